Source: an optimization exercise on an open RTL-to-GDS flow (aim: small area, a short achievable clock period and few clock cycles). Production flows keep margins and buffers that such runs may drop. At most, simulation tests tie the RTL to the original design; equivalence was not proved. Order is by start time. A run may have started before the one above it ended, and the first run may already hold edits. Some runs may be left out. An edit can pass the tests and still lose a function that they never use. Only the layout flow was run in runs 2 to 11, 16 and 18 to 20; the RTL was not checked for function there. Power and IR drop assume default switching activity.

==> flow/design.v <==
module sha256_stream (
    input  wire         clk,
    input  wire         rst,           
    input  wire         start,         
    input  wire         mode,          
    input  wire         in_valid,
    output wire         in_ready,
    input  wire [31:0]  in_data,       
    input  wire         in_last,
    input  wire [2:0]   in_nbytes,     
    output wire [255:0] digest,
    output wire         digest_valid
);
    localparam [2:0] S_IDLE  = 3'd0,
                     S_LOAD  = 3'd1,
                     S_PAD   = 3'd2,
                     S_ROUND = 3'd3,
                     S_FINAL = 3'd4,
                     S_DONE  = 3'd5;
    reg  [2:0]  state;
    reg  [3:0]  widx;         
    reg  [5:0]  rnd;          
    reg  [15:0] nbytes;       
    reg         ended;        
    reg         need80;       
    reg         len_fits;     
    reg         final_blk;    
    reg  [31:0] H [0:7];
    reg  [31:0] a, b, c, d, e, f, g, h;
    reg  [31:0] w [0:15];
    integer i;
    wire [31:0] w1  = w[1];
    wire [31:0] w14 = w[14];
    wire [31:0] bsig0_a = {a[1:0], a[31:2]} ^ {a[12:0], a[31:13]} ^ {a[21:0], a[31:22]};
    wire [31:0] bsig1_e = {e[5:0], e[31:6]} ^ {e[10:0], e[31:11]} ^ {e[24:0], e[31:25]};
    wire [31:0] ch_efg  = (e & f) ^ (~e & g);
    wire [31:0] maj_abc = (a & b) ^ (a & c) ^ (b & c);
    wire [31:0] ssig0_w = {w1[6:0], w1[31:7]} ^ {w1[17:0], w1[31:18]} ^ (w1 >> 3);
    wire [31:0] ssig1_w = {w14[16:0], w14[31:17]} ^ {w14[18:0], w14[31:19]} ^ (w14 >> 10);
    reg  [31:0] k_t;
    always @(*) begin
        case (rnd)
            6'd0:  k_t = 32'h428a2f98; 6'd1:  k_t = 32'h71374491;
            6'd2:  k_t = 32'hb5c0fbcf; 6'd3:  k_t = 32'he9b5dba5;
            6'd4:  k_t = 32'h3956c25b; 6'd5:  k_t = 32'h59f111f1;
            6'd6:  k_t = 32'h923f82a4; 6'd7:  k_t = 32'hab1c5ed5;
            6'd8:  k_t = 32'hd807aa98; 6'd9:  k_t = 32'h12835b01;
            6'd10: k_t = 32'h243185be; 6'd11: k_t = 32'h550c7dc3;
            6'd12: k_t = 32'h72be5d74; 6'd13: k_t = 32'h80deb1fe;
            6'd14: k_t = 32'h9bdc06a7; 6'd15: k_t = 32'hc19bf174;
            6'd16: k_t = 32'he49b69c1; 6'd17: k_t = 32'hefbe4786;
            6'd18: k_t = 32'h0fc19dc6; 6'd19: k_t = 32'h240ca1cc;
            6'd20: k_t = 32'h2de92c6f; 6'd21: k_t = 32'h4a7484aa;
            6'd22: k_t = 32'h5cb0a9dc; 6'd23: k_t = 32'h76f988da;
            6'd24: k_t = 32'h983e5152; 6'd25: k_t = 32'ha831c66d;
            6'd26: k_t = 32'hb00327c8; 6'd27: k_t = 32'hbf597fc7;
            6'd28: k_t = 32'hc6e00bf3; 6'd29: k_t = 32'hd5a79147;
            6'd30: k_t = 32'h06ca6351; 6'd31: k_t = 32'h14292967;
            6'd32: k_t = 32'h27b70a85; 6'd33: k_t = 32'h2e1b2138;
            6'd34: k_t = 32'h4d2c6dfc; 6'd35: k_t = 32'h53380d13;
            6'd36: k_t = 32'h650a7354; 6'd37: k_t = 32'h766a0abb;
            6'd38: k_t = 32'h81c2c92e; 6'd39: k_t = 32'h92722c85;
            6'd40: k_t = 32'ha2bfe8a1; 6'd41: k_t = 32'ha81a664b;
            6'd42: k_t = 32'hc24b8b70; 6'd43: k_t = 32'hc76c51a3;
            6'd44: k_t = 32'hd192e819; 6'd45: k_t = 32'hd6990624;
            6'd46: k_t = 32'hf40e3585; 6'd47: k_t = 32'h106aa070;
            6'd48: k_t = 32'h19a4c116; 6'd49: k_t = 32'h1e376c08;
            6'd50: k_t = 32'h2748774c; 6'd51: k_t = 32'h34b0bcb5;
            6'd52: k_t = 32'h391c0cb3; 6'd53: k_t = 32'h4ed8aa4a;
            6'd54: k_t = 32'h5b9cca4f; 6'd55: k_t = 32'h682e6ff3;
            6'd56: k_t = 32'h748f82ee; 6'd57: k_t = 32'h78a5636f;
            6'd58: k_t = 32'h84c87814; 6'd59: k_t = 32'h8cc70208;
            6'd60: k_t = 32'h90befffa; 6'd61: k_t = 32'ha4506ceb;
            6'd62: k_t = 32'hbef9a3f7; default: k_t = 32'hc67178f2;
        endcase
    end
    wire        xfer = in_valid && (state == S_LOAD) && !start;
    reg  [31:0] last_word;
    always @(*) begin
        case (in_nbytes)
            3'd0:    last_word = 32'h80000000;
            3'd1:    last_word = {in_data[31:24], 24'h800000};
            3'd2:    last_word = {in_data[31:16], 16'h8000};
            3'd3:    last_word = {in_data[31:8], 8'h80};
            default: last_word = in_data;
        endcase
    end
    wire [15:0] nbytes_next = nbytes + (in_last ? {13'd0, in_nbytes} : 16'd4);
    wire [31:0] in_word     = in_last ? last_word : in_data;
    reg  [31:0] pad_word;
    always @(*) begin
        if (need80)
            pad_word = 32'h80000000;
        else if (len_fits && widx == 4'd15)
            pad_word = {13'd0, nbytes, 3'd0};    
        else
            pad_word = 32'h0;                     
    end
    wire [31:0] t1 = h + bsig1_e + ch_efg + k_t + w[0];
    wire [31:0] t2 = bsig0_a + maj_abc;
    wire [31:0] w_new = ssig1_w + w[9] + ssig0_w + w[0];
    always @(posedge clk) begin
        if (rst) begin
            state     <= S_IDLE;
            widx      <= 4'd0;
            rnd       <= 6'd0;
            nbytes    <= 16'd0;
            ended     <= 1'b0;
            need80    <= 1'b0;
            len_fits  <= 1'b0;
            final_blk <= 1'b0;
        end else if (start) begin
            state     <= S_LOAD;
            widx      <= 4'd0;
            rnd       <= 6'd0;
            nbytes    <= 16'd0;
            ended     <= 1'b0;
            need80    <= 1'b0;
            len_fits  <= 1'b0;
            final_blk <= 1'b0;
        end else begin
            case (state)
                S_LOAD: if (xfer) begin
                    widx   <= widx + 4'd1;
                    nbytes <= nbytes_next;
                    if (in_last) begin
                        ended    <= 1'b1;
                        need80   <= (in_nbytes == 3'd4);
                        len_fits <= (in_nbytes != 3'd4) && (widx <= 4'd13);
                    end
                    if (widx == 4'd15) begin
                        state     <= S_ROUND;
                        rnd       <= 6'd0;
                        final_blk <= 1'b0;
                    end else if (in_last) begin
                        state <= S_PAD;
                    end
                end
                S_PAD: begin
                    widx <= widx + 4'd1;
                    if (need80) begin
                        need80   <= 1'b0;
                        len_fits <= (widx <= 4'd13);
                    end
                    if (widx == 4'd15) begin
                        state     <= S_ROUND;
                        rnd       <= 6'd0;
                        final_blk <= len_fits && !need80;
                    end
                end
                S_ROUND: begin
                    rnd <= rnd + 6'd1;
                    if (rnd == 6'd63)
                        state <= S_FINAL;
                end
                S_FINAL: begin
                    widx <= 4'd0;
                    if (final_blk) begin
                        state <= S_DONE;
                    end else if (ended) begin
                        state    <= S_PAD;
                        len_fits <= 1'b1;
                    end else begin
                        state <= S_LOAD;
                    end
                end
                default: ;
            endcase
        end
    end
    always @(posedge clk) begin
        if (!rst && start) begin
            if (mode) begin
                H[0] <= 32'hc1059ed8; H[1] <= 32'h367cd507;
                H[2] <= 32'h3070dd17; H[3] <= 32'hf70e5939;
                H[4] <= 32'hffc00b31; H[5] <= 32'h68581511;
                H[6] <= 32'h64f98fa7; H[7] <= 32'hbefa4fa4;
            end else begin
                H[0] <= 32'h6a09e667; H[1] <= 32'hbb67ae85;
                H[2] <= 32'h3c6ef372; H[3] <= 32'ha54ff53a;
                H[4] <= 32'h510e527f; H[5] <= 32'h9b05688c;
                H[6] <= 32'h1f83d9ab; H[7] <= 32'h5be0cd19;
            end
        end else if (!rst) begin
            case (state)
                S_LOAD: if (xfer) begin
                    w[widx] <= in_word;
                    if (widx == 4'd15) begin
                        a <= H[0]; b <= H[1]; c <= H[2]; d <= H[3];
                        e <= H[4]; f <= H[5]; g <= H[6]; h <= H[7];
                    end
                end
                S_PAD: begin
                    w[widx] <= pad_word;
                    if (widx == 4'd15) begin
                        a <= H[0]; b <= H[1]; c <= H[2]; d <= H[3];
                        e <= H[4]; f <= H[5]; g <= H[6]; h <= H[7];
                    end
                end
                S_ROUND: begin
                    h <= g; g <= f; f <= e; e <= d + t1;
                    d <= c; c <= b; b <= a; a <= t1 + t2;
                    for (i = 0; i < 15; i = i + 1)
                        w[i] <= w[i + 1];
                    w[15] <= w_new;
                end
                S_FINAL: begin
                    H[0] <= H[0] + a; H[1] <= H[1] + b;
                    H[2] <= H[2] + c; H[3] <= H[3] + d;
                    H[4] <= H[4] + e; H[5] <= H[5] + f;
                    H[6] <= H[6] + g; H[7] <= H[7] + h;
                end
                default: ;
            endcase
        end
    end
    assign in_ready     = (state == S_LOAD);
    assign digest_valid = (state == S_DONE);
    assign digest       = {H[0], H[1], H[2], H[3], H[4], H[5], H[6], H[7]};
endmodule
==> flow/run.sh <==
#!/bin/bash
# synth_recipe.tcl (not shown) runs the flow's synth.tcl, then flattens the netlist and writes it again
# the make line also repeats each setting of config.mk as NAME=value (left out here)
make -C /OpenROAD-flow-scripts/flow DESIGN_CONFIG=/design/flow/config.mk WORK_HOME=/design/flow/orfs CLKGATE_MAP_FILE= SYNTH_SCRIPT=/design/flow/synth_recipe.tcl finish
==> flow/config.mk <==
export PLATFORM = sky130hd
export DESIGN_NAME = sha256_stream
export DESIGN_NICKNAME = sha256_stream
export VERILOG_FILES = /design/flow/design.v
export SDC_FILE = /design/flow/constraint.sdc
export NUM_CORES = 4
export LEC_CHECK = 0
export CAP_MARGIN = 20
export CORE_MARGIN = 2
export CORE_UTILIZATION = 40
export SLEW_MARGIN = 20
==> flow/constraint.sdc <==
create_clock -name core_clock -period 10.0 [get_ports {clk}]
set_input_delay 2.0000 -clock core_clock [delete_from_list [all_inputs] [get_ports {clk}]]
set_output_delay 2.0000 -clock core_clock [all_outputs]
set_load 0.01 [all_outputs]
==> results.json, run 1 <==
{
  "preCtsSetupSlack_ns": 1.745,
  "power_switching_mw": 2.838,
  "mappedNetlistArea_um2": 70240,
  "synth-seq-cells": 1089,
  "maxCapViolations": 0,
  "wl_met1_mm": 108.0,
  "met3_wirelength_mm": 15.81,
  "nFillCells": 16421,
  "swShare_pct": 25.21,
  "rrSetupSlack_ns": 1.71,
  "antenna_found_initial": 6,
  "grt_pass1_vias": 52357,
  "slew_viol_final": 0,
  "cts_root_buffer": "clkbuf_16",
  "nNetsFinal": 7523,
  "grt_util_all_layers_pct": 27.44,
  "rsz0062_at_grt": "false",
  "gp_congestion": 0.9504,
  "initial_core_util_pct": 40.32,
  "fin_setup_tns_ns": 0,
  "ys_seq_area_share_pct": 45.63,
  "netlist.area_leader.share_pct": 43.78,
  "outcome": "complete, no violations",
  "layout_common_cells": "1024 x edfxtp_1, 947 x nand2_1, 681 x a21o_1",
  "hold_viol": 0,
  "p_int_mw": 8.419,
  "postCtsHoldBufs": 0,
  "overflow": 0,
  "synthMuxAreaShare_pct": 0.8532,
  "crit_required_ns": 10.50,
  "die_w_um": 423.1,
  "cts_setup_buffers": 0,
  "grt_max_degree": 241,
  "clock_latency_ns": 0.78,
  "slew_headroom_pct": 21.58,
  "num_vias": 54157,
  "port_buffers": 298,
  "final_common_cell": "edfxtp_1",
  "area_delta_synth_final_pct": 13.72,
  "die_area_um2": 179000,
  "drt_pass1_iterations": 8,
  "post_dp_cell_area_um2": 75600,
  "worstSetupEndpointType": "register",
  "worstPathArrival_ns": 8.78,
  "utilization_pct": 45.86,
  "synth_edf_count": 1024,
  "p_seq_share_pct": 46.2,
  "cts_buffers": 133,
  "start_kind": "register",
  "p_clk_share_pct": 43.3,
  "timing_worst_slew_pin_value_ns": 1.176,
  "top_layer": "met4",
  "ant_nets": 0,
  "cts.clk_slew.worst_paths_ns": 0.07,
  "p_per_area_nw_per_um2": 140.9,
  "dieHeight_um": 423.1,
  "synth-simple-area-share_pct": 11.26,
  "min_period_ns": 8.285,
  "combPwrFrac_pct": 10.5,
  "crit_top_cell": "fa_1",
  "synth_compound_gate_area_share_pct": 18.83,
  "drive_gt1_share_pct": 5.691,
  "cts_resized": 0,
  "synth_cell_type_count": 99,
  "clock_sinks": 1089,
  "cp_max_fo": 7,
  "floorplan.rows": 153,
  "layout_setup_ws_ns": 1.715,
  "drt-initial-drc-count": 5519,
  "hold_path_class": "reg2reg",
  "synth_warnings": 2,
  "grt_pass1_wl_mm": 364.7,
  "postLayoutCellArea_um2": 79880,
  "fmax_mhz": 120.7,
  "skew_ns": 0.02947,
  "wire_per_inst_um": 26.89,
  "met2_length_mm": 118.7,
  "synth_xor_area_share_pct": 6.795,
  "routed_via_density": 5.808,
  "clockBufferDepth": 3,
  "period_share_pct": 82.85,
  "drc": 0,
  "synthArstFlopShare_pct": 0,
  "synthAdderAreaFrac_pct": 12.99,
  "io_pins": 299,
  "yosys_most_used_dff": "edfxtp_1",
  "synth.area.top_cells": "edfxtp_1 44%, a21o_1 7.3%, ha_1 7.1%, fa_1 5.6%, nand2_1 5.1%",
  "syn-num-nets": 7376,
  "holdWs_ns": 0.4694,
  "cpMaxStageDelayCell": "o21ai_0",
  "yosysTopAreaCell": "edfxtp_1",
  "path_class": "reg2reg",
  "syn_avg_cell_area_um2": 10.42,
  "cts_tree": "built",
  "critPathMaxStageDelay_ns": 0.53,
  "leakage_nw": 33.13,
  "finalSetupViolCount": 0,
  "syn_inst": 6742,
  "synth_comb_area_leader": "compound AO/OA/AOI/OAI gates",
  "cts_max_level": 4,
  "wl_mm": 250.7,
  "dp_hpwl_mm": 185.9,
  "core_um2": 174200,
  "ir_drop_mv": 0.1755
}
[area by class of cell]
cell class              instances  area, um^2  share of cell area, %
multi-input cells            4985       35880                  44.91
flip-flops and latches       1089       32050                  40.12
repair buffers                371        3601                  4.508
clock buffers                 163        3578                  4.480
well taps                    2325        2909                  3.642
inverters                     309        1160                  1.452
clock inverters                76       690.7                 0.8646
diodes                          6       15.01                0.01880
[registers in the layout, summed over array words and instances (netlist names)]
register / flops
H: 256
a: 32
b: 32
c: 32
d: 32
e: 32
ended: 1
f: 32
final_blk: 1
g: 32
h: 32
k_t: 32
len_fits: 1
nbytes: 16
need80: 1
rnd: 6
state: 3
w: 512
widx: 4
[worst max-delay path, delay by kind of cell, from the launching register on]
kind | cells | cell delay (ns)
xor+xnor | 1 | 0.17
buf+inv | 3 | 0.21
simple gates | 2 | 0.27
flops | 1 | 0.51
compound gates | 16 | 3.98
fa+ha+maj | 7 | 2.86
[cell usage after synthesis (13+ instances only)]
cell,n
dfxtp_1,65
nand2b_1,68
ha_1,397
and2_1,36
and3_1,41
o21ai_0,431
a311oi_1,14
nor2_1,307
o21bai_1,46
a211oi_1,42
a31oi_1,41
or3_1,43
o221ai_1,15
a2111oi_0,13
nand3_1,83
a21o_1,681
or2_2,20
a22oi_1,25
a21oi_1,366
nor3_1,90
edfxtp_1,1024
clkbuf_1,298
xor2_1,168
maj3_1,23
nand4_1,28
nor2b_1,36
a31o_2,14
buf_2,40
inv_1,306
fa_1,196
mux2_2,25
o31ai_1,35
a21boi_0,16
o211ai_1,52
buf_1,21
o21a_1,55
nand2_1,949
xnor2_1,377
o21ai_1,14
mux2i_1,25
a211o_1,17
[per-stage QoR]
stage | total power [mW] | cells
6_report | 11.26 | 9324
5_1_grt | 11.62 | 9318
4_1_cts | 11.32 | 9318
3_5_place_dp | 6.461 | 9079
3_3_place_gp | 6.447 | 9077
2_1_floorplan | 6.019 | 6742
[cell families after synthesis]
| logic type | after synthesis |
|---|---|
| xor+xnor | 545 |
| mux | 53 |
| simple gates | 1778 |
| fa+ha+maj | 616 |
| compound gates | 1993 |
| buf+inv | 668 |
| flops | 1089 |
[routing by layer]
| metal | vias up | global-route usage (%) |
|---|---|---|
| met4 | 0 | 8.594 |
| li1 | 24602 | - |
| met2 | 2056 | 45.04 |
| met3 | 328 | 4.080 |
| met5 | - | 0 |
| met1 | 27171 | 37.30 |
[final timing paths]
check                               from        to  cells after the start
worst min-delay path            len_fits  len_fits                      2
worst min register to register  len_fits  len_fits                      2
worst max register to register      e[1]     a[30]                     29
worst max-delay path                e[1]     a[30]                     29
[power by group through the flow]
stage / Combinational (mW) / Clock (mW) / Sequential, mW
floorplan: 0.749 / 0 / 5.27
detailed placement: 1.17 / 0 / 5.29
global placement: 1.15 / 0 / 5.29
finish: 1.18 / 4.88 / 5.20
global route: 1.30 / 5.12 / 5.20
CTS: 1.18 / 4.95 / 5.20
Testbench counts, summed over its fixed seeds: cycles 60,375.
==> run 2: changes to the inputs <==
==> flow/design.v (replaced) <==
module sha256_stream (
    input  wire         clk,
    input  wire         rst,           
    input  wire         start,         
    input  wire         mode,          
    input  wire         in_valid,
    output wire         in_ready,
    input  wire [31:0]  in_data,       
    input  wire         in_last,
    input  wire [2:0]   in_nbytes,     
    output wire [255:0] digest,
    output wire         digest_valid
);
    reg         busy;       
    reg         first;      
    reg  [5:0]  t;          
    reg         open;       
    reg         need80;     
    reg         fits;       
    reg         fin;        
    reg         done;       
    reg  [15:0] nbytes;     
    reg  [31:0] a, b, c, d, e, f, g, h;
    reg  [31:0] p0, p1, p2, p3;     
    reg  [31:0] q0, q1, q2, q3;     
    reg  [31:0] w [0:15];           
    integer i;
    wire        emit  = (t == 6'd63) || (t < 6'd15);
    wire [3:0]  slot  = t[3:0] + 4'd1;
    wire        stall = emit && open && !in_valid;
    wire        adv   = busy && !stall;         
    wire        rnd   = adv && !first;          
    wire        fin_r = (t >= 6'd60);           
    assign in_ready     = busy && open && emit;
    assign digest_valid = done;
    assign digest       = {p0, p1, p2, p3, q0, q1, q2, q3};
    reg  [31:0] k_t;
    always @(*) begin
        case (t)
            6'd0:  k_t = 32'h428a2f98; 6'd1:  k_t = 32'h71374491;
            6'd2:  k_t = 32'hb5c0fbcf; 6'd3:  k_t = 32'he9b5dba5;
            6'd4:  k_t = 32'h3956c25b; 6'd5:  k_t = 32'h59f111f1;
            6'd6:  k_t = 32'h923f82a4; 6'd7:  k_t = 32'hab1c5ed5;
            6'd8:  k_t = 32'hd807aa98; 6'd9:  k_t = 32'h12835b01;
            6'd10: k_t = 32'h243185be; 6'd11: k_t = 32'h550c7dc3;
            6'd12: k_t = 32'h72be5d74; 6'd13: k_t = 32'h80deb1fe;
            6'd14: k_t = 32'h9bdc06a7; 6'd15: k_t = 32'hc19bf174;
            6'd16: k_t = 32'he49b69c1; 6'd17: k_t = 32'hefbe4786;
            6'd18: k_t = 32'h0fc19dc6; 6'd19: k_t = 32'h240ca1cc;
            6'd20: k_t = 32'h2de92c6f; 6'd21: k_t = 32'h4a7484aa;
            6'd22: k_t = 32'h5cb0a9dc; 6'd23: k_t = 32'h76f988da;
            6'd24: k_t = 32'h983e5152; 6'd25: k_t = 32'ha831c66d;
            6'd26: k_t = 32'hb00327c8; 6'd27: k_t = 32'hbf597fc7;
            6'd28: k_t = 32'hc6e00bf3; 6'd29: k_t = 32'hd5a79147;
            6'd30: k_t = 32'h06ca6351; 6'd31: k_t = 32'h14292967;
            6'd32: k_t = 32'h27b70a85; 6'd33: k_t = 32'h2e1b2138;
            6'd34: k_t = 32'h4d2c6dfc; 6'd35: k_t = 32'h53380d13;
            6'd36: k_t = 32'h650a7354; 6'd37: k_t = 32'h766a0abb;
            6'd38: k_t = 32'h81c2c92e; 6'd39: k_t = 32'h92722c85;
            6'd40: k_t = 32'ha2bfe8a1; 6'd41: k_t = 32'ha81a664b;
            6'd42: k_t = 32'hc24b8b70; 6'd43: k_t = 32'hc76c51a3;
            6'd44: k_t = 32'hd192e819; 6'd45: k_t = 32'hd6990624;
            6'd46: k_t = 32'hf40e3585; 6'd47: k_t = 32'h106aa070;
            6'd48: k_t = 32'h19a4c116; 6'd49: k_t = 32'h1e376c08;
            6'd50: k_t = 32'h2748774c; 6'd51: k_t = 32'h34b0bcb5;
            6'd52: k_t = 32'h391c0cb3; 6'd53: k_t = 32'h4ed8aa4a;
            6'd54: k_t = 32'h5b9cca4f; 6'd55: k_t = 32'h682e6ff3;
            6'd56: k_t = 32'h748f82ee; 6'd57: k_t = 32'h78a5636f;
            6'd58: k_t = 32'h84c87814; 6'd59: k_t = 32'h8cc70208;
            6'd60: k_t = 32'h90befffa; 6'd61: k_t = 32'ha4506ceb;
            6'd62: k_t = 32'hbef9a3f7; default: k_t = 32'hc67178f2;
        endcase
    end
    wire [31:0] wt  = w[15];
    wire [31:0] s1  = {e[5:0], e[31:6]} ^ {e[10:0], e[31:11]} ^ {e[24:0], e[31:25]};
    wire [31:0] ch  = (e & f) ^ (~e & g);
    wire [31:0] s0  = {a[1:0], a[31:2]} ^ {a[12:0], a[31:13]} ^ {a[21:0], a[31:22]};
    wire [31:0] mj  = (a & b) | (a & c) | (b & c);
    wire [31:0] x_s = h ^ k_t ^ wt;
    wire [31:0] x_c = {((h & k_t) | (h & wt) | (k_t & wt)), 1'b0} ;
    wire [31:0] y_s = x_s ^ x_c ^ s1;
    wire [31:0] y_c = {((x_s & x_c) | (x_s & s1) | (x_c & s1)), 1'b0};
    wire [31:0] z_s = ch ^ s0 ^ mj;
    wire [31:0] z_c = {((ch & s0) | (ch & mj) | (s0 & mj)), 1'b0};
    wire [31:0] u_s = y_s ^ y_c ^ z_s;
    wire [31:0] u_c = {((y_s & y_c) | (y_s & z_s) | (y_c & z_s)), 1'b0};
    wire [31:0] v_s = u_s ^ u_c ^ z_c;
    wire [31:0] v_c = {((u_s & u_c) | (u_s & z_c) | (u_c & z_c)), 1'b0};
    wire [31:0] t_s = y_s ^ y_c ^ ch;
    wire [31:0] t_c = {((y_s & y_c) | (y_s & ch) | (y_c & ch)), 1'b0};
    wire [31:0] r_s = t_s ^ t_c ^ d;
    wire [31:0] r_c = {((t_s & t_c) | (t_s & d) | (t_c & d)), 1'b0};
    wire [31:0] a_new = v_s + v_c;
    wire [31:0] e_new = r_s + r_c;
    wire [31:0] pa_s = v_s ^ v_c ^ p3;
    wire [31:0] pa_c = {((v_s & v_c) | (v_s & p3) | (v_c & p3)), 1'b0};
    wire [31:0] qe_s = r_s ^ r_c ^ q3;
    wire [31:0] qe_c = {((r_s & r_c) | (r_s & q3) | (r_c & q3)), 1'b0};
    wire [31:0] pa   = pa_s + pa_c;
    wire [31:0] qe   = qe_s + qe_c;
    wire [31:0] w1  = w[1];
    wire [31:0] w14 = w[14];
    wire [31:0] ss0 = {w1[6:0], w1[31:7]} ^ {w1[17:0], w1[31:18]} ^ (w1 >> 3);
    wire [31:0] ss1 = {w14[16:0], w14[31:17]} ^ {w14[18:0], w14[31:19]} ^ (w14 >> 10);
    wire [31:0] m_s = ss1 ^ w[9] ^ ss0;
    wire [31:0] m_c = {((ss1 & w[9]) | (ss1 & ss0) | (w[9] & ss0)), 1'b0};
    wire [31:0] n_s = m_s ^ m_c ^ w[0];
    wire [31:0] n_c = {((m_s & m_c) | (m_s & w[0]) | (m_c & w[0])), 1'b0};
    wire [31:0] w_new = n_s + n_c;
    reg  [31:0] last_word;
    always @(*) begin
        case (in_nbytes)
            3'd0:    last_word = 32'h80000000;
            3'd1:    last_word = {in_data[31:24], 24'h800000};
            3'd2:    last_word = {in_data[31:16], 16'h8000};
            3'd3:    last_word = {in_data[31:8], 8'h80};
            default: last_word = in_data;
        endcase
    end
    wire [31:0] pad_word = need80 ? 32'h80000000 :
                           (fits && slot == 4'd15) ? {13'd0, nbytes, 3'd0} : 32'h0;
    wire [31:0] msg_word = open ? (in_last ? last_word : in_data) : pad_word;
    wire [31:0] w_in     = emit ? msg_word : w_new;
    always @(posedge clk) begin
        if (rst) begin
            busy   <= 1'b0;
            first  <= 1'b0;
            t      <= 6'd63;
            open   <= 1'b0;
            need80 <= 1'b0;
            fits   <= 1'b0;
            fin    <= 1'b0;
            done   <= 1'b0;
            nbytes <= 16'd0;
        end else if (start) begin
            busy   <= 1'b1;
            first  <= 1'b1;
            t      <= 6'd63;
            open   <= 1'b1;
            need80 <= 1'b0;
            fits   <= 1'b0;
            fin    <= 1'b0;
            done   <= 1'b0;
            nbytes <= 16'd0;
        end else if (adv) begin
            t     <= t + 6'd1;
            first <= 1'b0;
            if (emit) begin
                if (open) begin
                    nbytes <= nbytes + (in_last ? {13'd0, in_nbytes} : 16'd4);
                    if (in_last) begin
                        open   <= 1'b0;
                        need80 <= (in_nbytes == 3'd4);
                        fits   <= (slot <= 4'd13);
                    end
                end else if (need80) begin
                    need80 <= 1'b0;
                    fits   <= (slot <= 4'd13);
                end else if (slot == 4'd0) begin
                    fits <= 1'b1;
                end else if (slot == 4'd15 && fits) begin
                    fin <= 1'b1;
                end
            end
            if (rnd && t == 6'd63 && fin) begin
                busy <= 1'b0;
                done <= 1'b1;
            end
        end
    end
    always @(posedge clk) begin
        if (start) begin
            if (mode) begin
                a <= 32'hc1059ed8; b <= 32'h367cd507; c <= 32'h3070dd17; d <= 32'hf70e5939;
                e <= 32'hffc00b31; f <= 32'h68581511; g <= 32'h64f98fa7; h <= 32'hbefa4fa4;
                p0 <= 32'hc1059ed8; p1 <= 32'h367cd507; p2 <= 32'h3070dd17; p3 <= 32'hf70e5939;
                q0 <= 32'hffc00b31; q1 <= 32'h68581511; q2 <= 32'h64f98fa7; q3 <= 32'hbefa4fa4;
            end else begin
                a <= 32'h6a09e667; b <= 32'hbb67ae85; c <= 32'h3c6ef372; d <= 32'ha54ff53a;
                e <= 32'h510e527f; f <= 32'h9b05688c; g <= 32'h1f83d9ab; h <= 32'h5be0cd19;
                p0 <= 32'h6a09e667; p1 <= 32'hbb67ae85; p2 <= 32'h3c6ef372; p3 <= 32'ha54ff53a;
                q0 <= 32'h510e527f; q1 <= 32'h9b05688c; q2 <= 32'h1f83d9ab; q3 <= 32'h5be0cd19;
            end
        end else if (adv) begin
            for (i = 0; i < 15; i = i + 1)
                w[i] <= w[i + 1];
            w[15] <= w_in;
            if (rnd) begin
                if (t == 6'd63) begin
                    a <= pa; b <= p0; c <= p1; d <= p2;
                    e <= qe; f <= q0; g <= q1; h <= q2;
                end else begin
                    a <= a_new; b <= a; c <= b; d <= c;
                    e <= e_new; f <= e; g <= f; h <= g;
                end
                if (fin_r) begin
                    p0 <= pa; p1 <= p0; p2 <= p1; p3 <= p2;
                    q0 <= qe; q1 <= q0; q2 <= q1; q3 <= q2;
                end
            end
        end
    end
endmodule
==> run 2 against run 1 <==
Net effect:
- still clean on timing, DRC and antenna
- synthesized area shrank 15%
- first-iteration DRC count shrank 24%
- clock skew grew 0.0027 ns
- final area shrank 14%
- critical path depth shrank 8
- hold slack lost 0.058 ns
- setup slack gained 1.1 ns
==> results.json, run 2 <==
{
  "yosys_most_used_dff": "edfxtp_1",
  "largest_reg_flops": 512,
  "postCtsHoldBufs": 0,
  "maxCapViolations": 0,
  "synth.area.top_cells": "edfxtp_1 51%, fa_1 11%, xnor2_1 4.2%, ha_1 3.8%, nand2_1 3.6%",
  "grt_util_met1_pct": 34.87,
  "holdPathStages": 0,
  "syn_avg_cell_area_um2": 12.04,
  "slew_viol_final": 0,
  "skew_ns": 0.03214,
  "cts_tree": "built",
  "crit_required_ns": 10.50,
  "ys_seq_area_share_pct": 53.37,
  "gp_congestion": 0.9568,
  "nNetsFinal": 5727,
  "clock_latency_ns": 0.77,
  "initial_core_util_pct": 40.14,
  "grt-busiest-layer": "met2",
  "routed_via_density": 5.566,
  "drive_gt1_share_pct": 6.870,
  "synthArstFlopShare_pct": 0,
  "overflow": 0,
  "yosys-top-cells-count": "1024 x edfxtp_1, 577 x nand2_1, 386 x inv_1, 338 x fa_1, 290 x xnor2_1",
  "worstPathArrival_ns": 7.66,
  "drt_pass1_iterations": 6,
  "period_share_pct": 71.55,
  "nFillCells": 13552,
  "cts_max_level": 3,
  "wl_mm": 191.3,
  "rsz0062_at_grt": "false",
  "wire_per_inst_um": 26.51,
  "min_period_ns": 7.155,
  "path_cells": "xor2_1, xnor2_1, fa_1, inv_1, fa_1, inv_1, fa_1, inv_1, fa_1, inv_1, fa_1, nor2b_1, o31ai_1, a2111oi_0, nor3_1, nor2_1, a31o_2, o221ai_1, xnor2_1, a21oi_1, nor3b_1",
  "crit_top_cell": "fa_1",
  "io_pins": 299,
  "outcome": "complete, no violations",
  "path_class": "reg2reg",
  "layout_common_cells": "1024 x edfxtp_1, 577 x nand2_1, 384 x inv_1",
  "grt_pass1_wl_mm": 277.3,
  "fin_setup_tns_ns": 0,
  "cp-startpoint": "e[27]",
  "r2r-start": "e[27]",
  "timing_worst_slew_pin_value_ns": 1.137,
  "synth_most_common_cell": "edfxtp_1",
  "hold_path_class": "reg2reg",
  "fmax_mhz": 139.8,
  "core_um2": 149200,
  "die_w_um": 391.0,
  "netlist.area_leader.share_pct": 51.33,
  "cp_max_fo": 5,
  "dieHeight_um": 391.0,
  "grt_util_all_layers_pct": 24.92,
  "syn_inst": 4976,
  "drc": 0,
  "cpMaxStageDelayCell": "a2111oi_0",
  "multiInputGateArea_um2": 25380,
  "crit_end": "a[31]",
  "synth_warnings": 2,
  "dp_hpwl_mm": 141.8,
  "port_buffers": 298,
  "num_vias": 40153,
  "yosysTopAreaCell": "edfxtp_1",
  "hold_viol": 0,
  "grt_max_degree": 162,
  "grt_use_met3_pct": 4.509,
  "cts.clk_slew.worst_paths_ns": 0.06,
  "clockBufferDepth": 3,
  "cts_resized": 0,
  "cts_buffers": 118,
  "synth_edf_count": 1024,
  "synth_cell_type_count": 87,
  "mappedNetlistArea_um2": 59910,
  "holdWs_ns": 0.4116,
  "drt-initial-drc-count": 4171,
  "antenna_found_initial": 3,
  "reg2reg_to": "a[31]",
  "synth-seq-cells": 1085,
  "final_common_cell": "edfxtp_1",
  "utilization_pct": 46.21,
  "critPathMaxStageDelay_ns": 0.88,
  "cts_root_buffer": "clkbuf_16",
  "cts_setup_buffers": 0,
  "slew_headroom_pct": 24.10,
  "finalSetupViolCount": 0,
  "start_kind": "register",
  "syn-num-nets": 5535,
  "worstSetupEndpointType": "register",
  "rr_worst_depth": 21,
  "gr-usage-met2_pct": 38.47,
  "clock_sinks": 1085,
  "area_delta_synth_final_pct": 15.11,
  "regMostFlops": "w",
  "die_area_um2": 152900,
  "rrSetupSlack_ns": 2.84,
  "ant_nets": 0,
  "seq_area_um2": 31970,
  "floorplan.rows": 142,
  "grt_pass1_vias": 39773
}
-- run 2: changes by cell type after synthesis, moves of 80 or more --
cell and change:
nand2_1 -372, inv_1 +80, ha_1 -217, nor2_1 -108
a21o_1 -519, xnor2_1 -87, o21ai_0 -238, a21oi_1 -112
fa_1 +142, a31oi_1 +88
-- run 2: area by class of cell --
cell class              instances  area share (%)
diodes                          1        0.003629
clock buffers                 138           4.436
clock inverters                83           1.669
inverters                     390           2.141
multi-input cells            3217           36.81
flip-flops and latches       1085           46.36
well taps                    1944           3.527
repair buffers                356           5.053
-- run 2: kinds of logic (layout without fill, tap and decap cells) --
family | after synthesis | count (layout) | share of synthesized area (%)
muxes | 45 | 45 | 0.8020
AOI/OAI and AO/OA | 1040 | 1040 | 11.23
xor gates and xnor gates | 408 | 408 | 5.965
adders and majority gates | 542 | 542 | 15.45
other | 0 | 1 | 0
buffers and inverters | 674 | 967 | 4.365
DFF | 1085 | 1085 | 53.37
and+or+nand+nor | 1182 | 1182 | 8.818
-- run 2: per-stage QoR --
stage	cells	setup slack, ns	instance area [um^2]
final	7214	2.845	68960
after global routing	7213	2.777	68960
after CTS	7213	2.962	68960
after detailed placement	6992	3.004	64750
after global placement	6991	2.957	64740
after floorplan	4976	-0.5349	59970
-- run 2: worst min-delay path by stage --
stage                          from  slack [ns]   endpoint
after global routing       w[12][3]        0.42   w[11][3]
after CTS                  w[12][2]        0.41   w[11][2]
after floorplan            w[11][0]        0.40   w[10][0]
final                     w[12][23]        0.41  w[11][23]
after global placement     w[7][16]        0.40   w[6][16]
after detailed placement  w[12][18]        0.40  w[11][18]
-- run 2: metal layers --
| layer | share of wire (%) | up-vias |
|---|---|---|
| met1 | 43 | 20261 |
| met4 | 4.5 | 0 |
| met2 | 45 | 1663 |
| met3 | 7.4 | 324 |
| met5 | 0 | - |
| li1 | - | 17905 |
-- run 2: critical path, delay by kind of cell (launching register included) --
kind            cells  cell delay [ns]
fa+ha+maj           5             2.53
buf+inv             4             0.31
xor+xnor            3             0.70
compound gates      5             1.57
flops               1             0.60
simple gates        4             1.19
Power of run 2 is not shown: default switching activity piles up to over one toggle a cycle in this logic, so the estimate is an artifact.
==> run 3: changes to the inputs <==
--- a/flow/design.v
+++ b/flow/design.v
@@ -19,6 +19,9 @@
     reg         fits;       
     reg         fin;        
     reg         done;       
+    reg         m224;       
+    reg         rotating;   
+    reg  [3:0]  rot;        
     reg  [15:0] nbytes;     
     reg  [31:0] a, b, c, d, e, f, g, h;
     reg  [31:0] p0, p1, p2, p3;     
@@ -27,11 +30,12 @@
     integer i;
     wire        emit  = (t == 6'd63) || (t < 6'd15);
     wire [3:0]  slot  = t[3:0] + 4'd1;
-    wire        stall = emit && open && !in_valid;
+    wire        want  = busy && emit && open;   
+    wire        stall = want && (rotating || !in_valid);
     wire        adv   = busy && !stall;         
     wire        rnd   = adv && !first;          
     wire        fin_r = (t >= 6'd60);           
-    assign in_ready     = busy && open && emit;
+    assign in_ready     = want && !rotating;
     assign digest_valid = done;
     assign digest       = {p0, p1, p2, p3, q0, q1, q2, q3};
     reg  [31:0] k_t;
@@ -132,6 +136,8 @@
             fin    <= 1'b0;
             done   <= 1'b0;
             nbytes <= 16'd0;
+            rotating <= 1'b0;
+            rot    <= 4'd0;
         end else if (start) begin
             busy   <= 1'b1;
             first  <= 1'b1;
@@ -142,6 +148,15 @@
             fin    <= 1'b0;
             done   <= 1'b0;
             nbytes <= 16'd0;
+            m224   <= mode;
+            rotating <= 1'b0;
+            rot    <= 4'd0;
+        end else if (stall) begin
+            rot <= rot + 4'd1;
+            if (!rotating)
+                rotating <= 1'b1;
+            else if (rot == 4'd15)
+                rotating <= 1'b0;
         end else if (adv) begin
             t     <= t + 6'd1;
             first <= 1'b0;
@@ -168,36 +183,44 @@
             end
         end
     end
+    wire t63 = (t == 6'd63);
+    always @(posedge clk) begin
+        for (i = 0; i < 15; i = i + 1)
+            w[i] <= w[i + 1];
+        w[15] <= stall ? w[0] : w_in;
+    end
+    always @(posedge clk) begin
+        if (stall) begin
+            a <= h; b <= a; c <= b; d <= c;
+            e <= d; f <= e; g <= f; h <= g;
+        end else if (first) begin
+            if (m224) begin
+                a <= 32'hc1059ed8; b <= 32'h367cd507; c <= 32'h3070dd17; d <= 32'hf70e5939;
+                e <= 32'hffc00b31; f <= 32'h68581511; g <= 32'h64f98fa7; h <= 32'hbefa4fa4;
+            end else begin
+                a <= 32'h6a09e667; b <= 32'hbb67ae85; c <= 32'h3c6ef372; d <= 32'ha54ff53a;
+                e <= 32'h510e527f; f <= 32'h9b05688c; g <= 32'h1f83d9ab; h <= 32'h5be0cd19;
+            end
+        end else if (t63) begin
+            a <= pa; b <= p0; c <= p1; d <= p2;
+            e <= qe; f <= q0; g <= q1; h <= q2;
+        end else begin
+            a <= a_new; b <= a; c <= b; d <= c;
+            e <= e_new; f <= e; g <= f; h <= g;
+        end
+    end
     always @(posedge clk) begin
         if (start) begin
             if (mode) begin
-                a <= 32'hc1059ed8; b <= 32'h367cd507; c <= 32'h3070dd17; d <= 32'hf70e5939;
-                e <= 32'hffc00b31; f <= 32'h68581511; g <= 32'h64f98fa7; h <= 32'hbefa4fa4;
                 p0 <= 32'hc1059ed8; p1 <= 32'h367cd507; p2 <= 32'h3070dd17; p3 <= 32'hf70e5939;
                 q0 <= 32'hffc00b31; q1 <= 32'h68581511; q2 <= 32'h64f98fa7; q3 <= 32'hbefa4fa4;
             end else begin
-                a <= 32'h6a09e667; b <= 32'hbb67ae85; c <= 32'h3c6ef372; d <= 32'ha54ff53a;
-                e <= 32'h510e527f; f <= 32'h9b05688c; g <= 32'h1f83d9ab; h <= 32'h5be0cd19;
                 p0 <= 32'h6a09e667; p1 <= 32'hbb67ae85; p2 <= 32'h3c6ef372; p3 <= 32'ha54ff53a;
                 q0 <= 32'h510e527f; q1 <= 32'h9b05688c; q2 <= 32'h1f83d9ab; q3 <= 32'h5be0cd19;
             end
-        end else if (adv) begin
-            for (i = 0; i < 15; i = i + 1)
-                w[i] <= w[i + 1];
-            w[15] <= w_in;
-            if (rnd) begin
-                if (t == 6'd63) begin
-                    a <= pa; b <= p0; c <= p1; d <= p2;
-                    e <= qe; f <= q0; g <= q1; h <= q2;
-                end else begin
-                    a <= a_new; b <= a; c <= b; d <= c;
-                    e <= e_new; f <= e; g <= f; h <= g;
-                end
-                if (fin_r) begin
-                    p0 <= pa; p1 <= p0; p2 <= p1; p3 <= p2;
-                    q0 <= qe; q1 <= q0; q2 <= q1; q3 <= q2;
-                end
-            end
+        end else if (rnd && fin_r) begin
+            p0 <= pa; p1 <= p0; p2 <= p1; p3 <= p2;
+            q0 <= qe; q1 <= q0; q2 <= q1; q3 <= q2;
         end
     end
 endmodule
==> run 3 against run 2 <==
Net effect:
- largest cell class is now multi-input gates
- synthesized cell count up 6.6%
- synthesized area down 9.7%
- die area down 9.6%
- critical endpoint is now q0[31]
- core utilization up 0.49 points
- clock skew up 0.045 ns
- hold slack worse by 0.098 ns
- register-to-register slack better by 0.15 ns
- critical path depth down 2
==> results.json, run 3 <==
{
  "grt_util_all_layers_pct": 28.83,
  "wire_per_inst_um": 27.47,
  "final_common_cell": "dfxtp_1",
  "drive_gt1_share_pct": 6.648,
  "cts_root_buffer": "clkbuf_16",
  "floorplan.rows": 134,
  "hold_path_class": "reg2reg",
  "cts_buffers": 112,
  "crit_required_ns": 10.46,
  "clockBufferDepth": 3,
  "dp_hpwl_mm": 152.6,
  "port_buffers": 298,
  "hold_viol": 0,
  "critPathMaxStageDelay_ns": 0.69,
  "maxCapViolations": 0,
  "drt-initial-drc-count": 4629,
  "syn_inst": 5306,
  "postCtsHoldBufs": 0,
  "cpMaxStageDelayCell": "o41ai_1",
  "antenna_found_initial": 7,
  "synth_most_common_cell": "dfxtp_1",
  "finalSetupViolCount": 0,
  "slew_viol_final": 0,
  "synth.area.top_cells": "dfxtp_1 31%, edfxtp_1 14%, fa_1 13%, xnor2_1 4.8%, ha_1 4.2%",
  "path_class": "reg2reg",
  "initial_core_util_pct": 40.41,
  "yosys_most_used_dff": "dfxtp_1",
  "drc": 0,
  "synth-seq-cells": 1091,
  "clock_sinks": 1091,
  "worstPathArrival_ns": 7.46,
  "cts_max_level": 3,
  "wl_mm": 201.5,
  "layout_common_cells": "833 x dfxtp_1, 450 x inv_1, 403 x nand2_1",
  "core_um2": 133800,
  "synth_warnings": 2,
  "mappedNetlistArea_um2": 54070,
  "outcome": "complete, no violations",
  "min_period_ns": 7.002,
  "cp_max_fo": 5,
  "cts_resized": 0,
  "grt_max_degree": 169,
  "slew_headroom_pct": 23.64,
  "cts.clk_slew.worst_paths_ns": 0.07,
  "synthArstFlopShare_pct": 0,
  "fmax_mhz": 142.8,
  "period_share_pct": 70.02,
  "clock_latency_ns": 0.78,
  "die_area_um2": 138100,
  "io_pins": 299,
  "syn_avg_cell_area_um2": 10.19,
  "overflow": 0,
  "ys_seq_area_share_pct": 45.15,
  "routed_via_density": 5.589,
  "area_delta_synth_final_pct": 15.53,
  "path_cells": "xor2_1, xnor2_1, fa_1, inv_1, fa_1, fa_1, fa_1, ha_1, fa_1, a211oi_1, o21bai_1, o22a_1, a32oi_1, o21bai_1, o41ai_1, o2111ai_1, a21oi_1, xnor2_1, o21ai_0",
  "cts_setup_buffers": 0,
  "yosys-top-cells-count": "834 x dfxtp_1, 452 x inv_1, 406 x nand2_1, 392 x o21ai_0, 388 x a21oi_1",
  "worstSetupEndpointType": "register",
  "nFillCells": 12655,
  "regMostFlops": "w",
  "drt_pass1_iterations": 6,
  "synth_edf_count": 257,
  "synth_cell_type_count": 88,
  "dieHeight_um": 371.7,
  "timing_worst_slew_pin_value_ns": 1.143,
  "syn-num-nets": 5866,
  "yosysTopAreaCell": "dfxtp_1",
  "nNetsFinal": 6029,
  "gp_congestion": 0.9630,
  "grt_pass1_vias": 39923,
  "utilization_pct": 46.69,
  "skew_ns": 0.07702,
  "fin_setup_tns_ns": 0,
  "largest_reg_flops": 512,
  "ant_nets": 0,
  "start_kind": "register",
  "crit_top_cell": "fa_1",
  "num_vias": 41004,
  "netlist.area_leader.share_pct": 30.88,
  "cts_tree": "built",
  "rsz0062_at_grt": "false",
  "grt_pass1_wl_mm": 286.2,
  "die_w_um": 371.7
}
-- run 3: cell families after synthesis --
kind of cell / Yosys count / synth area share, %
flops: 1091 / 45.15
buf+inv: 768 / 5.412
compound gates: 1363 / 15.65
xor+xnor: 403 / 6.528
simple gates: 1096 / 9.274
fa+ha+maj: 543 / 17.15
mux: 42 / 0.8353
-- run 3: critical path, delay by kind of cell, from the launching register on --
family | cells | cell delay [ns]
flops | 1 | 0.61
fa+ha+maj | 6 | 2.82
buf+inv | 1 | 0.06
compound gates | 9 | 2.67
xor+xnor | 3 | 0.53
-- run 3: worst paths after layout --
check | start | to | slack, ns | depth (start not counted)
min | w[7][14] | w[6][14] | 0.31 | 0
max reg2reg | e[26] | q0[31] | 3.00 | 19
max | e[26] | q0[31] | 3.00 | 19
min reg2reg | w[7][14] | w[6][14] | 0.31 | 0
-- run 3: cell type report --
class                           count  area [um^2]  area share [%]
Inverter                          456         1713           2.742
Clock buffer                      152         3094           4.953
Tap cell                         1768         2212           3.541
Multi-Input combinational cell   3447        26830           42.95
Sequential cell                  1091        24420           39.09
Antenna cell                        2        5.005        0.008011
Clock inverter                     59        713.2           1.142
Timing Repair Buffer              361         3485           5.578
-- run 3: through the flow --
step	worst slack (ns)	hold slack (ns)	area, um^2	std cells
2_1_floorplan	0.9005	0.3096	54070	5306
3_3_place_gp	2.738	0.3097	58660	7123
3_5_place_dp	2.754	0.3121	58660	7123
4_1_cts	3.106	0.2990	62470	7334
5_1_grt	2.590	0.3046	62470	7334
6_report	2.998	0.3140	62470	7336
-- run 3: routing by layer --
layer	share of wire, %	vias to the layer above	global-route usage, %
li1	-	18379	-
met1	43	20411	39.81
met2	45	1834	44.80
met3	8.0	370	5.168
met4	4.3	10	11.37
met5	0.030	-	0
Power of run 3 is left out for the same reason.
==> run 4: changes to the inputs <==
--- a/flow/config.mk
+++ b/flow/config.mk
@@ -5,7 +5,9 @@
 export SDC_FILE = /design/flow/constraint.sdc
 export NUM_CORES = 4
 export LEC_CHECK = 0
+export ABC_CLOCK_PERIOD_IN_PS = 4000
 export CAP_MARGIN = 20
 export CORE_MARGIN = 2
 export CORE_UTILIZATION = 40
+export SETUP_SLACK_MARGIN = 4
 export SLEW_MARGIN = 20
==> run 4 against run 3 <==
Net effect:
- non-clock buffer count is 22 higher
- clock skew barely moved
- global-route usage about the same
- flip-flop and latch count stayed put
- hold slack got worse by 0.030 ns
- first-iteration DRC count fell by 3.2%
- synthesized area did not move
- setup slack improved by 1.1 ns
- critical path type unchanged
==> results.json, run 4 <==
{
  "cts_tree": "built",
  "outcome": "complete, no violations",
  "cts.clk_slew.worst_paths_ns": 0.07,
  "post_dp_cell_area_um2": 58620,
  "grt_pass1_wl_mm": 286.4,
  "timing_worst_slew_pin_value_ns": 1.048,
  "synthArstFlopShare_pct": 0,
  "clock_sinks": 1091,
  "period_share_pct": 59.49,
  "die_area_um2": 138100,
  "syn_avg_cell_area_um2": 10.19,
  "ys_seq_area_share_pct": 45.15,
  "yosys_most_used_dff": "dfxtp_1",
  "drc": 0,
  "grt_util_all_layers_pct": 28.80,
  "cpLargestDelayFamily": "adder cells",
  "core_um2": 133800,
  "layout_common_cells": "778 x dfxtp_1, 446 x inv_1, 402 x nand2_1",
  "syn-num-nets": 5866,
  "synth.area.top_cells": "dfxtp_1 31%, edfxtp_1 14%, fa_1 13%, xnor2_1 4.8%, ha_1 4.2%",
  "fmax_mhz": 168.1,
  "finalSetupViolCount": 0,
  "syn_inst": 5306,
  "netlist.area_leader.share_pct": 30.88,
  "nFillCells": 12574,
  "antenna_found_initial": 13,
  "drt_pass1_iterations": 8,
  "gp_congestion": 0.9783,
  "skew_ns": 0.07728,
  "synth_warnings": 2,
  "start_kind": "register",
  "port_buffers": 298,
  "postLayoutCellArea_um2": 63520,
  "postCtsHoldBufs": 0,
  "worstSetupEndpointType": "register",
  "overflow": 0,
  "num_vias": 41415,
  "largest_reg_flops": 512,
  "synth_cell_type_count": 88,
  "multiInputGateArea_um2": 27370,
  "cts_buffers": 115,
  "grt_pass1_vias": 40331,
  "path_cells": "fa_1, inv_2, fa_1, inv_1, fa_1, fa_1, fa_1, ha_4, fa_2, a211oi_2, o21bai_2, o22a_2, a32oi_4, o21bai_4, o41ai_2, buf_4, o2111ai_1, a21oi_1, xnor2_1, o21ai_0",
  "slew_headroom_pct": 30.06,
  "cts_max_level": 3,
  "cpMaxStageDelayCell": "fa_1",
  "ant_nets": 0,
  "clock_latency_ns": 0.81,
  "path_class": "reg2reg",
  "nNetsFinal": 6054,
  "wl_mm": 202.0,
  "min_period_ns": 5.949,
  "synth_most_common_cell": "dfxtp_1",
  "synth-seq-cells": 1091,
  "routed_via_density": 5.623,
  "maxCapViolations": 0,
  "crit_required_ns": 10.44,
  "initial_core_util_pct": 40.41,
  "crit_top_cell": "fa_1",
  "die_w_um": 371.7,
  "synth_edf_count": 257,
  "hold_path_class": "reg2reg",
  "slew_viol_final": 0,
  "critPathBufInv": 3,
  "cp_max_fo": 3,
  "mappedNetlistArea_um2": 54070,
  "dieHeight_um": 371.7,
  "floorplan.rows": 134,
  "clockBufferDepth": 3,
  "rsz0062_at_grt": "true",
  "io_pins": 299,
  "worstPathArrival_ns": 6.39,
  "cts_root_buffer": "clkbuf_16",
  "area_delta_synth_final_pct": 17.48,
  "drive_gt1_share_pct": 9.759,
  "drt-initial-drc-count": 4480,
  "hold_viol": 0,
  "grt_max_degree": 123,
  "seq_area_um2": 24500,
  "fin_setup_tns_ns": 0,
  "yosysTopAreaCell": "dfxtp_1",
  "final_common_cell": "dfxtp_1",
  "critPathMaxStageDelay_ns": 0.58,
  "dp_hpwl_mm": 151.4,
  "yosys-top-cells-count": "834 x dfxtp_1, 452 x inv_1, 406 x nand2_1, 392 x o21ai_0, 388 x a21oi_1",
  "wire_per_inst_um": 27.43,
  "regMostFlops": "w"
}
-- run 4: logic make-up (layout without fill, tap and decap cells) --
logic type	after synthesis	in the layout	synth area share [%]
other	0	2	0
adder cells (fa/ha/maj)	543	543	17.15
XOR/XNOR	403	403	6.528
AND/OR/NAND/NOR	1096	1096	9.274
multiplexers	42	42	0.8353
AO/OA/AOI/OAI	1363	1363	15.65
buffers and inverters	768	1057	5.412
flip-flops	1091	1091	45.15
-- run 4: layout make-up --
| cell class | count | share of cell area (%) |
|---|---|---|
| clock buffers | 161 | 5.200 |
| repair buffers | 383 | 5.797 |
| multi-input cells | 3447 | 43.08 |
| clock inverters | 57 | 1.158 |
| diodes | 2 | 0.007879 |
| flip-flops and latches | 1091 | 38.57 |
| well taps | 1768 | 3.482 |
| inverters | 456 | 2.706 |
-- run 4: per-stage QoR --
stage	setup WS, ns	hold slack, ns	instances	util [%]
detailed placement	2.947	0.3121	7116	43.81
floorplan	4.222	0.3096	5306	-
CTS	3.920	0.2687	7347	47.08
global route	3.832	0.2672	7363	47.48
global placement	2.920	0.3097	7116	43.81
finish	4.051	0.2842	7365	47.48
-- run 4: timing repair --
action	4_1_cts	5_1_grt
setup buffers	13	16
pin swaps	17	45
setup endpoints to repair	52	49
gates resized for setup	63	114
-- run 4: routing by layer --
metal,vias to the layer above,GRT usage (%),wire length [um]
li1,18425,-,-
met1,20606,38.80,84170
met2,1975,44.72,90640
met3,395,6.182,17500
met4,14,11.98,9480
met5,-,0.8392,250
-- run 4: final timing paths --
kind	startpoint	end	slack, ns	cells after the start
max	k_t[1]	q0[31]	4.05	20
min	w[11][13]	w[10][13]	0.28	0
max reg2reg	k_t[1]	q0[31]	4.05	20
min reg2reg	w[11][13]	w[10][13]	0.28	0
-- run 4: worst register-to-register path, cell delays in order (launching register included) --
cell	delay [ns]
dfxtp_4	0.39
fa_1	0.53
inv_2	0.04
fa_1	0.51
inv_1	0.06
fa_1	0.47
fa_1	0.58
fa_1	0.47
ha_4	0.20
fa_2	0.39
a211oi_2	0.22
o21bai_2	0.12
o22a_2	0.28
a32oi_4	0.32
o21bai_4	0.13
o41ai_2	0.21
buf_4	0.18
o2111ai_1	0.12
a21oi_1	0.17
xnor2_1	0.16
o21ai_0	0.10
Power of run 4 is left out for the same reason.
==> run 5: changes to the inputs <==
==> flow/design.v (replaced) <==
module sha256_stream (
    input  wire         clk,
    input  wire         rst,           
    input  wire         start,         
    input  wire         mode,          
    input  wire         in_valid,
    output wire         in_ready,
    input  wire [31:0]  in_data,       
    input  wire         in_last,
    input  wire [2:0]   in_nbytes,     
    output wire [255:0] digest,
    output wire         digest_valid
);
    reg         busy;       
    reg         pre;        
    reg  [6:0]  t;          
    reg  [3:0]  slot;       
    reg         open;       
    reg         need80;     
    reg         fits;       
    reg         fin;        
    reg         done;       
    reg         m224;       
    reg         rotating;   
    reg  [3:0]  rot;        
    reg  [15:0] nbytes;     
    reg  [31:0] a, b, c, d, e, f, g, h;
    reg  [31:0] p, q;               
    reg  [31:0] p0, p1, p2, p3;     
    reg  [31:0] q0, q1, q2, q3;     
    reg  [31:0] w [0:15];           
    integer i;
    wire        t63   = (t == 7'd63);
    wire        t64   = t[6];
    wire        emit  = t64 || t63 || (t < 7'd14);
    wire        want  = busy && emit && open;   
    wire        stall = want && (rotating || !in_valid);
    wire        adv   = busy && !stall;         
    wire        rnd   = adv && !pre;            
    wire        fold  = (t >= 7'd61);           
    assign in_ready     = want && !rotating;
    assign digest_valid = done;
    assign digest       = {p0, p1, p2, p3, q0, q1, q2, q3};
    reg  [31:0] k_n;
    always @(*) begin
        case (t[5:0] | {6{t[6]}})
            6'd0:  k_n = 32'h71374491; 6'd1:  k_n = 32'hb5c0fbcf;
            6'd2:  k_n = 32'he9b5dba5; 6'd3:  k_n = 32'h3956c25b;
            6'd4:  k_n = 32'h59f111f1; 6'd5:  k_n = 32'h923f82a4;
            6'd6:  k_n = 32'hab1c5ed5; 6'd7:  k_n = 32'hd807aa98;
            6'd8:  k_n = 32'h12835b01; 6'd9:  k_n = 32'h243185be;
            6'd10: k_n = 32'h550c7dc3; 6'd11: k_n = 32'h72be5d74;
            6'd12: k_n = 32'h80deb1fe; 6'd13: k_n = 32'h9bdc06a7;
            6'd14: k_n = 32'hc19bf174; 6'd15: k_n = 32'he49b69c1;
            6'd16: k_n = 32'hefbe4786; 6'd17: k_n = 32'h0fc19dc6;
            6'd18: k_n = 32'h240ca1cc; 6'd19: k_n = 32'h2de92c6f;
            6'd20: k_n = 32'h4a7484aa; 6'd21: k_n = 32'h5cb0a9dc;
            6'd22: k_n = 32'h76f988da; 6'd23: k_n = 32'h983e5152;
            6'd24: k_n = 32'ha831c66d; 6'd25: k_n = 32'hb00327c8;
            6'd26: k_n = 32'hbf597fc7; 6'd27: k_n = 32'hc6e00bf3;
            6'd28: k_n = 32'hd5a79147; 6'd29: k_n = 32'h06ca6351;
            6'd30: k_n = 32'h14292967; 6'd31: k_n = 32'h27b70a85;
            6'd32: k_n = 32'h2e1b2138; 6'd33: k_n = 32'h4d2c6dfc;
            6'd34: k_n = 32'h53380d13; 6'd35: k_n = 32'h650a7354;
            6'd36: k_n = 32'h766a0abb; 6'd37: k_n = 32'h81c2c92e;
            6'd38: k_n = 32'h92722c85; 6'd39: k_n = 32'ha2bfe8a1;
            6'd40: k_n = 32'ha81a664b; 6'd41: k_n = 32'hc24b8b70;
            6'd42: k_n = 32'hc76c51a3; 6'd43: k_n = 32'hd192e819;
            6'd44: k_n = 32'hd6990624; 6'd45: k_n = 32'hf40e3585;
            6'd46: k_n = 32'h106aa070; 6'd47: k_n = 32'h19a4c116;
            6'd48: k_n = 32'h1e376c08; 6'd49: k_n = 32'h2748774c;
            6'd50: k_n = 32'h34b0bcb5; 6'd51: k_n = 32'h391c0cb3;
            6'd52: k_n = 32'h4ed8aa4a; 6'd53: k_n = 32'h5b9cca4f;
            6'd54: k_n = 32'h682e6ff3; 6'd55: k_n = 32'h748f82ee;
            6'd56: k_n = 32'h78a5636f; 6'd57: k_n = 32'h84c87814;
            6'd58: k_n = 32'h8cc70208; 6'd59: k_n = 32'h90befffa;
            6'd60: k_n = 32'ha4506ceb; 6'd61: k_n = 32'hbef9a3f7;
            6'd62: k_n = 32'hc67178f2; default: k_n = 32'h428a2f98;
        endcase
    end
    wire [31:0] s1  = {e[5:0], e[31:6]} ^ {e[10:0], e[31:11]} ^ {e[24:0], e[31:25]};
    wire [31:0] ch  = (e & f) ^ (~e & g);
    wire [31:0] s0  = {a[1:0], a[31:2]} ^ {a[12:0], a[31:13]} ^ {a[21:0], a[31:22]};
    wire [31:0] mj  = (a & b) | (a & c) | (b & c);
    wire [31:0] y_s = p ^ ch ^ mj;
    wire [31:0] y_c = {((p & ch) | (p & mj) | (ch & mj)), 1'b0};
    wire [31:0] u_s = y_s ^ y_c ^ s1;
    wire [31:0] u_c = {((y_s & y_c) | (y_s & s1) | (y_c & s1)), 1'b0};
    wire [31:0] v_s = u_s ^ u_c ^ s0;
    wire [31:0] v_c = {((u_s & u_c) | (u_s & s0) | (u_c & s0)), 1'b0};
    wire [31:0] r_s = q ^ ch ^ s1;
    wire [31:0] r_c = {((q & ch) | (q & s1) | (ch & s1)), 1'b0};
    wire [31:0] a_new = v_s + v_c;
    wire [31:0] e_new = r_s + r_c;
    wire [31:0] pa = p3 + a;
    wire [31:0] qe = q3 + e;
    reg  [31:0] hn, dn;
    always @(*) begin
        if (pre) begin
            hn = m224 ? 32'hbefa4fa4 : 32'h5be0cd19;
            dn = m224 ? 32'hf70e5939 : 32'ha54ff53a;
        end else if (t64) begin
            hn = q2;
            dn = p2;
        end else begin
            hn = g;
            dn = c;
        end
    end
    wire [31:0] w15  = w[15];
    wire [31:0] x_s  = hn ^ k_n ^ w15;
    wire [31:0] x_c  = {((hn & k_n) | (hn & w15) | (k_n & w15)), 1'b0};
    wire [31:0] z_s  = x_s ^ x_c ^ dn;
    wire [31:0] z_c  = {((x_s & x_c) | (x_s & dn) | (x_c & dn)), 1'b0};
    wire [31:0] p_n  = x_s + x_c;
    wire [31:0] q_n  = z_s + z_c;
    wire [31:0] w1  = w[1];
    wire [31:0] w14 = w[14];
    wire [31:0] ss0 = {w1[6:0], w1[31:7]} ^ {w1[17:0], w1[31:18]} ^ (w1 >> 3);
    wire [31:0] ss1 = {w14[16:0], w14[31:17]} ^ {w14[18:0], w14[31:19]} ^ (w14 >> 10);
    wire [31:0] m_s = ss1 ^ w[9] ^ ss0;
    wire [31:0] m_c = {((ss1 & w[9]) | (ss1 & ss0) | (w[9] & ss0)), 1'b0};
    wire [31:0] n_s = m_s ^ m_c ^ w[0];
    wire [31:0] n_c = {((m_s & m_c) | (m_s & w[0]) | (m_c & w[0])), 1'b0};
    wire [31:0] w_new = n_s + n_c;
    reg  [31:0] last_word;
    always @(*) begin
        case (in_nbytes)
            3'd0:    last_word = 32'h80000000;
            3'd1:    last_word = {in_data[31:24], 24'h800000};
            3'd2:    last_word = {in_data[31:16], 16'h8000};
            3'd3:    last_word = {in_data[31:8], 8'h80};
            default: last_word = in_data;
        endcase
    end
    wire [31:0] pad_word = need80 ? 32'h80000000 :
                           (fits && slot == 4'd15) ? {13'd0, nbytes, 3'd0} : 32'h0;
    wire [31:0] msg_word = open ? (in_last ? last_word : in_data) : pad_word;
    wire [31:0] w_in     = emit ? msg_word : w_new;
    always @(posedge clk) begin
        if (rst) begin
            busy     <= 1'b0;
            pre      <= 1'b0;
            t        <= 7'd63;
            slot     <= 4'd0;
            open     <= 1'b0;
            need80   <= 1'b0;
            fits     <= 1'b0;
            fin      <= 1'b0;
            done     <= 1'b0;
            rotating <= 1'b0;
            rot      <= 4'd0;
            nbytes   <= 16'd0;
        end else if (start) begin
            busy     <= 1'b1;
            pre      <= 1'b1;
            t        <= 7'd63;
            slot     <= 4'd0;
            open     <= 1'b1;
            need80   <= 1'b0;
            fits     <= 1'b0;
            fin      <= 1'b0;
            done     <= 1'b0;
            m224     <= mode;
            rotating <= 1'b0;
            rot      <= 4'd0;
            nbytes   <= 16'd0;
        end else if (stall) begin
            rot <= rot + 4'd1;
            if (!rotating)
                rotating <= 1'b1;
            else if (rot == 4'd15)
                rotating <= 1'b0;
        end else if (adv) begin
            if (t64) begin
                t   <= 7'd0;
                pre <= 1'b0;
            end else begin
                t <= t + 7'd1;
            end
            if (emit) begin
                slot <= slot + 4'd1;
                if (open) begin
                    nbytes <= nbytes + (in_last ? {13'd0, in_nbytes} : 16'd4);
                    if (in_last) begin
                        open   <= 1'b0;
                        need80 <= (in_nbytes == 3'd4);
                        fits   <= (slot <= 4'd13);
                    end
                end else if (need80) begin
                    need80 <= 1'b0;
                    fits   <= (slot <= 4'd13);
                end else if (slot == 4'd0) begin
                    fits <= 1'b1;
                end else if (slot == 4'd15 && fits) begin
                    fin <= 1'b1;
                end
            end
            if (rnd && t64 && fin) begin
                busy <= 1'b0;
                done <= 1'b1;
            end
        end
    end
    always @(posedge clk) begin
        for (i = 0; i < 15; i = i + 1)
            w[i] <= w[i + 1];
        w[15] <= stall ? w[0] : w_in;
    end
    always @(posedge clk) begin
        if (stall) begin
            a <= h; b <= a; c <= b; d <= c;
            e <= d; f <= e; g <= f; h <= g;
        end else if (pre) begin
            if (m224) begin
                a <= 32'hc1059ed8; b <= 32'h367cd507; c <= 32'h3070dd17; d <= 32'hf70e5939;
                e <= 32'hffc00b31; f <= 32'h68581511; g <= 32'h64f98fa7; h <= 32'hbefa4fa4;
            end else begin
                a <= 32'h6a09e667; b <= 32'hbb67ae85; c <= 32'h3c6ef372; d <= 32'ha54ff53a;
                e <= 32'h510e527f; f <= 32'h9b05688c; g <= 32'h1f83d9ab; h <= 32'h5be0cd19;
            end
        end else if (t64) begin
            a <= pa; b <= p0; c <= p1; d <= p2;
            e <= qe; f <= q0; g <= q1; h <= q2;
        end else begin
            a <= a_new; b <= a; c <= b; d <= c;
            e <= e_new; f <= e; g <= f; h <= g;
        end
    end
    always @(posedge clk) begin
        if (!stall) begin
            p <= p_n;
            q <= q_n;
        end
    end
    always @(posedge clk) begin
        if (start) begin
            if (mode) begin
                p0 <= 32'hc1059ed8; p1 <= 32'h367cd507; p2 <= 32'h3070dd17; p3 <= 32'hf70e5939;
                q0 <= 32'hffc00b31; q1 <= 32'h68581511; q2 <= 32'h64f98fa7; q3 <= 32'hbefa4fa4;
            end else begin
                p0 <= 32'h6a09e667; p1 <= 32'hbb67ae85; p2 <= 32'h3c6ef372; p3 <= 32'ha54ff53a;
                q0 <= 32'h510e527f; q1 <= 32'h9b05688c; q2 <= 32'h1f83d9ab; q3 <= 32'h5be0cd19;
            end
        end else if (rnd && fold) begin
            p0 <= pa; p1 <= p0; p2 <= p1; p3 <= p2;
            q0 <= qe; q1 <= q0; q2 <= q1; q3 <= q2;
        end
    end
endmodule
--- a/flow/config.mk
+++ b/flow/config.mk
@@ -5,7 +5,6 @@
 export SDC_FILE = /design/flow/constraint.sdc
 export NUM_CORES = 4
 export LEC_CHECK = 0
-export ABC_CLOCK_PERIOD_IN_PS = 4000
 export CAP_MARGIN = 20
 export CORE_MARGIN = 2
 export CORE_UTILIZATION = 40
==> run 5 against run 4 <==
Net effect:
- still clean
- flip-flop and latch count is 37 higher
- die area is 6.9% higher
- synthesized cell count is 9.3% higher
- synthesized area is 7.0% higher
- non-clock buffer count is 39 higher
- via count is 10% higher
- clock skew is 0.0019 ns lower
- hold slack worse by 0.030 ns
- clock-buffer cell count is 11 lower
- global-route usage is 0.66 points higher
- setup slack better by 0.048 ns
- core utilization is 0.087 points lower
- critical path type unchanged
==> results.json, run 5 <==
{
  "cts_tree": "built",
  "clock_sinks": 1128,
  "area_delta_synth_final_pct": 17.65,
  "drt-initial-drc-count": 5578,
  "crit_required_ns": 10.48,
  "drt_pass1_iterations": 17,
  "synthArstFlopShare_pct": 0,
  "r2r-start": "t[0]",
  "dieHeight_um": 384.4,
  "floorplan.rows": 139,
  "period_share_pct": 59.01,
  "hold_viol": 0,
  "clockBufferDepth": 3,
  "io_pins": 299,
  "grt_util_all_layers_pct": 29.46,
  "initial_core_util_pct": 40.28,
  "finalSetupViolCount": 0,
  "path_class": "reg2reg",
  "worstHoldStart": "w[8][13]",
  "drc": 0,
  "regMostFlops": "w",
  "synth_cell_type_count": 78,
  "postCtsHoldBufs": 0,
  "synth_most_common_cell": "dfxtp_1",
  "port_buffers": 298,
  "fin_setup_tns_ns": 0,
  "syn_avg_cell_area_um2": 9.976,
  "worstSetupEndpointType": "register",
  "core_um2": 143700,
  "die_area_um2": 147700,
  "routed_via_density": 5.714,
  "mappedNetlistArea_um2": 57870,
  "drive_gt1_share_pct": 10.05,
  "synth_edf_count": 321,
  "nNetsFinal": 6531,
  "rsz0062_at_grt": "true",
  "wire_per_inst_um": 28.04,
  "grt_pass1_wl_mm": 314.7,
  "antenna_found_initial": 11,
  "skew_ns": 0.07541,
  "critPathMaxStageDelay_ns": 0.50,
  "wl_mm": 224.4,
  "cp_max_fo": 16,
  "slew_headroom_pct": 18.26,
  "cts.clk_slew.worst_paths_ns": 0.07,
  "cp-startpoint": "t[0]",
  "cts_buffers": 115,
  "postLayoutCellArea_um2": 68080,
  "num_vias": 45727,
  "netlist.area_leader.share_pct": 27.92,
  "cts_max_level": 3,
  "min_period_ns": 5.901,
  "ant_nets": 0,
  "cpLargestDelayFamily": "compound AO/OA/AOI/OAI gates",
  "yosys_most_used_dff": "dfxtp_1",
  "final_common_cell": "dfxtp_1",
  "die_w_um": 384.4,
  "ys_seq_area_share_pct": 44.57,
  "worstPathArrival_ns": 6.38,
  "dp_hpwl_mm": 167.5,
  "syn_inst": 5801,
  "yosys-top-cells-count": "807 x dfxtp_1, 463 x a21oi_1, 436 x inv_1, 429 x nor2_1, 368 x o21ai_0",
  "syn-num-nets": 6337,
  "synth.area.top_cells": "dfxtp_1 28%, edfxtp_1 17%, fa_1 8.7%, ha_1 5.3%, xnor2_1 5.0%",
  "grt_pass1_vias": 43541,
  "synth_warnings": 2,
  "largest_reg_flops": 512,
  "post_dp_cell_area_um2": 62650,
  "path_cells": "buf_12, or2_4, clkinvlp_4, ha_1, buf_6, nand2_1, a31oi_1, a221oi_2, a31oi_2, fa_1, inv_1, fa_1, inv_1, ha_1, and3_1, a311o_1, a221o_1, a311oi_2, o21ai_1, o21ai_1, nand2b_1, a21oi_2, xnor2_1",
  "clock_latency_ns": 0.80,
  "cpMaxStageDelayCell": "fa_1",
  "start_kind": "register",
  "gp_congestion": 1.026,
  "critPathBufInv": 5,
  "grt_max_degree": 160,
  "hold_path_class": "reg2reg",
  "slew_viol_final": 0,
  "maxCapViolations": 0,
  "outcome": "complete, no violations",
  "timing_worst_slew_pin_value_ns": 1.226,
  "yosysTopAreaCell": "dfxtp_1",
  "synth-seq-cells": 1128,
  "cts_root_buffer": "clkbuf_16",
  "layout_common_cells": "801 x dfxtp_1, 443 x a21oi_1, 429 x inv_1",
  "overflow": 0,
  "fmax_mhz": 169.5
}
[run 5: cell families after synthesis]
family / Yosys count / share of synthesized area (%)
AO/OA/AOI/OAI: 1528 / 16.78
AND/OR/NAND/NOR: 1289 / 10.53
flip-flops: 1128 / 44.57
buffers and inverters: 785 / 5.096
adder cells (fa/ha/maj): 525 / 14.49
XOR/XNOR: 458 / 6.932
multiplexers: 88 / 1.596
[run 5: repair_timing]
| item | 4_1_cts | 5_1_grt |
|---|---|---|
| gates resized for setup | 87 | 107 |
| endpoints found under the setup margin | 46 | 19 |
| cloned | 3 | 4 |
| pin swaps | 15 | 35 |
| setup buffers | 25 | 29 |
[run 5: worst paths after layout]
path | slack, ns | end | depth (start not counted)
worst min register to register | 0.25 | w[7][13] | 0
worst max-delay path | 4.10 | q[20] | 23
worst min-delay path | 0.25 | w[7][13] | 0
worst max register to register | 4.10 | q[20] | 23
[run 5: per-stage QoR]
stage	hold slack (ns)	util, %	std cells	setup WS, ns
global route	0.2603	47.39	8001	3.895
finish	0.2541	47.39	8002	4.099
global placement	0.3096	43.60	7720	2.538
CTS	0.2521	46.91	7968	3.994
detailed placement	0.3121	43.61	7720	2.542
floorplan	0.3096	-	5801	0.6836
[run 5: cell type report]
cell class              instances  area, um^2
fillers                     13474       75570
flip-flops and latches       1128       25810
inverters                     437        1680
diodes                          1       2.502
repair inverters                2       12.51
well taps                    1903        2381
clock inverters                70       980.9
repair buffers                422        4212
clock buffers                 150        3166
multi-input cells            3889       29840
[run 5: layer usage]
metal	share of wire (%)	GRT usage, %	vias up
li1	-	-	20423
met1	43	41.01	22689
met2	43	44.49	2207
met3	9.5	6.432	402
met4	4.4	11.50	6
met5	0.021	0	-
Power of run 5 is left out for the same reason.
==> run 6: changes to the inputs <==
--- a/flow/config.mk
+++ b/flow/config.mk
@@ -8,5 +8,5 @@
 export CAP_MARGIN = 20
 export CORE_MARGIN = 2
 export CORE_UTILIZATION = 40
-export SETUP_SLACK_MARGIN = 4
+export SETUP_SLACK_MARGIN = 5
 export SLEW_MARGIN = 20
==> run 6 against run 5 <==
Net effect:
- core utilization rose by 1.8 points
- setup slack lost 0.0027 ns
- final area increased by 3.8%
- cell count up 1.7%
- die area is the same
- via count grew 1.0%
- non-clock buffer count grew 125
- flip-flop and latch count stayed put
- largest cell class unchanged
- critical path type unchanged
- synthesized area is the same
==> results.json, run 6 <==
{
  "maxCapViolations": 0,
  "grt_pass1_vias": 44206,
  "floorplan.rows": 139,
  "outcome": "complete, no violations",
  "start_kind": "register",
  "num_vias": 46193,
  "path_class": "reg2reg",
  "nNetsFinal": 6659,
  "postCtsHoldBufs": 0,
  "worstSetupEndpointType": "register",
  "wire_per_inst_um": 28.43,
  "cts_root_buffer": "clkbuf_16",
  "netlist.area_leader.share_pct": 27.92,
  "io_pins": 299,
  "worstPathArrival_ns": 6.41,
  "syn_avg_cell_area_um2": 9.976,
  "clock_latency_ns": 0.81,
  "holdWs_ns": 0.2728,
  "cts_max_level": 3,
  "slew_headroom_pct": 19.95,
  "port_buffers": 298,
  "layout_common_cells": "751 x dfxtp_1, 424 x inv_1, 424 x a21oi_1",
  "timing_worst_slew_pin_value_ns": 1.194,
  "grt_util_all_layers_pct": 30.65,
  "drt_pass1_iterations": 17,
  "fin_setup_tns_ns": 0,
  "finalSetupViolCount": 0,
  "cp_max_fo": 6,
  "synth_edf_count": 321,
  "clockBufferDepth": 3,
  "initial_core_util_pct": 40.28,
  "ys_seq_area_share_pct": 44.57,
  "mappedNetlistArea_um2": 57870,
  "antenna_found_initial": 19,
  "yosysTopAreaCell": "dfxtp_1",
  "fmax_mhz": 169.4,
  "drc": 0,
  "synth-seq-cells": 1128,
  "synth_cell_type_count": 78,
  "wl_mm": 231.3,
  "synthArstFlopShare_pct": 0,
  "met2_length_mm": 100.5,
  "gp_congestion": 0.9831,
  "cts_buffers": 119,
  "syn_inst": 5801,
  "slew_viol_final": 0,
  "yosys_most_used_dff": "dfxtp_1",
  "dieHeight_um": 384.4,
  "die_w_um": 384.4,
  "hold_path_class": "reg2reg",
  "die_area_um2": 147700,
  "multiInputGateArea_um2": 30930,
  "cts.clk_slew.worst_paths_ns": 0.07,
  "utilization_pct": 49.20,
  "clock_sinks": 1128,
  "drt-initial-drc-count": 4968,
  "wl_met1_mm": 102.6,
  "layout_setup_ws_ns": 4.096,
  "area_delta_synth_final_pct": 22.14,
  "final_common_cell": "dfxtp_1",
  "worstHoldStart": "w[2][12]",
  "met3_wirelength_mm": 18.77,
  "routed_via_density": 5.678,
  "r2r-start": "t[0]",
  "syn-num-nets": 6337,
  "grt_pass1_wl_mm": 325.3,
  "core_um2": 143700,
  "ant_nets": 0,
  "overflow": 0,
  "skew_ns": 0.09392,
  "seq_area_um2": 25920,
  "yosys-top-cells-count": "807 x dfxtp_1, 463 x a21oi_1, 436 x inv_1, 429 x nor2_1, 368 x o21ai_0",
  "drive_gt1_share_pct": 15.14,
  "period_share_pct": 59.04,
  "rsz0062_at_grt": "true",
  "synth_warnings": 2,
  "grt_max_degree": 136,
  "nFillCells": 13390,
  "synth_most_common_cell": "dfxtp_1",
  "dp_hpwl_mm": 171.8,
  "cts_tree": "built",
  "largest_reg_flops": 512,
  "preCtsSetupSlack_ns": 2.741,
  "regMostFlops": "w",
  "min_period_ns": 5.904,
  "top_layer": "met5",
  "synth.area.top_cells": "dfxtp_1 28%, edfxtp_1 17%, fa_1 8.7%, ha_1 5.3%, xnor2_1 5.0%",
  "hold_viol": 0,
  "crit_required_ns": 10.51,
  "cp-startpoint": "t[0]"
}
run 6: cell count changes in the layout (fill, tap and decap cells not counted), moves of 19 or more:
cell     change
dfxtp_4     +19
mux2i_1     -20
dfxtp_1     -50
ha_1        -21
dfxtp_2     +31
ha_4        +19
buf_4       +80
a21oi_1     -19
buf_6       +30
run 6: worst paths after layout:
check                   to  cells after the start  slack (ns)
hold reg to reg   w[1][12]                      0        0.27
hold / removal    w[1][12]                      0        0.27
setup / recovery     q[30]                     26        4.10
setup reg to reg     q[30]                     26        4.10
run 6: cell type report:
type | instances | area share, %
Sequential cell | 1128 | 36.67
Inverter | 437 | 2.393
Timing Repair inverter | 1 | 0.007081
Multi-Input combinational cell | 3889 | 43.76
Clock buffer | 168 | 4.932
Clock inverter | 59 | 1.094
Tap cell | 1903 | 3.369
Timing Repair Buffer | 547 | 7.756
Antenna cell | 4 | 0.01416
run 6: what timing repair did:
action,CTS,global route
endpoints found under the setup margin,333,220
cloned,6,1
pin swaps,72,109
setup buffers,103,61
gates resized for setup,296,158
run 6: worst max-delay path: stages (launching register included):
cell       delay [ns]
dfxtp_4          0.35
buf_12           0.12
or2_4            0.30
ha_4             0.33
buf_12           0.11
and2_4           0.18
a21oi_2          0.04
o21ai_2          0.16
buf_4            0.14
buf_4            0.09
o32a_1           0.19
o21ai_4          0.10
fa_1             0.60
inv_1            0.07
fa_1             0.50
inv_1            0.04
ha_1             0.32
inv_1            0.12
a21oi_1          0.10
a311o_1          0.41
a221o_1          0.40
a21oi_4          0.20
o31ai_4          0.10
a31oi_4          0.22
o2111ai_2        0.16
a21oi_2          0.16
xnor2_1          0.08
run 6: routing by layer:
layer | up-vias | track usage [%]
met5 | - | 0
met4 | 4 | 10.76
met3 | 397 | 5.997
met2 | 1916 | 46.17
met1 | 23209 | 43.68
li1 | 20667 | -
run 6: kinds of logic (layout without fill, tap and decap cells):
group	count (synthesis)	count (layout)	synth area share, %
buffers and inverters	785	1212	5.096
xor gates and xnor gates	458	458	6.932
other	0	4	0
DFF	1128	1128	44.57
adders and majority gates	525	525	14.49
AOI/OAI and AO/OA	1528	1528	16.78
and+or+nand+nor	1289	1290	10.53
muxes	88	88	1.596
run 6: per-stage QoR:
stage                     cells  instance area [um^2]
after floorplan            5801                 58200
after CTS                  8068                 69530
after global routing       8132                 70670
final                      8136                 70680
after detailed placement   7732                 62930
after global placement     7732                 62920
Power of run 6 is left out for the same reason.
==> run 7: changes to the inputs <==
--- a/flow/design.v
+++ b/flow/design.v
@@ -15,6 +15,7 @@
     reg         pre;        
     reg  [6:0]  t;          
     reg  [3:0]  slot;       
+    reg  [5:0]  kidx;       
     reg         open;       
     reg         need80;     
     reg         fits;       
@@ -43,39 +44,39 @@
     assign digest       = {p0, p1, p2, p3, q0, q1, q2, q3};
     reg  [31:0] k_n;
     always @(*) begin
-        case (t[5:0] | {6{t[6]}})
-            6'd0:  k_n = 32'h71374491; 6'd1:  k_n = 32'hb5c0fbcf;
-            6'd2:  k_n = 32'he9b5dba5; 6'd3:  k_n = 32'h3956c25b;
-            6'd4:  k_n = 32'h59f111f1; 6'd5:  k_n = 32'h923f82a4;
-            6'd6:  k_n = 32'hab1c5ed5; 6'd7:  k_n = 32'hd807aa98;
-            6'd8:  k_n = 32'h12835b01; 6'd9:  k_n = 32'h243185be;
-            6'd10: k_n = 32'h550c7dc3; 6'd11: k_n = 32'h72be5d74;
-            6'd12: k_n = 32'h80deb1fe; 6'd13: k_n = 32'h9bdc06a7;
-            6'd14: k_n = 32'hc19bf174; 6'd15: k_n = 32'he49b69c1;
-            6'd16: k_n = 32'hefbe4786; 6'd17: k_n = 32'h0fc19dc6;
-            6'd18: k_n = 32'h240ca1cc; 6'd19: k_n = 32'h2de92c6f;
-            6'd20: k_n = 32'h4a7484aa; 6'd21: k_n = 32'h5cb0a9dc;
-            6'd22: k_n = 32'h76f988da; 6'd23: k_n = 32'h983e5152;
-            6'd24: k_n = 32'ha831c66d; 6'd25: k_n = 32'hb00327c8;
-            6'd26: k_n = 32'hbf597fc7; 6'd27: k_n = 32'hc6e00bf3;
-            6'd28: k_n = 32'hd5a79147; 6'd29: k_n = 32'h06ca6351;
-            6'd30: k_n = 32'h14292967; 6'd31: k_n = 32'h27b70a85;
-            6'd32: k_n = 32'h2e1b2138; 6'd33: k_n = 32'h4d2c6dfc;
-            6'd34: k_n = 32'h53380d13; 6'd35: k_n = 32'h650a7354;
-            6'd36: k_n = 32'h766a0abb; 6'd37: k_n = 32'h81c2c92e;
-            6'd38: k_n = 32'h92722c85; 6'd39: k_n = 32'ha2bfe8a1;
-            6'd40: k_n = 32'ha81a664b; 6'd41: k_n = 32'hc24b8b70;
-            6'd42: k_n = 32'hc76c51a3; 6'd43: k_n = 32'hd192e819;
-            6'd44: k_n = 32'hd6990624; 6'd45: k_n = 32'hf40e3585;
-            6'd46: k_n = 32'h106aa070; 6'd47: k_n = 32'h19a4c116;
-            6'd48: k_n = 32'h1e376c08; 6'd49: k_n = 32'h2748774c;
-            6'd50: k_n = 32'h34b0bcb5; 6'd51: k_n = 32'h391c0cb3;
-            6'd52: k_n = 32'h4ed8aa4a; 6'd53: k_n = 32'h5b9cca4f;
-            6'd54: k_n = 32'h682e6ff3; 6'd55: k_n = 32'h748f82ee;
-            6'd56: k_n = 32'h78a5636f; 6'd57: k_n = 32'h84c87814;
-            6'd58: k_n = 32'h8cc70208; 6'd59: k_n = 32'h90befffa;
-            6'd60: k_n = 32'ha4506ceb; 6'd61: k_n = 32'hbef9a3f7;
-            6'd62: k_n = 32'hc67178f2; default: k_n = 32'h428a2f98;
+        case (kidx)
+            6'd0:  k_n = 32'h428a2f98; 6'd1:  k_n = 32'h71374491;
+            6'd2:  k_n = 32'hb5c0fbcf; 6'd3:  k_n = 32'he9b5dba5;
+            6'd4:  k_n = 32'h3956c25b; 6'd5:  k_n = 32'h59f111f1;
+            6'd6:  k_n = 32'h923f82a4; 6'd7:  k_n = 32'hab1c5ed5;
+            6'd8:  k_n = 32'hd807aa98; 6'd9:  k_n = 32'h12835b01;
+            6'd10: k_n = 32'h243185be; 6'd11: k_n = 32'h550c7dc3;
+            6'd12: k_n = 32'h72be5d74; 6'd13: k_n = 32'h80deb1fe;
+            6'd14: k_n = 32'h9bdc06a7; 6'd15: k_n = 32'hc19bf174;
+            6'd16: k_n = 32'he49b69c1; 6'd17: k_n = 32'hefbe4786;
+            6'd18: k_n = 32'h0fc19dc6; 6'd19: k_n = 32'h240ca1cc;
+            6'd20: k_n = 32'h2de92c6f; 6'd21: k_n = 32'h4a7484aa;
+            6'd22: k_n = 32'h5cb0a9dc; 6'd23: k_n = 32'h76f988da;
+            6'd24: k_n = 32'h983e5152; 6'd25: k_n = 32'ha831c66d;
+            6'd26: k_n = 32'hb00327c8; 6'd27: k_n = 32'hbf597fc7;
+            6'd28: k_n = 32'hc6e00bf3; 6'd29: k_n = 32'hd5a79147;
+            6'd30: k_n = 32'h06ca6351; 6'd31: k_n = 32'h14292967;
+            6'd32: k_n = 32'h27b70a85; 6'd33: k_n = 32'h2e1b2138;
+            6'd34: k_n = 32'h4d2c6dfc; 6'd35: k_n = 32'h53380d13;
+            6'd36: k_n = 32'h650a7354; 6'd37: k_n = 32'h766a0abb;
+            6'd38: k_n = 32'h81c2c92e; 6'd39: k_n = 32'h92722c85;
+            6'd40: k_n = 32'ha2bfe8a1; 6'd41: k_n = 32'ha81a664b;
+            6'd42: k_n = 32'hc24b8b70; 6'd43: k_n = 32'hc76c51a3;
+            6'd44: k_n = 32'hd192e819; 6'd45: k_n = 32'hd6990624;
+            6'd46: k_n = 32'hf40e3585; 6'd47: k_n = 32'h106aa070;
+            6'd48: k_n = 32'h19a4c116; 6'd49: k_n = 32'h1e376c08;
+            6'd50: k_n = 32'h2748774c; 6'd51: k_n = 32'h34b0bcb5;
+            6'd52: k_n = 32'h391c0cb3; 6'd53: k_n = 32'h4ed8aa4a;
+            6'd54: k_n = 32'h5b9cca4f; 6'd55: k_n = 32'h682e6ff3;
+            6'd56: k_n = 32'h748f82ee; 6'd57: k_n = 32'h78a5636f;
+            6'd58: k_n = 32'h84c87814; 6'd59: k_n = 32'h8cc70208;
+            6'd60: k_n = 32'h90befffa; 6'd61: k_n = 32'ha4506ceb;
+            6'd62: k_n = 32'hbef9a3f7; default: k_n = 32'hc67178f2;
         endcase
     end
     wire [31:0] s1  = {e[5:0], e[31:6]} ^ {e[10:0], e[31:11]} ^ {e[24:0], e[31:25]};
@@ -155,6 +156,7 @@
             busy     <= 1'b1;
             pre      <= 1'b1;
             t        <= 7'd63;
+            kidx     <= 6'd0;
             slot     <= 4'd0;
             open     <= 1'b1;
             need80   <= 1'b0;
@@ -172,6 +174,8 @@
             else if (rot == 4'd15)
                 rotating <= 1'b0;
         end else if (adv) begin
+            if (!t63)
+                kidx <= kidx + 6'd1;
             if (t64) begin
                 t   <= 7'd0;
                 pre <= 1'b0;
--- a/flow/config.mk
+++ b/flow/config.mk
@@ -8,5 +8,5 @@
 export CAP_MARGIN = 20
 export CORE_MARGIN = 2
 export CORE_UTILIZATION = 40
-export SETUP_SLACK_MARGIN = 5
+export SETUP_SLACK_MARGIN = 4
 export SLEW_MARGIN = 20
==> run 7 against run 6 <==
Net effect:
- routed wire length is 4.7% lower
- hold slack better by 0.036 ns
- critical endpoint is now a[31]
- still clean
- global-route usage is 2.3 points lower
- cell count hardly changed
- clock skew is 0.037 ns lower
- die area is 2.7% higher
==> results.json, run 7 <==
{
  "synth-seq-cells": 1166,
  "cts_max_level": 4,
  "grt_pass1_vias": 42929,
  "yosys-top-cells-count": "839 x dfxtp_1, 512 x a21oi_1, 484 x inv_1, 441 x o21ai_0, 350 x nor2_1",
  "rsz0062_at_grt": "false",
  "grt_util_met1_pct": 43.94,
  "final_common_cell": "dfxtp_1",
  "cts_buffers": 130,
  "rr_worst_depth": 18,
  "synth_most_common_cell": "dfxtp_1",
  "die_w_um": 389.5,
  "gp_congestion": 0.9781,
  "yosys_most_used_dff": "dfxtp_1",
  "holdWs_ns": 0.3083,
  "outcome": "complete, no violations",
  "hold_path_class": "reg2reg",
  "worstSetupEndpointType": "register",
  "io_pins": 299,
  "period_share_pct": 58.62,
  "timing_worst_slew_pin_value_ns": 1.182,
  "overflow": 0,
  "num_vias": 45912,
  "yosysTopAreaCell": "dfxtp_1",
  "syn_avg_cell_area_um2": 9.992,
  "clockBufferDepth": 3,
  "holdPathStages": 0,
  "drc": 0,
  "hold_viol": 0,
  "fmax_mhz": 170.6,
  "crit_required_ns": 10.69,
  "mappedNetlistArea_um2": 59430,
  "syn-num-nets": 6484,
  "min_period_ns": 5.862,
  "skew_ns": 0.05652,
  "grt-busiest-layer": "met1",
  "wl_mm": 220.4,
  "synth_cell_type_count": 96,
  "drt-initial-drc-count": 5719,
  "die_area_um2": 151700,
  "initial_core_util_pct": 40.25,
  "dieHeight_um": 389.5,
  "path_class": "reg2reg",
  "cp_max_fo": 7,
  "port_buffers": 298,
  "cts_tree": "built",
  "postCtsHoldBufs": 0,
  "slew_viol_final": 0,
  "cts_root_buffer": "clkbuf_16",
  "ant_nets": 0,
  "antenna_found_initial": 17,
  "synth_warnings": 2,
  "syn_inst": 5948,
  "floorplan.rows": 141,
  "grt_max_degree": 145,
  "worstPathArrival_ns": 6.55,
  "finalSetupViolCount": 0,
  "synthArstFlopShare_pct": 0,
  "clock_sinks": 1166,
  "area_delta_synth_final_pct": 15.49,
  "start_kind": "register",
  "fin_setup_tns_ns": 0,
  "wire_per_inst_um": 27.10,
  "cts.clk_slew.worst_paths_ns": 0.06,
  "maxCapViolations": 0,
  "grt_use_met3_pct": 6.815,
  "drt_pass1_iterations": 6,
  "slew_headroom_pct": 20.37,
  "netlist.area_leader.share_pct": 28.26,
  "synth.area.top_cells": "dfxtp_1 28%, edfxtp_1 17%, fa_1 8.5%, ha_1 5.1%, xnor2_1 5.1%",
  "drive_gt1_share_pct": 7.427,
  "synth_edf_count": 327,
  "regMostFlops": "w",
  "grt_pass1_wl_mm": 311.3,
  "gr-usage-met2_pct": 38.50,
  "layout_common_cells": "836 x dfxtp_1, 512 x a21oi_1, 482 x inv_1",
  "nNetsFinal": 6629,
  "routed_via_density": 5.647,
  "dp_hpwl_mm": 167.0,
  "core_um2": 147700,
  "clock_latency_ns": 0.82,
  "ys_seq_area_share_pct": 44.78,
  "largest_reg_flops": 512,
  "grt_util_all_layers_pct": 28.35
}
[run 7: cell count changes in the layout (fill, tap and decap cells not counted), moves of 58 or more]
cell	delta
a21oi_1	+88
buf_4	-125
dfxtp_1	+85
inv_1	+58
nor2_1	-67
o21ai_0	+102
[run 7: logic make-up (layout without fill, tap and decap cells)]
kind of cell	count (synthesis)	in the layout	share of synthesized area [%]
other	0	7	0
adders and majority gates	525	525	14.11
xor gates and xnor gates	455	455	6.705
muxes	110	110	1.979
buffers and inverters	831	1077	5.449
DFF	1166	1166	44.78
AOI/OAI and AO/OA	1597	1597	16.82
and+or+nand+nor	1264	1264	10.15
[run 7: final cells by class]
class | count | area (um^2)
clock inverter | 58 | 918.4
tap | 1930 | 2415
inverter | 487 | 1843
sequential | 1166 | 26620
clock buffer | 175 | 3605
fill | 13751 | 79030
timing repair buffer | 357 | 3498
multi-input combinational | 3951 | 29720
antenna | 7 | 17.52
[run 7: worst paths after layout]
path / start / end / slack [ns]
setup / recovery: e[4] / a[31] / 4.14
hold / removal: w[4][22] / w[3][22] / 0.31
setup reg to reg: e[4] / a[31] / 4.14
hold reg to reg: w[4][22] / w[3][22] / 0.31
[run 7: metrics by stage]
stage	utilization [%]	setup WS (ns)	instances	instance area (um^2)
floorplan	-	0.6618	5948	59480
global placement	43.34	3.097	7888	63990
detailed placement	43.34	3.056	7888	64000
CTS	46.42	3.981	8121	68540
global route	46.47	3.983	8124	68620
finish	46.48	4.138	8131	68640
[run 7: worst max-delay path, cell delays in order, from the launching register on]
cell and delay (ns):
dfxtp_1 0.70, mux2i_1 0.54, inv_1 0.24, fa_1 0.53
inv_1 0.05, fa_1 0.48, inv_1 0.07, fa_1 0.43
ha_1 0.27, o31ai_1 0.46, a21oi_1 0.24, o211ai_1 0.26
buf_4 0.18, o31ai_2 0.09, a41o_1 0.27, a21oi_1 0.40
xnor2_1 0.19, nand2_1 0.09, a32o_1 0.25
[run 7: repair_timing]
item                                    in CTS  in global routing
setup buffers                                0                  3
endpoints found under the setup margin       3                 17
pin swaps                                    0                  1
resized for setup                            4                 13
[run 7: layer usage]
metal	wire [um]	up-vias
li1	-	20839
met4	6070	2
met2	87490	2214
met1	104400	22592
met3	22410	265
met5	12	-
Power of run 7 is left out for the same reason.
==> run 8: changes to the inputs <==
--- a/flow/config.mk
+++ b/flow/config.mk
@@ -8,5 +8,5 @@
 export CAP_MARGIN = 20
 export CORE_MARGIN = 2
 export CORE_UTILIZATION = 40
-export SETUP_SLACK_MARGIN = 4
+export SETUP_SLACK_MARGIN = 5
 export SLEW_MARGIN = 20
==> run 8 against run 7 <==
Net effect:
- cell count grew 0.33%
- still clean
- highest routed layer unchanged
- sequential share of layout area is 0.35 points lower
- largest cell class unchanged
- die area stayed put
- register-to-register slack improved by 0.83 ns
- core utilization increased by 0.57 points
- critical path depth fell by 11
- via count rose by 0.78%
- clock-buffer cell count is 19 lower
- global-route usage rose by 0.27 points
- setup slack gained 0.77 ns
==> results.json, run 8 <==
{
  "syn-num-nets": 6484,
  "cts_tree": "built",
  "cts.clk_slew.worst_paths_ns": 0.06,
  "r2r-start": "e[8]",
  "synth.area.top_cells": "dfxtp_1 28%, edfxtp_1 17%, fa_1 8.5%, ha_1 5.1%, xnor2_1 5.1%",
  "cts_buffers": 120,
  "postLayoutCellArea_um2": 69480,
  "rr_worst_depth": 18,
  "port_buffers": 298,
  "maxCapViolations": 0,
  "rrSetupSlack_ns": 4.97,
  "yosysTopAreaCell": "dfxtp_1",
  "top_layer": "met5",
  "rsz0062_at_grt": "true",
  "synth_edf_count": 327,
  "cts_root_buffer": "clkbuf_16",
  "overflow": 0,
  "io_pins": 299,
  "synth_most_common_cell": "dfxtp_1",
  "finalSetupViolCount": 0,
  "drt_pass1_iterations": 8,
  "dp_hpwl_mm": 166.3,
  "grt_pass1_vias": 43179,
  "worstSetupEndpointType": "register",
  "grt_util_all_layers_pct": 28.63,
  "cp_max_fo": 116,
  "drive_gt1_share_pct": 10.02,
  "cts_max_level": 3,
  "largest_reg_flops": 512,
  "clockBufferDepth": 3,
  "met3_wirelength_mm": 24.43,
  "wl_mm": 224.1,
  "synth-seq-cells": 1166,
  "antenna_found_initial": 21,
  "fmax_mhz": 196.5,
  "gp_congestion": 1.023,
  "drt-initial-drc-count": 5737,
  "die_w_um": 389.5,
  "wire_per_inst_um": 27.46,
  "hold_viol": 0,
  "crit_required_ns": 10.41,
  "worstHoldStart": "w[12][12]",
  "reg2reg_to": "a[30]",
  "met2_length_mm": 87.86,
  "num_vias": 46268,
  "syn_avg_cell_area_um2": 9.992,
  "floorplan.rows": 141,
  "path_class": "in2reg",
  "die_area_um2": 151700,
  "grt_max_degree": 140,
  "initial_core_util_pct": 40.25,
  "postCtsHoldBufs": 0,
  "clock_latency_ns": 0.78,
  "synth_cell_type_count": 96,
  "yosys-top-cells-count": "839 x dfxtp_1, 512 x a21oi_1, 484 x inv_1, 441 x o21ai_0, 350 x nor2_1",
  "fin_setup_tns_ns": 0,
  "holdPathEnd": "w[11][12]",
  "slew_viol_final": 0,
  "holdPathStages": 0,
  "ys_seq_area_share_pct": 44.78,
  "final_common_cell": "dfxtp_1",
  "core_um2": 147700,
  "hold_path_class": "reg2reg",
  "area_delta_synth_final_pct": 16.90,
  "holdWs_ns": 0.3069,
  "yosys_most_used_dff": "dfxtp_1",
  "syn_inst": 5948,
  "nNetsFinal": 6659,
  "ant_nets": 0,
  "synthArstFlopShare_pct": 0,
  "layout_common_cells": "799 x dfxtp_1, 504 x a21oi_1, 479 x inv_1",
  "dieHeight_um": 389.5,
  "preCtsSetupSlack_ns": 3.328,
  "clock_sinks": 1166,
  "regMostFlops": "w",
  "post_dp_cell_area_um2": 64040,
  "skew_ns": 0.06428,
  "netlist.area_leader.share_pct": 28.26,
  "grt_pass1_wl_mm": 314.3,
  "wl_met1_mm": 101.8,
  "timing_worst_slew_pin_value_ns": 1.327,
  "layout_setup_ws_ns": 4.910,
  "min_period_ns": 5.090,
  "synth_warnings": 2,
  "routed_via_density": 5.671,
  "start_kind": "input pin",
  "nFillCells": 13688,
  "worstPathArrival_ns": 5.50,
  "mappedNetlistArea_um2": 59430,
  "period_share_pct": 50.90,
  "slew_headroom_pct": 10.62,
  "drc": 0,
  "outcome": "complete, no violations"
}
run 8: cell types whose count changed in the layout (fill, tap and decap cells not counted), moves of 12 or more:
cell     delta
buf_4      +16
dfxtp_1    -37
dfxtp_2    +23
dfxtp_4    +14
mux2i_1    -19
mux2i_4    +15
o21ai_0    -12
run 8: cell type report:
type                    instances  area, um^2  area share [%]
diodes                          1       2.502        0.003602
repair buffers                397        4084           5.878
inverters                     487        1852           2.665
clock inverters                70       764.5           1.100
multi-input cells            3951       30300           43.61
clock buffers                 156        3353           4.826
well taps                    1930        2415           3.476
flip-flops and latches       1166       26710           38.44
run 8: through the flow:
stage | cells | utilization [%]
detailed placement | 7890 | 43.37
global placement | 7890 | 43.37
floorplan | 5948 | -
CTS | 8135 | 46.58
finish | 8158 | 47.05
global route | 8158 | 47.05
run 8: cell families after synthesis:
kind of cell / share of synthesized area, %
simple gates: 10.15
flops: 44.78
mux: 1.979
fa+ha+maj: 14.11
xor+xnor: 6.705
compound gates: 16.82
buf+inv: 5.449
run 8: what timing repair did:
item / 4_1_cts / 5_1_grt
pin swaps: 9 / 15
gates resized for setup: 106 / 115
setup endpoints to repair: 352 / 281
gates cloned: 4 / 5
setup buffers: 15 / 17
run 8: worst max-delay path by stage:
| stage | endpoint | slack (ns) | from |
|---|---|---|---|
| 2_1_floorplan | p0[0] | 0.66 | in_valid |
| 3_3_place_gp | k_n[25] | 3.41 | in_valid |
| 3_5_place_dp | k_n[25] | 3.33 | in_valid |
| 4_1_cts | q[28] | 4.96 | t[6] |
| 5_1_grt | a[14] | 4.86 | e[2] |
| 6_report | d[15] | 4.91 | in_valid |
run 8: worst max-delay path: stages:
cell and delay [ns]:
clkdlybuf4s50_1 0.44, nor2b_4 0.15, nor2_4 0.10, buf_12 0.28, buf_4 0.79, buf_4 0.75, o21ai_0 0.59
run 8: metal layers:
metal / vias to the layer above / track usage (%)
met5: - / 0
li1: 20895 / -
met4: 4 / 11.60
met3: 355 / 7.159
met2: 2417 / 38.58
met1: 22597 / 43.09
Power of run 8 is left out for the same reason.
==> run 9: changes to the inputs <==
--- a/flow/design.v
+++ b/flow/design.v
@@ -25,6 +25,10 @@
     reg         rotating;   
     reg  [3:0]  rot;        
     reg  [15:0] nbytes;     
+    reg         ib_valid;
+    reg  [31:0] ib_data;
+    reg         ib_last;
+    reg  [2:0]  ib_nbytes;
     reg  [31:0] a, b, c, d, e, f, g, h;
     reg  [31:0] p, q;               
     reg  [31:0] p0, p1, p2, p3;     
@@ -35,11 +39,13 @@
     wire        t64   = t[6];
     wire        emit  = t64 || t63 || (t < 7'd14);
     wire        want  = busy && emit && open;   
-    wire        stall = want && (rotating || !in_valid);
-    wire        adv   = busy && !stall;         
+    wire        wait0 = want && pre && t63 && !ib_valid;
+    wire        stall = want && (rotating || !ib_valid) && !wait0;
+    wire        adv   = busy && !stall && !wait0;   
     wire        rnd   = adv && !pre;            
     wire        fold  = (t >= 7'd61);           
-    assign in_ready     = want && !rotating;
+    wire        take  = want && !rotating && ib_valid;   
+    assign in_ready     = !ib_valid || take;
     assign digest_valid = done;
     assign digest       = {p0, p1, p2, p3, q0, q1, q2, q3};
     reg  [31:0] k_n;
@@ -126,17 +132,17 @@
     wire [31:0] w_new = n_s + n_c;
     reg  [31:0] last_word;
     always @(*) begin
-        case (in_nbytes)
+        case (ib_nbytes)
             3'd0:    last_word = 32'h80000000;
-            3'd1:    last_word = {in_data[31:24], 24'h800000};
-            3'd2:    last_word = {in_data[31:16], 16'h8000};
-            3'd3:    last_word = {in_data[31:8], 8'h80};
-            default: last_word = in_data;
+            3'd1:    last_word = {ib_data[31:24], 24'h800000};
+            3'd2:    last_word = {ib_data[31:16], 16'h8000};
+            3'd3:    last_word = {ib_data[31:8], 8'h80};
+            default: last_word = ib_data;
         endcase
     end
     wire [31:0] pad_word = need80 ? 32'h80000000 :
                            (fits && slot == 4'd15) ? {13'd0, nbytes, 3'd0} : 32'h0;
-    wire [31:0] msg_word = open ? (in_last ? last_word : in_data) : pad_word;
+    wire [31:0] msg_word = open ? (ib_last ? last_word : ib_data) : pad_word;
     wire [31:0] w_in     = emit ? msg_word : w_new;
     always @(posedge clk) begin
         if (rst) begin
@@ -185,10 +191,10 @@
             if (emit) begin
                 slot <= slot + 4'd1;
                 if (open) begin
-                    nbytes <= nbytes + (in_last ? {13'd0, in_nbytes} : 16'd4);
-                    if (in_last) begin
+                    nbytes <= nbytes + (ib_last ? {13'd0, ib_nbytes} : 16'd4);
+                    if (ib_last) begin
                         open   <= 1'b0;
-                        need80 <= (in_nbytes == 3'd4);
+                        need80 <= (ib_nbytes == 3'd4);
                         fits   <= (slot <= 4'd13);
                     end
                 end else if (need80) begin
@@ -207,6 +213,21 @@
         end
     end
     always @(posedge clk) begin
+        if (rst || start)
+            ib_valid <= 1'b0;
+        else if (in_valid && in_ready)
+            ib_valid <= 1'b1;
+        else if (take)
+            ib_valid <= 1'b0;
+    end
+    always @(posedge clk) begin
+        if (in_valid && in_ready) begin
+            ib_data   <= in_data;
+            ib_last   <= in_last;
+            ib_nbytes <= in_nbytes;
+        end
+    end
+    always @(posedge clk) begin
         for (i = 0; i < 15; i = i + 1)
             w[i] <= w[i + 1];
         w[15] <= stall ? w[0] : w_in;
==> run 9 against run 8 <==
Net effect:
- via count is 1.6% higher
- core utilization is 1.2 points higher
- synthesized cell count is 2.8% lower
- routed wire length is 6.3% higher
- register-to-register slack better by 0.06 ns
- non-clock buffer count is 57 higher
- setup slack better by 0.10 ns
- clock-buffer cell count is 33 higher
- global-route usage is 2.0 points higher
- flip-flop and latch count is 37 higher
- clock skew is 0.028 ns lower
- first-iteration DRC count is 4.4% higher
- critical endpoint is now k_n[4]
- largest cell class unchanged
==> results.json, run 9 <==
{
  "outcome": "complete, no violations",
  "initial_core_util_pct": 40.27,
  "wl_mm": 238.2,
  "die_area_um2": 152000,
  "antenna_found_initial": 16,
  "die_w_um": 389.8,
  "hold_path_class": "reg2reg",
  "grt_pass1_vias": 44199,
  "worstPathArrival_ns": 5.71,
  "yosys-top-cells-count": "840 x dfxtp_1, 502 x inv_1, 415 x o21ai_0, 408 x a21oi_1, 363 x edfxtp_1",
  "clockBufferDepth": 3,
  "drt_pass1_iterations": 6,
  "critPathMaxStageDelay_ns": 0.78,
  "routed_via_density": 5.802,
  "slew_headroom_pct": 18.91,
  "synth_warnings": 2,
  "syn_inst": 5780,
  "fmax_mhz": 200.6,
  "core_um2": 147800,
  "drt-initial-drc-count": 5990,
  "postCtsHoldBufs": 0,
  "nNetsFinal": 6588,
  "grt_max_degree": 155,
  "cts_root_buffer": "clkbuf_16",
  "timing_worst_slew_pin_value_ns": 1.213,
  "nFillCells": 13617,
  "ys_seq_area_share_pct": 46.55,
  "overflow": 0,
  "hold_viol": 0,
  "rsz0062_at_grt": "true",
  "drive_gt1_share_pct": 13.07,
  "drc": 0,
  "seq_area_um2": 27880,
  "dp_hpwl_mm": 178.9,
  "grt_util_all_layers_pct": 30.59,
  "min_period_ns": 4.986,
  "finalSetupViolCount": 0,
  "clock_sinks": 1203,
  "largest_reg_flops": 512,
  "synth_edf_count": 363,
  "multiInputGateArea_um2": 29970,
  "yosys_most_used_dff": "dfxtp_1",
  "cpMaxStageDelayCell": "a211oi_4",
  "synth_most_common_cell": "dfxtp_1",
  "fin_setup_tns_ns": 0,
  "netlist.area_leader.share_pct": 28.24,
  "synth-seq-cells": 1203,
  "clock_latency_ns": 0.80,
  "area_delta_synth_final_pct": 19.75,
  "layout_common_cells": "770 x dfxtp_1, 499 x inv_1, 401 x a21oi_1",
  "worstSetupEndpointType": "register",
  "port_buffers": 298,
  "path_cells": "buf_12, inv_4, buf_4, nand2_1, o21ai_0, a211oi_4, buf_4, nand2_1, a21oi_1, a211oi_1, a311o_1, o21ai_1",
  "regMostFlops": "w",
  "floorplan.rows": 141,
  "cts.clk_slew.worst_paths_ns": 0.07,
  "cts_buffers": 134,
  "cp_max_fo": 51,
  "final_common_cell": "dfxtp_1",
  "io_pins": 299,
  "synth.area.top_cells": "dfxtp_1 28%, edfxtp_1 18%, fa_1 8.5%, ha_1 5.1%, xnor2_1 4.9%",
  "syn-num-nets": 6316,
  "start_kind": "input pin",
  "cts_tree": "built",
  "postLayoutCellArea_um2": 71300,
  "slew_viol_final": 0,
  "yosysTopAreaCell": "dfxtp_1",
  "period_share_pct": 49.86,
  "synth_cell_type_count": 88,
  "utilization_pct": 48.23,
  "syn_avg_cell_area_um2": 10.30,
  "num_vias": 46987,
  "ant_nets": 0,
  "dieHeight_um": 389.8,
  "synthArstFlopShare_pct": 0,
  "mappedNetlistArea_um2": 59540,
  "wire_per_inst_um": 29.41,
  "grt_pass1_wl_mm": 332.3,
  "maxCapViolations": 0,
  "gp_congestion": 1.023,
  "cts_max_level": 4,
  "skew_ns": 0.03616,
  "crit_required_ns": 10.72,
  "post_dp_cell_area_um2": 64380,
  "path_class": "in2reg"
}
==> run 9: kinds of logic after synthesis <==
| kind of cell | count (synthesis) | share of synthesized area, % |
|---|---|---|
| AO/OA/AOI/OAI | 1515 | 16.26 |
| flip-flops | 1203 | 46.55 |
| AND/OR/NAND/NOR | 1129 | 8.891 |
| buffers and inverters | 826 | 5.279 |
| adder cells (fa/ha/maj) | 525 | 14.08 |
| XOR/XNOR | 458 | 6.737 |
| multiplexers | 124 | 2.200 |
==> run 9: critical path: cells and delay by family <==
family                 cells  cell delay, ns
buffers and inverters      4            1.34
AOI/OAI and AO/OA          6            1.78
and+or+nand+nor            2            0.51
==> run 9: repair_timing <==
item | in CTS | in global routing
cloned | 4 | 3
setup buffers | 27 | 57
setup endpoints to repair | 105 | 60
gates resized for setup | 203 | 167
pin swaps | 11 | 41
==> run 9: path summary, 6_finish.rpt <==
| check | to | slack (ns) | from | cells past startpoint |
|---|---|---|---|---|
| setup / recovery | k_n[4] | 5.01 | start | 12 |
| hold / removal | w[5][26] | 0.31 | w[6][26] | 0 |
| setup reg to reg | q[30] | 5.03 | m224 | 18 |
| hold reg to reg | w[5][26] | 0.31 | w[6][26] | 0 |
==> run 9: cell type report <==
cell class                      count  area share, %
Multi-Input combinational cell   3751          42.04
Timing Repair Buffer              454          6.428
Clock buffer                      189          5.513
Timing Repair inverter              1        0.01579
Inverter                          507          2.723
Clock inverter                     56         0.7774
Antenna cell                        7        0.02457
Sequential cell                  1203          39.10
Tap cell                         1930          3.387
==> run 9: layer usage <==
metal / vias to the layer above / track usage [%] / routed length (um)
met1: 23106 / 43.52 / 101700
li1: 20581 / - / -
met5: - / 0 / 60
met4: 10 / 13.23 / 11890
met3: 518 / 7.685 / 25660
met2: 2772 / 43.83 / 98860
==> run 9: stage by stage <==
step	std cells	setup WS, ns	hold WS (ns)
after CTS	8031	4.878	0.3055
after global placement	7755	3.599	0.3096
after global routing	8091	4.857	0.3168
after detailed placement	7755	3.528	0.3121
final	8098	5.014	0.3057
after floorplan	5780	3.867	0.3096
Power of run 9 is left out for the same reason.
==> run 10: changes to the inputs <==
--- a/flow/config.mk
+++ b/flow/config.mk
@@ -7,6 +7,6 @@
 export LEC_CHECK = 0
 export CAP_MARGIN = 20
 export CORE_MARGIN = 2
-export CORE_UTILIZATION = 40
+export CORE_UTILIZATION = 60
 export SETUP_SLACK_MARGIN = 5
 export SLEW_MARGIN = 20
==> run 10 against run 9 <==
Net effect:
- still clean on timing, DRC and antenna
- clock skew is 0.068 ns higher
- first-iteration DRC count is 39% higher
- synthesized area stayed put
- die area is 33% lower
- maximum frequency is 0.28% lower
- critical path depth is 6 higher
- largest cell class unchanged
==> results.json, run 10 <==
{
  "syn-num-nets": 6316,
  "layout_common_cells": "770 x dfxtp_1, 501 x inv_1, 405 x a21oi_1",
  "grt_pass1_vias": 45539,
  "io_pins": 299,
  "period_share_pct": 50.00,
  "maxCapViolations": 0,
  "drc": 0,
  "holdPathEnd": "w[12][6]",
  "yosys_most_used_dff": "dfxtp_1",
  "cts_buffers": 117,
  "syn_inst": 5780,
  "outcome": "complete, no violations",
  "cts_max_level": 3,
  "regMostFlops": "w",
  "met2_length_mm": 93.47,
  "worstPathArrival_ns": 5.68,
  "drive_gt1_share_pct": 12.17,
  "synth_cell_type_count": 88,
  "antenna_found_initial": 17,
  "netlist.area_leader.share_pct": 28.24,
  "fmax_mhz": 200.0,
  "nNetsFinal": 6548,
  "worstHoldStart": "w[13][6]",
  "routed_via_density": 6.535,
  "r2r-start": "e[22]",
  "synth-seq-cells": 1203,
  "synth_edf_count": 363,
  "rr_worst_depth": 18,
  "cts.clk_slew.worst_paths_ns": 0.07,
  "drt-initial-drc-count": 8330,
  "die_w_um": 319.0,
  "fin_setup_tns_ns": 0,
  "grt_util_all_layers_pct": 43.75,
  "path_class": "reg2reg",
  "synthArstFlopShare_pct": 0,
  "rsz0062_at_grt": "true",
  "finalSetupViolCount": 0,
  "min_period_ns": 5.000,
  "skew_ns": 0.1043,
  "dp_hpwl_mm": 163.6,
  "cts_root_buffer": "clkbuf_16",
  "port_buffers": 298,
  "hold_path_class": "reg2reg",
  "grt_max_degree": 166,
  "dieHeight_um": 319.0,
  "initial_core_util_pct": 60.50,
  "clock_sinks": 1203,
  "met3_wirelength_mm": 35.29,
  "seq_area_um2": 27860,
  "synth.area.top_cells": "dfxtp_1 28%, edfxtp_1 18%, fa_1 8.5%, ha_1 5.1%, xnor2_1 4.9%",
  "cts_tree": "built",
  "area_delta_synth_final_pct": 17.05,
  "clockBufferDepth": 3,
  "die_area_um2": 101800,
  "timing_worst_slew_pin_value_ns": 1.349,
  "largest_reg_flops": 512,
  "crit_required_ns": 10.68,
  "wire_per_inst_um": 30.97,
  "final_common_cell": "dfxtp_1",
  "slew_headroom_pct": 9.753,
  "rrSetupSlack_ns": 5.00,
  "core_um2": 98420,
  "utilization_pct": 70.81,
  "start_kind": "register",
  "gp_congestion": 1.047,
  "yosys-top-cells-count": "840 x dfxtp_1, 502 x inv_1, 415 x o21ai_0, 408 x a21oi_1, 363 x edfxtp_1",
  "worstSetupEndpointType": "register",
  "postLayoutCellArea_um2": 69700,
  "floorplan.rows": 115,
  "yosysTopAreaCell": "dfxtp_1",
  "slew_viol_final": 0,
  "reg2reg_to": "a[31]",
  "top_layer": "met5",
  "synth_most_common_cell": "dfxtp_1",
  "drt_pass1_iterations": 9,
  "wl_met1_mm": 88.99,
  "wl_mm": 229.4,
  "post_dp_cell_area_um2": 63470,
  "ant_nets": 0,
  "mappedNetlistArea_um2": 59540,
  "grt_pass1_wl_mm": 322.4,
  "cp_max_fo": 7,
  "multiInputGateArea_um2": 29740,
  "hold_viol": 0,
  "clock_latency_ns": 0.78,
  "num_vias": 48400,
  "overflow": 0,
  "syn_avg_cell_area_um2": 10.30,
  "holdPathStages": 0,
  "ys_seq_area_share_pct": 46.55,
  "nFillCells": 6953,
  "holdWs_ns": 0.3181,
  "synth_warnings": 2
}
## run 10: cell counts after synthesis
No cell type changed its count.
## run 10: cell families (layout without fill, tap and decap cells)
kind of cell    count (synthesis)  after routing  share of synthesized area (%)
mux                           124            124                          2.200
buf+inv                       826           1160                          5.279
xor+xnor                      458            458                          6.737
flops                        1203           1203                          46.55
other cells                     0              5                              0
simple gates                 1129           1129                          8.891
fa+ha+maj                     525            525                          14.08
compound gates               1515           1515                          16.26
## run 10: metal layers
layer / global-route usage (%) / vias up
li1: - / 20444
met1: 61.94 / 23520
met2: 61.55 / 3841
met3: 14.33 / 589
met4: 18.16 / 6
met5: 0 / -
## run 10: worst max-delay path, stage by stage (launching register included)
cell and delay (ns):
dfxtp_2 0.51, mux2i_1 0.38, inv_1 0.22, fa_1 0.51, inv_1 0.05, fa_1 0.48
inv_1 0.05, fa_1 0.44, ha_1 0.40, a21o_1 0.19, a21o_1 0.18, a221oi_2 0.33
o31ai_4 0.15, a31oi_2 0.25, nor2_1 0.08, o21ai_0 0.20, mux2i_1 0.23, nand4_1 0.10
a21oi_1 0.17
## run 10: per-stage QoR
step,worst slack [ns],cells
5_1_grt,4.803,7402
4_1_cts,4.886,7343
2_1_floorplan,3.867,5780
6_report,5.000,7406
3_5_place_dp,3.635,7097
3_3_place_gp,3.684,7097
## run 10: timing repair
item / CTS / global route
pin swaps: 15 / 36
cloned: 4 / 4
hold buffers: 0 / 0
setup buffers: 21 / 54
gates resized for setup: 170 / 141
endpoints found under the setup margin: 174 / 142
## run 10: worst max path at each step
stage | from | end | slack, ns
final | e[22] | a[31] | 5.00
after global routing | e[24] | a[31] | 4.80
after CTS | t[6] | q[29] | 4.89
after detailed placement | rst | k_n[11] | 3.63
after global placement | t[6] | q[29] | 3.68
after floorplan | t[1] | p0[0] | 3.87
## run 10: area by class of cell
cell class / count / area share (%)
Multi-Input combinational cell: 3751 / 42.67
Sequential cell: 1203 / 39.97
Timing Repair Buffer: 431 / 6.260
Clock buffer: 165 / 5.027
Inverter: 507 / 2.759
Tap cell: 1287 / 2.310
Clock inverter: 56 / 0.9730
Antenna cell: 5 / 0.01795
Timing Repair inverter: 1 / 0.01257
Power of run 10 is left out for the same reason.
==> run 11: changes to the inputs <==
--- a/flow/design.v
+++ b/flow/design.v
@@ -16,6 +16,7 @@
     reg  [6:0]  t;          
     reg  [3:0]  slot;       
     reg  [5:0]  kidx;       
+    reg  [31:0] k_n;        
     reg         open;       
     reg         need80;     
     reg         fits;       
@@ -48,41 +49,42 @@
     assign in_ready     = !ib_valid || take;
     assign digest_valid = done;
     assign digest       = {p0, p1, p2, p3, q0, q1, q2, q3};
-    reg  [31:0] k_n;
+    wire [5:0]  kidx_n = (adv && !t63) ? kidx + 6'd1 : kidx;
+    reg  [31:0] k_rom;
     always @(*) begin
-        case (kidx)
-            6'd0:  k_n = 32'h428a2f98; 6'd1:  k_n = 32'h71374491;
-            6'd2:  k_n = 32'hb5c0fbcf; 6'd3:  k_n = 32'he9b5dba5;
-            6'd4:  k_n = 32'h3956c25b; 6'd5:  k_n = 32'h59f111f1;
-            6'd6:  k_n = 32'h923f82a4; 6'd7:  k_n = 32'hab1c5ed5;
-            6'd8:  k_n = 32'hd807aa98; 6'd9:  k_n = 32'h12835b01;
-            6'd10: k_n = 32'h243185be; 6'd11: k_n = 32'h550c7dc3;
-            6'd12: k_n = 32'h72be5d74; 6'd13: k_n = 32'h80deb1fe;
-            6'd14: k_n = 32'h9bdc06a7; 6'd15: k_n = 32'hc19bf174;
-            6'd16: k_n = 32'he49b69c1; 6'd17: k_n = 32'hefbe4786;
-            6'd18: k_n = 32'h0fc19dc6; 6'd19: k_n = 32'h240ca1cc;
-            6'd20: k_n = 32'h2de92c6f; 6'd21: k_n = 32'h4a7484aa;
-            6'd22: k_n = 32'h5cb0a9dc; 6'd23: k_n = 32'h76f988da;
-            6'd24: k_n = 32'h983e5152; 6'd25: k_n = 32'ha831c66d;
-            6'd26: k_n = 32'hb00327c8; 6'd27: k_n = 32'hbf597fc7;
-            6'd28: k_n = 32'hc6e00bf3; 6'd29: k_n = 32'hd5a79147;
-            6'd30: k_n = 32'h06ca6351; 6'd31: k_n = 32'h14292967;
-            6'd32: k_n = 32'h27b70a85; 6'd33: k_n = 32'h2e1b2138;
-            6'd34: k_n = 32'h4d2c6dfc; 6'd35: k_n = 32'h53380d13;
-            6'd36: k_n = 32'h650a7354; 6'd37: k_n = 32'h766a0abb;
-            6'd38: k_n = 32'h81c2c92e; 6'd39: k_n = 32'h92722c85;
-            6'd40: k_n = 32'ha2bfe8a1; 6'd41: k_n = 32'ha81a664b;
-            6'd42: k_n = 32'hc24b8b70; 6'd43: k_n = 32'hc76c51a3;
-            6'd44: k_n = 32'hd192e819; 6'd45: k_n = 32'hd6990624;
-            6'd46: k_n = 32'hf40e3585; 6'd47: k_n = 32'h106aa070;
-            6'd48: k_n = 32'h19a4c116; 6'd49: k_n = 32'h1e376c08;
-            6'd50: k_n = 32'h2748774c; 6'd51: k_n = 32'h34b0bcb5;
-            6'd52: k_n = 32'h391c0cb3; 6'd53: k_n = 32'h4ed8aa4a;
-            6'd54: k_n = 32'h5b9cca4f; 6'd55: k_n = 32'h682e6ff3;
-            6'd56: k_n = 32'h748f82ee; 6'd57: k_n = 32'h78a5636f;
-            6'd58: k_n = 32'h84c87814; 6'd59: k_n = 32'h8cc70208;
-            6'd60: k_n = 32'h90befffa; 6'd61: k_n = 32'ha4506ceb;
-            6'd62: k_n = 32'hbef9a3f7; default: k_n = 32'hc67178f2;
+        case (kidx_n)
+            6'd0:  k_rom = 32'h428a2f98; 6'd1:  k_rom = 32'h71374491;
+            6'd2:  k_rom = 32'hb5c0fbcf; 6'd3:  k_rom = 32'he9b5dba5;
+            6'd4:  k_rom = 32'h3956c25b; 6'd5:  k_rom = 32'h59f111f1;
+            6'd6:  k_rom = 32'h923f82a4; 6'd7:  k_rom = 32'hab1c5ed5;
+            6'd8:  k_rom = 32'hd807aa98; 6'd9:  k_rom = 32'h12835b01;
+            6'd10: k_rom = 32'h243185be; 6'd11: k_rom = 32'h550c7dc3;
+            6'd12: k_rom = 32'h72be5d74; 6'd13: k_rom = 32'h80deb1fe;
+            6'd14: k_rom = 32'h9bdc06a7; 6'd15: k_rom = 32'hc19bf174;
+            6'd16: k_rom = 32'he49b69c1; 6'd17: k_rom = 32'hefbe4786;
+            6'd18: k_rom = 32'h0fc19dc6; 6'd19: k_rom = 32'h240ca1cc;
+            6'd20: k_rom = 32'h2de92c6f; 6'd21: k_rom = 32'h4a7484aa;
+            6'd22: k_rom = 32'h5cb0a9dc; 6'd23: k_rom = 32'h76f988da;
+            6'd24: k_rom = 32'h983e5152; 6'd25: k_rom = 32'ha831c66d;
+            6'd26: k_rom = 32'hb00327c8; 6'd27: k_rom = 32'hbf597fc7;
+            6'd28: k_rom = 32'hc6e00bf3; 6'd29: k_rom = 32'hd5a79147;
+            6'd30: k_rom = 32'h06ca6351; 6'd31: k_rom = 32'h14292967;
+            6'd32: k_rom = 32'h27b70a85; 6'd33: k_rom = 32'h2e1b2138;
+            6'd34: k_rom = 32'h4d2c6dfc; 6'd35: k_rom = 32'h53380d13;
+            6'd36: k_rom = 32'h650a7354; 6'd37: k_rom = 32'h766a0abb;
+            6'd38: k_rom = 32'h81c2c92e; 6'd39: k_rom = 32'h92722c85;
+            6'd40: k_rom = 32'ha2bfe8a1; 6'd41: k_rom = 32'ha81a664b;
+            6'd42: k_rom = 32'hc24b8b70; 6'd43: k_rom = 32'hc76c51a3;
+            6'd44: k_rom = 32'hd192e819; 6'd45: k_rom = 32'hd6990624;
+            6'd46: k_rom = 32'hf40e3585; 6'd47: k_rom = 32'h106aa070;
+            6'd48: k_rom = 32'h19a4c116; 6'd49: k_rom = 32'h1e376c08;
+            6'd50: k_rom = 32'h2748774c; 6'd51: k_rom = 32'h34b0bcb5;
+            6'd52: k_rom = 32'h391c0cb3; 6'd53: k_rom = 32'h4ed8aa4a;
+            6'd54: k_rom = 32'h5b9cca4f; 6'd55: k_rom = 32'h682e6ff3;
+            6'd56: k_rom = 32'h748f82ee; 6'd57: k_rom = 32'h78a5636f;
+            6'd58: k_rom = 32'h84c87814; 6'd59: k_rom = 32'h8cc70208;
+            6'd60: k_rom = 32'h90befffa; 6'd61: k_rom = 32'ha4506ceb;
+            6'd62: k_rom = 32'hbef9a3f7; default: k_rom = 32'hc67178f2;
         endcase
     end
     wire [31:0] s1  = {e[5:0], e[31:6]} ^ {e[10:0], e[31:11]} ^ {e[24:0], e[31:25]};
@@ -162,7 +164,6 @@
             busy     <= 1'b1;
             pre      <= 1'b1;
             t        <= 7'd63;
-            kidx     <= 6'd0;
             slot     <= 4'd0;
             open     <= 1'b1;
             need80   <= 1'b0;
@@ -180,8 +181,6 @@
             else if (rot == 4'd15)
                 rotating <= 1'b0;
         end else if (adv) begin
-            if (!t63)
-                kidx <= kidx + 6'd1;
             if (t64) begin
                 t   <= 7'd0;
                 pre <= 1'b0;
@@ -213,6 +212,15 @@
         end
     end
     always @(posedge clk) begin
+        if (start) begin
+            kidx <= 6'd0;
+            k_n  <= 32'h428a2f98;
+        end else begin
+            kidx <= kidx_n;
+            k_n  <= k_rom;
+        end
+    end
+    always @(posedge clk) begin
         if (rst || start)
             ib_valid <= 1'b0;
         else if (in_valid && in_ready)
==> flow/flow/run.sh (new file) <==
#!/bin/bash
set -euo pipefail
sed 's/SETUP_SLACK_MARGIN=[0-9.]*/SETUP_SLACK_MARGIN=6/' standard.sh > standard_m.sh
bash standard_m.sh > flow.log 2>&1
==> flow/standard.sh (new file) <==
#!/bin/bash
# synth_recipe.tcl (not shown) runs the flow's synth.tcl, then flattens the netlist and writes it again
# the make line also repeats each setting of config.mk as NAME=value (left out here)
make -C /OpenROAD-flow-scripts/flow DESIGN_CONFIG=/design/flow/config.mk WORK_HOME=/design/flow/orfs CLKGATE_MAP_FILE= SYNTH_SCRIPT=/design/flow/synth_recipe.tcl "${@:-finish}"
--- a/flow/config.mk
+++ b/flow/config.mk
@@ -7,6 +7,6 @@
 export LEC_CHECK = 0
 export CAP_MARGIN = 20
 export CORE_MARGIN = 2
-export CORE_UTILIZATION = 60
+export CORE_UTILIZATION = 40
 export SETUP_SLACK_MARGIN = 5
 export SLEW_MARGIN = 20
removed: flow/run.sh
==> run 11 against run 10 <==
Net effect:
- cell count increased by 11%
- synthesized cell count about the same
- die area increased by 49%
- core utilization decreased by 21 points
- sequential share of layout area decreased by 2.4 points
- first-iteration DRC count decreased by 18%
- clock-buffer cell count increased by 4
- non-clock buffer count increased by 158
- flip-flop and latch count unchanged
- final area increased by 6.5%
==> results.json, run 11 <==
{
  "die_w_um": 389.3,
  "postCtsHoldBufs": 0,
  "mappedNetlistArea_um2": 59390,
  "yosysTopAreaCell": "dfxtp_1",
  "cts.clk_slew.worst_paths_ns": 0.06,
  "cp_max_fo": 7,
  "drt_pass1_iterations": 6,
  "period_share_pct": 49.22,
  "worstPathArrival_ns": 5.56,
  "synth_edf_count": 357,
  "fin_setup_tns_ns": 0,
  "synth.area.top_cells": "dfxtp_1 29%, edfxtp_1 18%, fa_1 8.5%, ha_1 5.1%, xnor2_1 5.0%",
  "num_vias": 47646,
  "cts_buffers": 132,
  "ant_nets": 0,
  "io_pins": 299,
  "nNetsFinal": 6732,
  "min_period_ns": 4.922,
  "synthArstFlopShare_pct": 0,
  "finalSetupViolCount": 0,
  "gp_congestion": 0.9917,
  "die_area_um2": 151600,
  "slew_headroom_pct": 26.04,
  "hold_viol": 0,
  "antenna_found_initial": 20,
  "grt_max_degree": 138,
  "slew_viol_final": 0,
  "wl_mm": 236.5,
  "synth-seq-cells": 1203,
  "netlist.area_leader.share_pct": 28.51,
  "overflow": 0,
  "worstSetupEndpointType": "register",
  "routed_via_density": 5.780,
  "final_common_cell": "dfxtp_1",
  "clock_latency_ns": 0.81,
  "initial_core_util_pct": 40.22,
  "layout_common_cells": "753 x dfxtp_1, 467 x inv_1, 420 x a21oi_1",
  "area_delta_synth_final_pct": 25.01,
  "dp_hpwl_mm": 172.6,
  "ys_seq_area_share_pct": 46.56,
  "wire_per_inst_um": 28.69,
  "synth_most_common_cell": "dfxtp_1",
  "drc": 0,
  "core_um2": 147700,
  "drive_gt1_share_pct": 18.65,
  "rsz0062_at_grt": "true",
  "grt_util_all_layers_pct": 30.28,
  "cts_max_level": 4,
  "drt-initial-drc-count": 6851,
  "port_buffers": 298,
  "path_class": "reg2reg",
  "clock_sinks": 1203,
  "synth_cell_type_count": 96,
  "grt_pass1_vias": 44587,
  "maxCapViolations": 0,
  "start_kind": "register",
  "fmax_mhz": 203.2,
  "largest_reg_flops": 512,
  "outcome": "complete, no violations",
  "synth_warnings": 2,
  "cts_root_buffer": "clkbuf_16",
  "syn_avg_cell_area_um2": 10.27,
  "clockBufferDepth": 3,
  "yosys_most_used_dff": "dfxtp_1",
  "grt_pass1_wl_mm": 329.7,
  "dieHeight_um": 389.3,
  "syn-num-nets": 6318,
  "timing_worst_slew_pin_value_ns": 1.101,
  "yosys-top-cells-count": "846 x dfxtp_1, 497 x inv_1, 464 x a21oi_1, 440 x o21ai_0, 357 x edfxtp_1",
  "hold_path_class": "reg2reg",
  "regMostFlops": "w",
  "crit_required_ns": 10.64,
  "syn_inst": 5782,
  "cts_tree": "built",
  "skew_ns": 0.04369,
  "floorplan.rows": 141
}
==> run 11: changes by cell type in the layout (fill, tap and decap cells not counted), sizes merged, moves of 9 or more <==
| cell | change |
|---|---|
| a31oi | -31 |
| nand3 | -9 |
| nand4 | -9 |
| o221a | -31 |
| nor2 | -24 |
| buf | +156 |
| xnor2 | +12 |
| o21ai | +26 |
| nor3 | +34 |
| a21oi | +54 |
==> run 11: final timing paths <==
check | startpoint | endpoint | slack [ns] | cells after the start
min | w[12][9] | w[11][9] | 0.31 | 0
max reg2reg | e[8] | a[19] | 5.08 | 18
max | e[8] | a[19] | 5.08 | 18
min reg2reg | w[12][9] | w[11][9] | 0.31 | 0
==> run 11: cell type report <==
class | count | area, um^2
clock inverters | 76 | 1006
clock buffers | 169 | 3636
multi-input cells | 3769 | 31520
flip-flops and latches | 1203 | 27880
repair buffers | 589 | 5873
diodes | 6 | 15.01
fillers | 13163 | 73410
well taps | 1930 | 2415
inverters | 501 | 1907
==> run 11: critical path, stage by stage (launching register included) <==
cell and delay, ns:
dfxtp_4 0.45, mux2i_4 0.28, inv_1 0.15, fa_1 0.51, inv_1 0.05, fa_1 0.49, inv_1 0.06, fa_1 0.45
ha_1 0.38, a211o_1 0.35, o311ai_4 0.32, a21oi_2 0.12, a211oi_2 0.29, buf_4 0.19, o21bai_1 0.06, a21oi_1 0.18
xnor2_1 0.09, o221ai_1 0.24, a21oi_1 0.10
==> run 11: routing by layer <==
metal | GRT usage (%) | up-vias | share of wire [%]
met2 | 41.67 | 2796 | 40
li1 | - | 20818 | -
met4 | 10.80 | 6 | 4.0
met1 | 45.21 | 23585 | 44
met5 | 0 | - | 0.011
met3 | 7.920 | 441 | 12
==> run 11: stage by stage <==
stage	util [%]	instances	area [um^2]	worst slack (ns)	hold slack (ns)
after floorplan	-	5782	59880	4.246	0.3096
after global placement	43.70	7762	64530	4.565	0.3095
after detailed placement	43.73	7763	64570	4.464	0.3121
after CTS	49.10	8165	72510	5.075	0.3115
after global routing	50.27	8237	74240	4.930	0.3231
final	50.28	8243	74250	5.078	0.3134
==> run 11: logic make-up after synthesis <==
kind of cell	Yosys count	share of synthesized area, %
and+or+nand+nor	1118	8.877
DFF	1203	46.56
muxes	119	2.115
xor gates and xnor gates	464	6.880
buffers and inverters	811	5.170
adders and majority gates	525	14.12
AOI/OAI and AO/OA	1542	16.28
==> run 11: repair_timing <==
item	in CTS	in global routing
pin swaps	145	145
setup endpoints to repair	552	190
setup buffers	149	69
endpoints found under the hold margin	0	0
resized for setup	497	247
cloned	8	3
Power of run 11 is left out for the same reason.
==> run 12: changes to the inputs <==
--- a/flow/design.v
+++ b/flow/design.v
@@ -22,7 +22,6 @@
     reg         fits;       
     reg         fin;        
     reg         done;       
-    reg         m224;       
     reg         rotating;   
     reg  [3:0]  rot;        
     reg  [15:0] nbytes;     
@@ -49,7 +48,10 @@
     assign in_ready     = !ib_valid || take;
     assign digest_valid = done;
     assign digest       = {p0, p1, p2, p3, q0, q1, q2, q3};
-    wire [5:0]  kidx_n = (adv && !t63) ? kidx + 6'd1 : kidx;
+    wire        rot14  = stall && rotating && (rot == 4'd14);
+    wire        rot15  = stall && rotating && (rot == 4'd15);
+    wire [5:0]  kidx_n = ((adv && !t63) || rot15) ? kidx + 6'd1 :
+                         rot14 ? kidx - 6'd1 : kidx;
     reg  [31:0] k_rom;
     always @(*) begin
         case (kidx_n)
@@ -105,10 +107,7 @@
     wire [31:0] qe = q3 + e;
     reg  [31:0] hn, dn;
     always @(*) begin
-        if (pre) begin
-            hn = m224 ? 32'hbefa4fa4 : 32'h5be0cd19;
-            dn = m224 ? 32'hf70e5939 : 32'ha54ff53a;
-        end else if (t64) begin
+        if (t64) begin
             hn = q2;
             dn = p2;
         end else begin
@@ -170,7 +169,6 @@
             fits     <= 1'b0;
             fin      <= 1'b0;
             done     <= 1'b0;
-            m224     <= mode;
             rotating <= 1'b0;
             rot      <= 4'd0;
             nbytes   <= 16'd0;
@@ -244,14 +242,9 @@
         if (stall) begin
             a <= h; b <= a; c <= b; d <= c;
             e <= d; f <= e; g <= f; h <= g;
-        end else if (pre) begin
-            if (m224) begin
-                a <= 32'hc1059ed8; b <= 32'h367cd507; c <= 32'h3070dd17; d <= 32'hf70e5939;
-                e <= 32'hffc00b31; f <= 32'h68581511; g <= 32'h64f98fa7; h <= 32'hbefa4fa4;
-            end else begin
-                a <= 32'h6a09e667; b <= 32'hbb67ae85; c <= 32'h3c6ef372; d <= 32'ha54ff53a;
-                e <= 32'h510e527f; f <= 32'h9b05688c; g <= 32'h1f83d9ab; h <= 32'h5be0cd19;
-            end
+        end else if (pre && !t64) begin
+            a <= 32'd0; b <= a; c <= b; d <= c;
+            e <= 32'd0; f <= e; g <= f; h <= g;
         end else if (t64) begin
             a <= pa; b <= p0; c <= p1; d <= p2;
             e <= qe; f <= q0; g <= q1; h <= q2;
@@ -261,21 +254,20 @@
         end
     end
     always @(posedge clk) begin
-        if (!stall) begin
-            p <= p_n;
-            q <= q_n;
-        end
-    end
+        p <= p_n;
+        q <= q_n;
+    end
+    wire fold_en = adv && fold && !(pre && !t64);
     always @(posedge clk) begin
         if (start) begin
             if (mode) begin
-                p0 <= 32'hc1059ed8; p1 <= 32'h367cd507; p2 <= 32'h3070dd17; p3 <= 32'hf70e5939;
-                q0 <= 32'hffc00b31; q1 <= 32'h68581511; q2 <= 32'h64f98fa7; q3 <= 32'hbefa4fa4;
+                p0 <= 32'h367cd507; p1 <= 32'h3070dd17; p2 <= 32'hf70e5939; p3 <= 32'hc1059ed8;
+                q0 <= 32'h68581511; q1 <= 32'h64f98fa7; q2 <= 32'hbefa4fa4; q3 <= 32'hffc00b31;
             end else begin
-                p0 <= 32'h6a09e667; p1 <= 32'hbb67ae85; p2 <= 32'h3c6ef372; p3 <= 32'ha54ff53a;
-                q0 <= 32'h510e527f; q1 <= 32'h9b05688c; q2 <= 32'h1f83d9ab; q3 <= 32'h5be0cd19;
-            end
-        end else if (rnd && fold) begin
+                p0 <= 32'hbb67ae85; p1 <= 32'h3c6ef372; p2 <= 32'ha54ff53a; p3 <= 32'h6a09e667;
+                q0 <= 32'h9b05688c; q1 <= 32'h1f83d9ab; q2 <= 32'h5be0cd19; q3 <= 32'h510e527f;
+            end
+        end else if (fold_en) begin
             p0 <= pa; p1 <= p0; p2 <= p1; p3 <= p2;
             q0 <= qe; q1 <= q0; q2 <= q1; q3 <= q2;
         end
==> flow/run.sh (new file) <==
#!/bin/bash
# synth_recipe.tcl (not shown) runs the flow's synth.tcl, then flattens the netlist and writes it again
# the make line also repeats each setting of config.mk as NAME=value (left out here)
make -C /OpenROAD-flow-scripts/flow DESIGN_CONFIG=/design/flow/config.mk WORK_HOME=/design/flow/orfs CLKGATE_MAP_FILE= SYNTH_SCRIPT=/design/flow/synth_recipe.tcl finish
--- a/flow/config.mk
+++ b/flow/config.mk
@@ -7,6 +7,6 @@
 export LEC_CHECK = 0
 export CAP_MARGIN = 20
 export CORE_MARGIN = 2
-export CORE_UTILIZATION = 40
+export CORE_UTILIZATION = 60
 export SETUP_SLACK_MARGIN = 5
 export SLEW_MARGIN = 20
removed: flow/flow/run.sh
removed: flow/standard.sh
==> run 12 against run 11 <==
Net effect:
- highest routed layer unchanged
- via count decreased by 5.8%
- sequential share of layout area is 2.8 points higher
- flip-flop and latch count fell by 1
- critical path type unchanged
- routed wire length fell by 15%
- synthesized area decreased by 2.5%
- non-clock buffer count down 198
- critical endpoint is now a[30]
- register-to-register slack worse by 0.17 ns
- still clean
- setup slack got worse by 0.17 ns
- first-iteration DRC count decreased by 3.2%
- clock skew is 0.0063 ns lower
- clock-buffer cell count is 21 lower
- hold slack better by 0.0061 ns
==> results.json, run 12 <==
{
  "gp_congestion": 1.001,
  "maxCapViolations": 0,
  "netlist.area_leader.share_pct": 31.47,
  "slew_headroom_pct": 20.83,
  "syn_avg_cell_area_um2": 10.15,
  "clock_latency_ns": 0.75,
  "die_w_um": 314.6,
  "drt-initial-drc-count": 6632,
  "drt_pass1_iterations": 6,
  "floorplan.rows": 113,
  "nNetsFinal": 6473,
  "grt_pass1_vias": 41994,
  "min_period_ns": 5.096,
  "die_area_um2": 98990,
  "worstSetupEndpointType": "register",
  "synth_most_common_cell": "dfxtp_1",
  "timing_worst_slew_pin_value_ns": 1.179,
  "core_um2": 95290,
  "finalSetupViolCount": 0,
  "ys_seq_area_share_pct": 46.61,
  "path_class": "reg2reg",
  "hold_path_class": "reg2reg",
  "synth.area.top_cells": "dfxtp_1 31%, edfxtp_1 15%, fa_1 8.7%, xnor2_1 5.4%, ha_1 5.4%",
  "postCtsHoldBufs": 0,
  "start_kind": "register",
  "syn-num-nets": 6247,
  "drive_gt1_share_pct": 10.74,
  "outcome": "complete, no violations",
  "ant_nets": 0,
  "synthArstFlopShare_pct": 0,
  "clockBufferDepth": 3,
  "skew_ns": 0.03740,
  "fmax_mhz": 196.2,
  "cp_max_fo": 8,
  "yosysTopAreaCell": "dfxtp_1",
  "worstPathArrival_ns": 5.73,
  "fin_setup_tns_ns": 0,
  "area_delta_synth_final_pct": 16.22,
  "syn_inst": 5706,
  "cts.clk_slew.worst_paths_ns": 0.07,
  "final_common_cell": "dfxtp_1",
  "mappedNetlistArea_um2": 57890,
  "dp_hpwl_mm": 147.9,
  "antenna_found_initial": 10,
  "largest_reg_flops": 512,
  "cts_root_buffer": "clkbuf_16",
  "clock_sinks": 1202,
  "overflow": 0,
  "yosys-top-cells-count": "910 x dfxtp_1, 545 x nand2_1, 499 x inv_1, 419 x nor2_1, 356 x xnor2_1",
  "slew_viol_final": 0,
  "synth_warnings": 2,
  "holdWs_ns": 0.3195,
  "yosys_most_used_dff": "dfxtp_1",
  "rsz0062_at_grt": "true",
  "grt_max_degree": 176,
  "synth-seq-cells": 1202,
  "num_vias": 44901,
  "cts_max_level": 3,
  "layout_common_cells": "832 x dfxtp_1, 540 x nand2_1, 495 x inv_1",
  "drc": 0,
  "io_pins": 299,
  "cts_tree": "built",
  "grt_pass1_wl_mm": 285.2,
  "wl_mm": 200.5,
  "initial_core_util_pct": 60.75,
  "wire_per_inst_um": 27.45,
  "port_buffers": 298,
  "regMostFlops": "w",
  "dieHeight_um": 314.6,
  "crit_required_ns": 10.63,
  "hold_viol": 0,
  "synth_edf_count": 292,
  "grt_util_all_layers_pct": 39.57,
  "synth_cell_type_count": 95,
  "routed_via_density": 6.147,
  "cts_buffers": 117,
  "period_share_pct": 50.96
}
-- run 12: cell count changes after synthesis, moves of 17 or more --
cell,previous run,this run
and3_1,59,33
buf_1,34,17
edfxtp_1,357,292
mux2_2,52,35
a21oi_1,464,294
nand2_1,335,545
clkbuf_1,255,228
a22o_1,32,0
o21ai_0,440,286
o22a_1,37,7
dfxtp_1,846,910
xor2_1,120,103
nor3_1,87,65
nor2_1,302,419
-- run 12: worst paths after layout --
| check | startpoint | to | slack (ns) | cells after the start |
|---|---|---|---|---|
| worst max-delay path | e[20] | a[30] | 4.90 | 16 |
| worst min-delay path | w[2][23] | w[1][23] | 0.32 | 0 |
| worst max register to register | e[20] | a[30] | 4.90 | 16 |
| worst min register to register | w[2][23] | w[1][23] | 0.32 | 0 |
-- run 12: through the flow --
stage / util (%) / cell area (um^2) / setup WS [ns] / instances
finish: 70.61 / 67280 / 4.904 / 7304
CTS: 69.75 / 66470 / 4.936 / 7262
global route: 70.60 / 67270 / 4.820 / 7300
global placement: 64.83 / 61780 / 4.001 / 7025
detailed placement: 64.83 / 61780 / 3.935 / 7025
floorplan: - / 57910 / 5.014 / 5706
-- run 12: cells by family after synthesis --
group | after synthesis | share of synthesized area, %
AOI/OAI and AO/OA | 1210 | 13.66
xor gates and xnor gates | 462 | 7.048
adders and majority gates | 530 | 14.59
buffers and inverters | 786 | 5.224
DFF | 1202 | 46.61
muxes | 106 | 1.952
and+or+nand+nor | 1410 | 10.91
-- run 12: final cells by class --
type                            instances  area [um^2]
Timing Repair Buffer                  391         3846
Clock inverter                         74        819.5
Sequential cell                      1202        27140
Multi-Input combinational cell       3718        28740
Tap cell                             1265         1583
Fill cell                            7045        28010
Inverter                              502         1884
Clock buffer                          148         3259
Antenna cell                            4        10.01
-- run 12: what timing repair did --
item | in CTS | in global routing
endpoints found under the setup margin | 85 | 70
setup buffers | 13 | 37
gates resized for setup | 122 | 135
endpoints found under the hold margin | 0 | 0
pin swaps | 8 | 31
cloned | 2 | 1
-- run 12: worst max-delay path: stages (launching register included) --
cell	delay (ns)
dfxtp_1	0.66
mux2i_1	0.46
inv_1	0.11
fa_1	0.49
inv_1	0.05
fa_1	0.48
inv_1	0.05
fa_1	0.38
ha_1	0.49
a21oi_1	0.33
nand2_1	0.10
nor3_1	0.40
a2111oi_4	0.18
a221oi_1	0.37
xor2_1	0.17
o21ai_1	0.09
o22a_1	0.21
-- run 12: metal layers --
layer | wire, um | vias up | global-route usage, % | share of wire, %
li1 | - | 19777 | - | -
met1 | 82930 | 21930 | 56.90 | 41
met2 | 83310 | 2726 | 56.10 | 42
met3 | 25720 | 462 | 12.34 | 13
met4 | 8497 | 6 | 14.23 | 4.2
met5 | 42 | - | 0 | 0.021
Testbench counts for the RTL of run 12, summed over its fixed seeds: cycles 49,063.
Power of run 12 is left out for the same reason.
==> run 13: changes to the inputs <==
--- a/flow/config.mk
+++ b/flow/config.mk
@@ -8,5 +8,7 @@
 export CAP_MARGIN = 20
 export CORE_MARGIN = 2
 export CORE_UTILIZATION = 60
+export CTS_BUF_LIST = sky130_fd_sc_hd__clkbuf_8
+export CTS_CLUSTER_SIZE = 30
 export SETUP_SLACK_MARGIN = 5
 export SLEW_MARGIN = 20
==> run 13 against run 12 <==
Net effect:
- core utilization decreased by 0.25 points
- critical path depth is 4 higher
- synthesized area is the same
- global-route usage down 0.11 points
- register-to-register slack hardly changed
- final area fell by 0.35%
- maximum frequency increased by 0.29%
- routed wire length down 0.99%
- clock skew increased by 0.036 ns
- largest cell class unchanged
==> results.json, run 13 <==
{
  "outcome": "complete, no violations",
  "fmax_mhz": 196.8,
  "slew_viol_final": 0,
  "synth_warnings": 2,
  "syn_avg_cell_area_um2": 10.15,
  "synth_cell_type_count": 95,
  "wl_mm": 198.5,
  "slew_headroom_pct": 21.46,
  "preCtsSetupSlack_ns": 3.935,
  "dp_cells": 7025,
  "maxCapViolations": 0,
  "layout_setup_ws_ns": 4.919,
  "synthArstFlopShare_pct": 0,
  "drive_gt1_share_pct": 11.39,
  "start_kind": "register",
  "fin_setup_tns_ns": 0,
  "grt_util_all_layers_pct": 39.46,
  "syn_inst": 5706,
  "grt_pass1_wl_mm": 283.8,
  "critPathMaxStageDelay_ns": 0.49,
  "drt_pass1_iterations": 7,
  "synth.area.top_cells": "dfxtp_1 31%, edfxtp_1 15%, fa_1 8.7%, xnor2_1 5.4%, ha_1 5.4%",
  "overflow": 0,
  "routed_via_density": 6.086,
  "finalSetupViolCount": 0,
  "grt_max_degree": 176,
  "rsz0062_at_grt": "true",
  "nNetsFinal": 6537,
  "critPathBufInv": 4,
  "timing_worst_slew_pin_value_ns": 1.170,
  "postLayoutCellArea_um2": 67050,
  "clock_sinks": 1202,
  "final_common_cell": "dfxtp_1",
  "crit_top_cell": "fa_1",
  "hold_viol": 0,
  "yosys_most_used_dff": "dfxtp_1",
  "skew_ns": 0.07328,
  "period_share_pct": 50.81,
  "cpLargestDelayFamily": "adder cells",
  "path_class": "reg2reg",
  "cts_buffers": 189,
  "num_vias": 45204,
  "synth_most_common_cell": "dfxtp_1",
  "post_dp_cell_area_um2": 61780,
  "cts_max_level": 4,
  "grt_pass1_vias": 42576,
  "largest_reg_flops": 512,
  "clock_latency_ns": 0.94,
  "core_um2": 95290,
  "wire_per_inst_um": 26.73,
  "yosys-top-cells-count": "910 x dfxtp_1, 545 x nand2_1, 499 x inv_1, 419 x nor2_1, 356 x xnor2_1",
  "worstPathArrival_ns": 5.92,
  "drt-initial-drc-count": 6022,
  "synth-seq-cells": 1202,
  "ys_seq_area_share_pct": 46.61,
  "worstSetupEndpointType": "register",
  "yosysTopAreaCell": "dfxtp_1",
  "syn-num-nets": 6247,
  "path_cells": "mux2i_4, inv_2, fa_1, inv_1, fa_1, inv_1, fa_1, ha_2, inv_2, fa_2, nor2b_2, o211ai_1, a211oi_4, nor4bb_4, nor3_2, o32a_4, a31o_4, a2111o_1, nand4_1, a31o_2",
  "area_delta_synth_final_pct": 15.82,
  "multiInputGateArea_um2": 28710,
  "cp_max_fo": 5,
  "drc": 0,
  "mappedNetlistArea_um2": 57890,
  "seq_area_um2": 27130,
  "die_w_um": 314.6,
  "cts.clk_slew.worst_paths_ns": 0.06,
  "layout_common_cells": "835 x dfxtp_1, 555 x inv_1, 541 x nand2_1",
  "ant_nets": 0,
  "die_area_um2": 98990,
  "cpMaxStageDelayCell": "fa_1",
  "hold_path_class": "reg2reg",
  "netlist.area_leader.share_pct": 31.47,
  "final_cells": 7427,
  "regMostFlops": "w",
  "cts_tree": "built",
  "synth_edf_count": 292,
  "min_period_ns": 5.081,
  "initial_core_util_pct": 60.75,
  "port_buffers": 298,
  "antenna_found_initial": 17,
  "gp_congestion": 1.001,
  "cts_root_buffer": "clkbuf_8",
  "dieHeight_um": 314.6,
  "dp_hpwl_mm": 147.9,
  "nFillCells": 7179,
  "clockBufferDepth": 3,
  "io_pins": 299,
  "floorplan.rows": 113,
  "crit_required_ns": 10.84
}
run 13: cell types whose count changed in the layout (fill, tap and decap cells not counted), sizes merged, moves of 4 or more:
cell      before  now
diode          4    8
clkinvlp      11    2
inv          516  579
buf           91   83
clkbuf       149  222
run 13: what timing repair did:
item                                    in CTS  in global routing
pin swaps                                   10                 43
hold buffers                                 0                  0
resized for setup                          113                130
endpoints found under the setup margin      85                 73
setup buffers                               14                 28
cloned                                       2                  1
run 13: layout make-up:
class / count / area share, %
Inverter: 502 / 2.810
Antenna cell: 8 / 0.02986
Multi-Input combinational cell: 3718 / 42.81
Clock buffer: 221 / 4.536
Timing Repair Buffer: 383 / 5.645
Tap cell: 1265 / 2.361
Clock inverter: 128 / 1.345
Sequential cell: 1202 / 40.46
run 13: final timing paths:
path                  start   endpoint  slack [ns]  cells past startpoint
hold reg to reg   w[11][22]  w[10][22]        0.28                      0
setup / recovery       e[1]      a[29]        4.92                     20
setup reg to reg       e[1]      a[29]        4.92                     20
hold / removal    w[11][22]  w[10][22]        0.28                      0
run 13: logic make-up (layout without fill, tap and decap cells):
logic type / after synthesis / count (layout) / synth area share (%)
and+or+nand+nor: 1410 / 1410 / 10.91
AOI/OAI and AO/OA: 1210 / 1210 / 13.66
DFF: 1202 / 1202 / 46.61
buffers and inverters: 786 / 1234 / 5.224
adders and majority gates: 530 / 530 / 14.59
xor gates and xnor gates: 462 / 462 / 7.048
muxes: 106 / 106 / 1.952
other: 0 / 8 / 0
run 13: worst reg2reg max path: cells and delay by family, from the launching register on:
family	cells	cell delay, ns
fa+ha+maj	5	1.83
compound gates	6	1.65
simple gates	4	0.65
flops	1	0.36
mux	1	0.29
buf+inv	4	0.23
run 13: metrics by stage:
step | util [%] | hold WS [ns]
after floorplan | - | 0.3096
after global placement | 64.83 | 0.3095
after detailed placement | 64.83 | 0.3121
after CTS | 69.57 | 0.3137
after global routing | 70.35 | 0.3159
final | 70.36 | 0.2817
run 13: metal layers:
layer | track usage (%) | wire length, um
met5 | 0 | 100
met2 | 55.16 | 81620
met1 | 56.29 | 81880
met4 | 15.09 | 8177
met3 | 13.48 | 26730
Power of run 13 is left out for the same reason.
==> run 14: changes to the inputs <==
==> flow/flow/run.sh (new file) <==
#!/bin/bash
# The standard layout (standard.sh), except that the port buffers that
# the standard flow puts on every input and output are buf_2 cells instead of
# the flow's default choice. make's full output goes to flow.log.
set -euo pipefail
sed 's#^make -C \(\S*\) #make -C \1 BUFFER_PORTS_ARGS="-buffer_cell sky130_fd_sc_hd__buf_2" #' standard.sh > standard_b.sh
grep -q 'BUFFER_PORTS_ARGS' standard_b.sh
bash standard_b.sh > flow.log 2>&1
==> flow/standard.sh (new file) <==
#!/bin/bash
# synth_recipe.tcl (not shown) runs the flow's synth.tcl, then flattens the netlist and writes it again
# the make line also repeats each setting of config.mk as NAME=value (left out here)
make -C /OpenROAD-flow-scripts/flow DESIGN_CONFIG=/design/flow/config.mk WORK_HOME=/design/flow/orfs CLKGATE_MAP_FILE= SYNTH_SCRIPT=/design/flow/synth_recipe.tcl "${@:-finish}"
removed: flow/run.sh
==> run 14 against run 13 <==
Net effect:
- critical path depth stayed put
- clock-buffer cell count grew 5
- core utilization down 1.5 points
- via count is 0.21% higher
- cell count barely moved
- final area fell by 2.2%
- synthesized area did not move
- critical path type unchanged
- register-to-register slack worse by 0.14 ns
- flip-flop and latch count is the same
- non-clock buffer count fell by 2
- synthesized cell count is the same
- largest cell class unchanged
==> results.json, run 14 <==
{
  "clock_sinks": 1202,
  "antenna_found_initial": 13,
  "syn_avg_cell_area_um2": 10.15,
  "clockBufferDepth": 3,
  "largest_reg_flops": 512,
  "synth_edf_count": 292,
  "worstHoldStart": "w[13][17]",
  "hold_viol": 0,
  "initial_core_util_pct": 60.75,
  "cts.clk_slew.worst_paths_ns": 0.07,
  "drc": 0,
  "timing_worst_slew_pin_value_ns": 1.188,
  "yosysTopAreaCell": "dfxtp_1",
  "cp_max_fo": 3,
  "dp_hpwl_mm": 148.9,
  "period_share_pct": 52.16,
  "crit_required_ns": 10.85,
  "grt_pass1_wl_mm": 282.3,
  "drt_pass1_iterations": 7,
  "finalSetupViolCount": 0,
  "layout_common_cells": "850 x dfxtp_1, 549 x inv_1, 543 x nand2_1",
  "rr_worst_depth": 20,
  "dieHeight_um": 314.6,
  "maxCapViolations": 0,
  "outcome": "complete, no violations",
  "syn_inst": 5706,
  "final_common_cell": "dfxtp_1",
  "cts_buffers": 190,
  "min_period_ns": 5.216,
  "cp-startpoint": "e[1]",
  "core_um2": 95290,
  "start_kind": "register",
  "worstPathArrival_ns": 6.06,
  "slew_viol_final": 0,
  "ys_seq_area_share_pct": 46.61,
  "reg2reg_to": "a[29]",
  "gp_congestion": 1.028,
  "yosys-top-cells-count": "910 x dfxtp_1, 545 x nand2_1, 499 x inv_1, 419 x nor2_1, 356 x xnor2_1",
  "fin_setup_tns_ns": 0,
  "synth-seq-cells": 1202,
  "wire_per_inst_um": 26.72,
  "path_class": "reg2reg",
  "synthArstFlopShare_pct": 0,
  "slew_headroom_pct": 20.25,
  "nNetsFinal": 6536,
  "floorplan.rows": 113,
  "synth_most_common_cell": "dfxtp_1",
  "crit_end": "a[29]",
  "mappedNetlistArea_um2": 57890,
  "rrSetupSlack_ns": 4.78,
  "netlist.area_leader.share_pct": 31.47,
  "yosys_most_used_dff": "dfxtp_1",
  "fmax_mhz": 191.7,
  "port_buffers": 298,
  "io_pins": 299,
  "drt-initial-drc-count": 5973,
  "cts_root_buffer": "clkbuf_8",
  "regMostFlops": "w",
  "wl_mm": 198.4,
  "die_area_um2": 98990,
  "cts_max_level": 4,
  "hold_path_class": "reg2reg",
  "syn-num-nets": 6247,
  "synth.area.top_cells": "dfxtp_1 31%, edfxtp_1 15%, fa_1 8.7%, xnor2_1 5.4%, ha_1 5.4%",
  "clock_latency_ns": 0.92,
  "synth_warnings": 2,
  "grt_pass1_vias": 42482,
  "skew_ns": 0.05295,
  "cts_tree": "built",
  "overflow": 0,
  "worstSetupEndpointType": "register",
  "utilization_pct": 68.82,
  "r2r-start": "e[1]",
  "grt_util_all_layers_pct": 39.23,
  "ant_nets": 0,
  "synth_cell_type_count": 95,
  "die_w_um": 314.6,
  "routed_via_density": 6.100,
  "drive_gt1_share_pct": 15.88,
  "grt_max_degree": 167,
  "area_delta_synth_final_pct": 13.28,
  "rsz0062_at_grt": "true",
  "num_vias": 45297
}
-- run 14: cell families after synthesis --
| kind of cell | after synthesis | synth area share [%] |
|---|---|---|
| AND/OR/NAND/NOR | 1410 | 10.91 |
| AO/OA/AOI/OAI | 1210 | 13.66 |
| flip-flops | 1202 | 46.61 |
| buffers and inverters | 786 | 5.224 |
| adder cells (fa/ha/maj) | 530 | 14.59 |
| XOR/XNOR | 462 | 7.048 |
| multiplexers | 106 | 1.952 |
-- run 14: worst min path at each step --
stage / endpoint / slack (ns) / cells after the start
after floorplan: w[10][0] / 0.31 / 0
after global placement: w[2][28] / 0.31 / 0
after detailed placement: w[10][2] / 0.31 / 0
after CTS: w[12][17] / 0.31 / 0
after global routing: w[11][16] / 0.30 / 0
final: w[12][17] / 0.30 / 0
-- run 14: metal layers --
metal	up-vias	wire length [um]	global-route usage (%)
li1	19955	-	-
met1	22017	82520	57.10
met2	2830	80880	54.40
met3	481	26050	11.40
met4	14	8852	16.35
met5	-	98	0.04836
-- run 14: repair_timing --
| item | in CTS | in global routing |
|---|---|---|
| resized for setup | 140 | 69 |
| pin swaps | 22 | 23 |
| setup endpoints to repair | 84 | 40 |
| hold buffers | 0 | 0 |
| setup buffers | 20 | 16 |
| cloned | 0 | 1 |
-- run 14: stage by stage --
step           cells  hold WS, ns  setup WS [ns]  cell area (um^2)
6_report        7426       0.2969          4.784             65580
5_1_grt         7425       0.3046          4.679             65580
4_1_cts         7406       0.3090          5.000             65120
3_5_place_dp    7031       0.3121          3.923             60290
3_3_place_gp    7031       0.3095          3.963             60290
2_1_floorplan   5706       0.3096          5.014             57910
-- run 14: worst max-delay path, stage by stage (launching register included) --
cell      delay (ns)
dfxtp_4         0.37
mux2i_4         0.24
inv_2           0.08
fa_1            0.52
inv_2           0.04
fa_1            0.51
inv_1           0.06
fa_1            0.43
ha_2            0.20
inv_2           0.06
fa_2            0.21
nor2b_2         0.05
o211ai_1        0.36
a211oi_4        0.16
nor4bb_4        0.45
nor3_2          0.08
o32a_1          0.47
a31o_4          0.29
a2111o_1        0.35
nand4_1         0.08
a31o_2          0.14
-- run 14: final cells by class --
class / instances / area [um^2]
diodes: 3 / 7.507
clock buffers: 226 / 3110
clock inverters: 129 / 1052
fillers: 7400 / 29710
inverters: 502 / 1887
multi-input cells: 3718 / 28620
flip-flops and latches: 1202 / 27100
well taps: 1265 / 1583
repair buffers: 381 / 2218
Power of run 14 is left out for the same reason.
==> run 15: changes to the inputs <==
==> flow/run.sh (new file) <==
#!/bin/bash
# synth_recipe.tcl (not shown) runs the flow's synth.tcl, then flattens the netlist and writes it again
# the make line also repeats each setting of config.mk as NAME=value (left out here)
make -C /OpenROAD-flow-scripts/flow DESIGN_CONFIG=/design/flow/config.mk WORK_HOME=/design/flow/orfs CLKGATE_MAP_FILE= SYNTH_SCRIPT=/design/flow/synth_recipe.tcl finish
--- a/flow/config.mk
+++ b/flow/config.mk
@@ -7,8 +7,9 @@
 export LEC_CHECK = 0
 export CAP_MARGIN = 20
 export CORE_MARGIN = 2
-export CORE_UTILIZATION = 60
+export CORE_UTILIZATION = 70
 export CTS_BUF_LIST = sky130_fd_sc_hd__clkbuf_8
 export CTS_CLUSTER_SIZE = 30
 export SETUP_SLACK_MARGIN = 5
 export SLEW_MARGIN = 20
+export TNS_END_PERCENT = 20
removed: flow/flow/run.sh
removed: flow/standard.sh
==> run 15 against run 14 <==
Net effect:
- still clean on timing, DRC and antenna
- core utilization is 12 points higher
- setup slack worse by 0.23 ns
- via count is 4.1% higher
- hold slack better by 0.0093 ns
- non-clock buffer count is 7 lower
- synthesized area stayed put
- flip-flop and latch count stayed put
- clock-buffer cell count is 7 lower
- synthesized cell count stayed put
- first-iteration DRC count is 20% higher
- critical endpoint is now w[15][31]
==> results.json, run 15 <==
{
  "period_share_pct": 54.42,
  "grt_pass1_wl_mm": 286.5,
  "multiInputGateArea_um2": 28620,
  "hold_path_class": "reg2reg",
  "synth_compound_gate_area_share_pct": 13.66,
  "gp_congestion": 1.016,
  "synth_cell_type_count": 95,
  "timing_worst_slew_pin_value_ns": 1.137,
  "fmax_mhz": 183.8,
  "path_cells": "xnor2_2, fa_1, fa_1, ha_1, inv_1, fa_2, nor2b_2, o2111ai_1, nand4_1, a41oi_4, o41ai_4, buf_4, o211ai_1, o21ai_2, o221ai_2, xnor2_2, o221ai_4",
  "netlist.area_leader.share_pct": 31.47,
  "cpLargestDelayFamily": "compound AO/OA/AOI/OAI gates",
  "holdPathEnd": "w[1][29]",
  "cts_max_level": 4,
  "postLayoutCellArea_um2": 66620,
  "final_common_cell": "dfxtp_1",
  "synth_most_common_cell": "dfxtp_1",
  "synth-seq-cells": 1202,
  "drc": 0,
  "post_dp_cell_area_um2": 61450,
  "cpMaxStageDelayCell": "dfxtp_1",
  "io_pins": 299,
  "outcome": "complete, no violations",
  "overflow": 0,
  "yosys-top-cells-count": "910 x dfxtp_1, 545 x nand2_1, 499 x inv_1, 419 x nor2_1, 356 x xnor2_1",
  "cts_tree": "built",
  "synthMuxAreaShare_pct": 1.952,
  "die_w_um": 291.6,
  "syn_inst": 5706,
  "clock_latency_ns": 0.90,
  "nFillCells": 4852,
  "synth-simple-area-share_pct": 10.91,
  "drt-initial-drc-count": 7192,
  "layout_common_cells": "860 x dfxtp_1, 552 x inv_1, 542 x nand2_1",
  "rr_worst_depth": 17,
  "core_um2": 81980,
  "r2r-start": "w[14][11]",
  "syn_avg_cell_area_um2": 10.15,
  "holdPathStages": 0,
  "critPathMaxStageDelay_ns": 0.66,
  "maxCapViolations": 0,
  "antenna_found_initial": 18,
  "hold_viol": 0,
  "slew_headroom_pct": 24.20,
  "critPathBufInv": 2,
  "nNetsFinal": 6524,
  "worstPathArrival_ns": 6.16,
  "final_cells": 7216,
  "cts_buffers": 185,
  "start_kind": "register",
  "clock_sinks": 1202,
  "synth_edf_count": 292,
  "finalSetupViolCount": 0,
  "initial_core_util_pct": 70.62,
  "synth_warnings": 2,
  "cp_max_fo": 4,
  "fin_setup_tns_ns": 0,
  "dieHeight_um": 291.6,
  "grt_max_degree": 182,
  "dp_cells": 6827,
  "cts_root_buffer": "clkbuf_8",
  "mappedNetlistArea_um2": 57890,
  "routed_via_density": 6.536,
  "reg2reg_to": "w[15][31]",
  "cp_num_cells": 17,
  "slew_viol_final": 0,
  "min_period_ns": 5.442,
  "rrSetupSlack_ns": 4.56,
  "path_class": "reg2reg",
  "grt_util_all_layers_pct": 45.46,
  "crit_required_ns": 10.72,
  "yosys_most_used_dff": "dfxtp_1",
  "num_vias": 47163,
  "port_buffers": 298,
  "synth_xor_area_share_pct": 7.048,
  "grt_pass1_vias": 45325,
  "clockBufferDepth": 3,
  "synthArstFlopShare_pct": 0,
  "postCtsHoldBufs": 0,
  "worstHoldStart": "w[2][29]",
  "dp_hpwl_mm": 140.0,
  "synth_comb_area_leader": "adder cells",
  "holdWs_ns": 0.3062,
  "drive_gt1_share_pct": 10.59,
  "rsz0062_at_grt": "true",
  "ys_seq_area_share_pct": 46.61,
  "yosysTopAreaCell": "dfxtp_1",
  "largest_reg_flops": 512,
  "synth.area.top_cells": "dfxtp_1 31%, edfxtp_1 15%, fa_1 8.7%, xnor2_1 5.4%, ha_1 5.4%",
  "drt_pass1_iterations": 9,
  "regMostFlops": "w",
  "cts.clk_slew.worst_paths_ns": 0.07,
  "area_delta_synth_final_pct": 15.08,
  "synthAdderAreaFrac_pct": 14.59,
  "skew_ns": 0.03982,
  "floorplan.rows": 105,
  "worstSetupEndpointType": "register",
  "ant_nets": 0,
  "seq_area_um2": 27090,
  "cp-startpoint": "w[14][11]",
  "syn-num-nets": 6247,
  "wl_mm": 199.4,
  "wire_per_inst_um": 27.63,
  "die_area_um2": 85020
}
[run 15: cell count changes in the layout (fill, tap and decap cells not counted), sizes merged, moves of 4 or more]
cell and change:
buf -304, clkbuf -7, clkdlybuf4s50 +296, clkinv -6, diode +4
[run 15: per-layer routing]
layer,vias to the layer above,wire (um),GRT usage [%]
met5,-,103,0
met4,18,14160,25.90
met3,943,30270,15.82
met2,3862,83390,65.45
met1,22412,71470,59.87
li1,19928,-,-
[run 15: layout make-up]
type / count / area share [%]
antenna: 7 / 0.02629
sequential: 1202 / 40.66
clock buffer: 219 / 4.524
clock inverter: 124 / 1.489
timing repair buffer: 374 / 5.505
tap: 1070 / 2.009
multi-input combinational: 3718 / 42.96
inverter: 502 / 2.834
[run 15: worst max path at each step]
| stage | to | slack [ns] |
|---|---|---|
| floorplan | a[29] | 5.01 |
| global placement | k_n[8] | 3.84 |
| detailed placement | k_n[13] | 3.67 |
| CTS | w[15][31] | 4.85 |
| global route | w[15][31] | 4.58 |
| finish | w[15][31] | 4.56 |
[run 15: logic make-up after synthesis]
| family | count (synthesis) |
|---|---|
| AOI/OAI and AO/OA | 1210 |
| xor gates and xnor gates | 462 |
| adders and majority gates | 530 |
| buffers and inverters | 786 |
| DFF | 1202 |
| muxes | 106 |
| and+or+nand+nor | 1410 |
[run 15: timing repair]
action	4_1_cts	5_1_grt
setup endpoints to repair	83	70
pin swaps	10	36
resized for setup	96	113
endpoints found under the hold margin	0	0
setup buffers	7	32
gates cloned	0	0
[run 15: worst register-to-register path, delay by kind of cell (launching register included)]
family | cells | cell delay (ns)
AOI/OAI and AO/OA | 7 | 1.76
adders and majority gates | 4 | 1.69
DFF | 1 | 0.66
xor gates and xnor gates | 2 | 0.44
and+or+nand+nor | 2 | 0.39
buffers and inverters | 2 | 0.33
[run 15: stage by stage]
stage	util (%)	worst slack (ns)
CTS	80.33	4.854
global placement	74.96	3.842
floorplan	-	5.014
global route	81.26	4.578
finish	81.27	4.558
detailed placement	74.96	3.666
Power of run 15 is left out for the same reason.
==> run 16: changes to the inputs <==
--- a/flow/design.v
+++ b/flow/design.v
@@ -31,6 +31,7 @@
     reg  [2:0]  ib_nbytes;
     reg  [31:0] a, b, c, d, e, f, g, h;
     reg  [31:0] p, q;               
+    reg  [31:0] s1r, chr;           
     reg  [31:0] p0, p1, p2, p3;     
     reg  [31:0] q0, q1, q2, q3;     
     reg  [31:0] w [0:15];           
@@ -89,14 +90,14 @@
             6'd62: k_rom = 32'hbef9a3f7; default: k_rom = 32'hc67178f2;
         endcase
     end
-    wire [31:0] s1  = {e[5:0], e[31:6]} ^ {e[10:0], e[31:11]} ^ {e[24:0], e[31:25]};
-    wire [31:0] ch  = (e & f) ^ (~e & g);
+    wire [31:0] s1  = s1r;
+    wire [31:0] ch  = chr;
     wire [31:0] s0  = {a[1:0], a[31:2]} ^ {a[12:0], a[31:13]} ^ {a[21:0], a[31:22]};
     wire [31:0] mj  = (a & b) | (a & c) | (b & c);
-    wire [31:0] y_s = p ^ ch ^ mj;
-    wire [31:0] y_c = {((p & ch) | (p & mj) | (ch & mj)), 1'b0};
-    wire [31:0] u_s = y_s ^ y_c ^ s1;
-    wire [31:0] u_c = {((y_s & y_c) | (y_s & s1) | (y_c & s1)), 1'b0};
+    wire [31:0] y_s = p ^ ch ^ s1;
+    wire [31:0] y_c = {((p & ch) | (p & s1) | (ch & s1)), 1'b0};
+    wire [31:0] u_s = y_s ^ y_c ^ mj;
+    wire [31:0] u_c = {((y_s & y_c) | (y_s & mj) | (y_c & mj)), 1'b0};
     wire [31:0] v_s = u_s ^ u_c ^ s0;
     wire [31:0] v_c = {((u_s & u_c) | (u_s & s0) | (u_c & s0)), 1'b0};
     wire [31:0] r_s = q ^ ch ^ s1;
@@ -257,6 +258,15 @@
         p <= p_n;
         q <= q_n;
     end
+    wire [31:0] en  = t64 ? qe : e_new;
+    wire [31:0] fn  = t64 ? q0 : e;
+    wire [31:0] gn  = t64 ? q1 : f;
+    always @(posedge clk) begin
+        if (!stall) begin
+            s1r <= {en[5:0], en[31:6]} ^ {en[10:0], en[31:11]} ^ {en[24:0], en[31:25]};
+            chr <= (en & fn) ^ (~en & gn);
+        end
+    end
     wire fold_en = adv && fold && !(pre && !t64);
     always @(posedge clk) begin
         if (start) begin
--- a/flow/config.mk
+++ b/flow/config.mk
@@ -7,9 +7,8 @@
 export LEC_CHECK = 0
 export CAP_MARGIN = 20
 export CORE_MARGIN = 2
-export CORE_UTILIZATION = 70
+export CORE_UTILIZATION = 60
 export CTS_BUF_LIST = sky130_fd_sc_hd__clkbuf_8
 export CTS_CLUSTER_SIZE = 30
 export SETUP_SLACK_MARGIN = 5
 export SLEW_MARGIN = 20
-export TNS_END_PERCENT = 20
==> run 16 against run 15 <==
Net effect:
- critical path type is now reg2out
- synthesized cell count shrank 2.7%
- non-clock buffer count is the same
- maximum frequency grew 8.1%
- critical endpoint is now in_ready
- register-to-register slack gained 0.51 ns
- hold slack lost 0.019 ns
- routed wire length shrank 0.60%
- still clean on timing, DRC and antenna
- clock-buffer cell count grew 22
==> results.json, run 16 <==
{
  "outcome": "complete, no violations",
  "clockBufferDepth": 3,
  "port_buffers": 298,
  "fmax_mhz": 198.7,
  "routed_via_density": 6.134,
  "cts_tree": "built",
  "dieHeight_um": 321.2,
  "multiInputGateArea_um2": 29160,
  "synth.area.top_cells": "dfxtp_1 30%, edfxtp_1 18%, fa_1 8.4%, ha_1 5.1%, xnor2_1 4.8%",
  "synth_warnings": 2,
  "wl_mm": 198.2,
  "grt_pass1_wl_mm": 284.0,
  "finalSetupViolCount": 0,
  "clock_latency_ns": 0.96,
  "clock_sinks": 1266,
  "regMostFlops": "w",
  "cts.clk_slew.worst_paths_ns": 0.07,
  "syn_avg_cell_area_um2": 10.88,
  "yosys_most_used_dff": "dfxtp_1",
  "wire_per_inst_um": 26.92,
  "skew_ns": 0.07721,
  "drt_pass1_iterations": 7,
  "worstPathArrival_ns": 3.03,
  "die_area_um2": 103200,
  "slew_headroom_pct": 19.23,
  "die_w_um": 321.2,
  "synth_cell_type_count": 107,
  "timing_worst_slew_pin_value_ns": 1.211,
  "rsz0062_at_grt": "true",
  "period_share_pct": 50.34,
  "floorplan.rows": 116,
  "ys_seq_area_share_pct": 47.89,
  "final_cells": 7361,
  "min_period_ns": 5.034,
  "initial_core_util_pct": 60.45,
  "cp_max_fo": 16,
  "drc": 0,
  "hold_path_class": "reg2reg",
  "fin_setup_tns_ns": 0,
  "layout_common_cells": "905 x dfxtp_1, 534 x inv_1, 356 x o21ai_0, 356 x edfxtp_1, 339 x a21oi_1",
  "nFillCells": 7450,
  "crit_required_ns": 8.00,
  "start_kind": "register",
  "yosysTopAreaCell": "dfxtp_1",
  "synth_most_common_cell": "dfxtp_1",
  "synthArstFlopShare_pct": 0,
  "ant_nets": 0,
  "seq_area_um2": 28920,
  "nNetsFinal": 6425,
  "largest_reg_flops": 512,
  "antenna_found_initial": 9,
  "overflow": 0,
  "area_delta_synth_final_pct": 15.09,
  "synth_edf_count": 356,
  "num_vias": 45151,
  "gp_congestion": 1.011,
  "syn_inst": 5550,
  "hold_viol": 0,
  "drt-initial-drc-count": 5675,
  "dp_hpwl_mm": 147.2,
  "syn-num-nets": 6090,
  "postCtsHoldBufs": 0,
  "cts_buffers": 199,
  "preCtsSetupSlack_ns": 4.119,
  "cts_root_buffer": "clkbuf_8",
  "mappedNetlistArea_um2": 60360,
  "io_pins": 299,
  "dp_cells": 6955,
  "slew_viol_final": 0,
  "netlist.area_leader.share_pct": 30.18,
  "synth-seq-cells": 1266,
  "maxCapViolations": 0,
  "drive_gt1_share_pct": 11.89,
  "grt_util_all_layers_pct": 37.72,
  "grt_pass1_vias": 43214,
  "layout_setup_ws_ns": 4.966,
  "core_um2": 99860,
  "grt_max_degree": 190,
  "final_common_cell": "dfxtp_1",
  "cts_max_level": 4,
  "path_class": "reg2out",
  "worstSetupEndpointType": "output pin",
  "yosys-top-cells-count": "910 x dfxtp_1, 454 x inv_1, 358 x o21ai_0, 356 x edfxtp_1, 341 x a21oi_1"
}
-- run 16: kinds of logic after synthesis --
logic type / Yosys count / synth area share (%)
buffers and inverters: 696 / 4.457
xor gates and xnor gates: 457 / 6.731
DFF: 1266 / 47.89
AOI/OAI and AO/OA: 1319 / 14.00
adders and majority gates: 501 / 13.51
muxes: 254 / 5.037
and+or+nand+nor: 1057 / 8.372
-- run 16: final cells by class --
class	instances	share of cell area (%)
sequential	1266	41.63
inverter	456	2.480
clock buffer	241	4.775
multi-input combinational	3588	41.97
timing repair buffer	374	5.389
antenna	10	0.03602
tap	1298	2.338
clock inverter	128	1.381
-- run 16: final timing paths --
kind	start	endpoint	cells past startpoint	slack (ns)
setup / recovery	t[6]	in_ready	7	4.97
hold / removal	w[11][24]	w[10][24]	0	0.29
setup reg to reg	t[6]	q[31]	18	5.07
hold reg to reg	w[11][24]	w[10][24]	0	0.29
-- run 16: layer usage --
layer / track usage [%] / wire [um]
met4: 15.75 / 9155
met5: 0 / 28
met2: 57.24 / 87350
met3: 8.771 / 20080
met1: 52.14 / 81580
-- run 16: repair_timing --
action,4_1_cts,5_1_grt
cloned,1,2
setup endpoints to repair,42,38
resized for setup,23,48
pin swaps,4,18
setup buffers,7,16
-- run 16: worst max-delay path: stages, from the launching register on --
cell	delay [ns]
dfxtp_4	0.58
buf_6	0.26
buf_4	0.20
a211o_4	0.13
buf_12	0.16
nand4b_1	0.13
nand2_1	0.13
clkdlybuf4s50_1	0.54
-- run 16: per-stage QoR --
step / util, % / hold WS (ns) / instance area [um^2]
final: 69.57 / 0.2868 / 69470
after CTS: 69.12 / 0.2753 / 69020
after floorplan: - / 0.3096 / 60460
after detailed placement: 64.62 / 0.3121 / 64520
after global routing: 69.55 / 0.2926 / 69450
after global placement: 64.61 / 0.3096 / 64520
Power of run 16 is left out for the same reason.
==> run 17: changes to the inputs <==
--- a/flow/design.v
+++ b/flow/design.v
@@ -30,8 +30,7 @@
     reg         ib_last;
     reg  [2:0]  ib_nbytes;
     reg  [31:0] a, b, c, d, e, f, g, h;
-    reg  [31:0] p, q;               
-    reg  [31:0] s1r, chr;           
+    reg  [31:0] ys, yc;             
     reg  [31:0] p0, p1, p2, p3;     
     reg  [31:0] q0, q1, q2, q3;     
     reg  [31:0] w [0:15];           
@@ -49,10 +48,7 @@
     assign in_ready     = !ib_valid || take;
     assign digest_valid = done;
     assign digest       = {p0, p1, p2, p3, q0, q1, q2, q3};
-    wire        rot14  = stall && rotating && (rot == 4'd14);
-    wire        rot15  = stall && rotating && (rot == 4'd15);
-    wire [5:0]  kidx_n = ((adv && !t63) || rot15) ? kidx + 6'd1 :
-                         rot14 ? kidx - 6'd1 : kidx;
+    wire [5:0]  kidx_n = (adv && !t63) ? kidx + 6'd1 : kidx;
     reg  [31:0] k_rom;
     always @(*) begin
         case (kidx_n)
@@ -90,39 +86,30 @@
             6'd62: k_rom = 32'hbef9a3f7; default: k_rom = 32'hc67178f2;
         endcase
     end
-    wire [31:0] s1  = s1r;
-    wire [31:0] ch  = chr;
     wire [31:0] s0  = {a[1:0], a[31:2]} ^ {a[12:0], a[31:13]} ^ {a[21:0], a[31:22]};
     wire [31:0] mj  = (a & b) | (a & c) | (b & c);
-    wire [31:0] y_s = p ^ ch ^ s1;
-    wire [31:0] y_c = {((p & ch) | (p & s1) | (ch & s1)), 1'b0};
-    wire [31:0] u_s = y_s ^ y_c ^ mj;
-    wire [31:0] u_c = {((y_s & y_c) | (y_s & mj) | (y_c & mj)), 1'b0};
+    wire [31:0] u_s = ys ^ yc ^ mj;
+    wire [31:0] u_c = {((ys & yc) | (ys & mj) | (yc & mj)), 1'b0};
     wire [31:0] v_s = u_s ^ u_c ^ s0;
     wire [31:0] v_c = {((u_s & u_c) | (u_s & s0) | (u_c & s0)), 1'b0};
-    wire [31:0] r_s = q ^ ch ^ s1;
-    wire [31:0] r_c = {((q & ch) | (q & s1) | (ch & s1)), 1'b0};
+    wire [31:0] r_s = ys ^ yc ^ d;
+    wire [31:0] r_c = {((ys & yc) | (ys & d) | (yc & d)), 1'b0};
     wire [31:0] a_new = v_s + v_c;
     wire [31:0] e_new = r_s + r_c;
     wire [31:0] pa = p3 + a;
     wire [31:0] qe = q3 + e;
-    reg  [31:0] hn, dn;
-    always @(*) begin
-        if (t64) begin
-            hn = q2;
-            dn = p2;
-        end else begin
-            hn = g;
-            dn = c;
-        end
-    end
+    wire [31:0] hn   = t64 ? q2 : g;
     wire [31:0] w15  = w[15];
     wire [31:0] x_s  = hn ^ k_n ^ w15;
     wire [31:0] x_c  = {((hn & k_n) | (hn & w15) | (k_n & w15)), 1'b0};
-    wire [31:0] z_s  = x_s ^ x_c ^ dn;
-    wire [31:0] z_c  = {((x_s & x_c) | (x_s & dn) | (x_c & dn)), 1'b0};
     wire [31:0] p_n  = x_s + x_c;
-    wire [31:0] q_n  = z_s + z_c;
+    wire [31:0] en   = t64 ? qe : e_new;
+    wire [31:0] fn   = t64 ? q0 : e;
+    wire [31:0] gn   = t64 ? q1 : f;
+    wire [31:0] s1n  = {en[5:0], en[31:6]} ^ {en[10:0], en[31:11]} ^ {en[24:0], en[31:25]};
+    wire [31:0] chn  = (en & fn) ^ (~en & gn);
+    wire [31:0] ys_n = p_n ^ s1n ^ chn;
+    wire [31:0] yc_n = {((p_n & s1n) | (p_n & chn) | (s1n & chn)), 1'b0};
     wire [31:0] w1  = w[1];
     wire [31:0] w14 = w[14];
     wire [31:0] ss0 = {w1[6:0], w1[31:7]} ^ {w1[17:0], w1[31:18]} ^ (w1 >> 3);
@@ -255,16 +242,9 @@
         end
     end
     always @(posedge clk) begin
-        p <= p_n;
-        q <= q_n;
-    end
-    wire [31:0] en  = t64 ? qe : e_new;
-    wire [31:0] fn  = t64 ? q0 : e;
-    wire [31:0] gn  = t64 ? q1 : f;
-    always @(posedge clk) begin
         if (!stall) begin
-            s1r <= {en[5:0], en[31:6]} ^ {en[10:0], en[31:11]} ^ {en[24:0], en[31:25]};
-            chr <= (en & fn) ^ (~en & gn);
+            ys <= ys_n;
+            yc <= yc_n;
         end
     end
     wire fold_en = adv && fold && !(pre && !t64);
==> run 17 against run 16 <==
Net effect:
- still clean on timing, DRC and antenna
- die area decreased by 8.4%
- synthesized cell count decreased by 7.9%
- routed wire length decreased by 4.1%
- maximum frequency increased by 1.7%
- setup slack improved by 0.086 ns
- hold slack got worse by 0.015 ns
- via count decreased by 6.5%
- final area decreased by 7.8%
- register-to-register slack got worse by 0.02 ns
- clock skew decreased by 0.0084 ns
- global-route usage increased by 2.1 points
- cell count decreased by 8.1%
- critical path type is now reg2reg
==> results.json, run 17 <==
{
  "gp_congestion": 1.030,
  "drive_gt1_share_pct": 11.40,
  "wl_mm": 190.1,
  "finalSetupViolCount": 0,
  "drc": 0,
  "fmax_mhz": 202.1,
  "start_kind": "register",
  "cp_max_fo": 4,
  "outcome": "complete, no violations",
  "cts_buffers": 186,
  "hold_path_class": "reg2reg",
  "grt_util_all_layers_pct": 39.79,
  "holdWs_ns": 0.2720,
  "cts_root_buffer": "clkbuf_8",
  "syn_inst": 5111,
  "syn-num-nets": 5584,
  "cts.clk_slew.worst_paths_ns": 0.07,
  "clock_sinks": 1201,
  "netlist.area_leader.share_pct": 30.66,
  "regMostFlops": "w",
  "clock_latency_ns": 0.95,
  "grt_pass1_vias": 40336,
  "synth_edf_count": 355,
  "cts_tree": "built",
  "skew_ns": 0.06882,
  "worstHoldStart": "w[3][26]",
  "dp_cells": 6389,
  "r2r-start": "ys[1]",
  "dieHeight_um": 307.4,
  "wire_per_inst_um": 28.11,
  "synth.area.top_cells": "dfxtp_1 31%, edfxtp_1 19%, fa_1 8.0%, xnor2_1 5.1%, ha_1 4.8%",
  "die_area_um2": 94520,
  "maxCapViolations": 0,
  "antenna_found_initial": 16,
  "hold_viol": 0,
  "die_w_um": 307.4,
  "period_share_pct": 49.48,
  "fin_setup_tns_ns": 0,
  "worstPathArrival_ns": 5.61,
  "clockBufferDepth": 3,
  "yosysTopAreaCell": "dfxtp_1",
  "syn_avg_cell_area_um2": 10.81,
  "utilization_pct": 70.01,
  "nFillCells": 6631,
  "yosys_most_used_dff": "dfxtp_1",
  "grt_max_degree": 178,
  "rsz0062_at_grt": "true",
  "initial_core_util_pct": 60.36,
  "layout_common_cells": "833 x dfxtp_1, 612 x nand2_1, 355 x edfxtp_1",
  "worstSetupEndpointType": "register",
  "grt_pass1_wl_mm": 272.1,
  "core_um2": 91520,
  "routed_via_density": 6.246,
  "io_pins": 299,
  "path_class": "reg2reg",
  "synth_warnings": 2,
  "num_vias": 42234,
  "synthArstFlopShare_pct": 0,
  "mappedNetlistArea_um2": 55250,
  "drt-initial-drc-count": 5518,
  "dp_hpwl_mm": 140.1,
  "ys_seq_area_share_pct": 49.95,
  "final_common_cell": "dfxtp_1",
  "cts_max_level": 4,
  "nNetsFinal": 5882,
  "ant_nets": 0,
  "drt_pass1_iterations": 6,
  "crit_required_ns": 10.66,
  "synth_most_common_cell": "dfxtp_1",
  "slew_viol_final": 0,
  "timing_worst_slew_pin_value_ns": 1.208,
  "slew_headroom_pct": 18.59,
  "largest_reg_flops": 512,
  "area_delta_synth_final_pct": 15.99,
  "cp-startpoint": "ys[1]",
  "floorplan.rows": 111,
  "overflow": 0,
  "final_cells": 6762,
  "min_period_ns": 4.948,
  "port_buffers": 298,
  "synth_cell_type_count": 99,
  "synth-seq-cells": 1201,
  "postCtsHoldBufs": 0,
  "yosys-top-cells-count": "846 x dfxtp_1, 617 x nand2_1, 355 x edfxtp_1, 319 x xnor2_1, 309 x a21oi_1"
}
## run 17: through the flow
stage / setup slack (ns) / area [um^2]
4_1_cts: 4.800 / 63600
3_3_place_gp: 4.357 / 59180
2_1_floorplan: 4.323 / 55330
3_5_place_dp: 4.312 / 59180
5_1_grt: 4.912 / 64070
6_report: 5.052 / 64080
## run 17: timing repair
| action | CTS | global route |
|---|---|---|
| pin swaps | 0 | 13 |
| gates resized for setup | 21 | 69 |
| hold endpoints to repair | 0 | 0 |
| setup buffers | 2 | 14 |
| cloned | 1 | 1 |
| setup endpoints to repair | 47 | 62 |
## run 17: cell families after synthesis
group | Yosys count | share of synthesized area, %
xor+xnor | 447 | 7.175
buf+inv | 444 | 3.094
mux | 127 | 2.971
compound gates | 1130 | 13.07
fa+ha+maj | 462 | 13.32
flops | 1201 | 49.95
simple gates | 1300 | 10.42
## run 17: area by class of cell
| type | instances | area, um^2 | share of cell area [%] |
|---|---|---|---|
| Sequential cell | 1201 | 27620 | 43.09 |
| Timing Repair Buffer | 353 | 3483 | 5.436 |
| Tap cell | 1186 | 1484 | 2.316 |
| Inverter | 200 | 755.7 | 1.179 |
| Antenna cell | 8 | 20.02 | 0.03124 |
| Multi-Input combinational cell | 3467 | 26490 | 41.33 |
| Clock inverter | 115 | 1042 | 1.626 |
| Clock buffer | 232 | 3193 | 4.983 |
## run 17: critical path: stages (launching register included)
cell	delay, ns
edfxtp_1	0.41
fa_1	0.53
ha_1	0.23
inv_1	0.08
fa_1	0.44
nor2b_1	0.21
o2111a_1	0.25
nor3_1	0.10
o21a_1	0.22
o21ai_0	0.16
a21oi_1	0.12
o21bai_1	0.18
a21oi_1	0.13
xnor2_2	0.37
mux2i_1	0.33
xnor2_1	0.39
fa_1	0.51
## run 17: worst paths after layout
check,to,slack [ns],cells past startpoint
worst max-delay path,ys[8],5.05,16
worst min-delay path,w[2][26],0.27,0
worst max register to register,ys[8],5.05,16
worst min register to register,w[2][26],0.27,0
## run 17: metal layers
layer  part of all wire, %  track usage, %  up-vias
li1                      -               -    18353
met1                    41           57.50    20634
met2                    42           56.17     2810
met3                    13           11.00      431
met5                 0.022               0        -
met4                   4.4           16.89        6
Testbench counts for the RTL of run 17, summed over its fixed seeds: cycles 49,063.
Power of run 17 is left out for the same reason.
==> run 18: changes to the inputs <==
--- a/flow/design.v
+++ b/flow/design.v
@@ -48,10 +48,10 @@
     assign in_ready     = !ib_valid || take;
     assign digest_valid = done;
     assign digest       = {p0, p1, p2, p3, q0, q1, q2, q3};
-    wire [5:0]  kidx_n = (adv && !t63) ? kidx + 6'd1 : kidx;
+    wire        k_adv = adv && !t63;
     reg  [31:0] k_rom;
     always @(*) begin
-        case (kidx_n)
+        case (kidx)
             6'd0:  k_rom = 32'h428a2f98; 6'd1:  k_rom = 32'h71374491;
             6'd2:  k_rom = 32'hb5c0fbcf; 6'd3:  k_rom = 32'he9b5dba5;
             6'd4:  k_rom = 32'h3956c25b; 6'd5:  k_rom = 32'h59f111f1;
@@ -92,8 +92,9 @@
     wire [31:0] u_c = {((ys & yc) | (ys & mj) | (yc & mj)), 1'b0};
     wire [31:0] v_s = u_s ^ u_c ^ s0;
     wire [31:0] v_c = {((u_s & u_c) | (u_s & s0) | (u_c & s0)), 1'b0};
-    wire [31:0] r_s = ys ^ yc ^ d;
-    wire [31:0] r_c = {((ys & yc) | (ys & d) | (yc & d)), 1'b0};
+    wire [31:0] dx  = t64 ? q3 : d;
+    wire [31:0] r_s = ys ^ yc ^ dx;
+    wire [31:0] r_c = {((ys & yc) | (ys & dx) | (yc & dx)), 1'b0};
     wire [31:0] a_new = v_s + v_c;
     wire [31:0] e_new = r_s + r_c;
     wire [31:0] pa = p3 + a;
@@ -103,13 +104,15 @@
     wire [31:0] x_s  = hn ^ k_n ^ w15;
     wire [31:0] x_c  = {((hn & k_n) | (hn & w15) | (k_n & w15)), 1'b0};
     wire [31:0] p_n  = x_s + x_c;
-    wire [31:0] en   = t64 ? qe : e_new;
+    wire [31:0] en   = e_new;
     wire [31:0] fn   = t64 ? q0 : e;
     wire [31:0] gn   = t64 ? q1 : f;
     wire [31:0] s1n  = {en[5:0], en[31:6]} ^ {en[10:0], en[31:11]} ^ {en[24:0], en[31:25]};
     wire [31:0] chn  = (en & fn) ^ (~en & gn);
-    wire [31:0] ys_n = p_n ^ s1n ^ chn;
-    wire [31:0] yc_n = {((p_n & s1n) | (p_n & chn) | (s1n & chn)), 1'b0};
+    wire [31:0] x1_s = p_n ^ s1n ^ chn;
+    wire [31:0] x1_c = {((p_n & s1n) | (p_n & chn) | (s1n & chn)), 1'b0};
+    wire [31:0] ys_n = !t63 ? x1_s : pre ? 32'd0 : e_new;
+    wire [31:0] yc_n = !t63 ? x1_c : 32'd0;
     wire [31:0] w1  = w[1];
     wire [31:0] w14 = w[14];
     wire [31:0] ss0 = {w1[6:0], w1[31:7]} ^ {w1[17:0], w1[31:18]} ^ (w1 >> 3);
@@ -199,10 +202,10 @@
     end
     always @(posedge clk) begin
         if (start) begin
-            kidx <= 6'd0;
+            kidx <= 6'd1;
             k_n  <= 32'h428a2f98;
-        end else begin
-            kidx <= kidx_n;
+        end else if (k_adv) begin
+            kidx <= kidx + 6'd1;
             k_n  <= k_rom;
         end
     end
@@ -235,7 +238,7 @@
             e <= 32'd0; f <= e; g <= f; h <= g;
         end else if (t64) begin
             a <= pa; b <= p0; c <= p1; d <= p2;
-            e <= qe; f <= q0; g <= q1; h <= q2;
+            e <= e_new; f <= q0; g <= q1; h <= q2;
         end else begin
             a <= a_new; b <= a; c <= b; d <= c;
             e <= e_new; f <= e; g <= f; h <= g;
==> flow/flow/run.sh (new file) <==
#!/bin/bash
set -euo pipefail
sed -e 's/SETUP_SLACK_MARGIN=[0-9.]*/SETUP_SLACK_MARGIN=5.8/' \
    -e 's#^make -C \(\S*\) #make -C \1 BUFFER_PORTS_ARGS="-buffer_cell sky130_fd_sc_hd__buf_2" #' \
    standard.sh > standard_b.sh
grep -q 'BUFFER_PORTS_ARGS' standard_b.sh
grep -q 'SETUP_SLACK_MARGIN=5.8' standard_b.sh
bash standard_b.sh > flow.log 2>&1
==> flow/standard.sh (new file) <==
#!/bin/bash
# synth_recipe.tcl (not shown) runs the flow's synth.tcl, then flattens the netlist and writes it again
# the make line also repeats each setting of config.mk as NAME=value (left out here)
make -C /OpenROAD-flow-scripts/flow DESIGN_CONFIG=/design/flow/config.mk WORK_HOME=/design/flow/orfs CLKGATE_MAP_FILE= SYNTH_SCRIPT=/design/flow/synth_recipe.tcl "${@:-finish}"
removed: flow/run.sh
==> run 18 against run 17 <==
Net effect:
- maximum frequency down 8.2%
- synthesized cell count grew 1.1%
- synthesized area is 1.4% higher
- flip-flop and latch count is the same
- hold slack gained 0.012 ns
- cell count is 4.2% higher
- routed wire length fell by 1.5%
- die area is 1.4% higher
- setup slack got worse by 0.44 ns
- critical path type unchanged
- largest cell class is now multi-input gates
==> results.json, run 18 <==
{
  "outcome": "complete, no violations",
  "yosysTopAreaCell": "dfxtp_1",
  "cp_max_fo": 7,
  "cts_max_level": 4,
  "synth_cell_type_count": 103,
  "grt_util_met1_pct": 55.23,
  "clockBufferDepth": 3,
  "timing_worst_slew_pin_value_ns": 1.258,
  "reg2reg_to": "ys[23]",
  "slew_viol_final": 0,
  "maxCapViolations": 0,
  "antenna_found_initial": 8,
  "skew_ns": 0.06647,
  "wire_per_inst_um": 26.57,
  "critPathMaxStageDelay_ns": 0.54,
  "synth.area.top_cells": "dfxtp_1 30%, edfxtp_1 19%, fa_1 7.9%, xnor2_1 4.9%, ha_1 4.7%",
  "critPathBufInv": 4,
  "seq_area_um2": 27760,
  "nFillCells": 6648,
  "cts_buffers": 189,
  "drc": 0,
  "layout_common_cells": "783 x dfxtp_1, 626 x nand2_1, 355 x edfxtp_1",
  "die_area_um2": 95800,
  "ant_nets": 0,
  "period_share_pct": 53.93,
  "synth_edf_count": 355,
  "grt-busiest-layer": "met2",
  "holdPathStages": 0,
  "gp_congestion": 1.000,
  "mappedNetlistArea_um2": 56000,
  "holdPathEnd": "w[4][29]",
  "netlist.area_leader.share_pct": 30.24,
  "grt_pass1_vias": 40836,
  "core_um2": 92910,
  "syn_inst": 5168,
  "gr-usage-met2_pct": 55.61,
  "die_w_um": 309.5,
  "overflow": 0,
  "postCtsHoldBufs": 0,
  "synth_most_common_cell": "dfxtp_1",
  "worstHoldStart": "w[5][29]",
  "path_class": "reg2reg",
  "cp_num_cells": 21,
  "area_delta_synth_final_pct": 19.70,
  "fmax_mhz": 185.4,
  "worstSetupEndpointType": "register",
  "final_common_cell": "dfxtp_1",
  "drt_pass1_iterations": 7,
  "synth-seq-cells": 1201,
  "worstPathArrival_ns": 6.07,
  "regMostFlops": "w",
  "hold_viol": 0,
  "rrSetupSlack_ns": 4.61,
  "io_pins": 299,
  "cts.clk_slew.worst_paths_ns": 0.07,
  "start_kind": "register",
  "cts_tree": "built",
  "yosys_most_used_dff": "dfxtp_1",
  "dieHeight_um": 309.5,
  "hold_path_class": "reg2reg",
  "synth_warnings": 2,
  "port_buffers": 298,
  "yosys-top-cells-count": "846 x dfxtp_1, 632 x nand2_1, 355 x edfxtp_1, 312 x xnor2_1, 303 x nor2_1",
  "slew_headroom_pct": 16.15,
  "cts_root_buffer": "clkbuf_8",
  "drive_gt1_share_pct": 24.67,
  "path_cells": "buf_16, mux2_4, fa_1, ha_4, inv_2, fa_2, nor2b_2, o31a_1, o21ai_4, a211oi_4, a21boi_2, o21ai_2, and3_4, a311oi_4, o21ai_2, xnor2_4, buf_4, buf_6, xnor2_4, fa_2, a22o_1",
  "clock_sinks": 1201,
  "grt_max_degree": 126,
  "synthArstFlopShare_pct": 0,
  "nNetsFinal": 6100,
  "drt-initial-drc-count": 5673,
  "crit_required_ns": 10.67,
  "wl_mm": 187.2,
  "clock_latency_ns": 0.95,
  "cpLargestDelayFamily": "compound AO/OA/AOI/OAI gates",
  "routed_via_density": 6.115,
  "rr_worst_depth": 21,
  "grt_util_all_layers_pct": 38.28,
  "r2r-start": "t[6]",
  "grt_use_met3_pct": 9.099,
  "syn-num-nets": 5641,
  "dp_hpwl_mm": 131.1,
  "initial_core_util_pct": 60.28,
  "ys_seq_area_share_pct": 49.28,
  "min_period_ns": 5.393,
  "floorplan.rows": 112,
  "multiInputGateArea_um2": 29210,
  "syn_avg_cell_area_um2": 10.84,
  "rsz0062_at_grt": "true",
  "fin_setup_tns_ns": 0,
  "grt_pass1_wl_mm": 267.7,
  "cpMaxStageDelayCell": "dfxtp_4",
  "num_vias": 43084,
  "finalSetupViolCount": 0,
  "largest_reg_flops": 512
}
-- run 18: logic make-up (layout without fill, tap and decap cells) --
family / count (synthesis) / in the layout / synth area share, %
buffers and inverters: 446 / 1066 / 3.000
adder cells (fa/ha/maj): 462 / 462 / 13.14
multiplexers: 136 / 136 / 3.416
AND/OR/NAND/NOR: 1373 / 1373 / 11.01
AO/OA/AOI/OAI: 1119 / 1119 / 13.28
other: 0 / 4 / 0
flip-flops: 1201 / 1201 / 49.28
XOR/XNOR: 431 / 431 / 6.881
-- run 18: worst max path at each step --
stage                     startpoint      to  slack [ns]
final                           t[6]  ys[23]        4.61
after floorplan                 t[6]  ys[29]        4.82
after detailed placement        t[6]  ys[27]        3.85
after global routing            t[6]  ys[29]        4.54
after CTS                       t[6]  ys[29]        4.71
after global placement          t[6]  ys[20]        3.92
-- run 18: layout make-up --
type	instances	area share [%]
well taps	1254	2.341
diodes	4	0.01493
inverters	183	1.049
flip-flops and latches	1201	41.40
clock inverters	133	1.544
multi-input cells	3521	43.57
clock buffers	219	4.496
repair buffers	531	5.583
-- run 18: what timing repair did --
| action | 4_1_cts | 5_1_grt |
|---|---|---|
| gates resized for setup | 342 | 210 |
| setup buffers | 117 | 55 |
| endpoints found under the hold margin | 0 | 0 |
| pin swaps | 164 | 145 |
| setup endpoints to repair | 319 | 251 |
| gates cloned | 5 | 0 |
-- run 18: metal layers --
metal | routed length [um] | vias to the layer above
li1 | - | 18948
met1 | 77880 | 21234
met2 | 80540 | 2441
met3 | 20590 | 455
met4 | 8147 | 6
met5 | 40 | -
-- run 18: worst reg2reg max path: stages, from the launching register on --
cell      delay, ns
dfxtp_4        0.54
buf_16         0.20
mux2_4         0.33
fa_1           0.52
ha_4           0.14
inv_2          0.03
fa_2           0.34
nor2b_2        0.13
o31a_1         0.27
o21ai_4        0.13
a211oi_4       0.29
a21boi_2       0.13
o21ai_2        0.22
and3_4         0.25
a311oi_4       0.11
o21ai_2        0.25
xnor2_4        0.14
buf_4          0.17
buf_6          0.12
xnor2_4        0.16
fa_2           0.45
a22o_1         0.22
-- run 18: per-stage QoR --
step / setup WS, ns / util [%] / hold slack [ns] / cell area (um^2) / instances
4_1_cts: 4.708 / 70.45 / 0.2833 / 65450 / 6987
6_report: 4.607 / 72.15 / 0.2839 / 67040 / 7046
2_1_floorplan: 4.823 / - / 0.3095 / 56240 / 5168
3_3_place_gp: 3.916 / 63.21 / 0.3096 / 58730 / 6513
5_1_grt: 4.535 / 72.15 / 0.2916 / 67030 / 7045
3_5_place_dp: 3.854 / 63.21 / 0.3121 / 58730 / 6513
Power of run 18 is left out for the same reason.
==> run 19: changes to the inputs <==
--- a/flow/design.v
+++ b/flow/design.v
@@ -92,9 +92,8 @@
     wire [31:0] u_c = {((ys & yc) | (ys & mj) | (yc & mj)), 1'b0};
     wire [31:0] v_s = u_s ^ u_c ^ s0;
     wire [31:0] v_c = {((u_s & u_c) | (u_s & s0) | (u_c & s0)), 1'b0};
-    wire [31:0] dx  = t64 ? q3 : d;
-    wire [31:0] r_s = ys ^ yc ^ dx;
-    wire [31:0] r_c = {((ys & yc) | (ys & dx) | (yc & dx)), 1'b0};
+    wire [31:0] r_s = ys ^ yc ^ d;
+    wire [31:0] r_c = {((ys & yc) | (ys & d) | (yc & d)), 1'b0};
     wire [31:0] a_new = v_s + v_c;
     wire [31:0] e_new = r_s + r_c;
     wire [31:0] pa = p3 + a;
@@ -104,15 +103,13 @@
     wire [31:0] x_s  = hn ^ k_n ^ w15;
     wire [31:0] x_c  = {((hn & k_n) | (hn & w15) | (k_n & w15)), 1'b0};
     wire [31:0] p_n  = x_s + x_c;
-    wire [31:0] en   = e_new;
+    wire [31:0] en   = t64 ? qe : e_new;
     wire [31:0] fn   = t64 ? q0 : e;
     wire [31:0] gn   = t64 ? q1 : f;
     wire [31:0] s1n  = {en[5:0], en[31:6]} ^ {en[10:0], en[31:11]} ^ {en[24:0], en[31:25]};
     wire [31:0] chn  = (en & fn) ^ (~en & gn);
-    wire [31:0] x1_s = p_n ^ s1n ^ chn;
-    wire [31:0] x1_c = {((p_n & s1n) | (p_n & chn) | (s1n & chn)), 1'b0};
-    wire [31:0] ys_n = !t63 ? x1_s : pre ? 32'd0 : e_new;
-    wire [31:0] yc_n = !t63 ? x1_c : 32'd0;
+    wire [31:0] ys_n = p_n ^ s1n ^ chn;
+    wire [31:0] yc_n = {((p_n & s1n) | (p_n & chn) | (s1n & chn)), 1'b0};
     wire [31:0] w1  = w[1];
     wire [31:0] w14 = w[14];
     wire [31:0] ss0 = {w1[6:0], w1[31:7]} ^ {w1[17:0], w1[31:18]} ^ (w1 >> 3);
@@ -238,7 +235,7 @@
             e <= 32'd0; f <= e; g <= f; h <= g;
         end else if (t64) begin
             a <= pa; b <= p0; c <= p1; d <= p2;
-            e <= e_new; f <= q0; g <= q1; h <= q2;
+            e <= qe; f <= q0; g <= q1; h <= q2;
         end else begin
             a <= a_new; b <= a; c <= b; d <= c;
             e <= e_new; f <= e; g <= f; h <= g;
==> flow/run.sh (new file) <==
#!/bin/bash
# synth_recipe.tcl (not shown) runs the flow's synth.tcl, then flattens the netlist and writes it again
# the make line also repeats each setting of config.mk as NAME=value (left out here)
make -C /OpenROAD-flow-scripts/flow DESIGN_CONFIG=/design/flow/config.mk WORK_HOME=/design/flow/orfs CLKGATE_MAP_FILE= SYNTH_SCRIPT=/design/flow/synth_recipe.tcl finish
removed: flow/flow/run.sh
removed: flow/standard.sh
==> run 19 against run 18 <==
Net effect:
- routed wire length fell by 1.5%
- core utilization fell by 2.5 points
- clock skew rose by 0.0031 ns
- flip-flop and latch count did not move
- clock-buffer cell count rose by 6
- final area fell by 4.5%
- first-iteration DRC count rose by 5.0%
- synthesized area fell by 0.36%
- global-route usage rose by 0.097 points
- critical path depth fell by 7
- critical path type unchanged
- critical endpoint is now ys[2]
==> results.json, run 19 <==
{
  "layout_common_cells": "837 x dfxtp_1, 672 x nand2_1, 355 x edfxtp_1",
  "largest_reg_flops": 512,
  "slew_headroom_pct": 23.59,
  "rrSetupSlack_ns": 5.03,
  "outcome": "complete, no violations",
  "dieHeight_um": 309.0,
  "cts_root_buffer": "clkbuf_8",
  "clock_latency_ns": 0.92,
  "final_common_cell": "dfxtp_1",
  "clockBufferDepth": 3,
  "hold_path_class": "reg2reg",
  "gp_congestion": 0.9971,
  "cts.clk_slew.worst_paths_ns": 0.07,
  "cts_max_level": 4,
  "reg2reg_to": "ys[2]",
  "die_w_um": 309.0,
  "drc": 0,
  "grt_max_degree": 142,
  "holdPathEnd": "w[9][21]",
  "crit_required_ns": 10.65,
  "final_cells": 6889,
  "min_period_ns": 4.969,
  "overflow": 0,
  "slew_viol_final": 0,
  "drt-initial-drc-count": 5959,
  "critPathMaxStageDelay_ns": 0.78,
  "nNetsFinal": 5954,
  "port_buffers": 298,
  "antenna_found_initial": 15,
  "initial_core_util_pct": 60.69,
  "cts_tree": "built",
  "cp_max_fo": 5,
  "syn-num-nets": 5685,
  "core_um2": 91940,
  "hold_viol": 0,
  "synthArstFlopShare_pct": 0,
  "synth_most_common_cell": "dfxtp_1",
  "cts_buffers": 184,
  "cpMaxStageDelayCell": "o21ai_1",
  "synth_cell_type_count": 95,
  "grt_pass1_vias": 39723,
  "path_class": "reg2reg",
  "mappedNetlistArea_um2": 55800,
  "synth_warnings": 2,
  "routed_via_density": 6.088,
  "synth-seq-cells": 1201,
  "area_delta_synth_final_pct": 14.78,
  "wire_per_inst_um": 26.75,
  "path_cells": "fa_1, ha_1, inv_1, fa_1, nand2b_1, a21oi_2, o311ai_2, a21oi_1, nor2_1, xnor2_1, o21ai_1, xnor2_1, xnor2_1, fa_1",
  "postLayoutCellArea_um2": 64050,
  "timing_worst_slew_pin_value_ns": 1.114,
  "dp_cells": 6526,
  "fmax_mhz": 201.2,
  "yosysTopAreaCell": "dfxtp_1",
  "fin_setup_tns_ns": 0,
  "die_area_um2": 95460,
  "worstSetupEndpointType": "register",
  "maxCapViolations": 0,
  "dp_hpwl_mm": 137.1,
  "grt_pass1_wl_mm": 265.6,
  "ys_seq_area_share_pct": 49.46,
  "holdPathStages": 0,
  "yosys-top-cells-count": "846 x dfxtp_1, 675 x nand2_1, 355 x edfxtp_1, 304 x xnor2_1, 297 x o21ai_0",
  "grt_util_all_layers_pct": 38.38,
  "drt_pass1_iterations": 6,
  "num_vias": 41941,
  "period_share_pct": 49.69,
  "rr_worst_depth": 14,
  "post_dp_cell_area_um2": 59740,
  "rsz0062_at_grt": "true",
  "wl_mm": 184.3,
  "netlist.area_leader.share_pct": 30.35,
  "worstPathArrival_ns": 5.62,
  "syn_inst": 5212,
  "worstHoldStart": "w[10][21]",
  "holdWs_ns": 0.2682,
  "syn_avg_cell_area_um2": 10.71,
  "ant_nets": 0,
  "synth.area.top_cells": "dfxtp_1 30%, edfxtp_1 19%, fa_1 7.9%, xnor2_1 4.8%, ha_1 4.8%",
  "regMostFlops": "w",
  "floorplan.rows": 111,
  "synth_edf_count": 355,
  "finalSetupViolCount": 0,
  "r2r-start": "ys[1]",
  "io_pins": 299,
  "yosys_most_used_dff": "dfxtp_1",
  "drive_gt1_share_pct": 9.665,
  "clock_sinks": 1201,
  "skew_ns": 0.06959,
  "start_kind": "register"
}
run 19: changes by cell type after synthesis, moves of 21 or more:
cell	before	now
and2_1	41	20
a21o_1	81	114
a22o_1	56	6
o211ai_1	26	50
xor2_1	110	131
mux2i_1	10	39
mux2_2	91	68
nand2_1	632	675
run 19: what timing repair did:
action                                  4_1_cts  5_1_grt
endpoints found under the setup margin       27       29
pin swaps                                     1        3
hold endpoints to repair                      0        0
setup buffers                                 2        6
cloned                                        2        2
resized for setup                            11       17
hold buffers                                  0        0
run 19: per-stage QoR:
| stage | setup WS [ns] | util (%) |
|---|---|---|
| 2_1_floorplan | 5.055 | - |
| 3_3_place_gp | 4.607 | 64.98 |
| 3_5_place_dp | 4.552 | 64.98 |
| 4_1_cts | 4.989 | 69.46 |
| 5_1_grt | 4.952 | 69.65 |
| 6_report | 5.031 | 69.66 |
run 19: cell families after synthesis:
group           after synthesis  synth area share (%)
flops                      1201                 49.46
simple gates               1374                 10.96
compound gates             1166                 13.53
fa+ha+maj                   462                 13.18
xor+xnor                    437                 6.897
mux                         130                 2.984
buf+inv                     442                 2.978
run 19: how the worst max path moves through the flow:
| stage | start | endpoint | slack (ns) | cells past startpoint |
|---|---|---|---|---|
| floorplan | start | p0[0] | 5.06 | 4 |
| global placement | t[6] | ys[28] | 4.61 | 15 |
| detailed placement | t[6] | ys[28] | 4.55 | 15 |
| CTS | t[1] | in_ready | 4.99 | 7 |
| global route | a[1] | a[31] | 4.95 | 18 |
| finish | ys[1] | ys[2] | 5.03 | 14 |
run 19: cell type report:
cell class	instances	area, um^2
antenna	7	17.52
clock buffer	225	3097
clock inverter	119	910.9
fill	6823	27890
inverter	178	673.1
multi-input combinational	3569	26700
sequential	1201	27620
tap	1243	1555
timing repair buffer	347	3483
run 19: layer usage:
metal,track usage [%],share of wire [%],vias to the layer above
met3,8.989,12,335
met5,0,0.0071,-
li1,-,-,18685
met1,58.14,43,20367
met2,53.69,41,2552
met4,13.16,3.5,2
run 19: critical path, delay by kind of cell, from the launching register on:
family / cells / cell delay, ns
compound gates: 4 / 1.41
xor+xnor: 3 / 0.81
fa+ha+maj: 4 / 1.67
buf+inv: 1 / 0.07
flops: 1 / 0.42
simple gates: 2 / 0.33
Power of run 19 is left out for the same reason.
==> run 20: changes to the inputs <==
--- a/flow/design.v
+++ b/flow/design.v
@@ -92,8 +92,9 @@
     wire [31:0] u_c = {((ys & yc) | (ys & mj) | (yc & mj)), 1'b0};
     wire [31:0] v_s = u_s ^ u_c ^ s0;
     wire [31:0] v_c = {((u_s & u_c) | (u_s & s0) | (u_c & s0)), 1'b0};
-    wire [31:0] r_s = ys ^ yc ^ d;
-    wire [31:0] r_c = {((ys & yc) | (ys & d) | (yc & d)), 1'b0};
+    wire [31:0] dx  = t64 ? q3 : d;
+    wire [31:0] r_s = ys ^ yc ^ dx;
+    wire [31:0] r_c = {((ys & yc) | (ys & dx) | (yc & dx)), 1'b0};
     wire [31:0] a_new = v_s + v_c;
     wire [31:0] e_new = r_s + r_c;
     wire [31:0] pa = p3 + a;
@@ -103,13 +104,15 @@
     wire [31:0] x_s  = hn ^ k_n ^ w15;
     wire [31:0] x_c  = {((hn & k_n) | (hn & w15) | (k_n & w15)), 1'b0};
     wire [31:0] p_n  = x_s + x_c;
-    wire [31:0] en   = t64 ? qe : e_new;
+    wire [31:0] en   = e_new;
     wire [31:0] fn   = t64 ? q0 : e;
     wire [31:0] gn   = t64 ? q1 : f;
     wire [31:0] s1n  = {en[5:0], en[31:6]} ^ {en[10:0], en[31:11]} ^ {en[24:0], en[31:25]};
     wire [31:0] chn  = (en & fn) ^ (~en & gn);
-    wire [31:0] ys_n = p_n ^ s1n ^ chn;
-    wire [31:0] yc_n = {((p_n & s1n) | (p_n & chn) | (s1n & chn)), 1'b0};
+    wire [31:0] x1_s = p_n ^ s1n ^ chn;
+    wire [31:0] x1_c = {((p_n & s1n) | (p_n & chn) | (s1n & chn)), 1'b0};
+    wire [31:0] ys_n = !t63 ? x1_s : pre ? 32'd0 : e_new;
+    wire [31:0] yc_n = !t63 ? x1_c : 32'd0;
     wire [31:0] w1  = w[1];
     wire [31:0] w14 = w[14];
     wire [31:0] ss0 = {w1[6:0], w1[31:7]} ^ {w1[17:0], w1[31:18]} ^ (w1 >> 3);
@@ -235,7 +238,7 @@
             e <= 32'd0; f <= e; g <= f; h <= g;
         end else if (t64) begin
             a <= pa; b <= p0; c <= p1; d <= p2;
-            e <= qe; f <= q0; g <= q1; h <= q2;
+            e <= e_new; f <= q0; g <= q1; h <= q2;
         end else begin
             a <= a_new; b <= a; c <= b; d <= c;
             e <= e_new; f <= e; g <= f; h <= g;
==> run 20 against run 19 <==
Net effect:
- maximum frequency fell by 7.0%
- global-route usage fell by 0.81 points
- non-clock buffer count rose by 106
- register-to-register slack got worse by 0.37 ns
- synthesized area rose by 0.37%
- routed wire length fell by 0.69%
- hold slack got worse by 0.0040 ns
- via count rose by 1.2%
- die area rose by 0.36%
==> results.json, run 20 <==
{
  "holdPathStages": 0,
  "num_vias": 42453,
  "die_w_um": 309.5,
  "r2r-start": "t[6]",
  "synthArstFlopShare_pct": 0,
  "largest_reg_flops": 512,
  "fin_setup_tns_ns": 0,
  "path_class": "reg2reg",
  "min_period_ns": 5.344,
  "drive_gt1_share_pct": 14.87,
  "port_buffers": 298,
  "hold_path_class": "reg2reg",
  "reg2reg_to": "ys[19]",
  "final_cells": 6970,
  "grt_pass1_wl_mm": 262.8,
  "utilization_pct": 71.79,
  "drt_pass1_iterations": 7,
  "area_delta_synth_final_pct": 19.10,
  "slew_headroom_pct": 27.01,
  "synth_edf_count": 355,
  "cts_root_buffer": "clkbuf_8",
  "final_common_cell": "dfxtp_1",
  "synth_most_common_cell": "dfxtp_1",
  "dp_cells": 6507,
  "worstHoldStart": "w[4][28]",
  "routed_via_density": 6.091,
  "grt_pass1_vias": 39898,
  "floorplan.rows": 112,
  "crit_required_ns": 10.67,
  "skew_ns": 0.07428,
  "synth-seq-cells": 1201,
  "start_kind": "register",
  "initial_core_util_pct": 60.28,
  "gp_congestion": 1.001,
  "layout_common_cells": "817 x dfxtp_1, 629 x nand2_1, 355 x edfxtp_1",
  "slew_viol_final": 0,
  "overflow": 0,
  "yosys_most_used_dff": "dfxtp_1",
  "path_cells": "buf_12, mux2_4, fa_1, ha_2, inv_2, fa_2, nor2b_2, o31a_1, buf_6, o21ai_4, a211oi_4, a21boi_2, o21ai_2, and3_4, buf_6, a31oi_4, xnor2_4, xnor2_2, xnor2_2, fa_2, a22o_1",
  "dp_hpwl_mm": 130.0,
  "outcome": "complete, no violations",
  "critPathMaxStageDelay_ns": 0.49,
  "cts_max_level": 4,
  "nNetsFinal": 6021,
  "wire_per_inst_um": 26.26,
  "ant_nets": 0,
  "netlist.area_leader.share_pct": 30.24,
  "grt_util_all_layers_pct": 37.57,
  "clockBufferDepth": 3,
  "finalSetupViolCount": 0,
  "core_um2": 92910,
  "rsz0062_at_grt": "true",
  "layout_setup_ws_ns": 4.656,
  "drc": 0,
  "yosys-top-cells-count": "846 x dfxtp_1, 632 x nand2_1, 355 x edfxtp_1, 312 x xnor2_1, 303 x nor2_1",
  "cpMaxStageDelayCell": "fa_1",
  "synth.area.top_cells": "dfxtp_1 30%, edfxtp_1 19%, fa_1 7.9%, xnor2_1 4.9%, ha_1 4.7%",
  "yosysTopAreaCell": "dfxtp_1",
  "clock_sinks": 1201,
  "worstPathArrival_ns": 6.02,
  "cts_buffers": 188,
  "synth_cell_type_count": 103,
  "preCtsSetupSlack_ns": 3.816,
  "hold_viol": 0,
  "cp_max_fo": 7,
  "maxCapViolations": 0,
  "grt_max_degree": 147,
  "clock_latency_ns": 0.96,
  "drt-initial-drc-count": 5357,
  "ys_seq_area_share_pct": 49.28,
  "mappedNetlistArea_um2": 56000,
  "fmax_mhz": 187.1,
  "period_share_pct": 53.44,
  "regMostFlops": "w",
  "nFillCells": 6713,
  "io_pins": 299,
  "holdPathEnd": "w[3][28]",
  "synth_warnings": 2,
  "dieHeight_um": 309.5,
  "syn-num-nets": 5641,
  "cts_tree": "built",
  "antenna_found_initial": 6,
  "syn_inst": 5168,
  "worstSetupEndpointType": "register",
  "rrSetupSlack_ns": 4.66,
  "die_area_um2": 95800,
  "rr_worst_depth": 21,
  "wl_mm": 183.0,
  "syn_avg_cell_area_um2": 10.84,
  "cts.clk_slew.worst_paths_ns": 0.07,
  "timing_worst_slew_pin_value_ns": 1.095,
  "cp-startpoint": "t[6]"
}
-- run 20: cell types whose count changed after synthesis, moves of 20 or more --
cell      delta
mux2_2      +23
a31oi_1     -20
o211ai_1    -24
and2_1      +21
a22o_1      +50
a21o_1      -33
nand2_1     -43
mux2i_1     -29
xor2_1      -21
-- run 20: worst max path at each step --
| stage | end | slack (ns) | cells past startpoint |
|---|---|---|---|
| after global placement | ys[29] | 3.92 | 16 |
| final | ys[19] | 4.66 | 21 |
| after floorplan | ys[29] | 4.75 | 22 |
| after global routing | ys[19] | 4.53 | 21 |
| after detailed placement | ys[27] | 3.82 | 16 |
| after CTS | ys[29] | 4.76 | 19 |
-- run 20: area by class of cell --
type                    count  area [um^2]  share of cell area (%)
diodes                      7        17.52                 0.02626
inverters                 183        691.9                   1.037
clock inverters           130         1033                   1.549
flip-flops and latches   1201        27640                   41.44
repair buffers            453         4591                   6.882
clock buffers             221         3042                   4.560
multi-input cells        3521        28120                   42.15
well taps                1254         1569                   2.352
-- run 20: per-layer routing --
metal | global-route usage (%) | up-vias | wire [um]
met1 | 54.76 | 20731 | 76310
met3 | 9.345 | 444 | 21360
met4 | 15.74 | 2 | 8241
met5 | 0 | - | 11
li1 | - | 18793 | -
met2 | 53.29 | 2483 | 77100
-- run 20: cells by family after synthesis --
logic type | count (synthesis) | share of synthesized area, %
simple gates | 1373 | 11.01
flops | 1201 | 49.28
compound gates | 1119 | 13.28
fa+ha+maj | 462 | 13.14
buf+inv | 446 | 3.000
xor+xnor | 431 | 6.881
mux | 136 | 3.416
-- run 20: stage by stage --
stage               hold WS (ns)  instance area (um^2)
floorplan                 0.3096                 56180
global placement          0.3097                 60170
detailed placement        0.3121                 60170
CTS                       0.2528                 65410
global route              0.2644                 66690
finish                    0.2643                 66700
-- run 20: critical path, delay by kind of cell (launching register included) --
| kind | cells | cell delay, ns |
|---|---|---|
| fa+ha+maj | 4 | 1.50 |
| buf+inv | 4 | 0.45 |
| xor+xnor | 3 | 0.72 |
| compound gates | 7 | 1.21 |
| simple gates | 2 | 0.38 |
| mux | 1 | 0.30 |
| flops | 1 | 0.48 |
-- run 20: what timing repair did --
item | 4_1_cts | 5_1_grt
cloned | 4 | 1
setup endpoints to repair | 193 | 75
hold buffers | 0 | 0
resized for setup | 91 | 160
pin swaps | 55 | 82
setup buffers | 51 | 49
Power of run 20 is left out for the same reason.
==> run 21: changes to the inputs <==
==> flow/design.v: back to that of run 17 <==
==> flow/flow/run.sh (new file) <==
#!/bin/bash
set -euo pipefail
sed 's#^make -C \(\S*\) #make -C \1 BUFFER_PORTS_ARGS="-buffer_cell sky130_fd_sc_hd__buf_2" #' standard.sh > standard_b.sh
grep -q 'BUFFER_PORTS_ARGS' standard_b.sh
bash standard_b.sh > flow.log 2>&1
==> flow/standard.sh (new file) <==
#!/bin/bash
# synth_recipe.tcl (not shown) runs the flow's synth.tcl, then flattens the netlist and writes it again
# the make line also repeats each setting of config.mk as NAME=value (left out here)
make -C /OpenROAD-flow-scripts/flow DESIGN_CONFIG=/design/flow/config.mk WORK_HOME=/design/flow/orfs CLKGATE_MAP_FILE= SYNTH_SCRIPT=/design/flow/synth_recipe.tcl "${@:-finish}"
removed: flow/run.sh
==> run 21 against run 20 <==
Net effect:
- cell count fell by 3.0%
- synthesized cell count fell by 1.1%
- critical endpoint is now a[31]
- clock skew fell by 0.030 ns
- non-clock buffer count fell by 103
- still clean
- highest routed layer unchanged
- largest cell class is now flip-flops and latches
- die area fell by 1.3%
- via count fell by 2.1%
- register-to-register slack improved by 0.39 ns
- core utilization fell by 3.8 points
- first-iteration DRC count rose by 8.2%
- hold slack improved by 0.034 ns
- maximum frequency rose by 7.9%
==> results.json, run 21 <==
{
  "holdWs_ns": 0.2984,
  "rrSetupSlack_ns": 5.05,
  "postLayoutCellArea_um2": 62190,
  "syn-num-nets": 5584,
  "grt_pass1_vias": 39423,
  "drt_pass1_iterations": 8,
  "critPathMaxStageDelay_ns": 0.57,
  "gp_congestion": 1.027,
  "cpLargestDelayFamily": "adder cells",
  "synth_edf_count": 355,
  "syn_inst": 5111,
  "hold_viol": 0,
  "cts_tree": "built",
  "finalSetupViolCount": 0,
  "syn_avg_cell_area_um2": 10.81,
  "seq_area_um2": 27600,
  "skew_ns": 0.04465,
  "synth_cell_type_count": 99,
  "outcome": "complete, no violations",
  "largest_reg_flops": 512,
  "synth_compound_gate_area_share_pct": 13.07,
  "post_dp_cell_area_um2": 57710,
  "netlist.area_leader.share_pct": 30.66,
  "wl_mm": 183.3,
  "nNetsFinal": 5880,
  "cp_num_cells": 14,
  "cts_max_level": 4,
  "grt_max_degree": 129,
  "core_um2": 91520,
  "yosysTopAreaCell": "dfxtp_1",
  "reg2reg_to": "a[31]",
  "synth_warnings": 2,
  "fmax_mhz": 202.0,
  "synthMuxAreaShare_pct": 2.971,
  "area_delta_synth_final_pct": 12.57,
  "ant_nets": 0,
  "drive_gt1_share_pct": 15.73,
  "drc": 0,
  "io_pins": 299,
  "fin_setup_tns_ns": 0,
  "period_share_pct": 49.51,
  "routed_via_density": 6.147,
  "die_w_um": 307.4,
  "synthArstFlopShare_pct": 0,
  "cp_max_fo": 6,
  "mappedNetlistArea_um2": 55250,
  "r2r-start": "a[4]",
  "synth-seq-cells": 1201,
  "synth_xor_area_share_pct": 7.175,
  "crit_end": "a[31]",
  "layout_common_cells": "842 x dfxtp_1, 612 x nand2_1, 355 x edfxtp_1",
  "clock_latency_ns": 0.92,
  "crit_top_cell": "fa_1",
  "clock_sinks": 1201,
  "wire_per_inst_um": 27.11,
  "synth.area.top_cells": "dfxtp_1 31%, edfxtp_1 19%, fa_1 8.0%, xnor2_1 5.1%, ha_1 4.8%",
  "worstSetupEndpointType": "register",
  "maxCapViolations": 0,
  "port_buffers": 298,
  "crit_required_ns": 10.78,
  "multiInputGateArea_um2": 26260,
  "synthAdderAreaFrac_pct": 13.32,
  "timing_worst_slew_pin_value_ns": 1.047,
  "drt-initial-drc-count": 5794,
  "dp_hpwl_mm": 137.4,
  "rsz0062_at_grt": "true",
  "rr_worst_depth": 14,
  "critPathBufInv": 0,
  "synth_comb_area_leader": "adder cells",
  "final_common_cell": "dfxtp_1",
  "cts_buffers": 188,
  "synth_most_common_cell": "dfxtp_1",
  "regMostFlops": "w",
  "dieHeight_um": 307.4,
  "nFillCells": 7031,
  "num_vias": 41578,
  "min_period_ns": 4.951,
  "synth-simple-area-share_pct": 10.42,
  "clockBufferDepth": 3,
  "yosys_most_used_dff": "dfxtp_1",
  "utilization_pct": 67.95,
  "slew_headroom_pct": 28.18,
  "overflow": 0,
  "initial_core_util_pct": 60.36,
  "slew_viol_final": 0,
  "ys_seq_area_share_pct": 49.95,
  "grt_util_all_layers_pct": 38.62,
  "path_cells": "maj3_1, fa_1, fa_1, ha_1, or4_1, o2111ai_2, a21boi_1, o311ai_1, nand2_1, a31oi_2, o211ai_1, a21oi_1, xor2_1, o21ai_1",
  "grt_pass1_wl_mm": 264.4,
  "start_kind": "register",
  "cts.clk_slew.worst_paths_ns": 0.07,
  "antenna_found_initial": 18,
  "cts_root_buffer": "clkbuf_8",
  "worstPathArrival_ns": 5.73,
  "path_class": "reg2reg",
  "floorplan.rows": 111,
  "cp-startpoint": "a[4]",
  "die_area_um2": 94520,
  "yosys-top-cells-count": "846 x dfxtp_1, 617 x nand2_1, 355 x edfxtp_1, 319 x xnor2_1, 309 x a21oi_1",
  "cpMaxStageDelayCell": "or4_1",
  "hold_path_class": "reg2reg"
}
## run 21: changes by cell type in the layout (fill, tap and decap cells not counted), moves of 25 or more
cell	change
buf_4	-66
xnor2_1	+39
clkdlybuf4s50_1	-296
a22o_1	-47
o21ai_1	+37
buf_2	+297
dfxtp_1	+25
a21oi_1	+62
## run 21: through the flow
| step | cells | setup slack, ns |
|---|---|---|
| final | 6764 | 5.049 |
| after global placement | 6392 | 4.532 |
| after floorplan | 5111 | 4.323 |
| after detailed placement | 6392 | 4.455 |
| after CTS | 6746 | 4.916 |
| after global routing | 6757 | 4.944 |
## run 21: logic make-up after synthesis
kind of cell | Yosys count
AND/OR/NAND/NOR | 1300
flip-flops | 1201
AO/OA/AOI/OAI | 1130
adder cells (fa/ha/maj) | 462
XOR/XNOR | 447
buffers and inverters | 444
multiplexers | 127
## run 21: layout make-up
cell class,instances,area share (%)
Inverter,200,1.215
Antenna cell,9,0.03621
Tap cell,1186,2.386
Sequential cell,1201,44.39
Clock buffer,232,5.134
Multi-Input combinational cell,3466,42.23
Timing Repair Buffer,350,3.191
Clock inverter,120,1.422
## run 21: metal layers
layer	track usage, %	share of wire, %	wire length (um)	vias to the layer above
met5	0	0.051	94	-
met4	15.62	4.3	7895	14
met3	10.28	13	22960	412
met2	53.04	41	74590	2633
met1	57.67	42	77820	20154
li1	-	-	-	18365
## run 21: worst min path at each step
stage,cells after the start,end,from,slack [ns]
5_1_grt,0,w[4][10],w[5][10],0.30
2_1_floorplan,0,w[10][0],w[11][0],0.31
6_report,0,w[10][27],w[11][27],0.30
3_3_place_gp,0,w[9][14],w[10][14],0.31
4_1_cts,0,w[7][25],w[8][25],0.30
3_5_place_dp,0,w[3][2],w[4][2],0.31
## run 21: repair_timing
| item | CTS | global route |
|---|---|---|
| resized for setup | 11 | 37 |
| hold buffers | 0 | 0 |
| pin swaps | 0 | 10 |
| setup buffers | 2 | 9 |
| endpoints found under the setup margin | 39 | 56 |
| endpoints found under the hold margin | 0 | 0 |
## run 21: worst register-to-register path, stage by stage, from the launching register on
cell and delay [ns]:
dfxtp_1 0.41, maj3_1 0.52, fa_1 0.50, fa_1 0.48
ha_1 0.24, or4_1 0.57, o2111ai_2 0.30, a21boi_1 0.16
o311ai_1 0.45, nand2_1 0.20, a31oi_2 0.30, o211ai_1 0.17
a21oi_1 0.28, xor2_1 0.18, o21ai_1 0.07
Testbench counts for the RTL of run 21, summed over its fixed seeds: cycles 49,063.
Power of run 21 is left out for the same reason.

-- what the ideal ports hide --
How much do the figures lean on ideal ports? The routed layouts below were timed once more, with nothing changed but the port constraints. Step 1 (the two cells are an assumption about what drives the block):
set clk [get_ports {clk}]
set_driving_cell -lib_cell sky130_fd_sc_hd__clkbuf_16 $clk
set_driving_cell -lib_cell sky130_fd_sc_hd__buf_2 [delete_from_list [all_inputs] $clk]
Step 2 moves the port delays by t, midway between the first and last clock arrival at a register: inputs arrive t later, outputs are due t later. That takes back most of the time a late clock gives input paths. Slacks: no drivers / after step 1 / after step 2; pairs: no drivers / after step 1.
run | t, ns | slack for setup (ns) | worst hold slack (ns) | slew at the worst register clock pin (ns) | pins driven straight from the clock port
run 1 | 0.847 | 1.715 / 1.715 / 1.715 | 0.469 / 0.469 / 0.469 | 0.07 / 0.07 | 1
run 2 | 0.824 | 2.845 / 2.845 / 2.845 | 0.412 / 0.412 / 0.412 | 0.07 / 0.07 | 1
run 3 | 0.830 | 2.998 / 2.998 / 2.705 | 0.314 / 0.314 / 0.314 | 0.07 / 0.07 | 1
run 4 | 0.847 | 4.051 / 4.051 / 3.494 | 0.284 / 0.284 / 0.284 | 0.07 / 0.07 | 1
run 5 | 0.833 | 4.099 / 4.099 / 4.099 | 0.254 / 0.254 / 0.254 | 0.07 / 0.07 | 1
run 6 | 0.837 | 4.096 / 4.096 / 4.096 | 0.273 / 0.273 / 0.273 | 0.07 / 0.07 | 1
run 7 | 0.863 | 4.138 / 4.138 / 3.395 | 0.308 / 0.308 / 0.308 | 0.07 / 0.07 | 1
run 8 | 0.822 | 4.910 / 4.960 / 4.138 | 0.307 / 0.307 / 0.307 | 0.08 / 0.08 | 1
run 9 | 0.855 | 5.014 / 5.026 / 4.171 | 0.306 / 0.306 / 0.306 | 0.07 / 0.07 | 1
run 10 | 0.804 | 5.000 / 5.000 / 4.343 | 0.318 / 0.318 / 0.318 | 0.08 / 0.08 | 1
run 11 | 0.873 | 5.078 / 5.078 / 5.078 | 0.313 / 0.313 / 0.313 | 0.07 / 0.07 | 1
run 12 | 0.805 | 4.904 / 4.904 / 4.904 | 0.319 / 0.319 / 0.319 | 0.07 / 0.07 | 1
run 13 | 0.977 | 4.919 / 4.919 / 4.919 | 0.282 / 0.282 / 0.282 | 0.08 / 0.08 | 1
run 14 | 0.976 | 4.784 / 4.784 / 4.784 | 0.297 / 0.297 / 0.297 | 0.07 / 0.07 | 1
run 15 | 0.949 | 4.558 / 4.558 / 4.558 | 0.306 / 0.306 / 0.306 | 0.08 / 0.08 | 1
run 16 | 0.994 | 4.966 / 4.893 / 5.066 | 0.287 / 0.287 / 0.287 | 0.07 / 0.07 | 1
run 17 | 0.992 | 5.052 / 5.052 / 5.052 | 0.272 / 0.272 / 0.272 | 0.07 / 0.07 | 1
run 18 | 0.991 | 4.607 / 4.607 / 4.607 | 0.284 / 0.284 / 0.284 | 0.08 / 0.08 | 1
run 19 | 0.956 | 5.031 / 5.031 / 5.031 | 0.268 / 0.268 / 0.268 | 0.08 / 0.08 | 1
run 20 | 1.003 | 4.656 / 4.656 / 4.656 | 0.264 / 0.264 / 0.264 | 0.07 / 0.07 | 1
run 21 | 0.972 | 5.049 / 5.049 / 5.049 | 0.298 / 0.298 / 0.298 | 0.08 / 0.08 | 1
After both steps setup and hold are still met in every run listed. For run 9, which loses most, drivers alone change the setup slack by +0.012 ns; drivers and shift together by -0.843 ns.
